Context: an optimization exercise on an open-source flow, tuned for small area. The choices shown serve that exercise and are no tape-out recipe. Where RTL was checked, it was by simulation tests only, not by an equivalence proof against the original. Order is by start time. A run may have started before the one above it ended, and the first run may already hold edits. Some runs may be left out. An edit can pass the tests and still lose a function that they never use. The RTL of run 4 was laid out without a check of its function. Power and IR drop assume default switching activity.

==> flow/design.v <==
module crtc6845 (
    input             clk,
    input             rst,
    input             ce,
    input             bus_en,
    input             bus_rs,
    input             bus_rw,
    input      [7:0]  bus_din,
    input             lpstb,
    output     [7:0]  dout,
    output            de,
    output            hsync,
    output            vsync,
    output            cursor,
    output     [13:0] ma,
    output     [4:0]  ra,
    output            frame_start,
    output            geom_evt,
    output            geom_valid,
    output            upd_valid,
    output     [13:0] upd_addr,
    output            upd_strobe
);
    localparam [2:0] UPD_DELAY = 3'd4;
    reg [7:0]  r_htotal, r_hdisp, r_hsync_pos, r_sync_width, r_mode;
    reg [6:0]  r_vtotal, r_vdisp, r_vsync_pos, r_cur_start;
    reg [4:0]  r_vtotal_adj, r_max_ras, r_cur_end;
    reg [13:0] r_disp_start, r_cursor_addr, r_lpen_addr, r_update_addr;
    reg [5:0]  al;
    reg [7:0]  cc;
    reg [4:0]  ra_q;
    reg [6:0]  lc;
    reg [4:0]  adj_ctr;
    reg        adj_active;
    reg [3:0]  vsw_ctr;
    reg        vsync_ff;
    reg        line_enable;
    reg [7:0]  blink_ctr;
    reg        cursor_state;
    reg [13:0] line_addr;
    reg        lpen_latched;
    reg        update_ready;
    reg        de_q, hs_q, vs_q, cur_q;
    reg [8:0]  line_rem;
    reg        deoff_p;  reg [7:0] deoff_rem;
    reg        curon_p;  reg [7:0] curon_rem;
    reg        curoff_p;
    reg        hson_p;   reg [7:0] hson_rem;
    reg        hsoff_p;  reg [4:0] hsoff_rem;
    reg        lpen_p;
    reg        updadr_p; reg [2:0] updadr_rem;
    reg signed [14:0] g_htot, g_vtot, g_maxx, g_maxy, g_hson, g_hsoff, g_vson, g_vsoff;
    reg               g_valid;
    reg [7:0]  dout_q;
    reg        frame_q, geom_evt_q, upd_valid_q, upd_strobe_q;
    reg [13:0] upd_addr_q;
    assign dout        = dout_q;
    assign de          = de_q;
    assign hsync       = hs_q;
    assign vsync       = vs_q;
    assign cursor      = cur_q;
    assign ma          = line_addr + {6'd0, cc};
    assign ra          = ra_q;
    assign frame_start = frame_q;
    assign geom_evt    = geom_evt_q;
    assign geom_valid  = g_valid;
    assign upd_valid   = upd_valid_q;
    assign upd_addr    = upd_addr_q;
    assign upd_strobe  = upd_strobe_q;
    wire do_bus  = !rst && bus_en;
    wire do_lp   = !rst && !bus_en && lpstb;
    wire do_clk  = !rst && !bus_en && !lpstb && ce;
    wire do_sel  = do_bus && !bus_rs && !bus_rw;
    wire do_rdst = do_bus && !bus_rs &&  bus_rw;
    wire do_wr   = do_bus &&  bus_rs && !bus_rw;
    wire do_rd   = do_bus &&  bus_rs &&  bus_rw;
    wire t_phi2  = (r_mode & 8'h88) == 8'h88;
    wire t_blank = (r_mode & 8'h88) == 8'h08;
    reg [7:0]  w_htotal, w_hdisp, w_hsync_pos, w_sync_width, w_mode;
    reg [6:0]  w_vtotal, w_vdisp, w_vsync_pos, w_cur_start;
    reg [4:0]  w_vtotal_adj, w_max_ras, w_cur_end;
    reg [13:0] w_disp_start, w_cursor_addr;
    always @* begin
        w_htotal      = r_htotal;
        w_hdisp       = r_hdisp;
        w_hsync_pos   = r_hsync_pos;
        w_sync_width  = r_sync_width;
        w_vtotal      = r_vtotal;
        w_vtotal_adj  = r_vtotal_adj;
        w_vdisp       = r_vdisp;
        w_vsync_pos   = r_vsync_pos;
        w_mode        = r_mode;
        w_max_ras     = r_max_ras;
        w_cur_start   = r_cur_start;
        w_cur_end     = r_cur_end;
        w_disp_start  = r_disp_start;
        w_cursor_addr = r_cursor_addr;
        if (do_wr) begin
            case (al)
                6'd0:  w_htotal      = bus_din;
                6'd1:  w_hdisp       = bus_din;
                6'd2:  w_hsync_pos   = bus_din;
                6'd3:  w_sync_width  = bus_din;
                6'd4:  w_vtotal      = bus_din[6:0];
                6'd5:  w_vtotal_adj  = bus_din[4:0];
                6'd6:  w_vdisp       = bus_din[6:0];
                6'd7:  w_vsync_pos   = bus_din[6:0];
                6'd8:  w_mode        = bus_din;
                6'd9:  w_max_ras     = bus_din[4:0];
                6'd10: w_cur_start   = bus_din[6:0];
                6'd11: w_cur_end     = bus_din[4:0];
                6'd12: w_disp_start  = {bus_din[5:0], r_disp_start[7:0]};
                6'd13: w_disp_start  = {r_disp_start[13:8], bus_din};
                6'd14: w_cursor_addr = {bus_din[5:0], r_cursor_addr[7:0]};
                6'd15: w_cursor_addr = {r_cursor_addr[13:8], bus_din};
                default: ;
            endcase
        end
    end
    wire signed [14:0] ch_w   = {9'd0, w_max_ras} + 15'sd1;
    wire signed [14:0] hsw_w  = (w_sync_width[3:0] == 4'd0) ? 15'sd16 : {11'd0, w_sync_width[3:0]};
    wire signed [14:0] vsw_w  = (w_sync_width[7:4] == 4'd0) ? 15'sd16 : {11'd0, w_sync_width[7:4]};
    wire signed [14:0] e_htot  = ({7'd0, w_htotal} + 15'sd1) * 15'sd8;
    wire signed [14:0] e_vtot  = ({8'd0, w_vtotal} + 15'sd1) * ch_w + {10'd0, w_vtotal_adj};
    wire signed [14:0] e_maxx  = {7'd0, w_hdisp} * 15'sd8 - 15'sd1;
    wire signed [14:0] e_maxy  = {8'd0, w_vdisp} * ch_w - 15'sd1;
    wire signed [14:0] e_hson  = {7'd0, w_hsync_pos} * 15'sd8;
    wire signed [14:0] e_hsraw = e_hson + hsw_w * 15'sd8;
    wire signed [14:0] e_hsoff = (e_hsraw < e_htot) ? e_hsraw : e_htot;
    wire signed [14:0] e_vson  = {8'd0, w_vsync_pos} * ch_w;
    wire signed [14:0] e_vsraw = e_vson + vsw_w;
    wire signed [14:0] e_vsoff = (e_vsraw < e_vtot) ? e_vsraw : e_vtot;
    wire e_valid = (e_htot > 0) && (e_vtot > 0)
                && (e_maxx >= 0) && (e_maxx < e_htot)
                && (e_maxy >= 0) && (e_maxy < e_vtot)
                && (e_hson <= e_htot) && (e_vson <= e_vtot)
                && (e_hson != e_hsoff) && (e_vson != e_vsoff);
    wire e_changed = (e_htot != g_htot) || (e_vtot != g_vtot) || (e_maxx != g_maxx)
                  || (e_maxy != g_maxy) || (e_hson != g_hson) || (e_hsoff != g_hsoff)
                  || (e_vson != g_vson) || (e_vsoff != g_vsoff);
    wire geom_restart = do_wr && e_changed;
    function cursor_visible;
        input        cs;
        input [4:0]  r;
        input [13:0] la;
        reg   [14:0] la_end;
        reg   [4:0]  st;
        begin
            la_end = {1'b0, la} + {7'd0, r_hdisp};
            st     = r_cur_start[4:0];
            if (!cs)
                cursor_visible = 1'b0;
            else if ({1'b0, r_cursor_addr} < {1'b0, la} || {1'b0, r_cursor_addr} >= la_end)
                cursor_visible = 1'b0;
            else if (st > r_max_ras)
                cursor_visible = 1'b0;
            else if (st <= r_cur_end)
                cursor_visible = (r_cur_end > r_max_ras) || (st <= r && r <= r_cur_end);
            else
                cursor_visible = 1'b0;    
        end
    endfunction
    reg [7:0]  n_cc;
    reg [4:0]  n_ra;
    reg [6:0]  n_lc;
    reg [4:0]  n_adj_ctr;
    reg        n_adj_active;
    reg [3:0]  n_vsw_ctr;
    reg        n_vsync_ff, n_line_enable;
    reg [7:0]  n_blink_ctr;
    reg        n_cursor_state;
    reg [13:0] n_line_addr, n_lpen_addr, n_update_addr;
    reg        n_lpen_latched, n_update_ready;
    reg        n_de, n_hs, n_vs, n_cur;
    reg [8:0]  n_line_rem;
    reg        n_deoff_p;  reg [7:0] n_deoff_rem;
    reg        n_curon_p;  reg [7:0] n_curon_rem;
    reg        n_curoff_p;
    reg        n_hson_p;   reg [7:0] n_hson_rem;
    reg        n_hsoff_p;  reg [4:0] n_hsoff_rem;
    reg        n_lpen_p;
    reg        n_updadr_p; reg [2:0] n_updadr_rem;
    reg [7:0]  n_dout;
    reg        n_frame, n_upd_valid, n_upd_strobe;
    reg [13:0] n_upd_addr;
    reg        line_due, deoff_due, curon_due, curoff_due, hson_due, hsoff_due, lpen_due, updadr_due;
    reg        deoff_now, curon_now, hson_now, upd_trans;
    reg        nv;
    reg [4:0]  hsw;
    reg        tu;
    always @* begin
        n_cc           = cc;
        n_ra           = ra_q;
        n_lc           = lc;
        n_adj_ctr      = adj_ctr;
        n_adj_active   = adj_active;
        n_vsw_ctr      = vsw_ctr;
        n_vsync_ff     = vsync_ff;
        n_line_enable  = line_enable;
        n_blink_ctr    = blink_ctr;
        n_cursor_state = cursor_state;
        n_line_addr    = line_addr;
        n_lpen_addr    = r_lpen_addr;
        n_update_addr  = r_update_addr;
        n_lpen_latched = lpen_latched;
        n_update_ready = update_ready;
        n_de           = de_q;
        n_hs           = hs_q;
        n_vs           = vs_q;
        n_cur          = cur_q;
        n_line_rem     = line_rem;
        n_deoff_p      = deoff_p;   n_deoff_rem  = deoff_rem;
        n_curon_p      = curon_p;   n_curon_rem  = curon_rem;
        n_curoff_p     = curoff_p;
        n_hson_p       = hson_p;    n_hson_rem   = hson_rem;
        n_hsoff_p      = hsoff_p;   n_hsoff_rem  = hsoff_rem;
        n_lpen_p       = lpen_p;
        n_updadr_p     = updadr_p;  n_updadr_rem = updadr_rem;
        n_dout         = dout_q;
        n_frame        = 1'b0;
        n_upd_valid    = 1'b0;
        n_upd_strobe   = upd_strobe_q;
        n_upd_addr     = upd_addr_q;
        line_due = 1'b0; deoff_due = 1'b0; curon_due = 1'b0; curoff_due = 1'b0;
        hson_due = 1'b0; hsoff_due = 1'b0; lpen_due = 1'b0; updadr_due = 1'b0;
        deoff_now = 1'b0; curon_now = 1'b0; hson_now = 1'b0; upd_trans = 1'b0;
        nv = vs_q;
        hsw = (r_sync_width[3:0] == 4'd0) ? 5'd16 : {1'b0, r_sync_width[3:0]};
        tu = 1'b0;
        if (do_rdst) begin
            n_dout = {update_ready, lpen_latched, !line_enable, 5'd0};
        end
        if (do_rd) begin
            case (al)
                6'd12:   n_dout = {2'd0, r_disp_start[13:8]};
                6'd13:   n_dout = r_disp_start[7:0];
                6'd14:   n_dout = {2'd0, r_cursor_addr[13:8]};
                6'd15:   n_dout = r_cursor_addr[7:0];
                6'd16:   begin n_dout = {2'd0, r_lpen_addr[13:8]}; n_lpen_latched = 1'b0; end
                6'd17:   begin n_dout = r_lpen_addr[7:0];          n_lpen_latched = 1'b0; end
                default: n_dout = 8'd0;
            endcase
            tu = (al == 6'd31);
        end
        if (do_wr) begin
            if (al == 6'd18) begin
                n_update_addr = {bus_din[5:0], r_update_addr[7:0]};
                if (t_phi2) upd_trans = 1'b1;
            end
            if (al == 6'd19) begin
                n_update_addr = {r_update_addr[13:8], bus_din};
                if (t_phi2) upd_trans = 1'b1;
            end
            tu = (al == 6'd31);
        end
        if (tu && r_mode[3]) begin
            if (t_phi2) begin
                n_update_addr = r_update_addr + 14'd1;
                upd_trans = 1'b1;
            end else if (update_ready) begin
                n_update_ready = 1'b0;
                if (!de_q) begin
                    n_updadr_p   = 1'b1;
                    n_updadr_rem = UPD_DELAY;
                end
            end
        end
        if (geom_restart) begin
            n_line_rem = {1'b0, w_htotal} + 9'd1;
            n_cc       = 8'd0;
        end
        if (do_lp) begin
            n_lpen_p = 1'b1;
        end
        if (do_clk) begin
            n_cc = cc + 8'd1;
            line_due   = (line_rem == 9'd1);
            n_line_rem = line_rem - 9'd1;
            if (deoff_p)  begin deoff_due  = (deoff_rem == 8'd1);  n_deoff_rem  = deoff_rem - 8'd1;  if (deoff_due)  n_deoff_p  = 1'b0; end
            if (curon_p)  begin curon_due  = (curon_rem == 8'd1);  n_curon_rem  = curon_rem - 8'd1;  if (curon_due)  n_curon_p  = 1'b0; end
            if (hson_p)   begin hson_due   = (hson_rem == 8'd1);   n_hson_rem   = hson_rem - 8'd1;   if (hson_due)   n_hson_p   = 1'b0; end
            if (hsoff_p)  begin hsoff_due  = (hsoff_rem == 5'd1);  n_hsoff_rem  = hsoff_rem - 5'd1;  if (hsoff_due)  n_hsoff_p  = 1'b0; end
            if (updadr_p) begin updadr_due = (updadr_rem == 3'd1); n_updadr_rem = updadr_rem - 3'd1; if (updadr_due) n_updadr_p = 1'b0; end
            curoff_due = curoff_p;  n_curoff_p = 1'b0;
            lpen_due   = lpen_p;    n_lpen_p   = 1'b0;
            if (deoff_due && n_de) begin
                n_de = 1'b0;
                if (!n_update_ready) begin n_updadr_p = 1'b1; n_updadr_rem = UPD_DELAY; end
            end
            if (curoff_due) n_cur = 1'b0;
            if (curon_due)  begin n_cur = 1'b1; n_curoff_p = 1'b1; end
            if (hsoff_due)  n_hs = 1'b0;
            if (hson_due)   begin n_hs = 1'b1; n_hsoff_p = 1'b1; n_hsoff_rem = hsw; end
            if (line_due) begin
                nv   = n_vs;
                n_cc = 8'd0;
                if (n_vsync_ff) begin
                    n_vsw_ctr = n_vsw_ctr + 4'd1;
                    if (n_vsw_ctr == r_sync_width[7:4]) begin
                        n_vsync_ff = 1'b0;
                        nv = 1'b0;
                    end
                end
                if (n_ra == r_max_ras) begin
                    if (n_lc == r_vtotal) begin
                        n_adj_ctr    = 5'd0;
                        n_adj_active = 1'b1;
                    end
                    n_ra        = 5'd0;
                    n_lc        = n_lc + 7'd1;
                    n_line_addr = n_line_addr + {6'd0, r_hdisp};
                    if (n_lc == r_vdisp) n_line_enable = 1'b0;
                    if (n_lc == r_vsync_pos) begin
                        n_vsw_ctr  = 4'd0;
                        n_vsync_ff = 1'b1;
                        nv = 1'b1;
                    end
                end else begin
                    n_ra = n_ra + 5'd1;
                end
                if (n_adj_active) begin
                    if (n_adj_ctr == r_vtotal_adj) begin
                        n_adj_active  = 1'b0;
                        n_ra          = 5'd0;
                        n_lc          = 7'd0;
                        n_line_addr   = r_disp_start;
                        n_line_enable = 1'b1;
                        if (n_lc == r_vdisp) n_line_enable = 1'b0;
                        if (n_lc == r_vsync_pos) begin
                            n_vsw_ctr  = 4'd0;
                            n_vsync_ff = 1'b1;
                            nv = 1'b1;
                        end
                        n_blink_ctr = blink_ctr + 8'd1;
                        case (r_cur_start[6:5])
                            2'd0: n_cursor_state = 1'b1;
                            2'd1: n_cursor_state = 1'b0;
                            2'd2: if (blink_ctr[4] != n_blink_ctr[4]) n_cursor_state = !cursor_state;
                            2'd3: if (blink_ctr[5] != n_blink_ctr[5]) n_cursor_state = !cursor_state;
                        endcase
                        n_frame = 1'b1;
                    end else begin
                        n_adj_ctr = n_adj_ctr + 5'd1;
                    end
                end
                if (n_line_enable) begin
                    if (r_hdisp == 8'd0) begin
                        n_deoff_p = 1'b0;
                        deoff_now = 1'b1;
                    end else begin
                        n_deoff_p   = 1'b1;
                        n_deoff_rem = r_hdisp;
                    end
                    if (cursor_visible(n_cursor_state, n_ra, n_line_addr)) begin
                        if (r_cursor_addr == n_line_addr) begin
                            n_curon_p = 1'b0;
                            curon_now = 1'b1;
                        end else begin
                            n_curon_p   = 1'b1;
                            n_curon_rem = r_cursor_addr[7:0] - n_line_addr[7:0];
                        end
                    end
                end
                if (r_hsync_pos == 8'd0) begin
                    n_hson_p = 1'b0;
                    hson_now = 1'b1;
                end else begin
                    n_hson_p   = 1'b1;
                    n_hson_rem = r_hsync_pos;
                end
                n_line_rem = {1'b0, r_htotal} + 9'd1;
                n_vs = nv;
                if (n_de != n_line_enable) begin
                    n_de = n_line_enable;
                    if (n_line_enable) begin
                        n_updadr_p = 1'b0;
                        updadr_due = 1'b0;
                    end else if (!n_update_ready) begin
                        n_updadr_p   = 1'b1;
                        n_updadr_rem = UPD_DELAY;
                    end
                end
            end
            if (lpen_due) begin
                n_lpen_addr    = n_line_addr + {6'd0, n_cc};
                n_lpen_latched = 1'b1;
            end
            if (updadr_due) upd_trans = 1'b1;
            if (deoff_now && n_de) begin
                n_de = 1'b0;
                if (!n_update_ready) begin n_updadr_p = 1'b1; n_updadr_rem = UPD_DELAY; end
            end
            if (curon_now) begin n_cur = 1'b1; n_curoff_p = 1'b1; end
            if (hson_now)  begin n_hs = 1'b1; n_hsoff_p = 1'b1; n_hsoff_rem = hsw; end
        end
        if (upd_trans) begin
            n_upd_valid  = 1'b1;
            n_upd_addr   = n_update_addr;
            n_upd_strobe = r_mode[6];
            if (!n_update_ready && t_blank) begin
                n_update_addr  = n_update_addr + 14'd1;
                n_update_ready = 1'b1;
            end
        end
    end
    always @(posedge clk) begin
        if (rst) begin
            r_htotal <= 8'd0;  r_hdisp <= 8'd0;  r_hsync_pos <= 8'd0;  r_sync_width <= 8'd0;
            r_vtotal <= 7'd0;  r_vtotal_adj <= 5'd0;  r_vdisp <= 7'd0;  r_vsync_pos <= 7'd0;
            r_mode <= 8'd0;  r_max_ras <= 5'd0;  r_cur_start <= 7'd0;  r_cur_end <= 5'd0;
            r_disp_start <= 14'd0;  r_cursor_addr <= 14'd0;  r_lpen_addr <= 14'd0;  r_update_addr <= 14'd0;
            al <= 6'd0;
            cc <= 8'd0;  ra_q <= 5'd0;  lc <= 7'd0;  adj_ctr <= 5'd0;  adj_active <= 1'b0;
            vsw_ctr <= 4'd0;  vsync_ff <= 1'b0;  line_enable <= 1'b0;  blink_ctr <= 8'd0;
            cursor_state <= 1'b0;  line_addr <= 14'd0;  lpen_latched <= 1'b0;  update_ready <= 1'b1;
            de_q <= 1'b0;  hs_q <= 1'b0;  vs_q <= 1'b0;  cur_q <= 1'b0;
            line_rem <= 9'd1;
            deoff_p <= 1'b0;  deoff_rem <= 8'd0;
            curon_p <= 1'b0;  curon_rem <= 8'd0;
            curoff_p <= 1'b0;
            hson_p <= 1'b0;   hson_rem <= 8'd0;
            hsoff_p <= 1'b0;  hsoff_rem <= 5'd0;
            lpen_p <= 1'b0;
            updadr_p <= 1'b0; updadr_rem <= 3'd0;
            g_htot <= 15'sd0;  g_vtot <= 15'sd0;  g_maxx <= 15'sd0;  g_maxy <= 15'sd0;
            g_hson <= 15'sd0;  g_hsoff <= 15'sd0; g_vson <= 15'sd0;  g_vsoff <= 15'sd0;
            g_valid <= 1'b0;
            dout_q <= 8'd0;  frame_q <= 1'b0;  geom_evt_q <= 1'b0;
            upd_valid_q <= 1'b0;  upd_addr_q <= 14'd0;  upd_strobe_q <= 1'b0;
        end else begin
            if (do_sel) al <= bus_din[5:0];
            r_htotal <= w_htotal;  r_hdisp <= w_hdisp;  r_hsync_pos <= w_hsync_pos;
            r_sync_width <= w_sync_width;  r_vtotal <= w_vtotal;  r_vtotal_adj <= w_vtotal_adj;
            r_vdisp <= w_vdisp;  r_vsync_pos <= w_vsync_pos;  r_mode <= w_mode;
            r_max_ras <= w_max_ras;  r_cur_start <= w_cur_start;  r_cur_end <= w_cur_end;
            r_disp_start <= w_disp_start;  r_cursor_addr <= w_cursor_addr;
            r_lpen_addr <= n_lpen_addr;  r_update_addr <= n_update_addr;
            cc <= n_cc;  ra_q <= n_ra;  lc <= n_lc;  adj_ctr <= n_adj_ctr;  adj_active <= n_adj_active;
            vsw_ctr <= n_vsw_ctr;  vsync_ff <= n_vsync_ff;  line_enable <= n_line_enable;
            blink_ctr <= n_blink_ctr;  cursor_state <= n_cursor_state;  line_addr <= n_line_addr;
            lpen_latched <= n_lpen_latched;  update_ready <= n_update_ready;
            de_q <= n_de;  hs_q <= n_hs;  vs_q <= n_vs;  cur_q <= n_cur;
            line_rem <= n_line_rem;
            deoff_p <= n_deoff_p;  deoff_rem <= n_deoff_rem;
            curon_p <= n_curon_p;  curon_rem <= n_curon_rem;
            curoff_p <= n_curoff_p;
            hson_p <= n_hson_p;    hson_rem <= n_hson_rem;
            hsoff_p <= n_hsoff_p;  hsoff_rem <= n_hsoff_rem;
            lpen_p <= n_lpen_p;
            updadr_p <= n_updadr_p;  updadr_rem <= n_updadr_rem;
            if (geom_restart) begin
                g_htot <= e_htot;  g_vtot <= e_vtot;  g_maxx <= e_maxx;  g_maxy <= e_maxy;
                g_hson <= e_hson;  g_hsoff <= e_hsoff; g_vson <= e_vson;  g_vsoff <= e_vsoff;
                g_valid <= e_valid;
            end
            geom_evt_q <= geom_restart && e_valid;
            dout_q <= n_dout;  frame_q <= n_frame;
            upd_valid_q <= n_upd_valid;  upd_addr_q <= n_upd_addr;  upd_strobe_q <= n_upd_strobe;
        end
    end
endmodule
==> flow/run.sh <==
#!/bin/bash
# synth_recipe.tcl (not shown) runs the flow's synth.tcl, then flattens the netlist and writes it again
# the make line also repeats each setting of config.mk as NAME=value (left out here)
make -C /OpenROAD-flow-scripts/flow DESIGN_CONFIG=/design/flow/config.mk WORK_HOME=/design/flow/orfs CLKGATE_MAP_FILE= SYNTH_SCRIPT=/design/flow/synth_recipe.tcl finish
==> flow/config.mk <==
export PLATFORM = sky130hd
export DESIGN_NAME = crtc6845
export DESIGN_NICKNAME = crtc6845
export VERILOG_FILES = /design/flow/design.v
export SDC_FILE = /design/flow/constraint.sdc
export NUM_CORES = 4
export LEC_CHECK = 0
export CAP_MARGIN = 20
export CORE_MARGIN = 2
export CORE_UTILIZATION = 40
export PLACE_DENSITY = 0.6
export SLEW_MARGIN = 20
==> flow/constraint.sdc <==
create_clock -name core_clock -period 15.0 [get_ports {clk}]
set_input_delay 3.0000 -clock core_clock [delete_from_list [all_inputs] [get_ports {clk}]]
set_output_delay 3.0000 -clock core_clock [all_outputs]
set_load 0.01 [all_outputs]
==> results of run 1 <==
==> where the power goes <==
| part | total (mW) | internal, mW | switching, mW | leakage, nW |
|---|---|---|---|---|
| Clock | 1.22 | 0.737 | 0.482 | 0.800 |
| Sequential | 0.994 | 0.982 | 0.0120 | 2.95 |
| Combinational | 0.197 | 0.0591 | 0.138 | 10.3 |
| Total | 2.41 | 1.78 | 0.632 | 14.1 |
==> synthesized netlist by cell type (26+ instances only) <==
cell,n
sky130_fd_sc_hd__a22oi_1,33
sky130_fd_sc_hd__xnor2_1,181
sky130_fd_sc_hd__clkbuf_1,168
sky130_fd_sc_hd__a211oi_1,69
sky130_fd_sc_hd__nand2b_1,49
sky130_fd_sc_hd__a21oi_1,318
sky130_fd_sc_hd__ha_1,279
sky130_fd_sc_hd__dfxtp_1,366
sky130_fd_sc_hd__nand3_1,108
sky130_fd_sc_hd__nor4_1,35
sky130_fd_sc_hd__nand4_1,62
sky130_fd_sc_hd__a21o_1,51
sky130_fd_sc_hd__a31oi_1,26
sky130_fd_sc_hd__inv_1,246
sky130_fd_sc_hd__nor2_1,434
sky130_fd_sc_hd__nor3_1,82
sky130_fd_sc_hd__mux2i_1,88
sky130_fd_sc_hd__nand2_1,523
sky130_fd_sc_hd__xor2_1,104
sky130_fd_sc_hd__nor2b_1,58
sky130_fd_sc_hd__o21ai_0,148
sky130_fd_sc_hd__and2_1,45
sky130_fd_sc_hd__fa_1,77
==> through the flow <==
stage | total power, mW | instance area, um2 | utilization [%]
6_report | 2.41 | 34500 | 45.3
5_1_grt | 2.48 | 34500 | 45.3
4_1_cts | 2.43 | 34500 | 45.3
3_5_place_dp | 1.21 | 32900 | 43.1
3_3_place_gp | 1.21 | 32900 | 43.1
2_1_floorplan | 1.14 | 30900 | -
==> area by class of cell <==
type                    instances  share of cell area [%]
diodes                          1                 0.00725
well taps                    1030                    3.73
flip-flops and latches        366                    21.2
clock inverters                17                   0.899
repair buffers                163                    4.03
inverters                     251                    2.73
multi-input cells            3209                    63.5
clock buffers                  66                    3.84
==> metal layers <==
metal	global-route usage [%]	routed length (um)	up-vias
met3	2.86	6820	221
met5	0	14	-
met1	36.2	47300	13900
li1	-	-	14100
met2	40.9	46100	1032
met4	10.6	4640	2
==> sequential cells by signal, summed over array words and instances (netlist names), 9 cells and up <==
register	flops
g_hsoff	9
g_maxy	14
r_update_addr	14
r_disp_start	14
r_cursor_addr	14
line_addr	14
g_htot	9
g_maxx	10
upd_addr_q	14
g_vson	13
g_vtot	15
r_lpen_addr	14
line_rem	9
g_vsoff	15
==> worst paths after layout <==
check                           depth (start not counted)     startpoint  slack, ns             to
worst max-delay path                                   43         bus_rw       0.88          cc[3]
worst min-delay path                                    2  upd_addr_q[3]       0.45  upd_addr_q[3]
worst max register to register                         40          al[5]       3.24          cc[3]
worst min register to register                          2  upd_addr_q[3]       0.45  upd_addr_q[3]
==> kinds of logic after synthesis <==
kind of cell,after synthesis,share of synthesized area (%)
compound gates,901,18.8
xor+xnor,289,8.38
fa+ha+maj,356,16.3
buf+inv,447,5.57
flops,366,23.7
mux,107,3.56
simple gates,1556,23.7
==> worst register-to-register path: cells and delay by family (launching register included) <==
kind	cells	cell delay, ns
compound gates	6	1.66
xor+xnor	3	0.42
fa+ha+maj	7	2.86
buf+inv	7	1.45
flops	1	0.35
mux	1	0.29
simple gates	16	4.66
==> run notes, run 1 <==
----------------------------------------------------
[Run status]
  Status ... finished clean

[Floorplanning]
  Width of the die ... 282 um
  Placeable core region ... around 76000 um2
  Die Y-Extent ... 282 um
  Row cnt ... between 100 and 150
  Area enclosed by the die boundary ... 79500 um2
  Initial standard-cell utilization of the core ... between 40% and 50%
  Number of placed I/O pins ... 65

[Yosys]
  Area fraction of the dominant cell type after synthesis ... about a quarter
  Most used DFF post-synth ... sky130_fd_sc_hd__dfxtp_1
  Number of enable-type register cells in the synthesized netlist ... 0
  Portion of the post-synthesis area used by sequential elements ... 23.7%
  Count of yosys warnings during synthesis ... 1
  Post-synthesis cell count ... between 4k and 5k
  Number of synthesized register bits ... 366
  Per-instance average area after synthesis ... 7.68 um2
  Netlist cell types ... 91
  Largest area contributor in the netlist ... sky130_fd_sc_hd__dfxtp_1
  Ys async rst share ... 0%
  Syn Std Cell Area ... 30900 um2
  Top cells by area, synth ... sky130_fd_sc_hd__dfxtp_1 (24%), sky130_fd_sc_hd__ha_1 (11%), sky130_fd_sc_hd__nand2_1 (6.4%)
  Synth Net Count ... about 4.4k

[Timing]
  Setup TNS ... 0 ns
  Final period util ... 94.2%
  Setup violations, final ... 0
  Final Hold Vio Count ... 0
  Upper clock frequency limit ... between 70 and 80 MHz
  Minimum hold slack ... 0.454 ns
  Final Worst Setup Slack ... 0.875 ns
  RSZ-0062 raised after global routing ... no
  Post-route clock skew ... 0.0458 ns
  Transition time at the pin with the least slew margin ... ~1.1 ns
  Post-layout minimum cycle time ... between 10 and 15 ns
  Final Max Slew Viols ... 0
  Worst max-slew margin expressed relative to the limit ... 24.9%

[Clock tree]
  Post-cts hold buffer count ... 0
  Buffer depth of the longest clock path ... 3
  Clock latency on the worst-skew pair ... approximately 0.62 ns
  Buffer count from post-CTS setup fixing ... 0
  Clock root buffer master ... sky130_fd_sc_hd__clkbuf_16
  Clock tree from TritonCTS ... done
  Number of clock buffers inserted by TritonCTS ... between 40 and 50
  Number of instances resized during post-cts repair ... 0
  Number of H-tree levels ... 2
  CTS clk-pin slew, worst paths ... 0.06 ns
  Number of sinks on the clock net ... 366

[Place]
  Total half-perimeter wirelength after legalization and detailed placement ... ~80 mm
  Port Buf Inserts ... between 60 and 70
  Pre-CTS setup slack ... 0.233 ns
  Number of cells after detailed placement ... approximately 5.0k
  Final GP Congestion ... between 1 and 1.5

[Finish]
  Most common cell after layout, fill and taps aside ... sky130_fd_sc_hd__nand2_1
  Share of layout cells above drive strength 1 ... 6.19%
  Count of fill cells added during filler insertion ... 7711
  Total Nets Final ... about 4.4k
  Commonest cells after routing, fill and taps aside ... sky130_fd_sc_hd__nand2_1 (523), sky130_fd_sc_hd__nor2_1 (430), sky130_fd_sc_hd__dfxtp_1 (366), sky130_fd_sc_hd__a21oi_1 (318), sky130_fd_sc_hd__ha_1 (279)
  Growth of design area from synthesis to finish ... 11.7%
  Area of the multi-input gates ... 21900 um2
  Filler-free cell count of the finished design ... slightly above 5k
  FF+latch area ... 7330 um2

[Power]
  Ratio of total power to cell area ... 69.8 nW/um2
  Leakage power ... roughly 14 nW
  Worst IR drop on VDD ... 79.8 uV

[Worst setup path]
  Kind of critical path ... input port to flop
  Family with the most delay on the worst path ... simple AND/OR/NAND/NOR gates
  Number of buffers and inverters on the critical path ... 7
  Critical path's slowest cell ... sky130_fd_sc_hd__fa_1
  CP Data Required Time ... 15.53 ns
  Longest individual stage delay on the worst path ... 0.55 ns
  CP Max Fanout ... 42
  Crit path launch type ... input port
  Arrival time reported for the critical path endpoint ... 14.66 ns
  Cell seen most often among critical-path stages ... sky130_fd_sc_hd__ha_1
  Type of element capturing the critical path ... flop

[GRT]
  Pin count of the biggest net entering global routing ... 81
  Wire length of the first global-routing pass ... 162 mm
  Total congestion overflow ... 0
  Number of global-route vias before repair ... 27.4k
  Total global routing track utilization ... about a quarter
  Initial antenna violation count ... 1

[Worst hold path]
  Kind of path behind the tightest hold check ... flop to flop

[Detailed routing]
  Final antenna-violating net count ... 0
  Number of remaining DRC errors ... 0
  Initial drt markers ... 2738
  Detailed-routing iteration count for the pre-antenna-repair pass ... 6
  Post-DR vias/cell ... 5.74
  WL final ... 105 mm
  Routed via count ... 29.3k
  Mean routed wirelength per cell ... roughly 21 um

[Job]
  Max Cap Violations ... 0

----------------------------------------------------
==> run 2: changes to the inputs <==
==> flow/design.v (replaced) <==
module crtc6845 (
    input             clk,
    input             rst,
    input             ce,
    input             bus_en,
    input             bus_rs,
    input             bus_rw,
    input      [7:0]  bus_din,
    input             lpstb,
    output     [7:0]  dout,
    output            de,
    output            hsync,
    output            vsync,
    output            cursor,
    output     [13:0] ma,
    output     [4:0]  ra,
    output            frame_start,
    output            geom_evt,
    output            geom_valid,
    output            upd_valid,
    output     [13:0] upd_addr,
    output            upd_strobe
);
    localparam [2:0] UPD_DELAY = 3'd4;
    reg [7:0]  r_htotal, r_hdisp, r_hsync_pos, r_sync_width;
    reg        r_mode3, r_mode6, r_mode7;
    reg [6:0]  r_vtotal, r_vdisp, r_vsync_pos, r_cur_start;
    reg [4:0]  r_vtotal_adj, r_max_ras, r_cur_end;
    reg [13:0] r_disp_start, r_cursor_addr, r_lpen_addr, r_update_addr;
    reg [5:0]  al;
    reg [7:0]  cc;
    reg [4:0]  ra_q;
    reg [6:0]  lc;
    reg [4:0]  adj_ctr;
    reg        adj_active;
    reg [3:0]  vsw_ctr;
    reg        vs_q;
    reg        line_enable;
    reg [4:0]  blink_ctr;
    reg        cursor_state;
    reg [13:0] line_addr;
    reg        lpen_latched;
    reg        update_ready;
    reg [7:0]  deoff_rem;
    reg [7:0]  curon_rem;
    reg        cur_q;
    reg [7:0]  hson_rem;
    reg [4:0]  hsoff_rem;
    reg        lpen_p;
    reg [2:0]  updadr_rem;
    reg        written, restart_q;
    reg [7:0]  dout_q;
    reg        frame_q, upd_valid_q, upd_strobe_q;
    reg [13:0] upd_addr_q;
    wire de_q    = |deoff_rem;
    wire hs_q    = |hsoff_rem;
    wire curon_p = |curon_rem;
    wire hson_p  = |hson_rem;
    wire updadr_p = |updadr_rem;
    wire [5:0] ch = {1'b0, r_max_ras} + 6'd1;
    function [5:0] satmul;
        input [7:0] k;
        input [5:0] c;
        reg   [9:0] p;
        begin
            p = k[4:0] * c[4:0];
            if (k[7:5] != 3'd0 || (c[5] && k[4:0] != 5'd0) || p[9:5] != 5'd0)
                satmul = 6'd32;
            else
                satmul = {1'b0, p[4:0]};
        end
    endfunction
    wire [8:0] kv = {2'b0, r_vsync_pos} - {2'b0, r_vtotal} - 9'd1;
    wire [8:0] kd = {2'b0, r_vdisp} - {2'b0, r_vtotal} - 9'd1;
    wire [7:0] kv_abs = kv[8] ? (~kv[7:0] + 8'd1) : kv[7:0];
    wire [5:0] pv = satmul(kv_abs, ch);
    wire [5:0] pd = satmul(kd[7:0], ch);
    wire v_son_ok = kv[8] || (pv < {1'b0, r_vtotal_adj});
    wire v_disp_ok = kd[8] || (kd == 9'd0) || (pd <= {1'b0, r_vtotal_adj});
    wire [8:0] ht1 = {1'b0, r_htotal} + 9'd1;
    wire g_ok = (r_hdisp != 8'd0) && ({1'b0, r_hdisp} <= ht1)
             && (r_hsync_pos <= r_htotal)
             && (r_vdisp != 7'd0) && v_disp_ok && v_son_ok;
    wire [4:0] hsw_old = (r_sync_width[3:0] == 4'd0) ? 5'd16 : {1'b0, r_sync_width[3:0]};
    wire [4:0] hsw_new = (bus_din[3:0] == 4'd0) ? 5'd16 : {1'b0, bus_din[3:0]};
    wire [4:0] vsw_old = (r_sync_width[7:4] == 4'd0) ? 5'd16 : {1'b0, r_sync_width[7:4]};
    wire [4:0] vsw_new = (bus_din[7:4] == 4'd0) ? 5'd16 : {1'b0, bus_din[7:4]};
    wire [5:0] vs_lim = {1'b0, r_vtotal_adj} + pv;
    wire vs_fits_old = kv[8] ? ({1'b0, vsw_old} < vs_lim) : (({1'b0, vsw_old} + pv) < {1'b0, r_vtotal_adj});
    wire vs_fits_new = kv[8] ? ({1'b0, vsw_new} < vs_lim) : (({1'b0, vsw_new} + pv) < {1'b0, r_vtotal_adj});
    wire [9:0] dh = {2'b0, r_htotal} + 10'd1 - {2'b0, r_hsync_pos};
    wire hs_fits_old = !dh[9] && ({5'd0, hsw_old} < dh);
    wire hs_fits_new = !dh[9] && ({5'd0, hsw_new} < dh);
    wire sw_changed = ((bus_din[3:0] != r_sync_width[3:0]) && (hs_fits_old || hs_fits_new))
                   || ((bus_din[7:4] != r_sync_width[7:4]) && (vs_fits_old || vs_fits_new));
    reg field_changed;
    always @* begin
        case (al)
            6'd0:    field_changed = bus_din != r_htotal;
            6'd1:    field_changed = bus_din != r_hdisp;
            6'd2:    field_changed = bus_din != r_hsync_pos;
            6'd3:    field_changed = sw_changed;
            6'd4:    field_changed = bus_din[6:0] != r_vtotal;
            6'd5:    field_changed = bus_din[4:0] != r_vtotal_adj;
            6'd6:    field_changed = bus_din[6:0] != r_vdisp;
            6'd7:    field_changed = bus_din[6:0] != r_vsync_pos;
            6'd9:    field_changed = bus_din[4:0] != r_max_ras;
            default: field_changed = 1'b0;
        endcase
    end
    assign dout        = dout_q;
    assign de          = de_q;
    assign hsync       = hs_q;
    assign vsync       = vs_q;
    assign cursor      = cur_q;
    assign ma          = line_addr + {6'd0, cc};
    assign ra          = ra_q;
    assign frame_start = frame_q;
    assign geom_evt    = restart_q && g_ok;
    assign geom_valid  = g_ok;
    assign upd_valid   = upd_valid_q;
    assign upd_addr    = upd_addr_q;
    assign upd_strobe  = upd_strobe_q;
    wire do_bus  = !rst && bus_en;
    wire do_lp   = !rst && !bus_en && lpstb;
    wire do_clk  = !rst && !bus_en && !lpstb && ce;
    wire do_sel  = do_bus && !bus_rs && !bus_rw;
    wire do_rdst = do_bus && !bus_rs &&  bus_rw;
    wire do_wr   = do_bus &&  bus_rs && !bus_rw;
    wire do_rd   = do_bus &&  bus_rs &&  bus_rw;
    wire t_phi2  = r_mode7 && r_mode3;
    wire t_blank = !r_mode7 && r_mode3;
    wire geom_restart = do_wr && (!written || field_changed);
    reg [7:0]  n_cc;
    reg [4:0]  n_ra;
    reg [6:0]  n_lc;
    reg [4:0]  n_adj_ctr;
    reg        n_adj_active;
    reg [3:0]  n_vsw_ctr;
    reg        n_vs, n_line_enable;
    reg [4:0]  n_blink_ctr;
    reg        n_cursor_state;
    reg [13:0] n_line_addr, n_lpen_addr, n_update_addr;
    reg        n_lpen_latched, n_update_ready;
    reg        n_de, n_cur;
    reg [7:0]  n_deoff_rem, n_curon_rem, n_hson_rem;
    reg [4:0]  n_hsoff_rem;
    reg        n_lpen_p;
    reg [2:0]  n_updadr_rem;
    reg [7:0]  n_dout;
    reg        n_frame, n_upd_valid, n_upd_strobe;
    reg [13:0] n_upd_addr;
    reg        line_due, deoff_due, curon_due, hson_due, lpen_due, updadr_due;
    reg        deoff_now, curon_now, hson_now, upd_trans;
    reg [4:0]  hsw;
    reg        tu;
    reg [14:0] cd;
    reg        cv;
    always @* begin
        n_cc           = cc;
        n_ra           = ra_q;
        n_lc           = lc;
        n_adj_ctr      = adj_ctr;
        n_adj_active   = adj_active;
        n_vsw_ctr      = vsw_ctr;
        n_vs           = vs_q;
        n_line_enable  = line_enable;
        n_blink_ctr    = blink_ctr;
        n_cursor_state = cursor_state;
        n_line_addr    = line_addr;
        n_lpen_addr    = r_lpen_addr;
        n_update_addr  = r_update_addr;
        n_lpen_latched = lpen_latched;
        n_update_ready = update_ready;
        n_de           = de_q;
        n_cur          = cur_q;
        n_deoff_rem    = deoff_rem;
        n_curon_rem    = curon_rem;
        n_hson_rem     = hson_rem;
        n_hsoff_rem    = hsoff_rem;
        n_lpen_p       = lpen_p;
        n_updadr_rem   = updadr_rem;
        n_dout         = dout_q;
        n_frame        = 1'b0;
        n_upd_valid    = 1'b0;
        n_upd_strobe   = upd_strobe_q;
        n_upd_addr     = upd_addr_q;
        line_due = 1'b0; deoff_due = 1'b0; curon_due = 1'b0;
        hson_due = 1'b0; lpen_due = 1'b0; updadr_due = 1'b0;
        deoff_now = 1'b0; curon_now = 1'b0; hson_now = 1'b0; upd_trans = 1'b0;
        hsw = (r_sync_width[3:0] == 4'd0) ? 5'd16 : {1'b0, r_sync_width[3:0]};
        tu = 1'b0;
        cd = 15'd0;
        cv = 1'b0;
        if (do_rdst) begin
            n_dout = {update_ready, lpen_latched, !line_enable, 5'd0};
        end
        if (do_rd) begin
            case (al)
                6'd12:   n_dout = {2'd0, r_disp_start[13:8]};
                6'd13:   n_dout = r_disp_start[7:0];
                6'd14:   n_dout = {2'd0, r_cursor_addr[13:8]};
                6'd15:   n_dout = r_cursor_addr[7:0];
                6'd16:   begin n_dout = {2'd0, r_lpen_addr[13:8]}; n_lpen_latched = 1'b0; end
                6'd17:   begin n_dout = r_lpen_addr[7:0];          n_lpen_latched = 1'b0; end
                default: n_dout = 8'd0;
            endcase
            tu = (al == 6'd31);
        end
        if (do_wr) begin
            if (al == 6'd18) begin
                n_update_addr = {bus_din[5:0], r_update_addr[7:0]};
                if (t_phi2) upd_trans = 1'b1;
            end
            if (al == 6'd19) begin
                n_update_addr = {r_update_addr[13:8], bus_din};
                if (t_phi2) upd_trans = 1'b1;
            end
            tu = (al == 6'd31);
        end
        if (tu && r_mode3) begin
            if (t_phi2) begin
                n_update_addr = r_update_addr + 14'd1;
                upd_trans = 1'b1;
            end else if (update_ready) begin
                n_update_ready = 1'b0;
                if (!de_q) begin
                    n_updadr_rem = UPD_DELAY;
                end
            end
        end
        if (geom_restart) begin
            n_cc = 8'd0;
        end
        if (do_lp) begin
            n_lpen_p = 1'b1;
        end
        if (do_clk) begin
            n_cc = cc + 8'd1;
            line_due = (cc == r_htotal);
            if (de_q)     begin deoff_due  = (deoff_rem == 8'd1);  n_deoff_rem  = deoff_rem - 8'd1; end
            if (curon_p)  begin curon_due  = (curon_rem == 8'd1);  n_curon_rem  = curon_rem - 8'd1; end
            if (hson_p)   begin hson_due   = (hson_rem == 8'd1);   n_hson_rem   = hson_rem - 8'd1; end
            if (hs_q)     begin n_hsoff_rem = hsoff_rem - 5'd1; end
            if (updadr_p) begin updadr_due = (updadr_rem == 3'd1); n_updadr_rem = updadr_rem - 3'd1; end
            lpen_due   = lpen_p;    n_lpen_p   = 1'b0;
            if (deoff_due) begin
                n_de = 1'b0;
                if (!n_update_ready) n_updadr_rem = UPD_DELAY;
            end
            n_cur = 1'b0;
            if (curon_due) n_cur = 1'b1;
            if (hson_due)  n_hsoff_rem = hsw;
            if (line_due) begin
                n_cc = 8'd0;
                if (vs_q) begin
                    n_vsw_ctr = vsw_ctr + 4'd1;
                    if (n_vsw_ctr == r_sync_width[7:4])
                        n_vs = 1'b0;
                end
                if (ra_q == r_max_ras) begin
                    if (lc == r_vtotal) begin
                        n_adj_ctr    = 5'd0;
                        n_adj_active = 1'b1;
                    end
                    n_ra        = 5'd0;
                    n_lc        = lc + 7'd1;
                    n_line_addr = line_addr + {6'd0, r_hdisp};
                    if (n_lc == r_vdisp) n_line_enable = 1'b0;
                    if (n_lc == r_vsync_pos) begin
                        n_vsw_ctr = 4'd0;
                        n_vs      = 1'b1;
                    end
                end else begin
                    n_ra = ra_q + 5'd1;
                end
                if (n_adj_active) begin
                    if (n_adj_ctr == r_vtotal_adj) begin
                        n_adj_active  = 1'b0;
                        n_ra          = 5'd0;
                        n_lc          = 7'd0;
                        n_line_addr   = r_disp_start;
                        n_line_enable = 1'b1;
                        if (r_vdisp == 7'd0) n_line_enable = 1'b0;
                        if (r_vsync_pos == 7'd0) begin
                            n_vsw_ctr = 4'd0;
                            n_vs      = 1'b1;
                        end
                        n_blink_ctr = blink_ctr + 5'd1;
                        case (r_cur_start[6:5])
                            2'd0: n_cursor_state = 1'b1;
                            2'd1: n_cursor_state = 1'b0;
                            2'd2: if (blink_ctr[3:0] == 4'hF) n_cursor_state = !cursor_state;
                            2'd3: if (blink_ctr[4:0] == 5'h1F) n_cursor_state = !cursor_state;
                        endcase
                        n_frame = 1'b1;
                    end else begin
                        n_adj_ctr = n_adj_ctr + 5'd1;
                    end
                end
                if (n_line_enable) begin
                    if (r_hdisp == 8'd0) begin
                        n_deoff_rem = 8'd0;
                        deoff_now   = 1'b1;
                    end else begin
                        n_deoff_rem = r_hdisp;
                    end
                    cd = {1'b0, r_cursor_addr} - {1'b0, n_line_addr};
                    cv = n_cursor_state && !cd[14] && (cd[13:8] == 6'd0) && (cd[7:0] < r_hdisp)
                      && (r_cur_start[4:0] <= r_max_ras) && (r_cur_start[4:0] <= r_cur_end)
                      && ((r_cur_end > r_max_ras) || (r_cur_start[4:0] <= n_ra && n_ra <= r_cur_end));
                    if (cv) begin
                        if (cd[7:0] == 8'd0) begin
                            n_curon_rem = 8'd0;
                            curon_now   = 1'b1;
                        end else begin
                            n_curon_rem = cd[7:0];
                        end
                    end
                end else begin
                    n_deoff_rem = 8'd0;
                end
                if (r_hsync_pos == 8'd0) begin
                    n_hson_rem = 8'd0;
                    hson_now   = 1'b1;
                end else begin
                    n_hson_rem = r_hsync_pos;
                end
                if (n_de != n_line_enable) begin
                    n_de = n_line_enable;
                    if (n_line_enable) begin
                        n_updadr_rem = 3'd0;
                        updadr_due   = 1'b0;
                    end else if (!n_update_ready) begin
                        n_updadr_rem = UPD_DELAY;
                    end
                end
            end
            if (lpen_due) begin
                n_lpen_addr    = n_line_addr + {6'd0, n_cc};
                n_lpen_latched = 1'b1;
            end
            if (updadr_due) upd_trans = 1'b1;
            if (deoff_now) begin
                n_de = 1'b0;
                if (!n_update_ready) n_updadr_rem = UPD_DELAY;
            end
            if (curon_now) n_cur = 1'b1;
            if (hson_now)  n_hsoff_rem = hsw;
        end
        if (upd_trans) begin
            n_upd_valid  = 1'b1;
            n_upd_addr   = n_update_addr;
            n_upd_strobe = r_mode6;
            if (!n_update_ready && t_blank) begin
                n_update_addr  = n_update_addr + 14'd1;
                n_update_ready = 1'b1;
            end
        end
    end
    always @(posedge clk) begin
        if (rst) begin
            r_htotal <= 8'd0;  r_hdisp <= 8'd0;  r_hsync_pos <= 8'd0;  r_sync_width <= 8'd0;
            r_vtotal <= 7'd0;  r_vtotal_adj <= 5'd0;  r_vdisp <= 7'd0;  r_vsync_pos <= 7'd0;
            r_mode3 <= 1'b0;  r_mode6 <= 1'b0;  r_mode7 <= 1'b0;
            r_max_ras <= 5'd0;  r_cur_start <= 7'd0;  r_cur_end <= 5'd0;
            r_disp_start <= 14'd0;  r_cursor_addr <= 14'd0;  r_lpen_addr <= 14'd0;  r_update_addr <= 14'd0;
            al <= 6'd0;
            cc <= 8'd0;  ra_q <= 5'd0;  lc <= 7'd0;  adj_ctr <= 5'd0;  adj_active <= 1'b0;
            vsw_ctr <= 4'd0;  vs_q <= 1'b0;  line_enable <= 1'b0;  blink_ctr <= 5'd0;
            cursor_state <= 1'b0;  line_addr <= 14'd0;  lpen_latched <= 1'b0;  update_ready <= 1'b1;
            cur_q <= 1'b0;
            deoff_rem <= 8'd0;  curon_rem <= 8'd0;  hson_rem <= 8'd0;  hsoff_rem <= 5'd0;
            lpen_p <= 1'b0;  updadr_rem <= 3'd0;
            written <= 1'b0;  restart_q <= 1'b0;
            dout_q <= 8'd0;  frame_q <= 1'b0;
            upd_valid_q <= 1'b0;  upd_addr_q <= 14'd0;  upd_strobe_q <= 1'b0;
        end else begin
            if (do_sel) al <= bus_din[5:0];
            if (do_wr) begin
                written <= 1'b1;
                case (al)
                    6'd0:  r_htotal      <= bus_din;
                    6'd1:  r_hdisp       <= bus_din;
                    6'd2:  r_hsync_pos   <= bus_din;
                    6'd3:  r_sync_width  <= bus_din;
                    6'd4:  r_vtotal      <= bus_din[6:0];
                    6'd5:  r_vtotal_adj  <= bus_din[4:0];
                    6'd6:  r_vdisp       <= bus_din[6:0];
                    6'd7:  r_vsync_pos   <= bus_din[6:0];
                    6'd8:  begin r_mode3 <= bus_din[3]; r_mode6 <= bus_din[6]; r_mode7 <= bus_din[7]; end
                    6'd9:  r_max_ras     <= bus_din[4:0];
                    6'd10: r_cur_start   <= bus_din[6:0];
                    6'd11: r_cur_end     <= bus_din[4:0];
                    6'd12: r_disp_start[13:8]  <= bus_din[5:0];
                    6'd13: r_disp_start[7:0]   <= bus_din;
                    6'd14: r_cursor_addr[13:8] <= bus_din[5:0];
                    6'd15: r_cursor_addr[7:0]  <= bus_din;
                    default: ;
                endcase
            end
            r_lpen_addr <= n_lpen_addr;  r_update_addr <= n_update_addr;
            restart_q <= geom_restart;
            cc <= n_cc;  ra_q <= n_ra;  lc <= n_lc;  adj_ctr <= n_adj_ctr;  adj_active <= n_adj_active;
            vsw_ctr <= n_vsw_ctr;  vs_q <= n_vs;  line_enable <= n_line_enable;
            blink_ctr <= n_blink_ctr;  cursor_state <= n_cursor_state;  line_addr <= n_line_addr;
            lpen_latched <= n_lpen_latched;  update_ready <= n_update_ready;
            cur_q <= n_cur;
            deoff_rem <= n_de ? n_deoff_rem : 8'd0;
            curon_rem <= n_curon_rem;  hson_rem <= n_hson_rem;  hsoff_rem <= n_hsoff_rem;
            lpen_p <= n_lpen_p;  updadr_rem <= n_updadr_rem;
            dout_q <= n_dout;  frame_q <= n_frame;
            upd_valid_q <= n_upd_valid;  upd_addr_q <= n_upd_addr;  upd_strobe_q <= n_upd_strobe;
        end
    end
endmodule
==> run notes, run 2 <==
----------------------------------------------------
[Worst setup path]
  Kind of critical path ... flop to primary output
  Type of element capturing the critical path ... primary output
  Longest individual stage delay on the worst path ... 0.55 ns
  Number of buffers and inverters on the critical path ... 5
  Family with the most delay on the worst path ... adder cells
  Launch point of the worst reg-to-reg path ... r_vsync_pos[0]
  Crit Reg-Reg Endpoint ... restart_q
  CP Max Fanout ... 20
  CP Data Required Time ... 12.00 ns
  Critical path's slowest cell ... sky130_fd_sc_hd__fa_1
  Arrival time reported for the critical path endpoint ... 9.69 ns
  Crit path launch type ... flop
  Reg2Reg Setup Slack ... 5.13 ns
  Reg2reg path depth ... 38

[Yosys]
  Simple logic cell fraction of the synthesized area ... 21.7%
  Multiplexer area fraction after synthesis ... under 10%
  Top cells by area, synth ... sky130_fd_sc_hd__dfxtp_1 (24%), sky130_fd_sc_hd__ha_1 (13%), sky130_fd_sc_hd__mux2i_1 (5.3%)
  Largest area contributor in the netlist ... sky130_fd_sc_hd__dfxtp_1
  Post-synthesis cell count ... 2720
  Most instantiated library cell after synthesis ... sky130_fd_sc_hd__nor2_1
  Main combinational cell family by area after synthesis ... simple AND/OR/NAND/NOR gates
  Post-synthesis share of cell area spent on xor and xnor gates ... 8.39%
  Ys async rst share ... 0%
  Netlist cell types ... 89
  Syn Std Cell Area ... 21200 um2
  Synth Net Count ... 2986
  Most used DFF post-synth ... sky130_fd_sc_hd__dfxtp_1
  Adder-Cell Fraction of Synth Area ... 15.9%
  Portion of the post-synthesis area used by sequential elements ... 24.0%
  Number of synthesized register bits ... 255
  Count of yosys warnings during synthesis ... 1
  Area fraction of the dominant cell type after synthesis ... 24.0%
  Per-instance average area after synthesis ... 7.81 um2
  Compound-gate portion of the synthesized area ... between 10% and 20%
  Number of enable-type register cells in the synthesized netlist ... 0
  Top cells by count, synth ... sky130_fd_sc_hd__nor2_1 (293), sky130_fd_sc_hd__dfxtp_1 (255), sky130_fd_sc_hd__nand2_1 (255)

[Finish]
  Filler-free cell count of the finished design ... 3417
  Share of layout cells above drive strength 1 ... 4.91%
  Most common cell after layout, fill and taps aside ... sky130_fd_sc_hd__nor2_1
  Growth of design area from synthesis to finish ... 10.6%
  Total Nets Final ... roughly 3k
  Share of the core filled with cells in the final layout ... 44.7%
  Antenna diode count ... 0
  Commonest cells after routing, fill and taps aside ... sky130_fd_sc_hd__nor2_1 (292), sky130_fd_sc_hd__nand2_1 (255), sky130_fd_sc_hd__dfxtp_1 (255), sky130_fd_sc_hd__a21oi_1 (224), sky130_fd_sc_hd__ha_1 (224)

[Detailed routing]
  Number of remaining DRC errors ... 0
  Mean routed wirelength per cell ... 18.7 um
  Post-DR vias/cell ... 5.69
  Initial drt markers ... 1397
  Final antenna-violating net count ... 0
  Routed via count ... a little under 20k
  WL final ... 63.8 mm
  Detailed-routing iteration count for the pre-antenna-repair pass ... 6

[Timing]
  Upper clock frequency limit ... 78.8 MHz
  Final period util ... 84.6%
  RSZ-0062 raised after global routing ... no
  Setup TNS ... 0 ns
  Setup violations, final ... 0
  Transition time at the pin with the least slew margin ... roughly 1.0 ns
  Post-layout minimum cycle time ... 12.69 ns
  Minimum hold slack ... around 0.46 ns
  Post-route clock skew ... between 0.02 and 0.03 ns
  Final Hold Vio Count ... 0
  Worst max-slew margin expressed relative to the limit ... between 20% and 30%
  Final Max Slew Viols ... 0

[Floorplanning]
  Row cnt ... 84
  Width of the die ... 234 um
  Area enclosed by the die boundary ... between 50000 and 60000 um2
  Placeable core region ... around 53000 um2
  Number of placed I/O pins ... 65
  Initial standard-cell utilization of the core ... 40.4%
  Die Y-Extent ... about 230 um

[Clock tree]
  Clock root buffer master ... sky130_fd_sc_hd__clkbuf_16
  Number of H-tree levels ... 1
  CTS clk-pin slew, worst paths ... 0.06 ns
  Number of instances resized during post-cts repair ... 0
  Buffer depth of the longest clock path ... 3
  Buffer count from post-CTS setup fixing ... 0
  Clock latency on the worst-skew pair ... 0.59 ns
  Number of sinks on the clock net ... 255
  Post-cts hold buffer count ... 0
  Clock tree from TritonCTS ... done
  Number of clock buffers inserted by TritonCTS ... 30

[Place]
  Number of cells after detailed placement ... roughly 3.4k
  Total half-perimeter wirelength after legalization and detailed placement ... 47.6 mm
  Port Buf Inserts ... 64
  Final GP Congestion ... 0.909

[Job]
  Max Cap Violations ... 0

[GRT]
  Wire length of the first global-routing pass ... 101 mm
  Total global routing track utilization ... 23.0%
  Number of global-route vias before repair ... 18.6k
  Pin count of the biggest net entering global routing ... just over 80
  Initial antenna violation count ... 0
  Total congestion overflow ... 0

[Worst hold path]
  Capture endpoint of the worst hold path ... updadr_rem[1]
  Kind of path behind the tightest hold check ... flop to flop
  Hold Path Depth ... 2
  Hold path start ... updadr_rem[1]

[Run status]
  Status ... finished clean

[Power]
  Leakage power ... 9.46 nW
  Worst IR drop on VDD ... 83.6 uV
  Ratio of total power to cell area ... a little over 70 nW/um2

----------------------------------------------------
-- run 2: cell types whose count changed after synthesis, moves of 61 or more --
| cell | change |
|---|---|
| sky130_fd_sc_hd__xnor2_1 | -61 |
| sky130_fd_sc_hd__dfxtp_1 | -111 |
| sky130_fd_sc_hd__nor2_1 | -141 |
| sky130_fd_sc_hd__inv_1 | -74 |
| sky130_fd_sc_hd__nand2_1 | -268 |
| sky130_fd_sc_hd__a21oi_1 | -94 |
-- run 2: worst max path at each step --
stage / end / slack (ns) / startpoint / depth (start not counted)
global route: geom_evt / 1.59 / r_vsync_pos[0] / 35
global placement: geom_evt / 2.97 / r_vsync_pos[0] / 35
CTS: geom_evt / 2.25 / r_vsync_pos[0] / 35
finish: geom_evt / 2.31 / r_vsync_pos[0] / 35
detailed placement: geom_evt / 2.91 / r_vsync_pos[0] / 35
floorplan: geom_evt / 3.95 / r_vsync_pos[0] / 36
-- run 2: per-stage QoR --
step	area [um2]	total power, mW	setup WS [ns]
detailed placement	22500	0.908	2.91
global placement	22500	0.904	2.97
CTS	23500	1.67	2.25
floorplan	21200	0.845	3.95
global route	23500	1.72	1.59
finish	23500	1.66	2.31
-- run 2: area by class of cell --
| type | instances | area, um2 |
|---|---|---|
| clock buffers | 42 | 877 |
| clock inverters | 14 | 144 |
| fillers | 5199 | 29100 |
| repair buffers | 100 | 912 |
| inverters | 172 | 646 |
| well taps | 688 | 861 |
| flip-flops and latches | 255 | 5100 |
| multi-input cells | 2146 | 14900 |
-- run 2: cell families after synthesis --
family                     count (synthesis)
adders and majority gates                255
and+or+nand+nor                          968
xor gates and xnor gates                 200
buffers and inverters                    319
DFF                                      255
AOI/OAI and AO/OA                        591
muxes                                    132
-- run 2: power by group --
group | internal [mW] | switching (mW) | total, mW
sequential | 0.682 | 0.00698 | 0.689
clock | 0.443 | 0.317 | 0.760
combinational | 0.0756 | 0.132 | 0.207
-- run 2: worst register-to-register path, delay by kind of cell, from the launching register on --
family / cells / cell delay (ns)
and+or+nand+nor: 7 / 1.56
xor gates and xnor gates: 3 / 0.49
muxes: 2 / 0.40
adders and majority gates: 10 / 3.75
buffers and inverters: 4 / 0.39
DFF: 1 / 0.43
AOI/OAI and AO/OA: 12 / 2.77
-- run 2: metal layers --
| layer | global-route usage, % | vias to the layer above | routed length [um] |
|---|---|---|---|
| li1 | - | 9505 | - |
| met1 | 30.3 | 9311 | 28300 |
| met2 | 38.6 | 500 | 29900 |
| met3 | 2.76 | 124 | 3280 |
| met4 | 8.55 | 0 | 2320 |
| met5 | 0 | - | 0 |
==> run 3: changes to the inputs <==
--- a/flow/design.v
+++ b/flow/design.v
@@ -22,6 +22,30 @@
     output            upd_strobe
 );
     localparam [2:0] UPD_DELAY = 3'd4;
+    function [15:0] add;
+        input [15:0] a, b;
+        input        ci;
+        integer i;
+        reg     c;
+        begin
+            c = ci;
+            for (i = 0; i < 16; i = i + 1) begin
+                add[i] = a[i] ^ b[i] ^ c;
+                c      = (a[i] & b[i]) | (c & (a[i] ^ b[i]));
+            end
+        end
+    endfunction
+    function lt;
+        input [15:0] a, b;
+        integer i;
+        reg     l;
+        begin
+            l = 1'b0;
+            for (i = 0; i < 16; i = i + 1)
+                l = (~a[i] & b[i]) | (~(a[i] ^ b[i]) & l);
+            lt = l;
+        end
+    endfunction
     reg [7:0]  r_htotal, r_hdisp, r_hsync_pos, r_sync_width;
     reg        r_mode3, r_mode6, r_mode7;
     reg [6:0]  r_vtotal, r_vdisp, r_vsync_pos, r_cur_start;
@@ -47,6 +71,7 @@
     reg [7:0]  hson_rem;
     reg [4:0]  hsoff_rem;
     reg        lpen_p;
+    reg        lpen_cap;    
     reg [2:0]  updadr_rem;
     reg        written, restart_q;
     reg [7:0]  dout_q;
@@ -57,42 +82,44 @@
     wire curon_p = |curon_rem;
     wire hson_p  = |hson_rem;
     wire updadr_p = |updadr_rem;
-    wire [5:0] ch = {1'b0, r_max_ras} + 6'd1;
     function [5:0] satmul;
-        input [7:0] k;
-        input [5:0] c;
-        reg   [9:0] p;
+        input [4:0] k;
+        input [4:0] mr;
+        reg   [5:0] c;
+        reg   [7:0] s;
+        reg         ovf;
         begin
-            p = k[4:0] * c[4:0];
-            if (k[7:5] != 3'd0 || (c[5] && k[4:0] != 5'd0) || p[9:5] != 5'd0)
-                satmul = 6'd32;
-            else
-                satmul = {1'b0, p[4:0]};
+            c   = add({11'd0, mr}, 16'd0, 1'b1);
+            ovf = (c[5] && k != 5'd0)
+               || (k[1] && c[4]) || (k[2] && (c[4] || c[3]))
+               || (k[3] && (c[4] || c[3] || c[2])) || (k[4] && (c[4] || c[3] || c[2] || c[1]));
+            s   = add(add({11'd0, k[0] ? c[4:0] : 5'd0}, {11'd0, k[1] ? c[3:0] : 4'd0, 1'b0}, 1'b0),
+                      add({11'd0, k[2] ? c[2:0] : 3'd0, 2'b0}, add({11'd0, k[3] ? c[1:0] : 2'd0, 3'b0},
+                                                                 {11'd0, k[4] ? c[0] : 1'b0, 4'b0}, 1'b0), 1'b0), 1'b0);
+            satmul = (ovf || s[7:5] != 3'd0) ? 6'd32 : {1'b0, s[4:0]};
         end
     endfunction
-    wire [8:0] kv = {2'b0, r_vsync_pos} - {2'b0, r_vtotal} - 9'd1;
-    wire [8:0] kd = {2'b0, r_vdisp} - {2'b0, r_vtotal} - 9'd1;
-    wire [7:0] kv_abs = kv[8] ? (~kv[7:0] + 8'd1) : kv[7:0];
-    wire [5:0] pv = satmul(kv_abs, ch);
-    wire [5:0] pd = satmul(kd[7:0], ch);
-    wire v_son_ok = kv[8] || (pv < {1'b0, r_vtotal_adj});
-    wire v_disp_ok = kd[8] || (kd == 9'd0) || (pd <= {1'b0, r_vtotal_adj});
-    wire [8:0] ht1 = {1'b0, r_htotal} + 9'd1;
-    wire g_ok = (r_hdisp != 8'd0) && ({1'b0, r_hdisp} <= ht1)
-             && (r_hsync_pos <= r_htotal)
+    wire [7:0] kv = add({9'd0, r_vsync_pos}, {8'd0, 1'b1, ~r_vtotal}, 1'b0);
+    wire [7:0] kd = add({9'd0, r_vdisp}, {8'd0, 1'b1, ~r_vtotal}, 1'b0);
+    wire [7:0] kv_abs = add({8'd0, kv ^ {8{kv[7]}}}, 16'd0, kv[7]);
+    wire [5:0] pv = (kv_abs[7:5] != 3'd0) ? 6'd32 : satmul(kv_abs[4:0], r_max_ras);
+    wire [5:0] pd = (kd[6:5] != 2'd0) ? 6'd32 : satmul(kd[4:0], r_max_ras);
+    wire [6:0] vlim = add({11'd0, r_vtotal_adj}, {9'd0, {7{~kv[7]}} ^ {1'b0, pv}}, ~kv[7]) ^ 7'h40;
+    wire v_son_ok  = lt(16'h40, {9'd0, vlim});
+    wire v_disp_ok = kd[7] || !lt({11'd0, r_vtotal_adj}, pd);
+    wire [9:0] dh = add({8'd0, r_htotal}, {6'h3F, 2'b11, ~r_hsync_pos}, 1'b1) ^ 10'h200;
+    wire [7:0] hd_m1 = add({8'd0, r_hdisp}, 16'hFFFF, 1'b0);
+    wire g_ok = (r_hdisp != 8'd0) && !lt({8'd0, r_htotal}, {8'd0, hd_m1})
+             && dh[9]
              && (r_vdisp != 7'd0) && v_disp_ok && v_son_ok;
     wire [4:0] hsw_old = (r_sync_width[3:0] == 4'd0) ? 5'd16 : {1'b0, r_sync_width[3:0]};
     wire [4:0] hsw_new = (bus_din[3:0] == 4'd0) ? 5'd16 : {1'b0, bus_din[3:0]};
     wire [4:0] vsw_old = (r_sync_width[7:4] == 4'd0) ? 5'd16 : {1'b0, r_sync_width[7:4]};
     wire [4:0] vsw_new = (bus_din[7:4] == 4'd0) ? 5'd16 : {1'b0, bus_din[7:4]};
-    wire [5:0] vs_lim = {1'b0, r_vtotal_adj} + pv;
-    wire vs_fits_old = kv[8] ? ({1'b0, vsw_old} < vs_lim) : (({1'b0, vsw_old} + pv) < {1'b0, r_vtotal_adj});
-    wire vs_fits_new = kv[8] ? ({1'b0, vsw_new} < vs_lim) : (({1'b0, vsw_new} + pv) < {1'b0, r_vtotal_adj});
-    wire [9:0] dh = {2'b0, r_htotal} + 10'd1 - {2'b0, r_hsync_pos};
-    wire hs_fits_old = !dh[9] && ({5'd0, hsw_old} < dh);
-    wire hs_fits_new = !dh[9] && ({5'd0, hsw_new} < dh);
-    wire sw_changed = ((bus_din[3:0] != r_sync_width[3:0]) && (hs_fits_old || hs_fits_new))
-                   || ((bus_din[7:4] != r_sync_width[7:4]) && (vs_fits_old || vs_fits_new));
+    wire [4:0] hsw_min = lt(hsw_old, hsw_new) ? hsw_old : hsw_new;
+    wire [4:0] vsw_min = lt(vsw_old, vsw_new) ? vsw_old : vsw_new;
+    wire sw_changed = ((bus_din[3:0] != r_sync_width[3:0]) && !lt({6'd0, dh}, {11'd0, hsw_min} | 16'h200))
+                   || ((bus_din[7:4] != r_sync_width[7:4]) && lt({11'd0, vsw_min} | 16'h40, {9'd0, vlim}));
     reg field_changed;
     always @* begin
         case (al)
@@ -113,7 +140,7 @@
     assign hsync       = hs_q;
     assign vsync       = vs_q;
     assign cursor      = cur_q;
-    assign ma          = line_addr + {6'd0, cc};
+    assign ma          = add({2'd0, line_addr}, {8'd0, cc}, 1'b0);
     assign ra          = ra_q;
     assign frame_start = frame_q;
     assign geom_evt    = restart_q && g_ok;
@@ -128,6 +155,8 @@
     wire do_rdst = do_bus && !bus_rs &&  bus_rw;
     wire do_wr   = do_bus &&  bus_rs && !bus_rw;
     wire do_rd   = do_bus &&  bus_rs &&  bus_rw;
+    wire [13:0] lpen_cur = lpen_cap ? ma : r_lpen_addr;
+    wire [13:0] upd_inc = add({2'd0, r_update_addr}, 16'd0, 1'b1);
     wire t_phi2  = r_mode7 && r_mode3;
     wire t_blank = !r_mode7 && r_mode3;
     wire geom_restart = do_wr && (!written || field_changed);
@@ -140,12 +169,12 @@
     reg        n_vs, n_line_enable;
     reg [4:0]  n_blink_ctr;
     reg        n_cursor_state;
-    reg [13:0] n_line_addr, n_lpen_addr, n_update_addr;
+    reg [13:0] n_line_addr, n_update_addr;
     reg        n_lpen_latched, n_update_ready;
     reg        n_de, n_cur;
     reg [7:0]  n_deoff_rem, n_curon_rem, n_hson_rem;
     reg [4:0]  n_hsoff_rem;
-    reg        n_lpen_p;
+    reg        n_lpen_p, n_lpen_cap;
     reg [2:0]  n_updadr_rem;
     reg [7:0]  n_dout;
     reg        n_frame, n_upd_valid, n_upd_strobe;
@@ -168,7 +197,6 @@
         n_blink_ctr    = blink_ctr;
         n_cursor_state = cursor_state;
         n_line_addr    = line_addr;
-        n_lpen_addr    = r_lpen_addr;
         n_update_addr  = r_update_addr;
         n_lpen_latched = lpen_latched;
         n_update_ready = update_ready;
@@ -179,6 +207,7 @@
         n_hson_rem     = hson_rem;
         n_hsoff_rem    = hsoff_rem;
         n_lpen_p       = lpen_p;
+        n_lpen_cap     = 1'b0;
         n_updadr_rem   = updadr_rem;
         n_dout         = dout_q;
         n_frame        = 1'b0;
@@ -201,8 +230,8 @@
                 6'd13:   n_dout = r_disp_start[7:0];
                 6'd14:   n_dout = {2'd0, r_cursor_addr[13:8]};
                 6'd15:   n_dout = r_cursor_addr[7:0];
-                6'd16:   begin n_dout = {2'd0, r_lpen_addr[13:8]}; n_lpen_latched = 1'b0; end
-                6'd17:   begin n_dout = r_lpen_addr[7:0];          n_lpen_latched = 1'b0; end
+                6'd16:   begin n_dout = {2'd0, lpen_cur[13:8]}; n_lpen_latched = 1'b0; end
+                6'd17:   begin n_dout = lpen_cur[7:0];          n_lpen_latched = 1'b0; end
                 default: n_dout = 8'd0;
             endcase
             tu = (al == 6'd31);
@@ -220,7 +249,7 @@
         end
         if (tu && r_mode3) begin
             if (t_phi2) begin
-                n_update_addr = r_update_addr + 14'd1;
+                n_update_addr = upd_inc;
                 upd_trans = 1'b1;
             end else if (update_ready) begin
                 n_update_ready = 1'b0;
@@ -236,13 +265,13 @@
             n_lpen_p = 1'b1;
         end
         if (do_clk) begin
-            n_cc = cc + 8'd1;
+            n_cc = add({8'd0, cc}, 16'd0, 1'b1);
             line_due = (cc == r_htotal);
-            if (de_q)     begin deoff_due  = (deoff_rem == 8'd1);  n_deoff_rem  = deoff_rem - 8'd1; end
-            if (curon_p)  begin curon_due  = (curon_rem == 8'd1);  n_curon_rem  = curon_rem - 8'd1; end
-            if (hson_p)   begin hson_due   = (hson_rem == 8'd1);   n_hson_rem   = hson_rem - 8'd1; end
-            if (hs_q)     begin n_hsoff_rem = hsoff_rem - 5'd1; end
-            if (updadr_p) begin updadr_due = (updadr_rem == 3'd1); n_updadr_rem = updadr_rem - 3'd1; end
+            if (de_q)     begin deoff_due  = (deoff_rem == 8'd1);  n_deoff_rem  = add({8'd0, deoff_rem}, 16'hFFFF, 1'b0); end
+            if (curon_p)  begin curon_due  = (curon_rem == 8'd1);  n_curon_rem  = add({8'd0, curon_rem}, 16'hFFFF, 1'b0); end
+            if (hson_p)   begin hson_due   = (hson_rem == 8'd1);   n_hson_rem   = add({8'd0, hson_rem}, 16'hFFFF, 1'b0); end
+            if (hs_q)     begin n_hsoff_rem = add({11'd0, hsoff_rem}, 16'hFFFF, 1'b0); end
+            if (updadr_p) begin updadr_due = (updadr_rem == 3'd1); n_updadr_rem = add({13'd0, updadr_rem}, 16'hFFFF, 1'b0); end
             lpen_due   = lpen_p;    n_lpen_p   = 1'b0;
             if (deoff_due) begin
                 n_de = 1'b0;
@@ -254,7 +283,7 @@
             if (line_due) begin
                 n_cc = 8'd0;
                 if (vs_q) begin
-                    n_vsw_ctr = vsw_ctr + 4'd1;
+                    n_vsw_ctr = add({12'd0, vsw_ctr}, 16'd0, 1'b1);
                     if (n_vsw_ctr == r_sync_width[7:4])
                         n_vs = 1'b0;
                 end
@@ -264,15 +293,15 @@
                         n_adj_active = 1'b1;
                     end
                     n_ra        = 5'd0;
-                    n_lc        = lc + 7'd1;
-                    n_line_addr = line_addr + {6'd0, r_hdisp};
+                    n_lc        = add({9'd0, lc}, 16'd0, 1'b1);
+                    n_line_addr = add({2'd0, line_addr}, {8'd0, r_hdisp}, 1'b0);
                     if (n_lc == r_vdisp) n_line_enable = 1'b0;
                     if (n_lc == r_vsync_pos) begin
                         n_vsw_ctr = 4'd0;
                         n_vs      = 1'b1;
                     end
                 end else begin
-                    n_ra = ra_q + 5'd1;
+                    n_ra = add({11'd0, ra_q}, 16'd0, 1'b1);
                 end
                 if (n_adj_active) begin
                     if (n_adj_ctr == r_vtotal_adj) begin
@@ -286,7 +315,7 @@
                             n_vsw_ctr = 4'd0;
                             n_vs      = 1'b1;
                         end
-                        n_blink_ctr = blink_ctr + 5'd1;
+                        n_blink_ctr = add({11'd0, blink_ctr}, 16'd0, 1'b1);
                         case (r_cur_start[6:5])
                             2'd0: n_cursor_state = 1'b1;
                             2'd1: n_cursor_state = 1'b0;
@@ -295,7 +324,7 @@
                         endcase
                         n_frame = 1'b1;
                     end else begin
-                        n_adj_ctr = n_adj_ctr + 5'd1;
+                        n_adj_ctr = add({11'd0, n_adj_ctr}, 16'd0, 1'b1);
                     end
                 end
                 if (n_line_enable) begin
@@ -305,10 +334,10 @@
                     end else begin
                         n_deoff_rem = r_hdisp;
                     end
-                    cd = {1'b0, r_cursor_addr} - {1'b0, n_line_addr};
-                    cv = n_cursor_state && !cd[14] && (cd[13:8] == 6'd0) && (cd[7:0] < r_hdisp)
-                      && (r_cur_start[4:0] <= r_max_ras) && (r_cur_start[4:0] <= r_cur_end)
-                      && ((r_cur_end > r_max_ras) || (r_cur_start[4:0] <= n_ra && n_ra <= r_cur_end));
+                    cd = add({2'd0, r_cursor_addr}, {2'b11, ~n_line_addr}, 1'b1);
+                    cv = n_cursor_state && !cd[14] && (cd[13:8] == 6'd0) && lt(cd[7:0], r_hdisp)
+                      && !lt(r_max_ras, r_cur_start[4:0]) && !lt(r_cur_end, r_cur_start[4:0])
+                      && (lt(r_max_ras, r_cur_end) || (!lt(n_ra, r_cur_start[4:0]) && !lt(r_cur_end, n_ra)));
                     if (cv) begin
                         if (cd[7:0] == 8'd0) begin
                             n_curon_rem = 8'd0;
@@ -337,7 +366,7 @@
                 end
             end
             if (lpen_due) begin
-                n_lpen_addr    = n_line_addr + {6'd0, n_cc};
+                n_lpen_cap     = 1'b1;
                 n_lpen_latched = 1'b1;
             end
             if (updadr_due) upd_trans = 1'b1;
@@ -353,7 +382,7 @@
             n_upd_addr   = n_update_addr;
             n_upd_strobe = r_mode6;
             if (!n_update_ready && t_blank) begin
-                n_update_addr  = n_update_addr + 14'd1;
+                n_update_addr  = upd_inc;
                 n_update_ready = 1'b1;
             end
         end
@@ -371,7 +400,7 @@
             cursor_state <= 1'b0;  line_addr <= 14'd0;  lpen_latched <= 1'b0;  update_ready <= 1'b1;
             cur_q <= 1'b0;
             deoff_rem <= 8'd0;  curon_rem <= 8'd0;  hson_rem <= 8'd0;  hsoff_rem <= 5'd0;
-            lpen_p <= 1'b0;  updadr_rem <= 3'd0;
+            lpen_p <= 1'b0;  lpen_cap <= 1'b0;  updadr_rem <= 3'd0;
             written <= 1'b0;  restart_q <= 1'b0;
             dout_q <= 8'd0;  frame_q <= 1'b0;
             upd_valid_q <= 1'b0;  upd_addr_q <= 14'd0;  upd_strobe_q <= 1'b0;
@@ -399,7 +428,8 @@
                     default: ;
                 endcase
             end
-            r_lpen_addr <= n_lpen_addr;  r_update_addr <= n_update_addr;
+            if (lpen_cap) r_lpen_addr <= ma;
+            lpen_cap <= n_lpen_cap;  r_update_addr <= n_update_addr;
             restart_q <= geom_restart;
             cc <= n_cc;  ra_q <= n_ra;  lc <= n_lc;  adj_ctr <= n_adj_ctr;  adj_active <= n_adj_active;
             vsw_ctr <= n_vsw_ctr;  vs_q <= n_vs;  line_enable <= n_line_enable;
--- a/flow/config.mk
+++ b/flow/config.mk
@@ -5,6 +5,7 @@
 export SDC_FILE = /design/flow/constraint.sdc
 export NUM_CORES = 4
 export LEC_CHECK = 0
+export ABC_AREA = 1
 export CAP_MARGIN = 20
 export CORE_MARGIN = 2
 export CORE_UTILIZATION = 40
==> run notes, run 3 <==
----------------------------------------------------
[Timing]
  Transition time at the pin with the least slew margin ... 1.13 ns
  Setup violations, final ... 0
  Post-layout minimum cycle time ... 14.22 ns
  Setup TNS ... 0 ns
  Final Hold Vio Count ... 0
  Final Max Slew Viols ... 0
  Final period util ... 94.8%
  Post-route clock skew ... about 0.015 ns
  Upper clock frequency limit ... 70.3 MHz
  Worst max-slew margin expressed relative to the limit ... roughly 24%
  RSZ-0062 raised after global routing ... no

[Yosys]
  Portion of the post-synthesis area used by sequential elements ... 29.8%
  Syn Std Cell Area ... approximately 17000 um2
  Top cells by area, synth ... sky130_fd_sc_hd__dfxtp_1 (30%), sky130_fd_sc_hd__ha_1 (12%), sky130_fd_sc_hd__nand2_1 (7.9%)
  Most used DFF post-synth ... sky130_fd_sc_hd__dfxtp_1
  Post-synthesis cell count ... 2316
  Synth Net Count ... ~2.6k
  Number of enable-type register cells in the synthesized netlist ... 0
  Area fraction of the dominant cell type after synthesis ... 29.8%
  Ys async rst share ... 0%
  Most instantiated library cell after synthesis ... sky130_fd_sc_hd__nand2_1
  Count of yosys warnings during synthesis ... 1
  Top cells by count, synth ... sky130_fd_sc_hd__nand2_1 (361), sky130_fd_sc_hd__inv_1 (330), sky130_fd_sc_hd__dfxtp_1 (256)
  Per-instance average area after synthesis ... between 7 and 8 um2
  Largest area contributor in the netlist ... sky130_fd_sc_hd__dfxtp_1
  Netlist cell types ... 61
  Number of synthesized register bits ... roughly 260

[Worst hold path]
  Kind of path behind the tightest hold check ... flop to flop
  Hold path start ... r_cur_start[5]

[Detailed routing]
  Detailed-routing iteration count for the pre-antenna-repair pass ... 5
  Routed via count ... 15.6k
  Initial drt markers ... ~1.3k
  WL final ... approximately 52 mm
  WL met3 ... 2.67 mm
  M1 wire length ... 24.5 mm
  Post-DR vias/cell ... 5.40
  Final antenna-violating net count ... 0
  Mean routed wirelength per cell ... roughly 18 um
  Number of remaining DRC errors ... 0
  Routed met2 length ... about 24 mm
  Top sig layer ... met4

[Worst setup path]
  Arrival time reported for the critical path endpoint ... between 10 and 15 ns
  Launch point of the worst reg-to-reg path ... r_vtotal[0]
  CP Max Fanout ... 14
  Kind of critical path ... flop to primary output
  Critical path's slowest cell ... sky130_fd_sc_hd__fa_1
  Cell seen most often among critical-path stages ... sky130_fd_sc_hd__fa_1
  Longest individual stage delay on the worst path ... roughly 0.63 ns
  CP Data Required Time ... between 10 and 15 ns
  Type of element capturing the critical path ... primary output
  Worst setup startpoint ... r_vtotal[0]
  Crit path launch type ... flop

[Clock tree]
  CTS clk-pin slew, worst paths ... 0.06 ns
  Clock latency on the worst-skew pair ... 0.58 ns
  Number of sinks on the clock net ... 256
  Buffer count from post-CTS setup fixing ... 0
  Post-cts hold buffer count ... 0
  Number of clock buffers inserted by TritonCTS ... 30
  Clock tree from TritonCTS ... done
  Number of instances resized during post-cts repair ... 0
  Number of H-tree levels ... 1
  Clock root buffer master ... sky130_fd_sc_hd__clkbuf_16
  Buffer depth of the longest clock path ... 3

[Finish]
  Filler-free cell count of the finished design ... 2887
  Share of layout cells above drive strength 1 ... under 10%
  Antenna diode count ... 0
  Growth of design area from synthesis to finish ... 11.5%
  Summed area of non-filler cells in the final layout ... ~19000 um2
  Commonest cells after routing, fill and taps aside ... sky130_fd_sc_hd__nand2_1 (361), sky130_fd_sc_hd__inv_1 (329), sky130_fd_sc_hd__dfxtp_1 (256), sky130_fd_sc_hd__nor2_1 (244), sky130_fd_sc_hd__o21ai_0 (213)
  Most common cell after layout, fill and taps aside ... sky130_fd_sc_hd__nand2_1
  Total Nets Final ... between 2k and 3k

[Job]
  Max Cap Violations ... 0

[Floorplanning]
  Number of placed I/O pins ... 65
  Die Y-Extent ... 211 um
  Area enclosed by the die boundary ... 44700 um2
  Placeable core region ... 42200 um2
  Row cnt ... 75
  Width of the die ... 211 um
  Initial standard-cell utilization of the core ... between 40% and 50%

[Place]
  Total half-perimeter wirelength after legalization and detailed placement ... 38.3 mm
  Number of cells after detailed placement ... between 2k and 3k
  Total cell area at the placement stage ... 18200 um2
  Port Buf Inserts ... 64
  Final GP Congestion ... 0.907

[GRT]
  Total congestion overflow ... 0
  Total global routing track utilization ... 23.5%
  Initial antenna violation count ... 1
  Number of global-route vias before repair ... around 15k
  Wire length of the first global-routing pass ... between 80 and 90 mm
  Pin count of the biggest net entering global routing ... 91

[Power]
  Ratio of total power to cell area ... 87.4 nW/um2
  Overall Power ... 1.68 mW
  Leakage power ... 8.66 nW
  Worst IR drop on VDD ... slightly above 80 uV

[Run status]
  Status ... finished clean

----------------------------------------------------
run 3: cell types whose count changed in the layout (fill, tap and decap cells not counted), sizes merged, moves of 44 or more:
cell,delta
ha,-62
inv,+164
mux2i,-101
nand2,+115
nand3,-62
nor2,-44
o21ai,+98
xnor2,-101
run 3: final timing paths:
| check | to | slack (ns) | cells after the start |
|---|---|---|---|
| worst min register to register | r_cur_start[5] | 0.47 | 2 |
| worst max register to register | cc[5] | 4.74 | 50 |
| worst max-delay path | geom_evt | 0.78 | 46 |
| worst min-delay path | r_cur_start[5] | 0.47 | 2 |
run 3: final cells by class:
| type | instances | area [um2] |
|---|---|---|
| fillers | 4280 | 23100 |
| multi-input cells | 1618 | 10400 |
| flip-flops and latches | 256 | 5120 |
| inverters | 343 | 1300 |
| clock buffers | 45 | 837 |
| repair buffers | 78 | 741 |
| well taps | 539 | 674 |
| clock inverters | 8 | 101 |
run 3: metrics by stage:
stage                     utilization, %  hold WS (ns)  setup slack (ns)
after detailed placement            43.2         0.462              1.44
after floorplan                        -         0.425              2.99
after global routing                45.4         0.495            0.0462
final                               45.4         0.471             0.784
after global placement              43.2         0.453              1.64
after CTS                           45.4         0.471             0.803
run 3: per-layer routing:
| layer | up-vias | GRT usage, % |
|---|---|---|
| li1 | 7693 | - |
| met1 | 7401 | 32.9 |
| met2 | 411 | 39.0 |
| met3 | 73 | 2.61 |
| met4 | 0 | 5.25 |
| met5 | - | 0 |
run 3: logic make-up (layout without fill, tap and decap cells):
group           Yosys count  after routing  share of synthesized area [%]
compound gates          556            556                           18.4
xor+xnor                 60             60                           3.06
fa+ha+maj               226            226                           19.2
buf+inv                 442            474                           9.85
flops                   256            256                           29.8
mux                      13             13                          0.764
simple gates            763            763                           18.9
run 3: power breakdown:
part	internal, mW	total (mW)	switching (mW)
clock network	0.417	0.717	0.300
registers	0.689	0.697	0.00842
logic	0.0856	0.262	0.176
total	1.19	1.68	0.485
run 3: worst max-delay path, delay by kind of cell, from the launching register on:
kind / cells / cell delay (ns)
XOR/XNOR: 2 / 0.46
flip-flops: 1 / 0.37
AO/OA/AOI/OAI: 1 / 0.06
AND/OR/NAND/NOR: 13 / 1.84
buffers and inverters: 10 / 1.24
adder cells (fa/ha/maj): 20 / 6.68
==> run 4: changes to the inputs <==
--- a/flow/design.v
+++ b/flow/design.v
@@ -65,14 +65,17 @@
     reg [13:0] line_addr;
     reg        lpen_latched;
     reg        update_ready;
-    reg [7:0]  deoff_rem;
-    reg [7:0]  curon_rem;
+    reg [7:0]  deoff_t, curon_t, hson_t;
+    reg [4:0]  hsoff_t;
+    reg [2:0]  updadr_t;
+    wire [7:0] deoff_rem  = ~deoff_t;
+    wire [7:0] curon_rem  = ~curon_t;
+    wire [7:0] hson_rem   = ~hson_t;
+    wire [4:0] hsoff_rem  = ~hsoff_t;
+    wire [2:0] updadr_rem = ~updadr_t;
     reg        cur_q;
-    reg [7:0]  hson_rem;
-    reg [4:0]  hsoff_rem;
     reg        lpen_p;
     reg        lpen_cap;    
-    reg [2:0]  updadr_rem;
     reg        written, restart_q;
     reg [7:0]  dout_q;
     reg        frame_q, upd_valid_q, upd_strobe_q;
@@ -267,11 +270,11 @@
         if (do_clk) begin
             n_cc = add({8'd0, cc}, 16'd0, 1'b1);
             line_due = (cc == r_htotal);
-            if (de_q)     begin deoff_due  = (deoff_rem == 8'd1);  n_deoff_rem  = add({8'd0, deoff_rem}, 16'hFFFF, 1'b0); end
-            if (curon_p)  begin curon_due  = (curon_rem == 8'd1);  n_curon_rem  = add({8'd0, curon_rem}, 16'hFFFF, 1'b0); end
-            if (hson_p)   begin hson_due   = (hson_rem == 8'd1);   n_hson_rem   = add({8'd0, hson_rem}, 16'hFFFF, 1'b0); end
-            if (hs_q)     begin n_hsoff_rem = add({11'd0, hsoff_rem}, 16'hFFFF, 1'b0); end
-            if (updadr_p) begin updadr_due = (updadr_rem == 3'd1); n_updadr_rem = add({13'd0, updadr_rem}, 16'hFFFF, 1'b0); end
+            if (de_q)     begin deoff_due  = (deoff_rem == 8'd1);  n_deoff_rem  = ~add({8'd0, deoff_t}, 16'd0, 1'b1); end
+            if (curon_p)  begin curon_due  = (curon_rem == 8'd1);  n_curon_rem  = ~add({8'd0, curon_t}, 16'd0, 1'b1); end
+            if (hson_p)   begin hson_due   = (hson_rem == 8'd1);   n_hson_rem   = ~add({8'd0, hson_t}, 16'd0, 1'b1); end
+            if (hs_q)     begin n_hsoff_rem = ~add({11'd0, hsoff_t}, 16'd0, 1'b1); end
+            if (updadr_p) begin updadr_due = (updadr_rem == 3'd1); n_updadr_rem = ~add({13'd0, updadr_t}, 16'd0, 1'b1); end
             lpen_due   = lpen_p;    n_lpen_p   = 1'b0;
             if (deoff_due) begin
                 n_de = 1'b0;
@@ -399,8 +402,8 @@
             vsw_ctr <= 4'd0;  vs_q <= 1'b0;  line_enable <= 1'b0;  blink_ctr <= 5'd0;
             cursor_state <= 1'b0;  line_addr <= 14'd0;  lpen_latched <= 1'b0;  update_ready <= 1'b1;
             cur_q <= 1'b0;
-            deoff_rem <= 8'd0;  curon_rem <= 8'd0;  hson_rem <= 8'd0;  hsoff_rem <= 5'd0;
-            lpen_p <= 1'b0;  lpen_cap <= 1'b0;  updadr_rem <= 3'd0;
+            deoff_t <= 8'hFF;  curon_t <= 8'hFF;  hson_t <= 8'hFF;  hsoff_t <= 5'h1F;
+            lpen_p <= 1'b0;  lpen_cap <= 1'b0;  updadr_t <= 3'h7;
             written <= 1'b0;  restart_q <= 1'b0;
             dout_q <= 8'd0;  frame_q <= 1'b0;
             upd_valid_q <= 1'b0;  upd_addr_q <= 14'd0;  upd_strobe_q <= 1'b0;
@@ -436,9 +439,9 @@
             blink_ctr <= n_blink_ctr;  cursor_state <= n_cursor_state;  line_addr <= n_line_addr;
             lpen_latched <= n_lpen_latched;  update_ready <= n_update_ready;
             cur_q <= n_cur;
-            deoff_rem <= n_de ? n_deoff_rem : 8'd0;
-            curon_rem <= n_curon_rem;  hson_rem <= n_hson_rem;  hsoff_rem <= n_hsoff_rem;
-            lpen_p <= n_lpen_p;  updadr_rem <= n_updadr_rem;
+            deoff_t <= n_de ? ~n_deoff_rem : 8'hFF;
+            curon_t <= ~n_curon_rem;  hson_t <= ~n_hson_rem;  hsoff_t <= ~n_hsoff_rem;
+            lpen_p <= n_lpen_p;  updadr_t <= ~n_updadr_rem;
             dout_q <= n_dout;  frame_q <= n_frame;
             upd_valid_q <= n_upd_valid;  upd_addr_q <= n_upd_addr;  upd_strobe_q <= n_upd_strobe;
         end
--- a/flow/config.mk
+++ b/flow/config.mk
@@ -8,6 +8,7 @@
 export ABC_AREA = 1
 export CAP_MARGIN = 20
 export CORE_MARGIN = 2
-export CORE_UTILIZATION = 40
-export PLACE_DENSITY = 0.6
+export CORE_UTILIZATION = 65
+export CTS_BUF_LIST = sky130_fd_sc_hd__clkbuf_4
+export PLACE_DENSITY = 0.75
 export SLEW_MARGIN = 20
==> run notes, run 4 <==
----------------------------------------------------
[Yosys]
  Most used DFF post-synth ... sky130_fd_sc_hd__dfxtp_1
  Top cells by area, synth ... sky130_fd_sc_hd__dfxtp_1 (30%), sky130_fd_sc_hd__ha_1 (12%), sky130_fd_sc_hd__nand2_1 (7.8%)
  Post-synthesis cell count ... 2284
  Top cells by count, synth ... sky130_fd_sc_hd__nand2_1 (356), sky130_fd_sc_hd__inv_1 (337), sky130_fd_sc_hd__dfxtp_1 (256)
  Area fraction of the dominant cell type after synthesis ... between 20% and 30%
  Number of synthesized register bits ... 256
  Most instantiated library cell after synthesis ... sky130_fd_sc_hd__nand2_1
  Number of enable-type register cells in the synthesized netlist ... 0
  Largest area contributor in the netlist ... sky130_fd_sc_hd__dfxtp_1
  Portion of the post-synthesis area used by sequential elements ... between 20% and 30%
  Ys async rst share ... 0%
  Netlist cell types ... 59
  Syn Std Cell Area ... 17100 um2
  Count of yosys warnings during synthesis ... 1
  Per-instance average area after synthesis ... 7.50 um2
  Synth Net Count ... 2524

[Detailed routing]
  Routed via count ... 16.1k
  Number of remaining DRC errors ... 0
  Detailed-routing iteration count for the pre-antenna-repair pass ... 6
  WL final ... 50.3 mm
  Initial drt markers ... 1609
  Mean routed wirelength per cell ... around 18 um
  Post-DR vias/cell ... 5.93
  Final antenna-violating net count ... 0

[Worst setup path]
  Longest individual stage delay on the worst path ... around 0.65 ns
  Family with the most delay on the worst path ... adder cells
  Critical path's slowest cell ... sky130_fd_sc_hd__fa_1
  Kind of critical path ... flop to primary output
  CP Max Fanout ... 14
  CP Data Required Time ... 12.00 ns
  Crit path launch type ... flop
  Number of buffers and inverters on the critical path ... 8
  Arrival time reported for the critical path endpoint ... approximately 11 ns
  Cell seen most often among critical-path stages ... sky130_fd_sc_hd__fa_1
  Type of element capturing the critical path ... primary output

[Floorplanning]
  Area enclosed by the die boundary ... 27700 um2
  Width of the die ... between 150 and 200 um
  Number of placed I/O pins ... 65
  Row cnt ... 59
  Die Y-Extent ... roughly 170 um
  Placeable core region ... 26000 um2
  Initial standard-cell utilization of the core ... 65.9%

[GRT]
  Met2 global-route usage ... 60.9%
  Pin count of the biggest net entering global routing ... approximately 80
  Busiest layer in global routing ... met2
  Total global routing track utilization ... 36.4%
  M1 GR Usage ... 46.8%
  Wire length of the first global-routing pass ... 81.1 mm
  Initial antenna violation count ... 1
  Total congestion overflow ... 0
  Number of global-route vias before repair ... around 16k
  GR Util met3 ... under 10%

[Clock tree]
  Clock latency on the worst-skew pair ... ~0.73 ns
  Clock tree from TritonCTS ... done
  Number of H-tree levels ... 3
  Number of sinks on the clock net ... roughly 260
  Number of instances resized during post-cts repair ... 0
  Number of clock buffers inserted by TritonCTS ... slightly above 70
  Post-cts hold buffer count ... 0
  Buffer depth of the longest clock path ... 3
  CTS clk-pin slew, worst paths ... approximately 0.06 ns
  Buffer count from post-CTS setup fixing ... 0
  Clock root buffer master ... sky130_fd_sc_hd__clkbuf_4

[Place]
  Total half-perimeter wirelength after legalization and detailed placement ... 36.3 mm
  Port Buf Inserts ... between 60 and 70
  Final GP Congestion ... 0.958

[Finish]
  Commonest cells after routing, fill and taps aside ... sky130_fd_sc_hd__nand2_1 (356), sky130_fd_sc_hd__inv_1 (336), sky130_fd_sc_hd__dfxtp_1 (256), sky130_fd_sc_hd__o21ai_0 (216), sky130_fd_sc_hd__a21oi_1 (187)
  Area of the multi-input gates ... 10300 um2
  Share of the core filled with cells in the final layout ... 72.5%
  Share of layout cells above drive strength 1 ... 6.78%
  Count of fill cells added during filler insertion ... 2141
  Total Nets Final ... 2576
  Most common cell after layout, fill and taps aside ... sky130_fd_sc_hd__nand2_1
  Growth of design area from synthesis to finish ... 9.94%
  FF+latch area ... roughly 5000 um2

[Timing]
  Setup violations, final ... 0
  Final period util ... 94.9%
  RSZ-0062 raised after global routing ... no
  Transition time at the pin with the least slew margin ... 1.07 ns
  Setup TNS ... 0 ns
  Worst max-slew margin expressed relative to the limit ... 28.3%
  Upper clock frequency limit ... 70.2 MHz
  Post-route clock skew ... 0.0605 ns
  Final Max Slew Viols ... 0
  Final Hold Vio Count ... 0
  Post-layout minimum cycle time ... 14.24 ns

[Job]
  Max Cap Violations ... 0

[Power]
  Worst IR drop on VDD ... between 70 and 80 uV
  Leakage power ... 8.68 nW
  Ratio of total power to cell area ... 86.3 nW/um2

[Run status]
  Status ... finished clean

[Worst hold path]
  Kind of path behind the tightest hold check ... flop to flop

----------------------------------------------------
[run 4: cells by family after synthesis]
group	count (synthesis)	share of synthesized area, %
AOI/OAI and AO/OA	574	19.5
DFF	256	29.9
buffers and inverters	450	10.0
xor gates and xnor gates	58	2.97
adders and majority gates	225	19.2
muxes	17	0.994
and+or+nand+nor	704	17.4
[run 4: path summary, 6_finish.rpt]
kind	startpoint	to	cells past startpoint	slack (ns)
worst min register to register	dout_q[4]	dout_q[4]	2	0.47
worst min-delay path	dout_q[4]	dout_q[4]	2	0.47
worst max-delay path	r_vtotal[0]	geom_evt	42	0.76
worst max register to register	r_vtotal[0]	cc[3]	46	4.67
[run 4: area by class of cell]
class	instances	share of cell area, %
multi-input cells	1578	54.7
flip-flops and latches	256	27.2
inverters	348	6.95
clock buffers	105	4.19
repair buffers	80	4.03
well taps	335	2.23
clock inverters	21	0.698
diodes	1	0.0133
[run 4: power by group]
| group | total [mW] | switching [mW] | internal, mW | leakage [nW] |
|---|---|---|---|---|
| registers | 0.698 | 0.00941 | 0.689 | 2.07 |
| logic | 0.261 | 0.173 | 0.0880 | 6.07 |
| clock network | 0.665 | 0.324 | 0.342 | 0.544 |
[run 4: stage by stage]
stage          total power [mW]  hold slack (ns)  instance area (um2)  std cells  setup slack, ns
2_1_floorplan             0.888            0.427                17100       2284             2.94
3_3_place_gp              0.962            0.447                17900       2597             1.89
3_5_place_dp              0.968            0.458                17900       2597             1.60
4_1_cts                    1.63            0.466                18800       2723            0.852
5_1_grt                    1.70            0.486                18800       2724            0.180
6_report                   1.63            0.467                18800       2724            0.758
[run 4: layer usage]
| layer | vias up | wire (um) |
|---|---|---|
| li1 | 7762 | - |
| met1 | 7538 | 20800 |
| met2 | 670 | 23400 |
| met3 | 171 | 4010 |
| met4 | 0 | 2070 |
| met5 | - | 0 |
[run 4: worst register-to-register path, delay by kind of cell, from the launching register on]
kind / cells / cell delay, ns
xor+xnor: 2 / 0.46
compound gates: 1 / 0.15
simple gates: 14 / 1.48
mux: 1 / 0.22
buf+inv: 7 / 0.47
fa+ha+maj: 21 / 7.14
flops: 1 / 0.33
==> run 5: changes to the inputs <==
--- a/flow/design.v
+++ b/flow/design.v
@@ -65,18 +65,13 @@
     reg [13:0] line_addr;
     reg        lpen_latched;
     reg        update_ready;
-    reg [7:0]  deoff_t, curon_t, hson_t;
-    reg [4:0]  hsoff_t;
-    reg [2:0]  updadr_t;
-    wire [7:0] deoff_rem  = ~deoff_t;
-    wire [7:0] curon_rem  = ~curon_t;
-    wire [7:0] hson_rem   = ~hson_t;
-    wire [4:0] hsoff_rem  = ~hsoff_t;
-    wire [2:0] updadr_rem = ~updadr_t;
+    reg [7:0]  deoff_rem, curon_rem, hson_rem;
+    reg [4:0]  hsoff_rem;
+    reg [2:0]  updadr_rem;
     reg        cur_q;
     reg        lpen_p;
     reg        lpen_cap;    
-    reg        written, restart_q;
+    reg        restart_q;
     reg [7:0]  dout_q;
     reg        frame_q, upd_valid_q, upd_strobe_q;
     reg [13:0] upd_addr_q;
@@ -162,7 +157,7 @@
     wire [13:0] upd_inc = add({2'd0, r_update_addr}, 16'd0, 1'b1);
     wire t_phi2  = r_mode7 && r_mode3;
     wire t_blank = !r_mode7 && r_mode3;
-    wire geom_restart = do_wr && (!written || field_changed);
+    wire geom_restart = do_wr && field_changed;
     reg [7:0]  n_cc;
     reg [4:0]  n_ra;
     reg [6:0]  n_lc;
@@ -270,11 +265,11 @@
         if (do_clk) begin
             n_cc = add({8'd0, cc}, 16'd0, 1'b1);
             line_due = (cc == r_htotal);
-            if (de_q)     begin deoff_due  = (deoff_rem == 8'd1);  n_deoff_rem  = ~add({8'd0, deoff_t}, 16'd0, 1'b1); end
-            if (curon_p)  begin curon_due  = (curon_rem == 8'd1);  n_curon_rem  = ~add({8'd0, curon_t}, 16'd0, 1'b1); end
-            if (hson_p)   begin hson_due   = (hson_rem == 8'd1);   n_hson_rem   = ~add({8'd0, hson_t}, 16'd0, 1'b1); end
-            if (hs_q)     begin n_hsoff_rem = ~add({11'd0, hsoff_t}, 16'd0, 1'b1); end
-            if (updadr_p) begin updadr_due = (updadr_rem == 3'd1); n_updadr_rem = ~add({13'd0, updadr_t}, 16'd0, 1'b1); end
+            if (de_q)     begin deoff_due  = (deoff_rem == 8'd1);  n_deoff_rem  = add({8'd0, deoff_rem}, 16'hFFFF, 1'b0); end
+            if (curon_p)  begin curon_due  = (curon_rem == 8'd1);  n_curon_rem  = add({8'd0, curon_rem}, 16'hFFFF, 1'b0); end
+            if (hson_p)   begin hson_due   = (hson_rem == 8'd1);   n_hson_rem   = add({8'd0, hson_rem}, 16'hFFFF, 1'b0); end
+            if (hs_q)     begin n_hsoff_rem = add({11'd0, hsoff_rem}, 16'hFFFF, 1'b0); end
+            if (updadr_p) begin updadr_due = (updadr_rem == 3'd1); n_updadr_rem = add({13'd0, updadr_rem}, 16'hFFFF, 1'b0); end
             lpen_due   = lpen_p;    n_lpen_p   = 1'b0;
             if (deoff_due) begin
                 n_de = 1'b0;
@@ -398,19 +393,18 @@
             r_max_ras <= 5'd0;  r_cur_start <= 7'd0;  r_cur_end <= 5'd0;
             r_disp_start <= 14'd0;  r_cursor_addr <= 14'd0;  r_lpen_addr <= 14'd0;  r_update_addr <= 14'd0;
             al <= 6'd0;
-            cc <= 8'd0;  ra_q <= 5'd0;  lc <= 7'd0;  adj_ctr <= 5'd0;  adj_active <= 1'b0;
-            vsw_ctr <= 4'd0;  vs_q <= 1'b0;  line_enable <= 1'b0;  blink_ctr <= 5'd0;
+            cc <= 8'd0;  ra_q <= 5'd0;  lc <= 7'd0;  adj_active <= 1'b0;
+            vs_q <= 1'b0;  line_enable <= 1'b0;  blink_ctr <= 5'd0;
             cursor_state <= 1'b0;  line_addr <= 14'd0;  lpen_latched <= 1'b0;  update_ready <= 1'b1;
             cur_q <= 1'b0;
-            deoff_t <= 8'hFF;  curon_t <= 8'hFF;  hson_t <= 8'hFF;  hsoff_t <= 5'h1F;
-            lpen_p <= 1'b0;  lpen_cap <= 1'b0;  updadr_t <= 3'h7;
-            written <= 1'b0;  restart_q <= 1'b0;
+            deoff_rem <= 8'd0;  curon_rem <= 8'd0;  hson_rem <= 8'd0;  hsoff_rem <= 5'd0;
+            lpen_p <= 1'b0;  lpen_cap <= 1'b0;  updadr_rem <= 3'd0;
+            restart_q <= 1'b0;
             dout_q <= 8'd0;  frame_q <= 1'b0;
             upd_valid_q <= 1'b0;  upd_addr_q <= 14'd0;  upd_strobe_q <= 1'b0;
         end else begin
             if (do_sel) al <= bus_din[5:0];
             if (do_wr) begin
-                written <= 1'b1;
                 case (al)
                     6'd0:  r_htotal      <= bus_din;
                     6'd1:  r_hdisp       <= bus_din;
@@ -434,16 +428,20 @@
             if (lpen_cap) r_lpen_addr <= ma;
             lpen_cap <= n_lpen_cap;  r_update_addr <= n_update_addr;
             restart_q <= geom_restart;
-            cc <= n_cc;  ra_q <= n_ra;  lc <= n_lc;  adj_ctr <= n_adj_ctr;  adj_active <= n_adj_active;
-            vsw_ctr <= n_vsw_ctr;  vs_q <= n_vs;  line_enable <= n_line_enable;
+            cc <= n_cc;  ra_q <= n_ra;  lc <= n_lc;  adj_active <= n_adj_active;
+            vs_q <= n_vs;  line_enable <= n_line_enable;
             blink_ctr <= n_blink_ctr;  cursor_state <= n_cursor_state;  line_addr <= n_line_addr;
             lpen_latched <= n_lpen_latched;  update_ready <= n_update_ready;
             cur_q <= n_cur;
-            deoff_t <= n_de ? ~n_deoff_rem : 8'hFF;
-            curon_t <= ~n_curon_rem;  hson_t <= ~n_hson_rem;  hsoff_t <= ~n_hsoff_rem;
-            lpen_p <= n_lpen_p;  updadr_t <= ~n_updadr_rem;
+            deoff_rem <= n_de ? n_deoff_rem : 8'd0;
+            curon_rem <= n_curon_rem;  hson_rem <= n_hson_rem;  hsoff_rem <= n_hsoff_rem;
+            lpen_p <= n_lpen_p;  updadr_rem <= n_updadr_rem;
             dout_q <= n_dout;  frame_q <= n_frame;
             upd_valid_q <= n_upd_valid;  upd_addr_q <= n_upd_addr;  upd_strobe_q <= n_upd_strobe;
         end
     end
+    always @(posedge clk) begin
+        adj_ctr <= n_adj_ctr;
+        vsw_ctr <= n_vsw_ctr;
+    end
 endmodule
==> flow/flow/run.sh (new file) <==
#!/bin/bash
# Own layout flow: the standard flow (standard.sh, ORFS scripts and
# settings) with three changes that only affect how the netlist is mapped:
#  - ABC maps the logic with an area-oriented script (dch + amap, twice)
#    in place of ORFS's abc_area.script;
#  - no ADDER_MAP_FILE, so the ripple arithmetic of the RTL is left to ABC
#    instead of being extracted into fa/ha cells first;
#  - ports are buffered with sky130_fd_sc_hd__buf_1 (still one buffer per port).
# Each tool's output goes to the ORFS logs under orfs/logs; the make output
# goes to standard_flow.log in this folder.
set -euo pipefail
here=$(pwd)
mkdir -p "$here/scripts_mod"
cp -r "$FLOW_HOME/scripts/." "$here/scripts_mod/"
cp "$here/flow/abc_area.script" "$here/scripts_mod/abc_area.script"
bash "$here/standard.sh" SCRIPTS_DIR="$here/scripts_mod" ADDER_MAP_FILE= \
    "BUFFER_PORTS_ARGS=-buffer_cell sky130_fd_sc_hd__buf_1" finish > "$here/standard_flow.log" 2>&1
==> flow/flow/abc_area.script (new file) <==
strash
dch -f
amap
strash
dch -f
amap
topo
==> flow/standard.sh (new file) <==
#!/bin/bash
# synth_recipe.tcl (not shown) runs the flow's synth.tcl, then flattens the netlist and writes it again
# the make line also repeats each setting of config.mk as NAME=value (left out here)
make -C /OpenROAD-flow-scripts/flow DESIGN_CONFIG=/design/flow/config.mk WORK_HOME=/design/flow/orfs CLKGATE_MAP_FILE= SYNTH_SCRIPT=/design/flow/synth_recipe.tcl "${@:-finish}"
--- a/flow/config.mk
+++ b/flow/config.mk
@@ -8,7 +8,10 @@
 export ABC_AREA = 1
 export CAP_MARGIN = 20
 export CORE_MARGIN = 2
-export CORE_UTILIZATION = 65
-export CTS_BUF_LIST = sky130_fd_sc_hd__clkbuf_4
-export PLACE_DENSITY = 0.75
+export CORE_UTILIZATION = 40
+export CTS_BUF_LIST = sky130_fd_sc_hd__clkbuf_16
+export CTS_CLUSTER_DIAMETER = 100
+export CTS_CLUSTER_SIZE = 20
+export GPL_TIMING_DRIVEN = 0
+export PLACE_DENSITY = 0.6
 export SLEW_MARGIN = 20
removed: flow/run.sh
==> run notes, run 5 <==
----------------------------------------------------
[Finish]
  Summed area of non-filler cells in the final layout ... between 15000 and 20000 um2
  Filler-free cell count of the finished design ... ~2.6k
  Share of layout cells above drive strength 1 ... 1.82%
  Total Nets Final ... 2159
  Most common cell after layout, fill and taps aside ... sky130_fd_sc_hd__nor2_1
  Count of fill cells added during filler insertion ... about 3.7k
  Antenna diode count ... 0
  Commonest cells after routing, fill and taps aside ... sky130_fd_sc_hd__nor2_1 (379), sky130_fd_sc_hd__clkinv_1 (288), sky130_fd_sc_hd__dfxtp_1 (246), sky130_fd_sc_hd__nand2_1 (178), sky130_fd_sc_hd__o21ai_0 (151)
  Growth of design area from synthesis to finish ... 10.1%
  Share of the core filled with cells in the final layout ... 44.4%

[Worst setup path]
  Longest individual stage delay on the worst path ... 0.51 ns
  Crit Reg-Reg Endpoint ... curon_rem[3]
  CP Data Required Time ... 12.00 ns
  CP Max Fanout ... 7
  Critical path's slowest cell ... sky130_fd_sc_hd__dfxtp_1
  Crit path launch type ... flop
  Reg2reg path depth ... 34
  Reg2Reg Setup Slack ... 4.68 ns
  Arrival time reported for the critical path endpoint ... 8.17 ns
  Type of element capturing the critical path ... primary output
  Kind of critical path ... flop to primary output
  Launch point of the worst reg-to-reg path ... r_max_ras[3]

[Timing]
  Setup TNS ... 0 ns
  Final period util ... around 74%
  Final Hold Vio Count ... 0
  Post-layout minimum cycle time ... 11.17 ns
  RSZ-0062 raised after global routing ... no
  Setup violations, final ... 0
  Final Max Slew Viols ... 0
  Upper clock frequency limit ... 89.5 MHz
  Transition time at the pin with the least slew margin ... 1.19 ns
  Post-route clock skew ... 0.0270 ns
  Worst max-slew margin expressed relative to the limit ... 19.9%

[Floorplanning]
  Placeable core region ... 36300 um2
  Row cnt ... 70
  Width of the die ... 195 um
  Initial standard-cell utilization of the core ... 40.3%
  Die Y-Extent ... 195 um
  Area enclosed by the die boundary ... 38200 um2
  Number of placed I/O pins ... 65

[Power]
  Overall Power ... 1.40 mW
  Ratio of total power to cell area ... 86.7 nW/um2
  Worst IR drop on VDD ... 82.2 uV
  Leakage power ... between 5 and 6 nW

[Clock tree]
  Clock tree from TritonCTS ... done
  Clock latency on the worst-skew pair ... 0.52 ns
  Number of instances resized during post-cts repair ... 0
  Post-cts hold buffer count ... 0
  Clock root buffer master ... sky130_fd_sc_hd__clkbuf_16
  Number of sinks on the clock net ... 255
  Number of clock buffers inserted by TritonCTS ... 16
  Buffer depth of the longest clock path ... 3
  CTS clk-pin slew, worst paths ... 0.09 ns
  Buffer count from post-CTS setup fixing ... 0
  Number of H-tree levels ... 1

[Yosys]
  Compound-gate portion of the synthesized area ... a little under two fifths
  Area fraction of the dominant cell type after synthesis ... between 30% and 40%
  Synth Net Count ... 2066
  Number of synthesized register bits ... 255
  Portion of the post-synthesis area used by sequential elements ... between 30 and 40%
  Syn Std Cell Area ... between 10000 and 15000 um2
  Top cells by count, synth ... sky130_fd_sc_hd__nor2_1 (382), sky130_fd_sc_hd__clkinv_1 (288), sky130_fd_sc_hd__dfxtp_1 (246)
  Main combinational cell family by area after synthesis ... compound AO/OA/AOI/OAI gates
  Post-synthesis cell count ... 2051
  Netlist cell types ... 46
  Adder-Cell Fraction of Synth Area ... 0%
  Ys async rst share ... 0%
  Number of enable-type register cells in the synthesized netlist ... 9
  Top cells by area, synth ... sky130_fd_sc_hd__dfxtp_1 (34%), sky130_fd_sc_hd__nor2_1 (9.8%), sky130_fd_sc_hd__a221oi_1 (8.1%)
  Most used DFF post-synth ... sky130_fd_sc_hd__dfxtp_1
  Per-instance average area after synthesis ... 7.15 um2
  Post-synthesis share of cell area spent on xor and xnor gates ... 0%
  Multiplexer area fraction after synthesis ... 0%
  Simple logic cell fraction of the synthesized area ... 20.1%
  Count of yosys warnings during synthesis ... 1
  Most instantiated library cell after synthesis ... sky130_fd_sc_hd__nor2_1
  Largest area contributor in the netlist ... sky130_fd_sc_hd__dfxtp_1

[Detailed routing]
  WL final ... 51.8 mm
  Detailed-routing iteration count for the pre-antenna-repair pass ... 6
  Mean routed wirelength per cell ... 19.8 um
  Routed via count ... 16.0k
  Final antenna-violating net count ... 0
  Post-DR vias/cell ... 6.13
  Initial drt markers ... 1504
  Number of remaining DRC errors ... 0

[GRT]
  Total global routing track utilization ... 26.3%
  Pin count of the biggest net entering global routing ... 41
  Total congestion overflow ... 0
  Wire length of the first global-routing pass ... 80.7 mm
  Initial antenna violation count ... 0
  Number of global-route vias before repair ... around 15k

[Run status]
  Status ... finished clean

[Place]
  Total half-perimeter wirelength after legalization and detailed placement ... approximately 38 mm
  Number of cells after detailed placement ... 2593
  Total cell area at the placement stage ... 15700 um2
  Final GP Congestion ... between 0.9 and 1
  Port Buf Inserts ... 64

[Worst hold path]
  Kind of path behind the tightest hold check ... flop to flop
  Hold Path Depth ... 2
  Capture endpoint of the worst hold path ... hson_rem[6]
  Hold path start ... hson_rem[6]

[Job]
  Max Cap Violations ... 0

----------------------------------------------------
-- run 5: final cells by class --
cell class,instances,area (um2),share of cell area (%)
Clock buffer,17,425,2.64
Clock inverter,4,15.0,0.0931
Inverter,288,1080,6.71
Multi-Input combinational cell,1508,8420,52.2
Sequential cell,255,5190,32.2
Tap cell,468,586,3.63
Timing Repair Buffer,75,405,2.51
-- run 5: worst max path at each step --
stage                     cells after the start            from                 to  slack (ns)
after floorplan                              47  r_vsync_pos[0]           geom_evt        5.84
after global placement                       14             rst  r_update_addr[13]       -4.41
after detailed placement                     35    r_max_ras[3]       curon_rem[3]        4.45
after CTS                                    42     r_vtotal[2]           geom_evt        3.94
after global routing                         50     r_vtotal[1]           geom_evt        2.78
final                                        45     r_vtotal[1]           geom_evt        3.83
-- run 5: critical path: cells and delay by family, from the launching register on --
family,cells,cell delay (ns)
buffers and inverters,4,0.65
and+or+nand+nor,23,3.43
DFF,1,0.51
AOI/OAI and AO/OA,18,3.04
-- run 5: per-layer routing --
metal  vias to the layer above  global-route usage (%)  share of wire, %
li1                       7902                       -                 -
met3                       111                    2.75               6.5
met1                      7453                    35.5                44
met5                         -                       0                 0
met4                         0                    9.75               3.9
met2                       574                    43.3                46
-- run 5: cell families after synthesis --
logic type | Yosys count
simple gates | 703
flops | 255
compound gates | 805
buf+inv | 288
-- run 5: where the power goes --
part	switching (mW)	internal, mW	total, mW
logic	0.181	0.0726	0.254
registers	0.00776	0.690	0.698
clock network	0.243	0.204	0.447
total	0.432	0.966	1.40
-- run 5: metrics by stage --
step                      setup WS [ns]  hold slack, ns
after floorplan                    5.84           0.428
after global placement            -4.41           0.446
after detailed placement           4.45           0.450
after CTS                          3.94           0.462
after global routing               2.78           0.485
final                              3.83           0.459
==> run 6: changes to the inputs <==
--- a/flow/config.mk
+++ b/flow/config.mk
@@ -6,12 +6,12 @@
 export NUM_CORES = 4
 export LEC_CHECK = 0
 export ABC_AREA = 1
-export CAP_MARGIN = 20
+export CAP_MARGIN = 0
 export CORE_MARGIN = 2
 export CORE_UTILIZATION = 40
 export CTS_BUF_LIST = sky130_fd_sc_hd__clkbuf_16
 export CTS_CLUSTER_DIAMETER = 100
-export CTS_CLUSTER_SIZE = 20
+export CTS_CLUSTER_SIZE = 25
 export GPL_TIMING_DRIVEN = 0
 export PLACE_DENSITY = 0.6
-export SLEW_MARGIN = 20
+export SLEW_MARGIN = 0
==> run notes, run 6 <==
----------------------------------------------------
[Timing]
  Minimum hold slack ... between 0.4 and 0.5 ns
  Upper clock frequency limit ... about 90 MHz
  Final Worst Setup Slack ... 3.89 ns
  Post-route clock skew ... 0.0389 ns
  Final Max Slew Viols ... 0
  RSZ-0062 raised after global routing ... no
  Setup TNS ... 0 ns
  Worst max-slew margin expressed relative to the limit ... 12.2%
  Final period util ... roughly 74%
  Transition time at the pin with the least slew margin ... 1.31 ns
  Post-layout minimum cycle time ... 11.11 ns
  Final Hold Vio Count ... 0
  Setup violations, final ... 0

[Detailed routing]
  WL final ... 51.6 mm
  Number of remaining DRC errors ... 0
  Routed via count ... 16.1k
  Mean routed wirelength per cell ... 19.7 um
  Final antenna-violating net count ... 0
  Post-DR vias/cell ... 6.15
  Initial drt markers ... 1597
  Detailed-routing iteration count for the pre-antenna-repair pass ... 8

[Clock tree]
  CTS clk-pin slew, worst paths ... about 0.11 ns
  Buffer depth of the longest clock path ... 3
  Clock latency on the worst-skew pair ... 0.53 ns
  Buffer count from post-CTS setup fixing ... 0
  Clock root buffer master ... sky130_fd_sc_hd__clkbuf_16
  Number of sinks on the clock net ... between 200 and 300
  Post-cts hold buffer count ... 0
  Number of instances resized during post-cts repair ... 0
  Number of clock buffers inserted by TritonCTS ... 15
  Clock tree from TritonCTS ... done
  Number of H-tree levels ... 1

[Worst hold path]
  Hold path start ... dout_q[1]
  Hold Path Depth ... 2
  Capture endpoint of the worst hold path ... dout_q[1]
  Kind of path behind the tightest hold check ... flop to flop

[GRT]
  Pin count of the biggest net entering global routing ... 43
  Total global routing track utilization ... 26.1%
  Total congestion overflow ... 0
  Number of global-route vias before repair ... 14.6k
  Initial antenna violation count ... 0
  Wire length of the first global-routing pass ... 80.6 mm

[Floorplanning]
  Width of the die ... slightly below 200 um
  Area enclosed by the die boundary ... 38200 um2
  Die Y-Extent ... 195 um
  Placeable core region ... 36300 um2
  Number of placed I/O pins ... 65
  Row cnt ... 70
  Initial standard-cell utilization of the core ... 40.3%

[Yosys]
  Synth Net Count ... 2066
  Count of yosys warnings during synthesis ... 1
  Top cells by area, synth ... sky130_fd_sc_hd__dfxtp_1 (34%), sky130_fd_sc_hd__nor2_1 (9.8%), sky130_fd_sc_hd__a221oi_1 (8.1%)
  Ys async rst share ... 0%
  Most instantiated library cell after synthesis ... sky130_fd_sc_hd__nor2_1
  Syn Std Cell Area ... roughly 15000 um2
  Number of enable-type register cells in the synthesized netlist ... 9
  Top cells by count, synth ... sky130_fd_sc_hd__nor2_1 (382), sky130_fd_sc_hd__clkinv_1 (288), sky130_fd_sc_hd__dfxtp_1 (246)
  Largest area contributor in the netlist ... sky130_fd_sc_hd__dfxtp_1
  Portion of the post-synthesis area used by sequential elements ... 35.4%
  Netlist cell types ... between 40 and 50
  Most used DFF post-synth ... sky130_fd_sc_hd__dfxtp_1
  Per-instance average area after synthesis ... 7.15 um2
  Post-synthesis cell count ... 2051
  Area fraction of the dominant cell type after synthesis ... 33.6%
  Number of synthesized register bits ... approximately 260

[Run status]
  Status ... finished clean

[Finish]
  Total Nets Final ... 2158
  Antenna diode count ... 0
  Share of layout cells above drive strength 1 ... roughly 1.7%
  Commonest cells after routing, fill and taps aside ... sky130_fd_sc_hd__nor2_1 (380), sky130_fd_sc_hd__clkinv_1 (288), sky130_fd_sc_hd__dfxtp_1 (246), sky130_fd_sc_hd__nand2_1 (178), sky130_fd_sc_hd__o21ai_0 (154)
  Count of fill cells added during filler insertion ... 3750
  Most common cell after layout, fill and taps aside ... sky130_fd_sc_hd__nor2_1
  Filler-free cell count of the finished design ... 2618
  Growth of design area from synthesis to finish ... 9.90%

[Worst setup path]
  Family with the most delay on the worst path ... compound AO/OA/AOI/OAI gates
  Number of buffers and inverters on the critical path ... 3
  Critical path's slowest cell ... sky130_fd_sc_hd__o21ai_0
  Reg2Reg Setup Slack ... 4.51 ns
  Crit path launch type ... flop
  Kind of critical path ... flop to primary output
  Type of element capturing the critical path ... primary output
  Arrival time reported for the critical path endpoint ... about 8.1 ns
  CP Data Required Time ... 12.00 ns
  Launch point of the worst reg-to-reg path ... r_max_ras[3]
  Reg2reg path depth ... 36
  Longest individual stage delay on the worst path ... 0.58 ns
  Path length in cells of the critical path ... 45
  Cell seen most often among critical-path stages ... sky130_fd_sc_hd__nand2_1
  CP Max Fanout ... 7
  Crit Reg-Reg Endpoint ... curon_rem[5]

[Job]
  Max Cap Violations ... 0

[Power]
  Worst IR drop on VDD ... 87.0 uV
  Ratio of total power to cell area ... 87.2 nW/um2
  Leakage power ... roughly 5 nW

[Place]
  Final GP Congestion ... 0.928
  Port Buf Inserts ... 64
  Number of cells after detailed placement ... 2592
  Total half-perimeter wirelength after legalization and detailed placement ... 38.2 mm
  Pre-CTS setup slack ... 4.50 ns

----------------------------------------------------
[run 6: worst max path at each step]
stage / startpoint / to / slack [ns]
after floorplan: r_vsync_pos[0] / geom_evt / 5.84
after detailed placement: r_vtotal[2] / geom_evt / 4.50
final: r_vtotal[2] / geom_evt / 3.89
after global routing: r_vtotal[1] / geom_evt / 2.85
after global placement: rst / r_update_addr[13] / -4.41
after CTS: r_vtotal[2] / geom_evt / 3.91
[run 6: worst register-to-register path: cells and delay by family, from the launching register on]
kind            cells  cell delay [ns]
simple gates       15             4.46
compound gates     16             3.67
buf+inv             5             1.82
flops               1             0.47
[run 6: kinds of logic (layout without fill, tap and decap cells)]
family	count (synthesis)	after routing	share of synthesized area (%)
compound gates	805	805	37.0
simple gates	703	703	20.1
buf+inv	288	387	7.38
flops	255	255	35.4
[run 6: final cells by class]
cell class | instances | area (um2) | share of cell area (%)
clock buffers | 15 | 375 | 2.33
clock inverters | 9 | 72.6 | 0.451
inverters | 288 | 1080 | 6.71
multi-input cells | 1508 | 8400 | 52.1
flip-flops and latches | 255 | 5190 | 32.3
well taps | 468 | 586 | 3.64
repair buffers | 75 | 402 | 2.49
[run 6: power by group]
part / leakage [nW] / internal, mW / switching [mW]
clock: 0.224 / 0.191 / 0.261
combinational: 2.86 / 0.0737 / 0.181
sequential: 2.07 / 0.690 / 0.00772
[run 6: per-stage QoR]
stage	power, mW	area, um2	util [%]
after floorplan	0.867	14700	-
after global placement	0.949	15500	42.6
after detailed placement	0.960	15600	43.1
after CTS	1.41	16100	44.3
after global routing	1.46	16100	44.3
final	1.40	16100	44.3
[run 6: routing by layer]
metal	global-route usage [%]	routed length, um	vias to the layer above
met5	0	0	-
met1	35.4	23000	7528
li1	-	-	7900
met2	42.9	23600	579
met3	3.56	3340	104
met4	8.59	1660	0
==> run 7: changes to the inputs <==
--- a/flow/flow/run.sh
+++ b/flow/flow/run.sh
@@ -1,7 +1,8 @@
 #!/bin/bash
 # Own layout flow: the standard flow (standard.sh, ORFS scripts and
 # settings) with three changes that only affect how the netlist is mapped:
-#  - ABC maps the logic with an area-oriented script (dch + amap, twice)
+#  - ABC maps the logic with an area-oriented script (&deepsyn, then dch +
+#    amap twice)
 #    in place of ORFS's abc_area.script;
 #  - no ADDER_MAP_FILE, so the ripple arithmetic of the RTL is left to ABC
 #    instead of being extracted into fa/ha cells first;
==> flow/flow/abc_area.script (replaced) <==
strash
&get -n
&deepsyn -J 50 -T 300
&put
dch -f
amap
strash
dch -f
amap
topo
--- a/flow/config.mk
+++ b/flow/config.mk
@@ -6,12 +6,12 @@
 export NUM_CORES = 4
 export LEC_CHECK = 0
 export ABC_AREA = 1
-export CAP_MARGIN = 0
+export CAP_MARGIN = 20
 export CORE_MARGIN = 2
 export CORE_UTILIZATION = 40
 export CTS_BUF_LIST = sky130_fd_sc_hd__clkbuf_16
 export CTS_CLUSTER_DIAMETER = 100
-export CTS_CLUSTER_SIZE = 25
+export CTS_CLUSTER_SIZE = 20
 export GPL_TIMING_DRIVEN = 0
 export PLACE_DENSITY = 0.6
-export SLEW_MARGIN = 0
+export SLEW_MARGIN = 20
==> run notes, run 7 <==
----------------------------------------------------
[Run status]
  Status ... finished clean

[Worst setup path]
  Type of element capturing the critical path ... flop
  CP Data Required Time ... 15.41 ns
  Crit path launch type ... flop
  Reg2Reg Setup Slack ... around 4.4 ns
  Kind of critical path ... flop to flop
  Longest individual stage delay on the worst path ... 0.80 ns
  Arrival time reported for the critical path endpoint ... 11.04 ns
  Cell seen most often among critical-path stages ... sky130_fd_sc_hd__o21ai_0
  Critical path's slowest cell ... sky130_fd_sc_hd__clkinv_1
  CP Max Fanout ... 20

[Yosys]
  Syn Std Cell Area ... 13800 um2
  Top cells by area, synth ... sky130_fd_sc_hd__dfxtp_1 (36%), sky130_fd_sc_hd__o22ai_1 (12%), sky130_fd_sc_hd__clkinv_1 (8.0%)
  Largest area contributor in the netlist ... sky130_fd_sc_hd__dfxtp_1
  Top cells by count, synth ... sky130_fd_sc_hd__clkinv_1 (295), sky130_fd_sc_hd__nor2_1 (290), sky130_fd_sc_hd__o22ai_1 (262)
  Most used DFF post-synth ... sky130_fd_sc_hd__dfxtp_1
  Count of yosys warnings during synthesis ... 1
  Most instantiated library cell after synthesis ... sky130_fd_sc_hd__clkinv_1
  Number of enable-type register cells in the synthesized netlist ... 9
  Post-synthesis cell count ... 1927
  Ys async rst share ... 0%
  Portion of the post-synthesis area used by sequential elements ... 37.6%
  Synth Net Count ... about 1.9k
  Netlist cell types ... between 40 and 50
  Number of synthesized register bits ... 255
  Area fraction of the dominant cell type after synthesis ... 35.6%
  Per-instance average area after synthesis ... 7.17 um2

[Clock tree]
  Post-cts hold buffer count ... 0
  Number of sinks on the clock net ... between 200 and 300
  Clock tree from TritonCTS ... done
  Buffer count from post-CTS setup fixing ... 0
  Clock root buffer master ... sky130_fd_sc_hd__clkbuf_16
  Number of clock buffers inserted by TritonCTS ... 17
  Number of instances resized during post-cts repair ... 0
  Number of H-tree levels ... 1
  Clock latency on the worst-skew pair ... 0.52 ns
  CTS clk-pin slew, worst paths ... 0.08 ns
  Buffer depth of the longest clock path ... 3

[GRT]
  Total global routing track utilization ... between 20% and 30%
  Total congestion overflow ... 0
  Initial antenna violation count ... 1
  Number of global-route vias before repair ... ~14k
  Wire length of the first global-routing pass ... 80.0 mm
  Pin count of the biggest net entering global routing ... 32

[Place]
  Pre-CTS setup slack ... 4.54 ns
  Port Buf Inserts ... 64
  Final GP Congestion ... 0.970
  Total half-perimeter wirelength after legalization and detailed placement ... 37.7 mm

[Detailed routing]
  Initial drt markers ... 1543
  Post-DR vias/cell ... ~6.2
  Number of remaining DRC errors ... 0
  Mean routed wirelength per cell ... 20.9 um
  Routed via count ... 15.5k
  Final antenna-violating net count ... 0
  WL final ... 51.7 mm
  Detailed-routing iteration count for the pre-antenna-repair pass ... 7

[Timing]
  Minimum hold slack ... 0.461 ns
  Worst max-slew margin expressed relative to the limit ... 19.9%
  Transition time at the pin with the least slew margin ... 1.17 ns
  Upper clock frequency limit ... approximately 94 MHz
  Final Worst Setup Slack ... ~4.4 ns
  RSZ-0062 raised after global routing ... no
  Setup TNS ... 0 ns
  Post-route clock skew ... between 0.03 and 0.04 ns
  Final period util ... between 70% and 80%
  Setup violations, final ... 0
  Final Hold Vio Count ... 0
  Post-layout minimum cycle time ... around 11 ns
  Final Max Slew Viols ... 0

[Floorplanning]
  Number of placed I/O pins ... 65
  Width of the die ... 190 um
  Placeable core region ... 34300 um2
  Area enclosed by the die boundary ... 36100 um2
  Row cnt ... 68
  Initial standard-cell utilization of the core ... 40.3%
  Die Y-Extent ... 190 um

[Worst hold path]
  Kind of path behind the tightest hold check ... flop to flop

[Power]
  Net switching power figure ... 0.656 mW
  Fraction of power consumed by sequential logic ... 42.1%
  Ratio of total power to cell area ... 112 nW/um2
  Worst IR drop on VDD ... 93.2 uV
  Cell internal pwr ... 1.04 mW
  Switching share of power ... about two fifths
  Leakage power ... 4.83 nW
  Combinational group share of total power ... a little under a third
  Clk network pwr share ... a little over a quarter

[Finish]
  Commonest cells after routing, fill and taps aside ... sky130_fd_sc_hd__clkinv_1 (294), sky130_fd_sc_hd__nor2_1 (287), sky130_fd_sc_hd__o22ai_1 (262), sky130_fd_sc_hd__dfxtp_1 (246), sky130_fd_sc_hd__o21ai_0 (152)
  Most common cell after layout, fill and taps aside ... sky130_fd_sc_hd__clkinv_1
  Share of layout cells above drive strength 1 ... 1.63%
  Growth of design area from synthesis to finish ... 9.93%
  Total Nets Final ... 2030
  Antenna diode count ... 0

[Job]
  Max Cap Violations ... 0

----------------------------------------------------
## run 7: cell types whose count changed after synthesis, moves of 8 or more
cell / delta
sky130_fd_sc_hd__nand3_1: +10
sky130_fd_sc_hd__a222oi_1: +9
sky130_fd_sc_hd__nor2_1: -92
sky130_fd_sc_hd__a211oi_1: -16
sky130_fd_sc_hd__o2111ai_1: -8
sky130_fd_sc_hd__or3_1: +20
sky130_fd_sc_hd__o22ai_1: +122
sky130_fd_sc_hd__a22oi_1: -44
sky130_fd_sc_hd__o31ai_1: +9
sky130_fd_sc_hd__a221oi_1: -116
sky130_fd_sc_hd__nand2_1: -32
## run 7: cell type report
| cell class | instances | area [um2] |
|---|---|---|
| flip-flops and latches | 255 | 5190 |
| inverters | 295 | 1110 |
| clock buffers | 17 | 425 |
| multi-input cells | 1377 | 7550 |
| repair buffers | 69 | 298 |
| well taps | 455 | 569 |
| clock inverters | 6 | 47.5 |
| fillers | 3602 | 19100 |
## run 7: power by group through the flow
stage	Sequential [mW]	Combinational, mW	Clock (mW)
global route	0.716	0.568	0.491
detailed placement	0.729	0.511	0
floorplan	0.725	0.325	0
global placement	0.729	0.499	0
finish	0.714	0.525	0.459
CTS	0.713	0.515	0.470
## run 7: logic make-up (layout without fill, tap and decap cells)
kind of cell	after synthesis	in the layout	share of synthesized area, %
compound gates	763	763	35.1
simple gates	613	613	19.3
buf+inv	295	387	8.01
flops	255	255	37.6
xor+xnor	1	1	0.0634
## run 7: final timing paths
| kind | start | cells past startpoint | end |
|---|---|---|---|
| setup / recovery | r_max_ras[0] | 37 | cur_q |
| hold / removal | upd_addr_q[7] | 2 | upd_addr_q[7] |
| hold reg to reg | upd_addr_q[7] | 2 | upd_addr_q[7] |
| setup reg to reg | r_max_ras[0] | 37 | cur_q |
## run 7: critical path, delay by kind of cell, from the launching register on
family | cells | cell delay [ns]
compound gates | 19 | 4.96
buf+inv | 6 | 2.17
flops | 1 | 0.68
simple gates | 12 | 2.65
## run 7: metal layers
layer  track usage (%)  up-vias  part of all wire, %  wire length [um]
li1                  -     7373                    -                 -
met1              39.0     7281                   45             23000
met2              44.7      681                   44             23000
met3              3.52      116                  7.4              3850
met4              9.30        2                  3.6              1850
met5                 0        -                0.017                 9
## run 7: stage by stage
step	instance area [um2]	power [mW]	util [%]	cells
floorplan	13800	1.05	-	1927
global placement	14600	1.23	42.7	2446
detailed placement	14700	1.24	42.9	2451
CTS	15200	1.70	44.3	2474
global route	15200	1.77	44.3	2474
finish	15200	1.70	44.3	2474
==> run 8: changes to the inputs <==
--- a/flow/config.mk
+++ b/flow/config.mk
@@ -9,9 +9,9 @@
 export CAP_MARGIN = 20
 export CORE_MARGIN = 2
 export CORE_UTILIZATION = 40
-export CTS_BUF_LIST = sky130_fd_sc_hd__clkbuf_16
-export CTS_CLUSTER_DIAMETER = 100
-export CTS_CLUSTER_SIZE = 20
+export CTS_BUF_LIST = sky130_fd_sc_hd__clkbuf_8
+export CTS_CLUSTER_DIAMETER = 60
+export CTS_CLUSTER_SIZE = 12
 export GPL_TIMING_DRIVEN = 0
 export PLACE_DENSITY = 0.6
 export SLEW_MARGIN = 20
==> run notes, run 8 <==
----------------------------------------------------
[Run status]
  Status ... finished clean

[Worst setup path]
  Crit path launch type ... flop
  Reg2Reg Setup Slack ... ~4.3 ns
  Number of buffers and inverters on the critical path ... 6
  Path length in cells of the critical path ... 37
  Family with the most delay on the worst path ... compound AO/OA/AOI/OAI gates
  Type of element capturing the critical path ... flop
  Kind of critical path ... flop to flop
  Launch point of the worst reg-to-reg path ... r_max_ras[0]
  Cell seen most often among critical-path stages ... sky130_fd_sc_hd__o21ai_0
  Worst setup startpoint ... r_max_ras[0]
  Arrival time reported for the critical path endpoint ... 11.15 ns
  CP endpoint ... cur_q
  Critical path's slowest cell ... sky130_fd_sc_hd__clkinv_1
  CP Data Required Time ... around 15 ns
  Reg2reg path depth ... 37
  CP Max Fanout ... 20
  Crit Reg-Reg Endpoint ... cur_q
  Longest individual stage delay on the worst path ... 0.80 ns

[Power]
  Ratio of total power to cell area ... 112 nW/um2
  Leakage power ... 4.87 nW
  Worst IR drop on VDD ... 111 uV

[Finish]
  Commonest cells after routing, fill and taps aside ... sky130_fd_sc_hd__clkinv_1 (293), sky130_fd_sc_hd__nor2_1 (287), sky130_fd_sc_hd__o22ai_1 (262), sky130_fd_sc_hd__dfxtp_1 (246), sky130_fd_sc_hd__o21ai_0 (152)
  Share of layout cells above drive strength 1 ... 2.55%
  Antenna diode count ... 0
  Most common cell after layout, fill and taps aside ... sky130_fd_sc_hd__clkinv_1
  Growth of design area from synthesis to finish ... 10.3%
  Total Nets Final ... 2041
  Filler-free cell count of the finished design ... 2494
  Summed area of non-filler cells in the final layout ... around 15000 um2

[Yosys]
  Number of enable-type register cells in the synthesized netlist ... 9
  Top cells by count, synth ... sky130_fd_sc_hd__clkinv_1 (295), sky130_fd_sc_hd__nor2_1 (290), sky130_fd_sc_hd__o22ai_1 (262)
  Area fraction of the dominant cell type after synthesis ... 35.6%
  Post-synthesis cell count ... 1927
  Portion of the post-synthesis area used by sequential elements ... a little under two fifths
  Per-instance average area after synthesis ... 7.17 um2
  Ys async rst share ... 0%
  Netlist cell types ... 48
  Most used DFF post-synth ... sky130_fd_sc_hd__dfxtp_1
  Count of yosys warnings during synthesis ... 1
  Number of synthesized register bits ... approximately 260
  Top cells by area, synth ... sky130_fd_sc_hd__dfxtp_1 (36%), sky130_fd_sc_hd__o22ai_1 (12%), sky130_fd_sc_hd__clkinv_1 (8.0%)
  Syn Std Cell Area ... 13800 um2
  Most instantiated library cell after synthesis ... sky130_fd_sc_hd__clkinv_1
  Synth Net Count ... 1942
  Largest area contributor in the netlist ... sky130_fd_sc_hd__dfxtp_1

[Floorplanning]
  Die Y-Extent ... roughly 190 um
  Area enclosed by the die boundary ... 36100 um2
  Row cnt ... 68
  Initial standard-cell utilization of the core ... 40.3%
  Placeable core region ... 34300 um2
  Number of placed I/O pins ... 65
  Width of the die ... around 190 um

[Clock tree]
  Number of clock buffers inserted by TritonCTS ... 28
  Number of H-tree levels ... 1
  Clock latency on the worst-skew pair ... 0.60 ns
  Clock root buffer master ... sky130_fd_sc_hd__clkbuf_8
  Clock tree from TritonCTS ... done
  Post-cts hold buffer count ... 0
  Buffer depth of the longest clock path ... 3
  Number of instances resized during post-cts repair ... 0
  Buffer count from post-CTS setup fixing ... 0
  CTS clk-pin slew, worst paths ... 0.08 ns
  Number of sinks on the clock net ... between 200 and 300

[Worst hold path]
  Kind of path behind the tightest hold check ... flop to flop
  Hold Path Depth ... 2

[GRT]
  Initial antenna violation count ... 0
  Total global routing track utilization ... 28.1%
  Total congestion overflow ... 0
  Wire length of the first global-routing pass ... between 80 and 90 mm
  Pin count of the biggest net entering global routing ... 32
  Number of global-route vias before repair ... 14.1k

[Timing]
  Final period util ... 71.1%
  Final Max Slew Viols ... 0
  Transition time at the pin with the least slew margin ... 1.18 ns
  Final Hold Vio Count ... 0
  Setup violations, final ... 0
  RSZ-0062 raised after global routing ... no
  Post-layout minimum cycle time ... 10.67 ns
  Upper clock frequency limit ... 93.8 MHz
  Post-route clock skew ... 0.0179 ns
  Setup TNS ... 0 ns
  Worst max-slew margin expressed relative to the limit ... about 19%
  Minimum hold slack ... 0.460 ns

[Detailed routing]
  Number of remaining DRC errors ... 0
  Final antenna-violating net count ... 0
  Mean routed wirelength per cell ... 20.8 um
  Detailed-routing iteration count for the pre-antenna-repair pass ... 7
  Post-DR vias/cell ... roughly 6.2
  WL final ... 51.8 mm
  Routed via count ... 15.5k
  Initial drt markers ... ~1.7k

[Place]
  Total cell area at the placement stage ... 14700 um2
  Number of cells after detailed placement ... 2451
  Total half-perimeter wirelength after legalization and detailed placement ... 37.7 mm
  Port Buf Inserts ... 64
  Final GP Congestion ... between 0.9 and 1

[Job]
  Max Cap Violations ... 0

----------------------------------------------------
## run 8: cell counts after synthesis
Identical to the previous run, type by type.
## run 8: per-stage QoR
stage	total power [mW]	setup slack (ns)	util (%)
after global routing	1.79	3.55	44.5
after detailed placement	1.24	4.54	42.9
after global placement	1.23	0.951	42.7
after CTS	1.71	4.46	44.5
after floorplan	1.05	6.70	-
final	1.71	4.33	44.5
## run 8: how the worst min path moves through the flow
stage | slack [ns] | end | start
2_1_floorplan | 0.43 | lpen_p | lpen_p
3_3_place_gp | 0.44 | r_lpen_addr[6] | r_lpen_addr[6]
3_5_place_dp | 0.45 | upd_addr_q[7] | upd_addr_q[7]
4_1_cts | 0.46 | upd_addr_q[7] | upd_addr_q[7]
5_1_grt | 0.48 | upd_addr_q[7] | upd_addr_q[7]
6_report | 0.46 | upd_addr_q[7] | upd_addr_q[7]
## run 8: cell type report
| class | count | area [um2] |
|---|---|---|
| Fill cell | 3613 | 19000 |
| Multi-Input combinational cell | 1377 | 7550 |
| Sequential cell | 255 | 5190 |
| Inverter | 295 | 1110 |
| Tap cell | 455 | 569 |
| Clock buffer | 32 | 440 |
| Timing Repair Buffer | 69 | 298 |
| Clock inverter | 11 | 86.3 |
## run 8: kinds of logic (layout without fill, tap and decap cells)
kind of cell              after synthesis  in the layout  synth area share [%]
DFF                                   255            255                  37.6
and+or+nand+nor                       613            613                  19.3
AOI/OAI and AO/OA                     763            763                  35.1
buffers and inverters                 295            407                  8.01
xor gates and xnor gates                1              1                0.0634
## run 8: layer usage
layer / part of all wire, % / GRT usage, % / vias to the layer above
met4: 3.6 / 9.51 / 0
li1: - / - / 7400
met2: 44 / 44.7 / 721
met5: 0 / 0 / -
met1: 45 / 39.0 / 7246
met3: 7.9 / 3.95 / 114
## run 8: where the power goes
group	total (mW)	leakage [nW]	switching [mW]	internal, mW
registers	0.714	2.07	0.0158	0.698
clock network	0.475	0.287	0.263	0.212
logic	0.523	2.52	0.389	0.134
## run 8: worst register-to-register path, delay by kind of cell, from the launching register on
| kind | cells | cell delay (ns) |
|---|---|---|
| compound gates | 19 | 4.98 |
| simple gates | 12 | 2.64 |
| buf+inv | 6 | 2.23 |
| flops | 1 | 0.70 |
==> run 9: changes to the inputs <==
==> flow/flow/run.sh (replaced) <==
#!/bin/bash
# Own layout flow: the standard flow (standard.sh, ORFS scripts and
# settings) with these changes to how the layout is made:
#  - ABC maps the logic with an area-oriented script (&deepsyn, then dch +
#    amap twice) in place of ORFS's abc_area.script;
#  - no ADDER_MAP_FILE, so the ripple arithmetic of the RTL is left to ABC
#    instead of being extracted into fa/ha cells first;
#  - ports are buffered with sky130_fd_sc_hd__buf_1 (still one buffer per port);
#  - the clock tree uses clusters of 25 sinks under clkbuf_16 leaf buffers, a
#    clkbuf_4 root and no dummy loads.
# Each tool's output goes to its own log under orfs/logs; the make output
# goes to standard_flow.log in this folder.
set -euo pipefail
here=$(pwd)
mkdir -p "$here/scripts_mod"
cp -r "$FLOW_HOME/scripts/." "$here/scripts_mod/"
cp "$here/flow/abc_area.script" "$here/scripts_mod/abc_area.script"
cts="-sink_clustering_enable -repair_clock_nets -sink_clustering_size 25"
cts="$cts -sink_clustering_max_diameter 100 -buf_list sky130_fd_sc_hd__clkbuf_16"
cts="$cts -root_buf sky130_fd_sc_hd__clkbuf_4 -dont_use_dummy_load"
bash "$here/standard.sh" SCRIPTS_DIR="$here/scripts_mod" ADDER_MAP_FILE= \
    "BUFFER_PORTS_ARGS=-buffer_cell sky130_fd_sc_hd__buf_1" "CTS_ARGS=$cts" \
    finish > "$here/standard_flow.log" 2>&1
--- a/flow/config.mk
+++ b/flow/config.mk
@@ -9,9 +9,9 @@
 export CAP_MARGIN = 20
 export CORE_MARGIN = 2
 export CORE_UTILIZATION = 40
-export CTS_BUF_LIST = sky130_fd_sc_hd__clkbuf_8
-export CTS_CLUSTER_DIAMETER = 60
-export CTS_CLUSTER_SIZE = 12
+export CTS_BUF_LIST = sky130_fd_sc_hd__clkbuf_16
+export CTS_CLUSTER_DIAMETER = 100
+export CTS_CLUSTER_SIZE = 25
 export GPL_TIMING_DRIVEN = 0
 export PLACE_DENSITY = 0.6
 export SLEW_MARGIN = 20
==> run notes, run 9 <==
----------------------------------------------------
[Timing]
  Final period util ... 72.1%
  Worst max-slew margin expressed relative to the limit ... between 20% and 30%
  Post-layout minimum cycle time ... ~11 ns
  Final Worst Setup Slack ... 4.19 ns
  Final Max Slew Viols ... 0
  RSZ-0062 raised after global routing ... no
  Setup TNS ... 0 ns
  Post-route clock skew ... 0.126 ns
  Final Hold Vio Count ... 0
  Setup violations, final ... 0
  Upper clock frequency limit ... 92.5 MHz
  Minimum hold slack ... around 0.46 ns
  Transition time at the pin with the least slew margin ... roughly 1.2 ns

[Finish]
  Commonest cells after routing, fill and taps aside ... sky130_fd_sc_hd__clkinv_1 (293), sky130_fd_sc_hd__nor2_1 (287), sky130_fd_sc_hd__o22ai_1 (262), sky130_fd_sc_hd__dfxtp_1 (246), sky130_fd_sc_hd__o21ai_0 (152)
  Total Nets Final ... 2028
  Growth of design area from synthesis to finish ... 8.86%
  Share of layout cells above drive strength 1 ... 1.39%
  Most common cell after layout, fill and taps aside ... sky130_fd_sc_hd__clkinv_1
  Summed area of non-filler cells in the final layout ... 15100 um2

[Yosys]
  Per-instance average area after synthesis ... 7.17 um2
  Number of enable-type register cells in the synthesized netlist ... 9
  Top cells by area, synth ... sky130_fd_sc_hd__dfxtp_1 (36%), sky130_fd_sc_hd__o22ai_1 (12%), sky130_fd_sc_hd__clkinv_1 (8.0%)
  Area fraction of the dominant cell type after synthesis ... 35.6%
  Most instantiated library cell after synthesis ... sky130_fd_sc_hd__clkinv_1
  Netlist cell types ... 48
  Post-synthesis cell count ... 1927
  Portion of the post-synthesis area used by sequential elements ... 37.6%
  Top cells by count, synth ... sky130_fd_sc_hd__clkinv_1 (295), sky130_fd_sc_hd__nor2_1 (290), sky130_fd_sc_hd__o22ai_1 (262)
  Count of yosys warnings during synthesis ... 1
  Synth Net Count ... 1942
  Most used DFF post-synth ... sky130_fd_sc_hd__dfxtp_1
  Number of synthesized register bits ... 255
  Ys async rst share ... 0%
  Largest area contributor in the netlist ... sky130_fd_sc_hd__dfxtp_1
  Syn Std Cell Area ... approximately 14000 um2

[Worst setup path]
  Crit path launch type ... flop
  Critical path's slowest cell ... sky130_fd_sc_hd__clkinv_1
  Arrival time reported for the critical path endpoint ... 11.32 ns
  Reg2Reg Setup Slack ... 4.19 ns
  Cell seen most often among critical-path stages ... sky130_fd_sc_hd__o21ai_0
  Longest individual stage delay on the worst path ... 0.82 ns
  Family with the most delay on the worst path ... compound AO/OA/AOI/OAI gates
  Number of buffers and inverters on the critical path ... 6
  Reg2reg path depth ... 37
  CP Data Required Time ... approximately 16 ns
  CP Max Fanout ... 20
  Type of element capturing the critical path ... flop
  Kind of critical path ... flop to flop
  Crit Reg-Reg Endpoint ... cur_q
  Launch point of the worst reg-to-reg path ... r_max_ras[0]

[Place]
  Port Buf Inserts ... 64
  Total half-perimeter wirelength after legalization and detailed placement ... 37.7 mm
  Pre-CTS setup slack ... between 4 and 5 ns
  Final GP Congestion ... 0.970
  Total cell area at the placement stage ... 14700 um2

[Floorplanning]
  Row cnt ... 68
  Die Y-Extent ... 190 um
  Number of placed I/O pins ... 65
  Initial standard-cell utilization of the core ... 40.3%
  Placeable core region ... 34300 um2
  Area enclosed by the die boundary ... 36100 um2
  Width of the die ... 190 um

[GRT]
  Wire length of the first global-routing pass ... 79.5 mm
  Total global routing track utilization ... between 20% and 30%
  Number of global-route vias before repair ... around 14k
  Initial antenna violation count ... 1
  Pin count of the biggest net entering global routing ... 32
  Total congestion overflow ... 0

[Worst hold path]
  Capture endpoint of the worst hold path ... upd_addr_q[7]
  Hold path start ... upd_addr_q[7]
  Hold Path Depth ... 2
  Kind of path behind the tightest hold check ... flop to flop

[Detailed routing]
  WL final ... 51.3 mm
  Initial drt markers ... 1706
  Post-DR vias/cell ... slightly above 6
  Final antenna-violating net count ... 0
  Detailed-routing iteration count for the pre-antenna-repair pass ... 8
  Routed via count ... between 15k and 20k
  Number of remaining DRC errors ... 0
  Mean routed wirelength per cell ... 20.8 um

[Clock tree]
  CTS clk-pin slew, worst paths ... 0.10 ns
  Number of clock buffers inserted by TritonCTS ... 15
  Number of H-tree levels ... 1
  Number of instances resized during post-cts repair ... 0
  Clock root buffer master ... sky130_fd_sc_hd__clkbuf_4
  Buffer count from post-CTS setup fixing ... 0
  Buffer depth of the longest clock path ... 3
  Number of sinks on the clock net ... 255
  Post-cts hold buffer count ... 0
  Clock tree from TritonCTS ... done
  Clock latency on the worst-skew pair ... 0.75 ns

[Power]
  Overall Power ... 1.62 mW
  Combinational group share of total power ... approximately a third
  Worst IR drop on VDD ... 87.3 uV
  Cell internal pwr ... approximately 0.98 mW
  Net switching power figure ... ~0.63 mW
  Clk network pwr share ... 23.3%
  Switching share of power ... 39.2%
  Ratio of total power to cell area ... about 110 nW/um2
  Fraction of power consumed by sequential logic ... 44.2%
  Leakage power ... 4.75 nW

[Job]
  Max Cap Violations ... 0

[Run status]
  Status ... finished clean

----------------------------------------------------
==> run 9: changes by cell type in the layout (fill, tap and decap cells not counted) <==
cell and delta:
sky130_fd_sc_hd__inv_1 -4, sky130_fd_sc_hd__clkinvlp_4 -1, sky130_fd_sc_hd__clkbuf_8 -32, sky130_fd_sc_hd__bufinv_16 -1, sky130_fd_sc_hd__clkbuf_4 +3, sky130_fd_sc_hd__inv_4 -1, sky130_fd_sc_hd__clkinv_2 -2, sky130_fd_sc_hd__diode_2 +1
sky130_fd_sc_hd__clkbuf_16 +12, sky130_fd_sc_hd__inv_6 -2
==> run 9: cells by family (layout without fill, tap and decap cells) <==
kind of cell / Yosys count / after routing / share of synthesized area [%]
other: 0 / 1 / 0
DFF: 255 / 255 / 37.6
buffers and inverters: 295 / 379 / 8.01
and+or+nand+nor: 613 / 613 / 19.3
AOI/OAI and AO/OA: 763 / 763 / 35.1
xor gates and xnor gates: 1 / 1 / 0.0634
==> run 9: how the worst max path moves through the flow <==
stage               slack (ns)    end  cells after the start         start
floorplan                 6.70  cur_q                     35  r_max_ras[0]
global placement          0.95  cur_q                     35  r_max_ras[0]
detailed placement        4.54  cur_q                     37  r_max_ras[0]
CTS                       4.35  cur_q                     37  r_max_ras[0]
global route              3.44  cur_q                     37  r_max_ras[0]
finish                    4.19  cur_q                     37  r_max_ras[0]
==> run 9: area by class of cell <==
cell class / instances / area, um2
Sequential cell: 255 / 5190
Timing Repair Buffer: 69 / 298
Clock buffer: 15 / 323
Fill cell: 3626 / 19200
Inverter: 295 / 1110
Tap cell: 455 / 569
Antenna cell: 1 / 2.50
Multi-Input combinational cell: 1377 / 7550
==> run 9: power by group through the flow <==
| stage | registers [mW] | logic (mW) | clock network, mW |
|---|---|---|---|
| 3_3_place_gp | 0.729 | 0.499 | 0 |
| 6_report | 0.714 | 0.524 | 0.377 |
| 2_1_floorplan | 0.725 | 0.325 | 0 |
| 3_5_place_dp | 0.729 | 0.511 | 0 |
| 5_1_grt | 0.716 | 0.567 | 0.405 |
| 4_1_cts | 0.714 | 0.513 | 0.385 |
==> run 9: worst register-to-register path: cells and delay by family, from the launching register on <==
family	cells	cell delay [ns]
compound gates	19	4.99
simple gates	12	2.66
buf+inv	6	2.24
flops	1	0.70
==> run 9: layer usage <==
metal	GRT usage [%]	vias up	wire length (um)
met4	9.21	0	1680
met5	0	-	0
met2	44.5	721	22900
met3	3.01	103	3980
met1	39.0	7140	22800
li1	-	7353	-
==> run 9: stage by stage <==
step,utilization (%),cells
after global routing,43.9,2467
after CTS,43.9,2466
after global placement,42.7,2446
after floorplan,-,1927
after detailed placement,42.9,2451
final,43.9,2467
==> run 10: changes to the inputs <==
--- a/flow/flow/run.sh
+++ b/flow/flow/run.sh
@@ -6,7 +6,7 @@
 #  - no ADDER_MAP_FILE, so the ripple arithmetic of the RTL is left to ABC
 #    instead of being extracted into fa/ha cells first;
 #  - ports are buffered with sky130_fd_sc_hd__buf_1 (still one buffer per port);
-#  - the clock tree uses clusters of 25 sinks under clkbuf_16 leaf buffers, a
+#  - the clock tree uses clusters of 12 sinks under clkbuf_8 leaf buffers, a
 #    clkbuf_4 root and no dummy loads.
 # Each tool's output goes to its own log under orfs/logs; the make output
 # goes to standard_flow.log in this folder.
@@ -15,8 +15,8 @@
 mkdir -p "$here/scripts_mod"
 cp -r "$FLOW_HOME/scripts/." "$here/scripts_mod/"
 cp "$here/flow/abc_area.script" "$here/scripts_mod/abc_area.script"
-cts="-sink_clustering_enable -repair_clock_nets -sink_clustering_size 25"
-cts="$cts -sink_clustering_max_diameter 100 -buf_list sky130_fd_sc_hd__clkbuf_16"
+cts="-sink_clustering_enable -repair_clock_nets -sink_clustering_size 12"
+cts="$cts -sink_clustering_max_diameter 60 -buf_list sky130_fd_sc_hd__clkbuf_8"
 cts="$cts -root_buf sky130_fd_sc_hd__clkbuf_4 -dont_use_dummy_load"
 bash "$here/standard.sh" SCRIPTS_DIR="$here/scripts_mod" ADDER_MAP_FILE= \
     "BUFFER_PORTS_ARGS=-buffer_cell sky130_fd_sc_hd__buf_1" "CTS_ARGS=$cts" \
--- a/flow/config.mk
+++ b/flow/config.mk
@@ -9,9 +9,9 @@
 export CAP_MARGIN = 20
 export CORE_MARGIN = 2
 export CORE_UTILIZATION = 40
-export CTS_BUF_LIST = sky130_fd_sc_hd__clkbuf_16
-export CTS_CLUSTER_DIAMETER = 100
-export CTS_CLUSTER_SIZE = 25
+export CTS_BUF_LIST = sky130_fd_sc_hd__clkbuf_8
+export CTS_CLUSTER_DIAMETER = 60
+export CTS_CLUSTER_SIZE = 12
 export GPL_TIMING_DRIVEN = 0
 export PLACE_DENSITY = 0.6
 export SLEW_MARGIN = 20
==> run notes, run 10 <==
----------------------------------------------------
[Run status]
  Status ... finished clean

[Worst setup path]
  Reg2Reg Setup Slack ... 4.29 ns
  Longest individual stage delay on the worst path ... 0.81 ns
  CP Max Fanout ... 20
  Crit path launch type ... flop
  Type of element capturing the critical path ... flop
  Kind of critical path ... flop to flop
  Cell seen most often among critical-path stages ... sky130_fd_sc_hd__o21ai_0
  Arrival time reported for the critical path endpoint ... 11.38 ns
  CP Data Required Time ... 15.66 ns
  Critical path's slowest cell ... sky130_fd_sc_hd__clkinv_1
  Reg2reg path depth ... 37

[Worst hold path]
  Hold Path Depth ... 2
  Kind of path behind the tightest hold check ... flop to flop

[Clock tree]
  Buffer count from post-CTS setup fixing ... 0
  Clock root buffer master ... sky130_fd_sc_hd__clkbuf_4
  Number of sinks on the clock net ... 255
  Number of instances resized during post-cts repair ... 0
  Clock tree from TritonCTS ... done
  Clock latency on the worst-skew pair ... 0.76 ns
  CTS clk-pin slew, worst paths ... around 0.090 ns
  Post-cts hold buffer count ... 0
  Buffer depth of the longest clock path ... 3
  Number of H-tree levels ... 1
  Number of clock buffers inserted by TritonCTS ... 28

[Yosys]
  Count of yosys warnings during synthesis ... 1
  Portion of the post-synthesis area used by sequential elements ... roughly 38%
  Most instantiated library cell after synthesis ... sky130_fd_sc_hd__clkinv_1
  Post-synthesis cell count ... 1927
  Number of synthesized register bits ... 255
  Most used DFF post-synth ... sky130_fd_sc_hd__dfxtp_1
  Area fraction of the dominant cell type after synthesis ... 35.6%
  Synth Net Count ... 1942
  Largest area contributor in the netlist ... sky130_fd_sc_hd__dfxtp_1
  Per-instance average area after synthesis ... 7.17 um2
  Netlist cell types ... 48
  Ys async rst share ... 0%
  Syn Std Cell Area ... 13800 um2
  Top cells by count, synth ... sky130_fd_sc_hd__clkinv_1 (295), sky130_fd_sc_hd__nor2_1 (290), sky130_fd_sc_hd__o22ai_1 (262)
  Number of enable-type register cells in the synthesized netlist ... 9
  Top cells by area, synth ... sky130_fd_sc_hd__dfxtp_1 (36%), sky130_fd_sc_hd__o22ai_1 (12%), sky130_fd_sc_hd__clkinv_1 (8.0%)

[Place]
  Final GP Congestion ... 0.970
  Pre-CTS setup slack ... about 4.5 ns
  Total cell area at the placement stage ... 14700 um2
  Port Buf Inserts ... 64
  Total half-perimeter wirelength after legalization and detailed placement ... between 30 and 40 mm

[Timing]
  Setup TNS ... 0 ns
  RSZ-0062 raised after global routing ... no
  Worst max-slew margin expressed relative to the limit ... 22.0%
  Final Max Slew Viols ... 0
  Post-route clock skew ... approximately 0.052 ns
  Transition time at the pin with the least slew margin ... 1.14 ns
  Final Hold Vio Count ... 0
  Post-layout minimum cycle time ... between 10 and 15 ns
  Upper clock frequency limit ... 93.3 MHz
  Setup violations, final ... 0
  Final period util ... a little over 70%
  Final Worst Setup Slack ... 4.29 ns

[Power]
  Net switching power figure ... 0.647 mW
  Combinational group share of total power ... 32.1%
  Leakage power ... 4.78 nW
  Worst IR drop on VDD ... 91.9 uV
  Clk network pwr share ... 24.2%
  Cell internal pwr ... 0.987 mW
  Overall Power ... 1.63 mW
  Fraction of power consumed by sequential logic ... 43.7%
  Ratio of total power to cell area ... 108 nW/um2
  Switching share of power ... 39.6%

[GRT]
  Wire length of the first global-routing pass ... 80.3 mm
  Number of global-route vias before repair ... 14.1k
  Total global routing track utilization ... 28.1%
  Pin count of the biggest net entering global routing ... 32
  Total congestion overflow ... 0
  Initial antenna violation count ... 1

[Finish]
  Total Nets Final ... approximately 2k
  Commonest cells after routing, fill and taps aside ... sky130_fd_sc_hd__clkinv_1 (293), sky130_fd_sc_hd__nor2_1 (287), sky130_fd_sc_hd__o22ai_1 (262), sky130_fd_sc_hd__dfxtp_1 (246), sky130_fd_sc_hd__o21ai_0 (152)
  Growth of design area from synthesis to finish ... 9.18%
  Most common cell after layout, fill and taps aside ... sky130_fd_sc_hd__clkinv_1
  Share of layout cells above drive strength 1 ... 2.03%
  Count of fill cells added during filler insertion ... 3621
  Summed area of non-filler cells in the final layout ... 15100 um2

[Detailed routing]
  Final antenna-violating net count ... 0
  Mean routed wirelength per cell ... 20.9 um
  Number of remaining DRC errors ... 0
  Post-DR vias/cell ... 6.19
  Detailed-routing iteration count for the pre-antenna-repair pass ... 6
  Initial drt markers ... 1584
  Routed via count ... approximately 15k
  WL final ... 51.9 mm

[Floorplanning]
  Initial standard-cell utilization of the core ... between 40% and 50%
  Width of the die ... 190 um
  Row cnt ... 68
  Die Y-Extent ... 190 um
  Area enclosed by the die boundary ... about 36000 um2
  Placeable core region ... 34300 um2
  Number of placed I/O pins ... 65

[Job]
  Max Cap Violations ... 0

----------------------------------------------------
[run 10: final cells by class]
class                      count  area (um2)  share of cell area (%)
clock buffer                  28         367                    2.43
timing repair buffer          69         298                    1.97
tap                          455         569                    3.77
antenna                        1        2.50                  0.0166
multi-input combinational   1377        7550                    50.0
inverter                     295        1110                    7.35
sequential                   255        5190                    34.4
[run 10: routing by layer]
metal,vias up,part of all wire (%),global-route usage [%]
met5,-,0,0
met4,0,3.7,9.99
met3,120,7.9,3.87
met2,680,44,44.7
met1,7175,44,38.9
li1,7380,-,-
[run 10: stage by stage]
step                hold WS, ns  instances  utilization (%)
floorplan                 0.430       1927                -
global placement          0.445       2446             42.7
finish                    0.459       2480             44.0
detailed placement        0.447       2451             42.9
global route              0.477       2480             44.0
CTS                       0.461       2479             44.0
[run 10: critical path, delay by kind of cell (launching register included)]
kind / cells / cell delay [ns]
flops: 1 / 0.69
simple gates: 11 / 1.96
compound gates: 20 / 5.58
buf+inv: 6 / 2.27
[run 10: cells by family after synthesis]
logic type	after synthesis	share of synthesized area, %
compound gates	763	35.1
flops	255	37.6
xor+xnor	1	0.0634
buf+inv	295	8.01
simple gates	613	19.3
[run 10: path summary, 6_finish.rpt]
kind / startpoint / to
worst max-delay path: r_max_ras[0] / curon_rem[0]
worst min-delay path: upd_addr_q[7] / upd_addr_q[7]
worst min register to register: upd_addr_q[7] / upd_addr_q[7]
worst max register to register: r_max_ras[0] / curon_rem[0]
[run 10: power by group through the flow]
stage	logic, mW	registers (mW)	clock network, mW
2_1_floorplan	0.325	0.725	0
3_3_place_gp	0.499	0.729	0
3_5_place_dp	0.511	0.729	0
4_1_cts	0.514	0.713	0.405
5_1_grt	0.568	0.716	0.429
6_report	0.524	0.714	0.396
==> run 11: changes to the inputs <==
--- a/flow/design.v
+++ b/flow/design.v
@@ -118,21 +118,22 @@
     wire [4:0] vsw_min = lt(vsw_old, vsw_new) ? vsw_old : vsw_new;
     wire sw_changed = ((bus_din[3:0] != r_sync_width[3:0]) && !lt({6'd0, dh}, {11'd0, hsw_min} | 16'h200))
                    || ((bus_din[7:4] != r_sync_width[7:4]) && lt({11'd0, vsw_min} | 16'h40, {9'd0, vlim}));
-    reg field_changed;
+    reg [7:0] fsel, fmask;
     always @* begin
+        fsel = 8'd0; fmask = 8'd0;
         case (al)
-            6'd0:    field_changed = bus_din != r_htotal;
-            6'd1:    field_changed = bus_din != r_hdisp;
-            6'd2:    field_changed = bus_din != r_hsync_pos;
-            6'd3:    field_changed = sw_changed;
-            6'd4:    field_changed = bus_din[6:0] != r_vtotal;
-            6'd5:    field_changed = bus_din[4:0] != r_vtotal_adj;
-            6'd6:    field_changed = bus_din[6:0] != r_vdisp;
-            6'd7:    field_changed = bus_din[6:0] != r_vsync_pos;
-            6'd9:    field_changed = bus_din[4:0] != r_max_ras;
-            default: field_changed = 1'b0;
+            6'd0:    begin fsel = r_htotal;             fmask = 8'hFF; end
+            6'd1:    begin fsel = r_hdisp;              fmask = 8'hFF; end
+            6'd2:    begin fsel = r_hsync_pos;          fmask = 8'hFF; end
+            6'd4:    begin fsel = {1'b0, r_vtotal};     fmask = 8'h7F; end
+            6'd5:    begin fsel = {3'b0, r_vtotal_adj}; fmask = 8'h1F; end
+            6'd6:    begin fsel = {1'b0, r_vdisp};      fmask = 8'h7F; end
+            6'd7:    begin fsel = {1'b0, r_vsync_pos};  fmask = 8'h7F; end
+            6'd9:    begin fsel = {3'b0, r_max_ras};    fmask = 8'h1F; end
+            default: ;
         endcase
     end
+    wire field_changed = (al == 6'd3) ? sw_changed : ((bus_din & fmask) != fsel);
     assign dout        = dout_q;
     assign de          = de_q;
     assign hsync       = hs_q;
==> run notes, run 11 <==
----------------------------------------------------
[Clock tree]
  Clock tree from TritonCTS ... done
  Number of clock buffers inserted by TritonCTS ... 29
  Number of instances resized during post-cts repair ... 0
  Number of sinks on the clock net ... 255
  Post-cts hold buffer count ... 0
  Buffer count from post-CTS setup fixing ... 0
  Buffer depth of the longest clock path ... 3
  Number of H-tree levels ... 1
  Clock root buffer master ... sky130_fd_sc_hd__clkbuf_4
  CTS clk-pin slew, worst paths ... around 0.090 ns
  Clock latency on the worst-skew pair ... 0.79 ns

[Worst setup path]
  Longest individual stage delay on the worst path ... 0.68 ns
  Kind of critical path ... flop to primary output
  Crit path launch type ... flop
  Cell seen most often among critical-path stages ... sky130_fd_sc_hd__o21ai_0
  Arrival time reported for the critical path endpoint ... between 6 and 7 ns
  CP Max Fanout ... 11
  Reg2reg path depth ... 37
  Critical path's slowest cell ... sky130_fd_sc_hd__a31oi_1
  Type of element capturing the critical path ... primary output
  CP Data Required Time ... approximately 12 ns

[Timing]
  RSZ-0062 raised after global routing ... no
  Setup violations, final ... 0
  Upper clock frequency limit ... 103 MHz
  Final Max Slew Viols ... 0
  Setup TNS ... 0 ns
  Post-layout minimum cycle time ... 9.70 ns
  Transition time at the pin with the least slew margin ... 1.11 ns
  Final Hold Vio Count ... 0
  Worst max-slew margin expressed relative to the limit ... 25.9%
  Final period util ... 64.7%
  Post-route clock skew ... 0.0799 ns

[Finish]
  Area of the multi-input gates ... 7520 um2
  Growth of design area from synthesis to finish ... 9.68%
  FF+latch area ... between 5000 and 6000 um2
  Share of layout cells above drive strength 1 ... 2.17%
  Filler-free cell count of the finished design ... 2475
  Count of fill cells added during filler insertion ... 3511
  Most common cell after layout, fill and taps aside ... sky130_fd_sc_hd__nor2_1
  Total Nets Final ... 2043
  Commonest cells after routing, fill and taps aside ... sky130_fd_sc_hd__nor2_1 (302), sky130_fd_sc_hd__clkinv_1 (286), sky130_fd_sc_hd__dfxtp_1 (246), sky130_fd_sc_hd__o22ai_1 (245), sky130_fd_sc_hd__o21ai_0 (156)

[GRT]
  Pin count of the biggest net entering global routing ... 42
  Number of global-route vias before repair ... 13.8k
  M1 GR Usage ... 37.6%
  Total congestion overflow ... 0
  GR Util met3 ... 3.78%
  Total global routing track utilization ... 27.0%
  Busiest layer in global routing ... met2
  Met2 global-route usage ... 43.0%
  Initial antenna violation count ... 1
  Wire length of the first global-routing pass ... 77.3 mm

[Floorplanning]
  Area enclosed by the die boundary ... between 30000 and 40000 um2
  Die Y-Extent ... 189 um
  Width of the die ... 189 um
  Placeable core region ... 33700 um2
  Initial standard-cell utilization of the core ... between 40% and 50%
  Number of placed I/O pins ... 65
  Row cnt ... 67

[Detailed routing]
  Routed via count ... 15.1k
  Detailed-routing iteration count for the pre-antenna-repair pass ... 5
  Initial drt markers ... around 1.5k
  Final antenna-violating net count ... 0
  WL final ... 49.9 mm
  Mean routed wirelength per cell ... 20.2 um
  Number of remaining DRC errors ... 0
  Post-DR vias/cell ... 6.11

[Yosys]
  Multiplexer area fraction after synthesis ... 0%
  Syn Std Cell Area ... between 10000 and 15000 um2
  Top cells by area, synth ... sky130_fd_sc_hd__dfxtp_1 (36%), sky130_fd_sc_hd__o22ai_1 (11%), sky130_fd_sc_hd__nor2_1 (8.3%)
  Top cells by count, synth ... sky130_fd_sc_hd__nor2_1 (303), sky130_fd_sc_hd__clkinv_1 (289), sky130_fd_sc_hd__dfxtp_1 (246)
  Count of yosys warnings during synthesis ... 1
  Largest area contributor in the netlist ... sky130_fd_sc_hd__dfxtp_1
  Netlist cell types ... 55
  Number of synthesized register bits ... approximately 260
  Synth Net Count ... 1942
  Area fraction of the dominant cell type after synthesis ... between 30% and 40%
  Ys async rst share ... 0%
  Simple logic cell fraction of the synthesized area ... 20.7%
  Most used DFF post-synth ... sky130_fd_sc_hd__dfxtp_1
  Post-synthesis cell count ... 1927
  Post-synthesis share of cell area spent on xor and xnor gates ... 0%
  Number of enable-type register cells in the synthesized netlist ... 9
  Compound-gate portion of the synthesized area ... between 30% and 40%
  Portion of the post-synthesis area used by sequential elements ... 37.8%
  Per-instance average area after synthesis ... 7.14 um2
  Main combinational cell family by area after synthesis ... compound AO/OA/AOI/OAI gates
  Adder-Cell Fraction of Synth Area ... 0%
  Most instantiated library cell after synthesis ... sky130_fd_sc_hd__nor2_1

[Power]
  Leakage power ... 4.81 nW
  Ratio of total power to cell area ... 86.5 nW/um2
  Worst IR drop on VDD ... between 50 and 60 uV

[Place]
  Port Buf Inserts ... 64
  Total half-perimeter wirelength after legalization and detailed placement ... 36.5 mm
  Number of cells after detailed placement ... 2444
  Final GP Congestion ... 0.948

[Run status]
  Status ... finished clean

[Worst hold path]
  Kind of path behind the tightest hold check ... flop to flop
  Hold Path Depth ... 2

[Job]
  Max Cap Violations ... 0

----------------------------------------------------
run 11: changes by cell type after synthesis, moves of 9 or more:
cell,change
sky130_fd_sc_hd__nand3_1,+16
sky130_fd_sc_hd__a222oi_1,-14
sky130_fd_sc_hd__o22ai_1,-17
sky130_fd_sc_hd__nor2b_1,+10
sky130_fd_sc_hd__a21oi_1,-13
sky130_fd_sc_hd__nor2_1,+13
sky130_fd_sc_hd__or3_1,-12
sky130_fd_sc_hd__o32ai_1,+9
run 11: cell type report:
type	instances	area share (%)
multi-input combinational	1383	49.8
sequential	255	34.4
inverter	289	7.20
tap	448	3.71
clock buffer	29	2.52
timing repair buffer	70	2.31
antenna	1	0.0166
run 11: kinds of logic (layout without fill, tap and decap cells):
| logic type | Yosys count | in the layout |
|---|---|---|
| AO/OA/AOI/OAI | 730 | 730 |
| AND/OR/NAND/NOR | 653 | 653 |
| buffers and inverters | 289 | 388 |
| flip-flops | 255 | 255 |
| other | 0 | 1 |
run 11: where the power goes:
| part | leakage (nW) | switching [mW] | internal (mW) |
|---|---|---|---|
| Clock | 0.201 | 0.244 | 0.161 |
| Combinational | 2.55 | 0.148 | 0.0577 |
| Sequential | 2.07 | 0.00687 | 0.688 |
run 11: worst max-delay path, delay by kind of cell, from the launching register on:
kind	cells	cell delay (ns)
DFF	1	0.50
AOI/OAI and AO/OA	15	3.68
and+or+nand+nor	9	1.13
buffers and inverters	4	0.66
run 11: through the flow:
step           util (%)  total power, mW  area, um2  hold slack [ns]  setup slack, ns
2_1_floorplan         -            0.836      13800            0.430             7.06
3_3_place_gp       43.2            0.901      14600            0.446             1.60
3_5_place_dp       43.5            0.910      14700            0.450             6.08
4_1_cts            44.7             1.31      15100            0.467             5.28
5_1_grt            44.8             1.35      15100            0.474             4.54
6_report           44.8             1.31      15100            0.463             5.30
run 11: per-layer routing:
metal  part of all wire [%]  vias to the layer above  wire length (um)
li1                       -                     7314                 -
met5                      0                        -                 0
met2                     44                      632             22100
met4                    3.4                        0              1700
met1                     45                     7041             22500
met3                    7.3                      128              3660
run 11: final timing paths:
check                start       endpoint  slack [ns]
max            r_vtotal[2]       geom_evt        5.30
min          upd_addr_q[5]  upd_addr_q[5]        0.46
max reg2reg   r_max_ras[0]   curon_rem[1]        5.80
min reg2reg  upd_addr_q[5]  upd_addr_q[5]        0.46
==> run 12: changes to the inputs <==
--- a/flow/flow/run.sh
+++ b/flow/flow/run.sh
@@ -6,7 +6,7 @@
 #  - no ADDER_MAP_FILE, so the ripple arithmetic of the RTL is left to ABC
 #    instead of being extracted into fa/ha cells first;
 #  - ports are buffered with sky130_fd_sc_hd__buf_1 (still one buffer per port);
-#  - the clock tree uses clusters of 12 sinks under clkbuf_8 leaf buffers, a
+#  - the clock tree uses clusters of 25 sinks under clkbuf_16 leaf buffers, a
 #    clkbuf_4 root and no dummy loads.
 # Each tool's output goes to its own log under orfs/logs; the make output
 # goes to standard_flow.log in this folder.
@@ -15,8 +15,8 @@
 mkdir -p "$here/scripts_mod"
 cp -r "$FLOW_HOME/scripts/." "$here/scripts_mod/"
 cp "$here/flow/abc_area.script" "$here/scripts_mod/abc_area.script"
-cts="-sink_clustering_enable -repair_clock_nets -sink_clustering_size 12"
-cts="$cts -sink_clustering_max_diameter 60 -buf_list sky130_fd_sc_hd__clkbuf_8"
+cts="-sink_clustering_enable -repair_clock_nets -sink_clustering_size 25"
+cts="$cts -sink_clustering_max_diameter 100 -buf_list sky130_fd_sc_hd__clkbuf_16"
 cts="$cts -root_buf sky130_fd_sc_hd__clkbuf_4 -dont_use_dummy_load"
 bash "$here/standard.sh" SCRIPTS_DIR="$here/scripts_mod" ADDER_MAP_FILE= \
     "BUFFER_PORTS_ARGS=-buffer_cell sky130_fd_sc_hd__buf_1" "CTS_ARGS=$cts" \
--- a/flow/config.mk
+++ b/flow/config.mk
@@ -9,9 +9,9 @@
 export CAP_MARGIN = 20
 export CORE_MARGIN = 2
 export CORE_UTILIZATION = 40
-export CTS_BUF_LIST = sky130_fd_sc_hd__clkbuf_8
-export CTS_CLUSTER_DIAMETER = 60
-export CTS_CLUSTER_SIZE = 12
+export CTS_BUF_LIST = sky130_fd_sc_hd__clkbuf_16
+export CTS_CLUSTER_DIAMETER = 100
+export CTS_CLUSTER_SIZE = 25
 export GPL_TIMING_DRIVEN = 0
 export PLACE_DENSITY = 0.6
 export SLEW_MARGIN = 20
==> run notes, run 12 <==
----------------------------------------------------
[Worst setup path]
  Reg2Reg Setup Slack ... approximately 6 ns
  Longest individual stage delay on the worst path ... 0.67 ns
  Kind of critical path ... flop to primary output
  Type of element capturing the critical path ... primary output
  Reg2reg path depth ... 37
  Crit Reg-Reg Endpoint ... curon_rem[1]
  Crit path launch type ... flop
  Family with the most delay on the worst path ... compound AO/OA/AOI/OAI gates
  Arrival time reported for the critical path endpoint ... 6.68 ns
  Critical path's slowest cell ... sky130_fd_sc_hd__a31oi_1
  CP endpoint ... geom_evt
  CP Data Required Time ... about 12 ns
  Cell seen most often among critical-path stages ... sky130_fd_sc_hd__o21ai_0
  Worst setup startpoint ... r_vtotal[2]
  Launch point of the worst reg-to-reg path ... r_max_ras[0]
  Number of buffers and inverters on the critical path ... 4
  CP Max Fanout ... 11
  Path length in cells of the critical path ... 28

[Detailed routing]
  Routed via count ... 15.1k
  Detailed-routing iteration count for the pre-antenna-repair pass ... 5
  Initial drt markers ... 1530
  Mean routed wirelength per cell ... 20.2 um
  Number of remaining DRC errors ... 0
  Final antenna-violating net count ... 0
  WL final ... 49.7 mm
  Post-DR vias/cell ... 6.15

[Finish]
  Summed area of non-filler cells in the final layout ... 15000 um2
  Growth of design area from synthesis to finish ... 9.18%
  Commonest cells after routing, fill and taps aside ... sky130_fd_sc_hd__nor2_1 (302), sky130_fd_sc_hd__clkinv_1 (286), sky130_fd_sc_hd__dfxtp_1 (246), sky130_fd_sc_hd__o22ai_1 (245), sky130_fd_sc_hd__o21ai_0 (156)
  Count of fill cells added during filler insertion ... 3499
  Filler-free cell count of the finished design ... 2461
  Share of the core filled with cells in the final layout ... about 45%
  Most common cell after layout, fill and taps aside ... sky130_fd_sc_hd__nor2_1
  Share of layout cells above drive strength 1 ... roughly 1.5%
  Total Nets Final ... 2029

[GRT]
  Wire length of the first global-routing pass ... 77.0 mm
  Total global routing track utilization ... 27.0%
  Number of global-route vias before repair ... 13.7k
  Total congestion overflow ... 0
  Pin count of the biggest net entering global routing ... 42
  Initial antenna violation count ... 1

[Yosys]
  Most instantiated library cell after synthesis ... sky130_fd_sc_hd__nor2_1
  Synth Net Count ... between 1.5k and 2k
  Ys async rst share ... 0%
  Number of enable-type register cells in the synthesized netlist ... 9
  Count of yosys warnings during synthesis ... 1
  Number of synthesized register bits ... 255
  Top cells by count, synth ... sky130_fd_sc_hd__nor2_1 (303), sky130_fd_sc_hd__clkinv_1 (289), sky130_fd_sc_hd__dfxtp_1 (246)
  Syn Std Cell Area ... 13800 um2
  Top cells by area, synth ... sky130_fd_sc_hd__dfxtp_1 (36%), sky130_fd_sc_hd__o22ai_1 (11%), sky130_fd_sc_hd__nor2_1 (8.3%)
  Area fraction of the dominant cell type after synthesis ... 35.8%
  Per-instance average area after synthesis ... 7.14 um2
  Netlist cell types ... 55
  Most used DFF post-synth ... sky130_fd_sc_hd__dfxtp_1
  Post-synthesis cell count ... a little under 2k
  Largest area contributor in the netlist ... sky130_fd_sc_hd__dfxtp_1
  Portion of the post-synthesis area used by sequential elements ... 37.8%

[Timing]
  Setup TNS ... 0 ns
  Setup violations, final ... 0
  Upper clock frequency limit ... 103 MHz
  Worst max-slew margin expressed relative to the limit ... between 20% and 30%
  Post-layout minimum cycle time ... 9.68 ns
  Transition time at the pin with the least slew margin ... 1.11 ns
  Final Hold Vio Count ... 0
  Final Max Slew Viols ... 0
  Final period util ... 64.6%
  Minimum hold slack ... 0.463 ns
  Post-route clock skew ... a little over 0.09 ns
  RSZ-0062 raised after global routing ... no

[Clock tree]
  CTS clk-pin slew, worst paths ... 0.10 ns
  Post-cts hold buffer count ... 0
  Number of clock buffers inserted by TritonCTS ... 15
  Buffer depth of the longest clock path ... 3
  Number of instances resized during post-cts repair ... 0
  Clock latency on the worst-skew pair ... 0.72 ns
  Clock root buffer master ... sky130_fd_sc_hd__clkbuf_4
  Number of sinks on the clock net ... 255
  Number of H-tree levels ... 1
  Buffer count from post-CTS setup fixing ... 0
  Clock tree from TritonCTS ... done

[Worst hold path]
  Kind of path behind the tightest hold check ... flop to flop

[Power]
  Switching share of power ... 30.0%
  Net switching power figure ... 0.383 mW
  Leakage power ... between 4 and 5 nW
  Clk network pwr share ... 29.6%
  Fraction of power consumed by sequential logic ... 54.4%
  Ratio of total power to cell area ... roughly 85 nW/um2
  Cell internal pwr ... 0.896 mW
  Worst IR drop on VDD ... 75.5 uV
  Combinational group share of total power ... 16.0%

[Place]
  Port Buf Inserts ... 64
  Final GP Congestion ... ~0.95
  Total half-perimeter wirelength after legalization and detailed placement ... between 30 and 40 mm
  Number of cells after detailed placement ... approximately 2.4k
  Total cell area at the placement stage ... 14700 um2

[Floorplanning]
  Row cnt ... 67
  Die Y-Extent ... 189 um
  Width of the die ... 189 um
  Number of placed I/O pins ... 65
  Placeable core region ... 33700 um2
  Initial standard-cell utilization of the core ... ~40%
  Area enclosed by the die boundary ... 35900 um2

[Run status]
  Status ... finished clean

[Job]
  Max Cap Violations ... 0

----------------------------------------------------
run 12: cell counts after synthesis:
Identical to the previous run, type by type.
run 12: area by class of cell:
type,count,area [um2],share of cell area [%]
inverters,289,1090,7.24
flip-flops and latches,255,5190,34.6
clock buffers,15,323,2.15
well taps,448,561,3.73
multi-input cells,1383,7520,50.0
repair buffers,70,337,2.24
diodes,1,2.50,0.0167
run 12: worst reg2reg max path, delay by kind of cell, from the launching register on:
kind            cells  cell delay (ns)
compound gates     21             4.81
buf+inv             6             1.79
flops               1             0.75
simple gates       10             1.71
run 12: logic make-up after synthesis:
kind of cell	after synthesis	share of synthesized area, %
buffers and inverters	289	7.88
DFF	255	37.8
and+or+nand+nor	653	20.7
AOI/OAI and AO/OA	730	33.7
run 12: how the worst min path moves through the flow:
stage,startpoint,end,cells after the start
final,upd_addr_q[10],upd_addr_q[10],2
after global routing,upd_addr_q[10],upd_addr_q[10],2
after CTS,upd_addr_q[5],upd_addr_q[5],2
after detailed placement,upd_addr_q[2],upd_addr_q[2],2
after global placement,r_lpen_addr[7],r_lpen_addr[7],2
after floorplan,lpen_p,lpen_p,2
run 12: through the flow:
step           worst slack [ns]  total power, mW
2_1_floorplan              7.06            0.836
3_3_place_gp               1.60            0.901
3_5_place_dp               6.08            0.910
4_1_cts                    5.34             1.28
5_1_grt                    4.58             1.33
6_report                   5.32             1.28
run 12: routing by layer:
layer / share of wire, % / track usage (%) / up-vias
met3: 7.6 / 2.98 / 106
met1: 45 / 37.9 / 7084
met4: 3.2 / 9.45 / 0
met2: 45 / 42.8 / 659
met5: 0 / 0 / -
li1: - / - / 7291
run 12: power groups by stage:
stage	Clock [mW]	Combinational (mW)	Sequential, mW
final	0.379	0.205	0.695
after global routing	0.407	0.224	0.696
after CTS	0.388	0.200	0.695
after detailed placement	0	0.199	0.711
after global placement	0	0.191	0.710
after floorplan	0	0.127	0.709
==> run 13: changes to the inputs <==
--- a/flow/design.v
+++ b/flow/design.v
@@ -114,10 +114,10 @@
     wire [4:0] hsw_new = (bus_din[3:0] == 4'd0) ? 5'd16 : {1'b0, bus_din[3:0]};
     wire [4:0] vsw_old = (r_sync_width[7:4] == 4'd0) ? 5'd16 : {1'b0, r_sync_width[7:4]};
     wire [4:0] vsw_new = (bus_din[7:4] == 4'd0) ? 5'd16 : {1'b0, bus_din[7:4]};
-    wire [4:0] hsw_min = lt(hsw_old, hsw_new) ? hsw_old : hsw_new;
-    wire [4:0] vsw_min = lt(vsw_old, vsw_new) ? vsw_old : vsw_new;
-    wire sw_changed = ((bus_din[3:0] != r_sync_width[3:0]) && !lt({6'd0, dh}, {11'd0, hsw_min} | 16'h200))
-                   || ((bus_din[7:4] != r_sync_width[7:4]) && lt({11'd0, vsw_min} | 16'h40, {9'd0, vlim}));
+    wire sw_changed = ((bus_din[3:0] != r_sync_width[3:0])
+                       && (!lt({6'd0, dh}, {11'd0, hsw_old} | 16'h200) || !lt({6'd0, dh}, {11'd0, hsw_new} | 16'h200)))
+                   || ((bus_din[7:4] != r_sync_width[7:4])
+                       && (lt({11'd0, vsw_old} | 16'h40, {9'd0, vlim}) || lt({11'd0, vsw_new} | 16'h40, {9'd0, vlim})));
     reg [7:0] fsel, fmask;
     always @* begin
         fsel = 8'd0; fmask = 8'd0;
--- a/flow/flow/run.sh
+++ b/flow/flow/run.sh
@@ -6,7 +6,7 @@
 #  - no ADDER_MAP_FILE, so the ripple arithmetic of the RTL is left to ABC
 #    instead of being extracted into fa/ha cells first;
 #  - ports are buffered with sky130_fd_sc_hd__buf_1 (still one buffer per port);
-#  - the clock tree uses clusters of 25 sinks under clkbuf_16 leaf buffers, a
+#  - the clock tree uses clusters of 12 sinks under clkbuf_8 leaf buffers, a
 #    clkbuf_4 root and no dummy loads.
 # Each tool's output goes to its own log under orfs/logs; the make output
 # goes to standard_flow.log in this folder.
@@ -15,8 +15,8 @@
 mkdir -p "$here/scripts_mod"
 cp -r "$FLOW_HOME/scripts/." "$here/scripts_mod/"
 cp "$here/flow/abc_area.script" "$here/scripts_mod/abc_area.script"
-cts="-sink_clustering_enable -repair_clock_nets -sink_clustering_size 25"
-cts="$cts -sink_clustering_max_diameter 100 -buf_list sky130_fd_sc_hd__clkbuf_16"
+cts="-sink_clustering_enable -repair_clock_nets -sink_clustering_size 12"
+cts="$cts -sink_clustering_max_diameter 60 -buf_list sky130_fd_sc_hd__clkbuf_8"
 cts="$cts -root_buf sky130_fd_sc_hd__clkbuf_4 -dont_use_dummy_load"
 bash "$here/standard.sh" SCRIPTS_DIR="$here/scripts_mod" ADDER_MAP_FILE= \
     "BUFFER_PORTS_ARGS=-buffer_cell sky130_fd_sc_hd__buf_1" "CTS_ARGS=$cts" \
--- a/flow/config.mk
+++ b/flow/config.mk
@@ -9,9 +9,9 @@
 export CAP_MARGIN = 20
 export CORE_MARGIN = 2
 export CORE_UTILIZATION = 40
-export CTS_BUF_LIST = sky130_fd_sc_hd__clkbuf_16
-export CTS_CLUSTER_DIAMETER = 100
-export CTS_CLUSTER_SIZE = 25
+export CTS_BUF_LIST = sky130_fd_sc_hd__clkbuf_8
+export CTS_CLUSTER_DIAMETER = 60
+export CTS_CLUSTER_SIZE = 12
 export GPL_TIMING_DRIVEN = 0
 export PLACE_DENSITY = 0.6
 export SLEW_MARGIN = 20
==> run notes, run 13 <==
----------------------------------------------------
[Timing]
  Final period util ... 72.5%
  Setup TNS ... 0 ns
  Final Worst Setup Slack ... 4.12 ns
  Worst max-slew margin expressed relative to the limit ... about a fifth
  Transition time at the pin with the least slew margin ... ~1.2 ns
  Upper clock frequency limit ... between 90 and 100 MHz
  Setup violations, final ... 0
  RSZ-0062 raised after global routing ... no
  Final Hold Vio Count ... 0
  Final Max Slew Viols ... 0
  Post-route clock skew ... 0.0758 ns
  Post-layout minimum cycle time ... 10.88 ns

[Worst setup path]
  Reg2Reg Setup Slack ... between 4 and 5 ns
  Number of buffers and inverters on the critical path ... 3
  Crit path launch type ... flop
  Crit Reg-Reg Endpoint ... curon_rem[2]
  Type of element capturing the critical path ... primary output
  Cell seen most often among critical-path stages ... sky130_fd_sc_hd__nor2_1
  Launch point of the worst reg-to-reg path ... r_max_ras[1]
  Family with the most delay on the worst path ... compound AO/OA/AOI/OAI gates
  Reg2reg path depth ... 37
  Critical path's slowest cell ... sky130_fd_sc_hd__nor4b_1
  Arrival time reported for the critical path endpoint ... 7.88 ns
  CP Data Required Time ... 12.00 ns
  Longest individual stage delay on the worst path ... approximately 0.72 ns
  CP Max Fanout ... 10
  Kind of critical path ... flop to primary output

[Power]
  Net switching power figure ... about 0.44 mW
  Overall Power ... 1.35 mW
  Clk network pwr share ... 29.3%
  Combinational group share of total power ... 18.3%
  Worst IR drop on VDD ... between 70 and 80 uV
  Switching share of power ... 32.4%
  Cell internal pwr ... between 0.9 and 1 mW
  Fraction of power consumed by sequential logic ... 52.4%
  Ratio of total power to cell area ... 90.3 nW/um2
  Leakage power ... 4.81 nW

[Yosys]
  Main combinational cell family by area after synthesis ... compound AO/OA/AOI/OAI gates
  Most instantiated library cell after synthesis ... sky130_fd_sc_hd__nor2_1
  Synth Net Count ... 1928
  Ys async rst share ... 0%
  Top cells by count, synth ... sky130_fd_sc_hd__nor2_1 (300), sky130_fd_sc_hd__clkinv_1 (283), sky130_fd_sc_hd__dfxtp_1 (246)
  Syn Std Cell Area ... 13700 um2
  Compound-gate portion of the synthesized area ... 32.8%
  Number of enable-type register cells in the synthesized netlist ... 9
  Simple logic cell fraction of the synthesized area ... 21.4%
  Portion of the post-synthesis area used by sequential elements ... 38.0%
  Area fraction of the dominant cell type after synthesis ... a little over a third
  Count of yosys warnings during synthesis ... 1
  Multiplexer area fraction after synthesis ... 0%
  Most used DFF post-synth ... sky130_fd_sc_hd__dfxtp_1
  Top cells by area, synth ... sky130_fd_sc_hd__dfxtp_1 (36%), sky130_fd_sc_hd__o22ai_1 (11%), sky130_fd_sc_hd__nor2_1 (8.2%)
  Post-synthesis cell count ... 1913
  Per-instance average area after synthesis ... slightly above 7 um2
  Post-synthesis share of cell area spent on xor and xnor gates ... 0%
  Adder-Cell Fraction of Synth Area ... 0%
  Largest area contributor in the netlist ... sky130_fd_sc_hd__dfxtp_1
  Number of synthesized register bits ... around 260
  Netlist cell types ... 49

[Finish]
  Share of the core filled with cells in the final layout ... about 44%
  Most common cell after layout, fill and taps aside ... sky130_fd_sc_hd__nor2_1
  FF+latch area ... 5190 um2
  Count of fill cells added during filler insertion ... 3547
  Commonest cells after routing, fill and taps aside ... sky130_fd_sc_hd__nor2_1 (298), sky130_fd_sc_hd__clkinv_1 (280), sky130_fd_sc_hd__dfxtp_1 (246), sky130_fd_sc_hd__o22ai_1 (234), sky130_fd_sc_hd__o21ai_0 (152)
  Area of the multi-input gates ... 7450 um2
  Share of layout cells above drive strength 1 ... 2.04%
  Total Nets Final ... 2024
  Growth of design area from synthesis to finish ... 9.14%

[Floorplanning]
  Row cnt ... 67
  Number of placed I/O pins ... 65
  Width of the die ... 189 um
  Initial standard-cell utilization of the core ... 40.7%
  Die Y-Extent ... 189 um
  Placeable core region ... ~34000 um2
  Area enclosed by the die boundary ... 35700 um2

[Place]
  Final GP Congestion ... a little under 1
  Port Buf Inserts ... between 60 and 70
  Total half-perimeter wirelength after legalization and detailed placement ... around 37 mm
  Pre-CTS setup slack ... between 5 and 6 ns

[Worst hold path]
  Hold Path Depth ... 2
  Capture endpoint of the worst hold path ... upd_strobe_q
  Hold path start ... r_mode6
  Kind of path behind the tightest hold check ... flop to flop

[Clock tree]
  Clock tree from TritonCTS ... done
  Number of H-tree levels ... 1
  Number of sinks on the clock net ... 255
  CTS clk-pin slew, worst paths ... around 0.09 ns
  Buffer depth of the longest clock path ... 3
  Buffer count from post-CTS setup fixing ... 0
  Number of instances resized during post-cts repair ... 0
  Clock latency on the worst-skew pair ... 0.77 ns
  Number of clock buffers inserted by TritonCTS ... 27
  Clock root buffer master ... sky130_fd_sc_hd__clkbuf_4
  Post-cts hold buffer count ... 0

[Detailed routing]
  Final antenna-violating net count ... 0
  Routed met2 length ... 21.2 mm
  Number of remaining DRC errors ... 0
  Post-DR vias/cell ... 6.08
  Routed via count ... 14.9k
  WL final ... 50.3 mm
  Initial drt markers ... ~1.7k
  Detailed-routing iteration count for the pre-antenna-repair pass ... 5
  WL met3 ... around 4.7 mm
  M1 wire length ... 23.2 mm
  Top sig layer ... met4
  Mean routed wirelength per cell ... 20.5 um

[GRT]
  Initial antenna violation count ... 2
  Total congestion overflow ... 0
  Total global routing track utilization ... 27.5%
  Number of global-route vias before repair ... 13.5k
  Pin count of the biggest net entering global routing ... 66
  Wire length of the first global-routing pass ... between 70 and 80 mm

[Run status]
  Status ... finished clean

[Job]
  Max Cap Violations ... 0

----------------------------------------------------
[run 13: stage by stage]
| step | instances | hold WS (ns) | instance area (um2) |
|---|---|---|---|
| after CTS | 2455 | 0.446 | 14900 |
| after detailed placement | 2428 | 0.432 | 14600 |
| final | 2456 | 0.433 | 14900 |
| after floorplan | 1913 | 0.421 | 13700 |
| after global routing | 2456 | 0.467 | 14900 |
| after global placement | 2425 | 0.433 | 14500 |
[run 13: logic make-up after synthesis]
group                  after synthesis
buffers and inverters              283
flip-flops                         255
AO/OA/AOI/OAI                      708
AND/OR/NAND/NOR                    667
[run 13: how the worst max path moves through the flow]
| stage | cells after the start | to | startpoint |
|---|---|---|---|
| final | 32 | geom_evt | r_vtotal[1] |
| after global routing | 32 | geom_evt | r_vtotal[1] |
| after CTS | 32 | geom_evt | r_vtotal[1] |
| after detailed placement | 32 | geom_evt | r_vsync_pos[1] |
| after global placement | 36 | curon_rem[2] | r_max_ras[1] |
| after floorplan | 40 | curon_rem[6] | ra_q[1] |
[run 13: power by group through the flow]
stage | Combinational, mW | Clock, mW | Sequential, mW
global route | 0.267 | 0.424 | 0.707
CTS | 0.238 | 0.402 | 0.705
detailed placement | 0.237 | 0 | 0.721
finish | 0.247 | 0.394 | 0.706
global placement | 0.228 | 0 | 0.721
floorplan | 0.151 | 0 | 0.717
[run 13: worst min-delay path, cell delays in order (launching register included)]
cell and delay (ns):
sky130_fd_sc_hd__dfxtp_1 0.31, sky130_fd_sc_hd__clkinv_1 0.05, sky130_fd_sc_hd__a21oi_1 0.05
[run 13: metal layers]
layer	vias to the layer above	track usage, %
li1	7255	-
met1	6977	39.6
met2	624	41.4
met3	82	6.05
met4	0	7.27
met5	-	0
[run 13: area by class of cell]
type / count / area share (%)
multi-input cells: 1375 / 49.9
well taps: 448 / 3.76
inverters: 283 / 7.17
flip-flops and latches: 255 / 34.8
clock buffers: 27 / 2.37
diodes: 1 / 0.0168
repair buffers: 67 / 1.91
==> run 14: changes to the inputs <==
--- a/flow/flow/run.sh
+++ b/flow/flow/run.sh
@@ -6,7 +6,7 @@
 #  - no ADDER_MAP_FILE, so the ripple arithmetic of the RTL is left to ABC
 #    instead of being extracted into fa/ha cells first;
 #  - ports are buffered with sky130_fd_sc_hd__buf_1 (still one buffer per port);
-#  - the clock tree uses clusters of 12 sinks under clkbuf_8 leaf buffers, a
+#  - the clock tree uses clusters of 25 sinks under clkbuf_16 leaf buffers, a
 #    clkbuf_4 root and no dummy loads.
 # Each tool's output goes to its own log under orfs/logs; the make output
 # goes to standard_flow.log in this folder.
@@ -15,8 +15,8 @@
 mkdir -p "$here/scripts_mod"
 cp -r "$FLOW_HOME/scripts/." "$here/scripts_mod/"
 cp "$here/flow/abc_area.script" "$here/scripts_mod/abc_area.script"
-cts="-sink_clustering_enable -repair_clock_nets -sink_clustering_size 12"
-cts="$cts -sink_clustering_max_diameter 60 -buf_list sky130_fd_sc_hd__clkbuf_8"
+cts="-sink_clustering_enable -repair_clock_nets -sink_clustering_size 25"
+cts="$cts -sink_clustering_max_diameter 100 -buf_list sky130_fd_sc_hd__clkbuf_16"
 cts="$cts -root_buf sky130_fd_sc_hd__clkbuf_4 -dont_use_dummy_load"
 bash "$here/standard.sh" SCRIPTS_DIR="$here/scripts_mod" ADDER_MAP_FILE= \
     "BUFFER_PORTS_ARGS=-buffer_cell sky130_fd_sc_hd__buf_1" "CTS_ARGS=$cts" \
--- a/flow/config.mk
+++ b/flow/config.mk
@@ -9,9 +9,9 @@
 export CAP_MARGIN = 20
 export CORE_MARGIN = 2
 export CORE_UTILIZATION = 40
-export CTS_BUF_LIST = sky130_fd_sc_hd__clkbuf_8
-export CTS_CLUSTER_DIAMETER = 60
-export CTS_CLUSTER_SIZE = 12
+export CTS_BUF_LIST = sky130_fd_sc_hd__clkbuf_16
+export CTS_CLUSTER_DIAMETER = 100
+export CTS_CLUSTER_SIZE = 25
 export GPL_TIMING_DRIVEN = 0
 export PLACE_DENSITY = 0.6
 export SLEW_MARGIN = 20
==> run notes, run 14 <==
----------------------------------------------------
[Place]
  Port Buf Inserts ... 64
  Pre-CTS setup slack ... 5.08 ns
  Total half-perimeter wirelength after legalization and detailed placement ... between 30 and 40 mm
  Final GP Congestion ... 0.979

[Timing]
  Final Max Slew Viols ... 0
  Transition time at the pin with the least slew margin ... 1.19 ns
  Final period util ... about 70%
  Post-layout minimum cycle time ... 10.77 ns
  Upper clock frequency limit ... about 93 MHz
  Setup violations, final ... 0
  Setup TNS ... 0 ns
  RSZ-0062 raised after global routing ... no
  Final Hold Vio Count ... 0
  Worst max-slew margin expressed relative to the limit ... 19.9%
  Post-route clock skew ... 0.0550 ns
  Final Worst Setup Slack ... 4.23 ns

[Clock tree]
  Number of instances resized during post-cts repair ... 0
  Buffer count from post-CTS setup fixing ... 0
  Number of clock buffers inserted by TritonCTS ... 14
  Post-cts hold buffer count ... 0
  Clock root buffer master ... sky130_fd_sc_hd__clkbuf_4
  Buffer depth of the longest clock path ... 3
  CTS clk-pin slew, worst paths ... 0.10 ns
  Clock tree from TritonCTS ... done
  Number of sinks on the clock net ... 255
  Number of H-tree levels ... 1
  Clock latency on the worst-skew pair ... 0.71 ns

[Worst setup path]
  Crit path launch type ... flop
  Launch point of the worst reg-to-reg path ... r_max_ras[1]
  CP Max Fanout ... 10
  Worst setup startpoint ... r_vsync_pos[1]
  Longest individual stage delay on the worst path ... 0.75 ns
  Arrival time reported for the critical path endpoint ... 7.77 ns
  Kind of critical path ... flop to primary output
  Cell seen most often among critical-path stages ... sky130_fd_sc_hd__nor2_1
  Critical path's slowest cell ... sky130_fd_sc_hd__nor4b_1
  Type of element capturing the critical path ... primary output
  CP Data Required Time ... approximately 12 ns

[Finish]
  Share of the core filled with cells in the final layout ... between 40% and 50%
  Total Nets Final ... 2011
  Growth of design area from synthesis to finish ... 8.75%
  Commonest cells after routing, fill and taps aside ... sky130_fd_sc_hd__nor2_1 (298), sky130_fd_sc_hd__clkinv_1 (280), sky130_fd_sc_hd__dfxtp_1 (246), sky130_fd_sc_hd__o22ai_1 (234), sky130_fd_sc_hd__o21ai_0 (152)
  Share of layout cells above drive strength 1 ... 1.40%
  Most common cell after layout, fill and taps aside ... sky130_fd_sc_hd__nor2_1

[Detailed routing]
  Post-DR vias/cell ... between 6 and 7
  Detailed-routing iteration count for the pre-antenna-repair pass ... 5
  Initial drt markers ... 1624
  Routed via count ... 14.9k
  Final antenna-violating net count ... 0
  Number of remaining DRC errors ... 0
  WL final ... 50.1 mm
  Mean routed wirelength per cell ... 20.5 um

[Worst hold path]
  Kind of path behind the tightest hold check ... flop to flop
  Hold path start ... r_mode6

[GRT]
  Initial antenna violation count ... 3
  Total global routing track utilization ... 27.4%
  Total congestion overflow ... 0
  Number of global-route vias before repair ... 13.4k
  Pin count of the biggest net entering global routing ... 66
  Wire length of the first global-routing pass ... 76.9 mm

[Floorplanning]
  Number of placed I/O pins ... 65
  Area enclosed by the die boundary ... 35700 um2
  Die Y-Extent ... 189 um
  Initial standard-cell utilization of the core ... roughly 41%
  Placeable core region ... 33600 um2
  Width of the die ... 189 um
  Row cnt ... 67

[Yosys]
  Syn Std Cell Area ... 13700 um2
  Netlist cell types ... 49
  Portion of the post-synthesis area used by sequential elements ... 38.0%
  Post-synthesis cell count ... between 1.5k and 2k
  Most used DFF post-synth ... sky130_fd_sc_hd__dfxtp_1
  Top cells by area, synth ... sky130_fd_sc_hd__dfxtp_1 (36%), sky130_fd_sc_hd__o22ai_1 (11%), sky130_fd_sc_hd__nor2_1 (8.2%)
  Largest area contributor in the netlist ... sky130_fd_sc_hd__dfxtp_1
  Top cells by count, synth ... sky130_fd_sc_hd__nor2_1 (300), sky130_fd_sc_hd__clkinv_1 (283), sky130_fd_sc_hd__dfxtp_1 (246)
  Per-instance average area after synthesis ... 7.14 um2
  Count of yosys warnings during synthesis ... 1
  Ys async rst share ... 0%
  Area fraction of the dominant cell type after synthesis ... 36.0%
  Most instantiated library cell after synthesis ... sky130_fd_sc_hd__nor2_1
  Number of enable-type register cells in the synthesized netlist ... 9
  Synth Net Count ... around 1.9k
  Number of synthesized register bits ... 255

[Job]
  Max Cap Violations ... 0

[Power]
  Leakage power ... 4.77 nW
  Ratio of total power to cell area ... 89.0 nW/um2
  Worst IR drop on VDD ... about 67 uV

[Run status]
  Status ... finished clean

----------------------------------------------------
-- run 14: cell count changes in the layout (fill, tap and decap cells not counted), sizes merged --
cell / change
clkbuf: -13
diode: +1
-- run 14: cells by family after synthesis --
logic type             count (synthesis)  synth area share [%]
buffers and inverters                283                  7.77
and+or+nand+nor                      667                  21.4
AOI/OAI and AO/OA                    708                  32.8
DFF                                  255                  38.0
-- run 14: worst max-delay path, delay by kind of cell, from the launching register on --
family	cells	cell delay, ns
AO/OA/AOI/OAI	13	3.30
buffers and inverters	3	0.72
flip-flops	1	0.42
AND/OR/NAND/NOR	16	2.67
-- run 14: path summary, 6_finish.rpt --
check | end | slack [ns] | cells past startpoint
max reg2reg | curon_rem[2] | 4.90 | 37
max | geom_evt | 4.23 | 32
min | upd_strobe_q | 0.46 | 2
min reg2reg | upd_strobe_q | 0.46 | 2
-- run 14: area by class of cell --
class,instances,area (um2)
diodes,2,5.00
clock buffers,14,298
fillers,3526,18800
inverters,283,1070
multi-input cells,1375,7450
flip-flops and latches,255,5190
well taps,448,561
repair buffers,67,285
-- run 14: layer usage --
| metal | global-route usage, % | part of all wire [%] |
|---|---|---|
| met1 | 39.4 | 46 |
| met4 | 7.27 | 2.2 |
| met2 | 41.3 | 42 |
| met5 | 1.24 | 0 |
| met3 | 5.61 | 9.7 |
-- run 14: report_power, final --
part	total [mW]	switching (mW)	leakage (nW)	internal (mW)
Sequential	0.706	0.0126	2.07	0.693
Combinational	0.246	0.179	2.55	0.0672
Clock	0.371	0.232	0.149	0.139
-- run 14: stage by stage --
| stage | power, mW | cell area [um2] | instances | hold WS [ns] |
|---|---|---|---|---|
| after floorplan | 0.868 | 13700 | 1913 | 0.421 |
| after global placement | 0.949 | 14500 | 2425 | 0.433 |
| after detailed placement | 0.958 | 14600 | 2428 | 0.432 |
| after CTS | 1.32 | 14900 | 2442 | 0.454 |
| after global routing | 1.37 | 14900 | 2444 | 0.473 |
| final | 1.32 | 14900 | 2444 | 0.455 |

## afterwards: timing with drivers on the ports
How much do the figures lean on ideal ports? The routed layouts below were timed once more, with nothing changed but the port constraints.
Step 1 (the two cells are an assumption about what drives the block):
set clk [get_ports {clk}]
set_driving_cell -lib_cell sky130_fd_sc_hd__clkbuf_16 $clk
set_driving_cell -lib_cell sky130_fd_sc_hd__buf_2 [delete_from_list [all_inputs] $clk]
Step 2, shift: input delay + t, output delay - t, t = (earliest + latest rising clock arrival at the registers) / 2. This alone moves slack from input paths to output paths.
Slacks: ideal / step 1 / step 2; pairs: ideal / step 1.
run	t, ns	slack for setup (ns)	worst setup path at the end	clock arrival spread, ns
run 1	0.660	0.875 / 0.918 / 0.258	input to register	0.046 / 0.046
run 2	0.637	2.314 / 2.258 / 2.895	register to output	0.027 / 0.027
run 3	0.627	0.784 / 0.730 / 1.358	register to output	0.015 / 0.015
run 4	0.754	0.758 / 0.705 / 1.459	register to output	0.061 / 0.060
run 5	0.554	3.830 / 3.777 / 4.332	register to output	0.027 / 0.027
run 6	0.560	3.886 / 3.831 / 4.392	register to output	0.039 / 0.039
run 7	0.556	4.367 / 4.367 / 4.367	register to register	0.035 / 0.035
run 8	0.637	4.334 / 4.334 / 4.334	register to register	0.019 / 0.019
run 9	0.731	4.189 / 4.189 / 4.189	register to register	0.126 / 0.126
run 10	0.782	4.287 / 4.287 / 4.287	register to register	0.052 / 0.052
run 11	0.792	5.299 / 5.253 / 5.797	register to register	0.080 / 0.080
run 12	0.724	5.316 / 5.268 / 5.935	register to register	0.093 / 0.094
run 13	0.783	4.122 / 4.071 / 4.854	register to output	0.076 / 0.076
run 14	0.730	4.233 / 4.185 / 4.899	register to register	0.058 / 0.058
After both steps every run listed still meets setup and hold. The setup slack of run 1, which loses most, moves by +0.043 ns with the drivers and by -0.617 ns with both steps.
